Context: an optimization exercise on an open-source flow, tuned for small area, a short achievable clock period and few clock cycles per item. The choices shown serve that exercise and are no tape-out recipe.
RTL that was checked went through simulation tests only; none was proved equivalent to the original.
Runs are listed by start time; runs that overlapped did not see each other's results, and the first one shown may already differ from the original design.
Not every run is shown, and edits may drop behaviour that the tests do not exercise.
No functional check of the RTL was part of runs 1, 2 and 8.
Power figures rest on the tool's default switching activity, not on a simulated workload.

==> design.v <==
module npe_cc (
    input  wire [7:0]  r,
    input  wire [7:0]  g,
    input  wire [7:0]  b,
    output wire [15:0] rgb565,
    input  wire [3:0]  hex_len,
    input  wire [63:0] hex,         
    output wire [15:0] hex565,
    output wire        hex_err
);
    assign rgb565 = {r[7:3], g[7:2], b[7:3]};
    function is_hex;
        input [7:0] c;
        is_hex = (c >= 8'h30 && c <= 8'h39) ||
                 (c >= 8'h41 && c <= 8'h46) ||
                 (c >= 8'h61 && c <= 8'h66);
    endfunction
    function [3:0] hexval;
        input [7:0] c;
        if (c <= 8'h39)      hexval = c[3:0];
        else                 hexval = c[3:0] + 4'd9;    
    endfunction
    wire [7:0] h1 = hex[15:8];
    wire [7:0] h2 = hex[23:16];
    wire [7:0] h3 = hex[31:24];
    wire [7:0] h4 = hex[39:32];
    wire [7:0] h5 = hex[47:40];
    wire [7:0] h6 = hex[55:48];
    wire ok = (hex_len == 4'd7) && (hex[7:0] == 8'h23) &&
              is_hex(h1) && is_hex(h2) && is_hex(h3) &&
              is_hex(h4) && is_hex(h5) && is_hex(h6);
    wire [7:0] hr = {hexval(h1), hexval(h2)};
    wire [7:0] hg = {hexval(h3), hexval(h4)};
    wire [7:0] hb = {hexval(h5), hexval(h6)};
    assign hex_err = !ok;
    assign hex565  = ok ? {hr[7:3], hg[7:2], hb[7:3]} : 16'h0000;
endmodule
module npe_enc #(
    parameter COMP_MAX = 8,
    parameter TEXT_MAX = 16,
    parameter LW       = 5
) (
    input  wire                  clk,
    input  wire                  rst,
    input  wire                  cmd_valid,
    output wire                  cmd_ready,
    input  wire [3:0]            cmd_op,
    input  wire [15:0]           cmd_n,
    input  wire [15:0]           cmd_x,
    input  wire [15:0]           cmd_y,
    input  wire [15:0]           cmd_r,
    input  wire                  cmd_vis,
    input  wire [1:0]            cmd_ckind,
    input  wire [2:0]            cmd_cname,
    input  wire [15:0]           cmd_cpacked,
    input  wire [7:0]            cmd_cr,
    input  wire [7:0]            cmd_cg,
    input  wire [7:0]            cmd_cb,
    input  wire [3:0]            cmd_chex_len,
    input  wire [63:0]           cmd_chex,
    input  wire [LW-1:0]         cmd_comp_len,
    input  wire [8*COMP_MAX-1:0] cmd_comp,
    input  wire [LW-1:0]         cmd_text_len,
    input  wire [8*TEXT_MAX-1:0] cmd_text,
    output wire                  tx_valid,
    output wire [7:0]            tx_data,
    input  wire                  tx_ready,
    output wire                  enc_busy,
    output reg                   err_v,
    output reg  [1:0]            err_code
);
    localparam OP_SENDME = 4'd0, OP_PAGE = 4'd1, OP_SETTXT = 4'd2,
               OP_VIS    = 4'd3, OP_CIR  = 4'd4, OP_CIRS   = 4'd5,
               OP_SETBCO = 4'd6, OP_CLICK = 4'd7, OP_RAW   = 4'd8;
    localparam CK_NAMED = 2'd0, CK_PACKED = 2'd1, CK_RGB = 2'd2, CK_HEX = 2'd3;
    localparam ERR_NONE = 2'd0, ERR_COLOR = 2'd1, ERR_ILLEGAL = 2'd2;
    localparam K_LIT  = 4'd0, K_NUM0 = 4'd1, K_NUM1 = 4'd2, K_NUM2 = 4'd3,
               K_COL  = 4'd4, K_COMP = 4'd5, K_TEXT = 4'd6, K_VIS  = 4'd7,
               K_TERM = 4'd8, K_END  = 4'd9;
    localparam L_SENDME = 4'd0,  L_PAGE = 4'd1, L_TXT = 4'd2,  L_QUOTE = 4'd3,
               L_VIS    = 4'd4,  L_COMMA = 4'd5, L_CIR = 4'd6, L_CIRS = 4'd7,
               L_BCO    = 4'd8,  L_REF = 4'd9,  L_CLICK = 4'd10,
               L_C1     = 4'd11, L_C0 = 4'd12;
    function [7:0] seg_desc;    
        input [3:0] op;
        input [3:0] s;
        begin
            seg_desc = {K_END, 4'd0};
            case (op)
            OP_SENDME: case (s)
                4'd0: seg_desc = {K_LIT, L_SENDME};
                4'd1: seg_desc = {K_TERM, 4'd0};
                default: ;
            endcase
            OP_PAGE: case (s)
                4'd0: seg_desc = {K_LIT, L_PAGE};
                4'd1: seg_desc = {K_NUM0, 4'd0};
                4'd2: seg_desc = {K_TERM, 4'd0};
                default: ;
            endcase
            OP_SETTXT: case (s)
                4'd0: seg_desc = {K_COMP, 4'd0};
                4'd1: seg_desc = {K_LIT, L_TXT};
                4'd2: seg_desc = {K_TEXT, 4'd0};
                4'd3: seg_desc = {K_LIT, L_QUOTE};
                4'd4: seg_desc = {K_TERM, 4'd0};
                default: ;
            endcase
            OP_VIS: case (s)
                4'd0: seg_desc = {K_LIT, L_VIS};
                4'd1: seg_desc = {K_COMP, 4'd0};
                4'd2: seg_desc = {K_LIT, L_COMMA};
                4'd3: seg_desc = {K_VIS, 4'd0};
                4'd4: seg_desc = {K_TERM, 4'd0};
                default: ;
            endcase
            OP_CIR, OP_CIRS: case (s)
                4'd0: seg_desc = {K_LIT, (op == OP_CIR) ? L_CIR : L_CIRS};
                4'd1: seg_desc = {K_NUM0, 4'd0};
                4'd2: seg_desc = {K_LIT, L_COMMA};
                4'd3: seg_desc = {K_NUM1, 4'd0};
                4'd4: seg_desc = {K_LIT, L_COMMA};
                4'd5: seg_desc = {K_NUM2, 4'd0};
                4'd6: seg_desc = {K_LIT, L_COMMA};
                4'd7: seg_desc = {K_COL, 4'd0};
                4'd8: seg_desc = {K_TERM, 4'd0};
                default: ;
            endcase
            OP_SETBCO: case (s)
                4'd0: seg_desc = {K_COMP, 4'd0};
                4'd1: seg_desc = {K_LIT, L_BCO};
                4'd2: seg_desc = {K_COL, 4'd0};
                4'd3: seg_desc = {K_TERM, 4'd0};
                4'd4: seg_desc = {K_LIT, L_REF};
                4'd5: seg_desc = {K_COMP, 4'd0};
                4'd6: seg_desc = {K_TERM, 4'd0};
                default: ;
            endcase
            OP_CLICK: case (s)
                4'd0: seg_desc = {K_LIT, L_CLICK};
                4'd1: seg_desc = {K_COMP, 4'd0};
                4'd2: seg_desc = {K_LIT, L_C1};
                4'd3: seg_desc = {K_TERM, 4'd0};
                4'd4: seg_desc = {K_LIT, L_CLICK};
                4'd5: seg_desc = {K_COMP, 4'd0};
                4'd6: seg_desc = {K_LIT, L_C0};
                4'd7: seg_desc = {K_TERM, 4'd0};
                default: ;
            endcase
            OP_RAW: case (s)
                4'd0: seg_desc = {K_TEXT, 4'd0};
                4'd1: seg_desc = {K_TERM, 4'd0};
                default: ;
            endcase
            default: ;
            endcase
        end
    endfunction
    function [2:0] lit_len;
        input [3:0] l;
        case (l)
            L_SENDME: lit_len = 3'd6;
            L_PAGE:   lit_len = 3'd5;
            L_TXT:    lit_len = 3'd6;
            L_QUOTE:  lit_len = 3'd1;
            L_VIS:    lit_len = 3'd4;
            L_COMMA:  lit_len = 3'd1;
            L_CIR:    lit_len = 3'd4;
            L_CIRS:   lit_len = 3'd5;
            L_BCO:    lit_len = 3'd5;
            L_REF:    lit_len = 3'd4;
            L_CLICK:  lit_len = 3'd6;
            L_C1:     lit_len = 3'd2;
            L_C0:     lit_len = 3'd2;
            default:  lit_len = 3'd1;
        endcase
    endfunction
    function [7:0] lit_byte;
        input [3:0] l;
        input [2:0] p;
        reg [47:0] s;    
        begin
            case (l)
                L_SENDME: s = "sendme";
                L_PAGE:   s = {"page ", 8'h00};
                L_TXT:    s = {".txt=", 8'h22};
                L_QUOTE:  s = {8'h22, 40'h0};
                L_VIS:    s = {"vis ", 16'h0};
                L_COMMA:  s = {",", 40'h0};
                L_CIR:    s = {"cir ", 16'h0};
                L_CIRS:   s = {"cirs ", 8'h0};
                L_BCO:    s = {".bco=", 8'h0};
                L_REF:    s = {"ref ", 16'h0};
                L_CLICK:  s = "click ";
                L_C1:     s = {",1", 32'h0};
                L_C0:     s = {",0", 32'h0};
                default:  s = 48'h0;
            endcase
            lit_byte = s[47 - 8*p -: 8];
        end
    endfunction
    function [2:0] name_len;
        input [2:0] c;
        case (c)
            3'd0: name_len = 3'd5;   
            3'd1: name_len = 3'd4;   
            3'd2: name_len = 3'd5;   
            3'd3: name_len = 3'd5;   
            3'd4: name_len = 3'd6;   
            3'd5: name_len = 3'd3;   
            3'd6: name_len = 3'd4;   
            default: name_len = 3'd5;   
        endcase
    endfunction
    function [7:0] name_byte;
        input [2:0] c;
        input [2:0] p;
        reg [47:0] s;
        begin
            case (c)
                3'd0: s = {"BLACK", 8'h0};
                3'd1: s = {"BLUE", 16'h0};
                3'd2: s = {"BROWN", 8'h0};
                3'd3: s = {"GREEN", 8'h0};
                3'd4: s = "YELLOW";
                3'd5: s = {"RED", 24'h0};
                3'd6: s = {"GRAY", 16'h0};
                default: s = {"WHITE", 8'h0};
            endcase
            name_byte = s[47 - 8*p -: 8];
        end
    endfunction
    function [19:0] bin2bcd;
        input [15:0] v;
        reg [35:0] s;
        integer i, j;
        begin
            s = {20'd0, v};
            for (i = 0; i < 16; i = i + 1) begin
                for (j = 0; j < 5; j = j + 1)
                    if (s[16 + 4*j +: 4] >= 4'd5)
                        s[16 + 4*j +: 4] = s[16 + 4*j +: 4] + 4'd3;
                s = s << 1;
            end
            bin2bcd = s[35:16];
        end
    endfunction
    function [2:0] ndigits;
        input [19:0] d;
        if      (d[19:16] != 4'd0) ndigits = 3'd5;
        else if (d[15:12] != 4'd0) ndigits = 3'd4;
        else if (d[11:8]  != 4'd0) ndigits = 3'd3;
        else if (d[7:4]   != 4'd0) ndigits = 3'd2;
        else                       ndigits = 3'd1;
    endfunction
    wire [15:0] cc_rgb;
    wire [15:0] cc_hex;
    wire        cc_hex_err;
    npe_cc u_cc (
        .r(cmd_cr), .g(cmd_cg), .b(cmd_cb), .rgb565(cc_rgb),
        .hex_len(cmd_chex_len), .hex(cmd_chex),
        .hex565(cc_hex), .hex_err(cc_hex_err)
    );
    wire reads_comp   = (cmd_op == OP_SETTXT) || (cmd_op == OP_VIS) ||
                        (cmd_op == OP_SETBCO) || (cmd_op == OP_CLICK);
    wire reads_text   = (cmd_op == OP_SETTXT) || (cmd_op == OP_RAW);
    wire reads_colour = (cmd_op == OP_CIR) || (cmd_op == OP_CIRS) ||
                        (cmd_op == OP_SETBCO);
    wire illegal = (cmd_op > OP_RAW) ||
                   (reads_comp && (cmd_comp_len > COMP_MAX)) ||
                   (reads_text && (cmd_text_len > TEXT_MAX));
    wire bad_colour = reads_colour && (cmd_ckind == CK_HEX) && cc_hex_err;
    wire [1:0] new_err = illegal    ? ERR_ILLEGAL :
                         bad_colour ? ERR_COLOR   : ERR_NONE;
    reg [15:0] colour_val;
    always @(*) begin
        case (cmd_ckind)
            CK_PACKED: colour_val = cmd_cpacked;
            CK_RGB:    colour_val = cc_rgb;
            CK_HEX:    colour_val = cc_hex;
            default:   colour_val = 16'd0;
        endcase
    end
    wire first_empty = (((cmd_op == OP_SETTXT) || (cmd_op == OP_SETBCO)) &&
                        (cmd_comp_len == 0)) ||
                       ((cmd_op == OP_RAW) && (cmd_text_len == 0));
    reg                  est;         
    reg [3:0]            seg;
    reg [4:0]            pos;
    reg [3:0]            op_q;
    reg [8*COMP_MAX-1:0] comp_q;
    reg [LW-1:0]         comp_len_q;
    reg [8*TEXT_MAX-1:0] text_q;
    reg [LW-1:0]         text_len_q;
    reg                  vis_q;
    reg                  named_q;
    reg [2:0]            cname_q;
    reg [19:0]           dig0_q, dig1_q, dig2_q, dig3_q;
    reg [2:0]            nd0_q, nd1_q, nd2_q, nd3_q;
    assign cmd_ready = !est && !rst;
    assign tx_valid  = est && !rst;
    assign enc_busy  = est;
    wire accept = cmd_valid && cmd_ready;
    wire send   = tx_valid && tx_ready;
    function [4:0] seg_len;
        input [7:0] d;
        case (d[7:4])
            K_LIT:  seg_len = {2'b00, lit_len(d[3:0])};
            K_NUM0: seg_len = {2'b00, nd0_q};
            K_NUM1: seg_len = {2'b00, nd1_q};
            K_NUM2: seg_len = {2'b00, nd2_q};
            K_COL:  seg_len = named_q ? {2'b00, name_len(cname_q)}
                                      : {2'b00, nd3_q};
            K_COMP: seg_len = comp_len_q;
            K_TEXT: seg_len = text_len_q;
            K_VIS:  seg_len = 5'd1;
            K_TERM: seg_len = 5'd3;
            default: seg_len = 5'd1;
        endcase
    endfunction
    function [7:0] digit_byte;
        input [19:0] d;
        input [2:0]  n;
        input [4:0]  p;
        reg [2:0] k;
        begin
            k = n - 3'd1 - p[2:0];
            digit_byte = {4'h3, d[4*k +: 4]};
        end
    endfunction
    wire [7:0] cur_desc = seg_desc(op_q, seg);
    wire [3:0] cur_kind = cur_desc[7:4];
    wire [4:0] cur_len  = seg_len(cur_desc);
    reg [7:0] cur_byte;
    always @(*) begin
        case (cur_kind)
            K_LIT:  cur_byte = lit_byte(cur_desc[3:0], pos[2:0]);
            K_NUM0: cur_byte = digit_byte(dig0_q, nd0_q, pos);
            K_NUM1: cur_byte = digit_byte(dig1_q, nd1_q, pos);
            K_NUM2: cur_byte = digit_byte(dig2_q, nd2_q, pos);
            K_COL:  cur_byte = named_q ? name_byte(cname_q, pos[2:0])
                                       : digit_byte(dig3_q, nd3_q, pos);
            K_COMP: cur_byte = comp_q[8*pos[2:0] +: 8];
            K_TEXT: cur_byte = text_q[8*pos[3:0] +: 8];
            K_VIS:  cur_byte = vis_q ? 8'h31 : 8'h30;
            K_TERM: cur_byte = 8'hFF;
            default: cur_byte = 8'h00;
        endcase
    end
    assign tx_data = tx_valid ? cur_byte : 8'h00;
    wire [7:0] desc1 = seg_desc(op_q, seg + 4'd1);
    wire [7:0] desc2 = seg_desc(op_q, seg + 4'd2);
    wire       skip1 = (seg_len(desc1) == 5'd0);
    wire [3:0] nseg  = skip1 ? seg + 4'd2 : seg + 4'd1;
    wire       ndone = skip1 ? (desc2[7:4] == K_END) : (desc1[7:4] == K_END);
    always @(posedge clk) begin
        if (rst) begin
            est      <= 1'b0;
            seg      <= 4'd0;
            pos      <= 5'd0;
            err_v    <= 1'b0;
            err_code <= ERR_NONE;
        end else begin
            err_v <= 1'b0;
            if (accept) begin
                err_code <= new_err;
                if (new_err != ERR_NONE) begin
                    err_v <= 1'b1;
                end else begin
                    est <= 1'b1;
                    seg <= first_empty ? 4'd1 : 4'd0;
                    pos <= 5'd0;
                end
            end else if (send) begin
                if (pos + 5'd1 == cur_len) begin
                    pos <= 5'd0;
                    if (ndone) begin
                        est <= 1'b0;
                        seg <= 4'd0;
                    end else begin
                        seg <= nseg;
                    end
                end else begin
                    pos <= pos + 5'd1;
                end
            end
        end
    end
    always @(posedge clk) begin
        if (accept) begin
            op_q       <= cmd_op;
            comp_q     <= cmd_comp;
            comp_len_q <= cmd_comp_len;
            text_q     <= cmd_text;
            text_len_q <= cmd_text_len;
            vis_q      <= cmd_vis;
            named_q    <= (cmd_ckind == CK_NAMED);
            cname_q    <= cmd_cname;
            dig0_q     <= bin2bcd((cmd_op == OP_PAGE) ? cmd_n : cmd_x);
            nd0_q      <= ndigits(bin2bcd((cmd_op == OP_PAGE) ? cmd_n : cmd_x));
            dig1_q     <= bin2bcd(cmd_y);
            nd1_q      <= ndigits(bin2bcd(cmd_y));
            dig2_q     <= bin2bcd(cmd_r);
            nd2_q      <= ndigits(bin2bcd(cmd_r));
            dig3_q     <= bin2bcd(colour_val);
            nd3_q      <= ndigits(bin2bcd(colour_val));
        end
    end
endmodule
==> run.sh <==
#!/bin/bash
# synth_recipe.tcl (not shown) runs the flow's synth.tcl, then flattens the netlist and writes it again
# the make line also repeats each setting of config.mk as NAME=value (left out here)
make -C /OpenROAD-flow-scripts/flow DESIGN_CONFIG=/design/flow/config.mk WORK_HOME=/design/flow/orfs CLKGATE_MAP_FILE= SYNTH_SCRIPT=/design/flow/synth_recipe.tcl finish
==> config.mk <==
export PLATFORM = sky130hd
export DESIGN_NAME = npe_enc
export DESIGN_NICKNAME = npe_enc
export VERILOG_FILES = /design/flow/design.v
export SDC_FILE = /design/flow/constraint.sdc
export NUM_CORES = 4
export LEC_CHECK = 0
export CAP_MARGIN = 20
export CORE_MARGIN = 2
export CORE_UTILIZATION = 40
export SLEW_MARGIN = 20
==> constraint.sdc <==
create_clock -name core_clock -period 20.0 [get_ports {clk}]
set_input_delay 4.0000 -clock core_clock [delete_from_list [all_inputs] [get_ports {clk}]]
set_output_delay 4.0000 -clock core_clock [all_outputs]
set_load 0.01 [all_outputs]
==> results of run 1 <==
-- layout make-up --
| type | count | area, µm² |
|---|---|---|
| Fill cell | 8027 | 43200 |
| Multi-Input combinational cell | 3016 | 23000 |
| Sequential cell | 322 | 9490 |
| Timing Repair Buffer | 453 | 4380 |
| Tap cell | 1134 | 1420 |
| Inverter | 329 | 1240 |
| Clock buffer | 46 | 938 |
| Clock inverter | 14 | 136 |
| Antenna cell | 3 | 7.51 |
-- stage by stage --
step                        TNS, ns  utilization  hold slack, ns  setup slack (ns)  cells
final                             0        0.484           0.518              1.11   5317
after global routing      -0.000352        0.484           0.540         -0.000352   5316
after CTS                         0        0.482           0.520             0.835   5309
after detailed placement          0        0.470           0.505             0.332   5249
after global placement            0        0.470           0.496             0.472   5249
after floorplan                   0            -           0.478              1.30   3758
-- layer usage --
layer  vias to the layer above  GRT usage
met2                       706      0.342
met5                         -          0
met1                     13632      0.264
li1                      14847          -
met3                        84     0.0221
met4                         2     0.0402
-- sequential cells by signal (all words and copies together) (netlist names), 2 cells and up, named ones only --
signal / cells
pos: 5
seg: 4
cname_q: 3
comp_len_q: 5
nd2_q: 3
nd1_q: 3
comp_q: 64
dig3_q: 20
text_len_q: 5
dig0_q: 20
nd0_q: 3
dig2_q: 20
dig1_q: 20
op_q: 4
err_code: 2
nd3_q: 3
text_q: 128
-- cells in the final DEF (no fill, tap or decap), types with 33 or more instances in the layout --
| master | n |
|---|---|
| clkdlybuf4s50_1 | 385 |
| inv_1 | 316 |
| nor2_1 | 311 |
| edfxtp_1 | 303 |
| ha_1 | 302 |
| a21oi_1 | 277 |
| nand2_1 | 243 |
| o21ai_0 | 203 |
| mux2i_1 | 183 |
| xnor2_1 | 110 |
| nor3_1 | 95 |
| nand2b_1 | 93 |
| mux2_2 | 81 |
| mux4_2 | 73 |
| nor2b_1 | 69 |
| nand3_1 | 69 |
| buf_4 | 66 |
| o211ai_1 | 47 |
| o22ai_1 | 46 |
| a211oi_1 | 43 |
| a31oi_1 | 43 |
| a21o_1 | 37 |
| o21a_1 | 36 |
| clkbuf_16 | 36 |
| a22oi_1 | 35 |
| a21boi_0 | 34 |
| and2_1 | 33 |
-- cells by family after synthesis --
logic type | synth area share
AO/OA/AOI/OAI | 0.220
XOR/XNOR | 0.0395
adder cells (fa/ha/maj) | 0.114
buffers and inverters | 0.0477
flip-flops | 0.279
multiplexers | 0.136
AND/OR/NAND/NOR | 0.164
-- critical path, delay by kind of cell --
kind | cells | cell delay (ns)
XOR/XNOR | 5 | 1.13
multiplexers | 2 | 0.38
adder cells (fa/ha/maj) | 14 | 3.09
buffers and inverters | 15 | 1.74
AND/OR/NAND/NOR | 18 | 3.79
AO/OA/AOI/OAI | 25 | 5.05
-- path summary, 6_finish.rpt --
kind                      from  slack (ns)        to  depth (start not counted)
hold / removal          pos[4]        0.52    pos[4]                          2
hold reg to reg         pos[4]        0.52    pos[4]                          2
setup / recovery  cmd_chex[40]        1.11  nd3_q[2]                         79
setup reg to reg        seg[0]       13.29  register                         20
-- timing repair --
| action | in CTS | in global routing |
|---|---|---|
| setup endpoints to repair | 0 | 5 |
| gates resized for setup | 0 | 14 |
| setup buffers | 0 | 3 |
==> results.yml, run 1 <==
outcome:
  run_status: "finished clean"
yosys:
  synthArstFlopShare: 0
  ys.flop_type: "edfxtp_1"
  synth_top_area_share: 0.268
  synth_most_common_cell: "inv_1"
  synthesis.area_um2: 34000
  synth_cell_types: 140
  synth_area_leaders: "edfxtp_1 27%, ha_1 11%, mux2i_1 5.4%, mux4_2 4.8%, a21oi_1 4.1%"
  netlist_instances: 3758
  ys_top_cells_by_count: "317 x inv_1, 311 x nor2_1, 303 x edfxtp_1"
  yosysSeqAreaShare: 0.279
  ys_warn_count: 2
  syn_area_per_cell_um2: 9.04
  ys_ff_latch: 322
  syn-num-nets: 4452
  synth_edf_count: 303
  synth_top_area_cell: "edfxtp_1"
floorplanning:
  start_util: 0.405
  die_w_um: 295
  fp-row-count: 106
  die_height_um: 295
  pin_count: 402
  die_area_um2: 87200
  coreArea_um2: 83800
place:
  dpl_cell_area_um2: 39400
  place_congestion: 0.919
  hpwlAfterDp_mm: 70.7
  portBuffers: 385
sta:
  max_freq_mhz: 52.9
  setup_violations: 0
  skew_ns: 0.0232
  post-route-min-period_ns: 18.89
  fin_crit_sh: 0.945
  hold_violations: 0
  tightest_slew_ns: 1.05
  max-slew-margin-rel: 0.296
  final_max_slew_viol_count: 0
routing:
  wl_per_cell_um: 16.8
  route.detailed.drc: 0
  drt-met1-wl_mm: 40.3
  drtIter0Drc: 1803
  drt-total-wl_mm: 89.5
  routed.top_layer: "met5"
  viasPerCell: 5.51
  wl_met3_mm: 4.87
  wl_met2_mm: 42.8
  drtAntennaViolNets: 0
  firstDrtPassIters: 6
  vias: 29271
grt:
  grt_max_degree: 91
  grt_pass1_vias: 27646
  grt_use_total: 0.197
  gr-total-overflow: 0
  antenna_found_initial: 6
  grt_pass1_wl_mm: 142
clocking:
  numCtsBuffers: 36
  clk_latency_ns: 0.54
  cts_root_buffer: "clkbuf_16"
  cts.sinks: 322
  clockBufferDepth: 3
  cts_tree: "done"
  cts.htree.levels: 2
  clk_pin_slew_ns: 0.06
  cts_hold_buf: 0
setup_path:
  slowest_delay_ns: 0.57
  cp_slowest_cell: "clkdlybuf4s50_1"
  cp_max_fo: 14
  end_kind: "register"
  cp-start-kind: "input pin"
  path_class: "in -> reg"
  crit_required_ns: 20.27
  cpMostUsedCell: "ha_1"
  arrival_ns: 19.16
layout:
  fin_nets: 4852
  syn2layout_area_growth_pct: 19.5
  stdcell_area_um2: 40600
  drive_above_1_share: 0.104
run:
  drv_cap: 0
worst_hold_path:
  hold_path.class: "reg -> reg"
Power of run 1 is left out: the tool's default activity adds up to more than one toggle a clock period on the data nets, which glitch-free logic cannot reach.
==> inputs of run 2 (changes only) <==
==> design.v (replaced) <==
module npe_cc (
    input  wire [7:0]  r,
    input  wire [7:0]  g,
    input  wire [7:0]  b,
    output wire [15:0] rgb565,
    input  wire [3:0]  hex_len,
    input  wire [63:0] hex,         
    output wire [15:0] hex565,
    output wire        hex_err
);
    assign rgb565 = {r[7:3], g[7:2], b[7:3]};
    function is_hex;
        input [7:0] c;
        is_hex = (c >= 8'h30 && c <= 8'h39) ||
                 (c >= 8'h41 && c <= 8'h46) ||
                 (c >= 8'h61 && c <= 8'h66);
    endfunction
    function [3:0] hexval;
        input [7:0] c;
        if (c <= 8'h39)      hexval = c[3:0];
        else                 hexval = c[3:0] + 4'd9;    
    endfunction
    wire [7:0] h1 = hex[15:8];
    wire [7:0] h2 = hex[23:16];
    wire [7:0] h3 = hex[31:24];
    wire [7:0] h4 = hex[39:32];
    wire [7:0] h5 = hex[47:40];
    wire [7:0] h6 = hex[55:48];
    wire ok = (hex_len == 4'd7) && (hex[7:0] == 8'h23) &&
              is_hex(h1) && is_hex(h2) && is_hex(h3) &&
              is_hex(h4) && is_hex(h5) && is_hex(h6);
    wire [7:0] hr = {hexval(h1), hexval(h2)};
    wire [7:0] hg = {hexval(h3), hexval(h4)};
    wire [7:0] hb = {hexval(h5), hexval(h6)};
    assign hex_err = !ok;
    assign hex565  = ok ? {hr[7:3], hg[7:2], hb[7:3]} : 16'h0000;
endmodule
module npe_enc #(
    parameter COMP_MAX = 8,
    parameter TEXT_MAX = 16,
    parameter LW       = 5
) (
    input  wire                  clk,
    input  wire                  rst,
    input  wire                  cmd_valid,
    output wire                  cmd_ready,
    input  wire [3:0]            cmd_op,
    input  wire [15:0]           cmd_n,
    input  wire [15:0]           cmd_x,
    input  wire [15:0]           cmd_y,
    input  wire [15:0]           cmd_r,
    input  wire                  cmd_vis,
    input  wire [1:0]            cmd_ckind,
    input  wire [2:0]            cmd_cname,
    input  wire [15:0]           cmd_cpacked,
    input  wire [7:0]            cmd_cr,
    input  wire [7:0]            cmd_cg,
    input  wire [7:0]            cmd_cb,
    input  wire [3:0]            cmd_chex_len,
    input  wire [63:0]           cmd_chex,
    input  wire [LW-1:0]         cmd_comp_len,
    input  wire [8*COMP_MAX-1:0] cmd_comp,
    input  wire [LW-1:0]         cmd_text_len,
    input  wire [8*TEXT_MAX-1:0] cmd_text,
    output wire                  tx_valid,
    output wire [7:0]            tx_data,
    input  wire                  tx_ready,
    output wire                  enc_busy,
    output reg                   err_v,
    output reg  [1:0]            err_code
);
    localparam OP_SENDME = 4'd0, OP_PAGE = 4'd1, OP_SETTXT = 4'd2,
               OP_VIS    = 4'd3, OP_CIR  = 4'd4, OP_CIRS   = 4'd5,
               OP_SETBCO = 4'd6, OP_CLICK = 4'd7, OP_RAW   = 4'd8;
    localparam CK_NAMED = 2'd0, CK_PACKED = 2'd1, CK_RGB = 2'd2, CK_HEX = 2'd3;
    localparam ERR_NONE = 2'd0, ERR_COLOR = 2'd1, ERR_ILLEGAL = 2'd2;
    localparam K_LIT = 3'd0, K_COMP = 3'd1, K_TEXT = 3'd2, K_NUM = 3'd3,
               K_COL = 3'd4, K_VIS  = 3'd5;
    function [15:0] tmpl;
        input [3:0] op;
        input [4:0] it;
        begin
            case (op)
            4'd0: case (it)
                5'd0: tmpl = 16'h0e60;
                5'd1: tmpl = 16'h0ca0;
                5'd2: tmpl = 16'h0dc0;
                5'd3: tmpl = 16'h0c80;
                5'd4: tmpl = 16'h0da0;
                5'd5: tmpl = 16'h0ca0;
                5'd6: tmpl = 16'h1fe0;
                5'd7: tmpl = 16'h1fe0;
                5'd8: tmpl = 16'h1ff0;
                default: tmpl = 16'h0000;
            endcase
            4'd1: case (it)
                5'd0: tmpl = 16'h0e00;
                5'd1: tmpl = 16'h0c20;
                5'd2: tmpl = 16'h0ce0;
                5'd3: tmpl = 16'h0ca0;
                5'd4: tmpl = 16'h0400;
                5'd5: tmpl = 16'h6000;
                5'd6: tmpl = 16'h1fe0;
                5'd7: tmpl = 16'h1fe0;
                5'd8: tmpl = 16'h1ff0;
                default: tmpl = 16'h0000;
            endcase
            4'd2: case (it)
                5'd0: tmpl = 16'h2000;
                5'd1: tmpl = 16'h05c0;
                5'd2: tmpl = 16'h0e80;
                5'd3: tmpl = 16'h0f00;
                5'd4: tmpl = 16'h0e80;
                5'd5: tmpl = 16'h07a0;
                5'd6: tmpl = 16'h0444;
                5'd7: tmpl = 16'h4000;
                5'd8: tmpl = 16'h0440;
                5'd9: tmpl = 16'h1fe0;
                5'd10: tmpl = 16'h1fe0;
                5'd11: tmpl = 16'h1ff0;
                default: tmpl = 16'h0000;
            endcase
            4'd3: case (it)
                5'd0: tmpl = 16'h0ec0;
                5'd1: tmpl = 16'h0d20;
                5'd2: tmpl = 16'h0e60;
                5'd3: tmpl = 16'h0408;
                5'd4: tmpl = 16'h2000;
                5'd5: tmpl = 16'h0580;
                5'd6: tmpl = 16'ha000;
                5'd7: tmpl = 16'h1fe0;
                5'd8: tmpl = 16'h1fe0;
                5'd9: tmpl = 16'h1ff0;
                default: tmpl = 16'h0000;
            endcase
            4'd4: case (it)
                5'd0: tmpl = 16'h0c60;
                5'd1: tmpl = 16'h0d20;
                5'd2: tmpl = 16'h0e40;
                5'd3: tmpl = 16'h0400;
                5'd4: tmpl = 16'h6000;
                5'd5: tmpl = 16'h0581;
                5'd6: tmpl = 16'h6000;
                5'd7: tmpl = 16'h0582;
                5'd8: tmpl = 16'h6000;
                5'd9: tmpl = 16'h0583;
                5'd10: tmpl = 16'h8000;
                5'd11: tmpl = 16'h1fe0;
                5'd12: tmpl = 16'h1fe0;
                5'd13: tmpl = 16'h1ff0;
                default: tmpl = 16'h0000;
            endcase
            4'd5: case (it)
                5'd0: tmpl = 16'h0c60;
                5'd1: tmpl = 16'h0d20;
                5'd2: tmpl = 16'h0e40;
                5'd3: tmpl = 16'h0e60;
                5'd4: tmpl = 16'h0400;
                5'd5: tmpl = 16'h6000;
                5'd6: tmpl = 16'h0581;
                5'd7: tmpl = 16'h6000;
                5'd8: tmpl = 16'h0582;
                5'd9: tmpl = 16'h6000;
                5'd10: tmpl = 16'h0583;
                5'd11: tmpl = 16'h8000;
                5'd12: tmpl = 16'h1fe0;
                5'd13: tmpl = 16'h1fe0;
                5'd14: tmpl = 16'h1ff0;
                default: tmpl = 16'h0000;
            endcase
            4'd6: case (it)
                5'd0: tmpl = 16'h2000;
                5'd1: tmpl = 16'h05c0;
                5'd2: tmpl = 16'h0c40;
                5'd3: tmpl = 16'h0c60;
                5'd4: tmpl = 16'h0de0;
                5'd5: tmpl = 16'h07a3;
                5'd6: tmpl = 16'h8000;
                5'd7: tmpl = 16'h1fe0;
                5'd8: tmpl = 16'h1fe0;
                5'd9: tmpl = 16'h1fe0;
                5'd10: tmpl = 16'h0e40;
                5'd11: tmpl = 16'h0ca0;
                5'd12: tmpl = 16'h0cc0;
                5'd13: tmpl = 16'h0408;
                5'd14: tmpl = 16'h2000;
                5'd15: tmpl = 16'h1fe0;
                5'd16: tmpl = 16'h1fe0;
                5'd17: tmpl = 16'h1ff0;
                default: tmpl = 16'h0000;
            endcase
            4'd7: case (it)
                5'd0: tmpl = 16'h0c60;
                5'd1: tmpl = 16'h0d80;
                5'd2: tmpl = 16'h0d20;
                5'd3: tmpl = 16'h0c60;
                5'd4: tmpl = 16'h0d60;
                5'd5: tmpl = 16'h0408;
                5'd6: tmpl = 16'h2000;
                5'd7: tmpl = 16'h0580;
                5'd8: tmpl = 16'h0620;
                5'd9: tmpl = 16'h1fe0;
                5'd10: tmpl = 16'h1fe0;
                5'd11: tmpl = 16'h1fe0;
                5'd12: tmpl = 16'h0c60;
                5'd13: tmpl = 16'h0d80;
                5'd14: tmpl = 16'h0d20;
                5'd15: tmpl = 16'h0c60;
                5'd16: tmpl = 16'h0d60;
                5'd17: tmpl = 16'h0408;
                5'd18: tmpl = 16'h2000;
                5'd19: tmpl = 16'h0580;
                5'd20: tmpl = 16'h0600;
                5'd21: tmpl = 16'h1fe0;
                5'd22: tmpl = 16'h1fe0;
                5'd23: tmpl = 16'h1ff0;
                default: tmpl = 16'h0000;
            endcase
            4'd8: case (it)
                5'd0: tmpl = 16'h4000;
                5'd1: tmpl = 16'h1fe0;
                5'd2: tmpl = 16'h1fe0;
                5'd3: tmpl = 16'h1ff0;
                default: tmpl = 16'h0000;
            endcase
            default: tmpl = 16'h0000;
            endcase
        end
    endfunction
    function [2:0] name_len;
        input [2:0] c;
        case (c)
            3'd0: name_len = 3'd5;   
            3'd1: name_len = 3'd4;   
            3'd2: name_len = 3'd5;   
            3'd3: name_len = 3'd5;   
            3'd4: name_len = 3'd6;   
            3'd5: name_len = 3'd3;   
            3'd6: name_len = 3'd4;   
            default: name_len = 3'd5;   
        endcase
    endfunction
    function [7:0] name_byte;
        input [2:0] c;
        input [2:0] p;
        reg [47:0] s;
        begin
            case (c)
                3'd0: s = {"BLACK", 8'h0};
                3'd1: s = {"BLUE", 16'h0};
                3'd2: s = {"BROWN", 8'h0};
                3'd3: s = {"GREEN", 8'h0};
                3'd4: s = "YELLOW";
                3'd5: s = {"RED", 24'h0};
                3'd6: s = {"GRAY", 16'h0};
                default: s = {"WHITE", 8'h0};
            endcase
            name_byte = s[47 - 8*p -: 8];
        end
    endfunction
    function [19:0] bin2bcd;
        input [15:0] v;
        reg [35:0] s;
        integer i, j;
        begin
            s = {20'd0, v};
            for (i = 0; i < 16; i = i + 1) begin
                for (j = 0; j < 5; j = j + 1)
                    if (s[16 + 4*j +: 4] >= 4'd5)
                        s[16 + 4*j +: 4] = s[16 + 4*j +: 4] + 4'd3;
                s = s << 1;
            end
            bin2bcd = s[35:16];
        end
    endfunction
    wire [15:0] cc_rgb;
    wire [15:0] cc_hex;
    wire        cc_hex_err;
    npe_cc u_cc (
        .r(cmd_cr), .g(cmd_cg), .b(cmd_cb), .rgb565(cc_rgb),
        .hex_len(cmd_chex_len), .hex(cmd_chex),
        .hex565(cc_hex), .hex_err(cc_hex_err)
    );
    wire reads_comp   = (cmd_op == OP_SETTXT) || (cmd_op == OP_VIS) ||
                        (cmd_op == OP_SETBCO) || (cmd_op == OP_CLICK);
    wire reads_text   = (cmd_op == OP_SETTXT) || (cmd_op == OP_RAW);
    wire reads_colour = (cmd_op == OP_CIR) || (cmd_op == OP_CIRS) ||
                        (cmd_op == OP_SETBCO);
    wire reads_xyr    = (cmd_op == OP_CIR) || (cmd_op == OP_CIRS);
    wire illegal = (cmd_op > OP_RAW) ||
                   (reads_comp && (cmd_comp_len > COMP_MAX)) ||
                   (reads_text && (cmd_text_len > TEXT_MAX));
    wire bad_colour = reads_colour && (cmd_ckind == CK_HEX) && cc_hex_err;
    wire [1:0] new_err = illegal    ? ERR_ILLEGAL :
                         bad_colour ? ERR_COLOR   : ERR_NONE;
    reg [15:0] colour_val;
    always @(*) begin
        case (cmd_ckind)
            CK_PACKED: colour_val = cmd_cpacked;
            CK_RGB:    colour_val = cc_rgb;
            CK_HEX:    colour_val = cc_hex;
            default:   colour_val = {13'd0, cmd_cname};
        endcase
    end
    wire first_empty = (((cmd_op == OP_SETTXT) || (cmd_op == OP_SETBCO)) &&
                        (cmd_comp_len == 0)) ||
                       ((cmd_op == OP_RAW) && (cmd_text_len == 0));
    reg          busy;
    reg  [4:0]   it;
    reg  [3:0]   sp;
    reg  [3:0]   op_q;
    reg  [63:0]  comp_q;        
    reg  [3:0]   clen_q;
    reg  [127:0] text_q;        
    reg  [4:0]   tlen_q;
    reg          flag_q;        
    reg  [19:0]  num_q;         
    wire [15:0] t       = tmpl(op_q, it);
    wire [2:0]  kind    = t[15:13];
    wire [7:0]  lit     = t[12:5];
    wire        fin     = t[4];
    wire        next_c  = t[3];
    wire        next_x  = t[2];
    wire [1:0]  nslot   = t[1:0];
    wire take      = !busy || (fin && tx_ready);
    assign cmd_ready = take && !rst;
    assign tx_valid  = busy && !rst;
    assign enc_busy  = busy;
    wire accept = cmd_valid && cmd_ready;
    wire send   = tx_valid && tx_ready;
    reg [2:0] nd1;
    always @(*) begin
        if      (num_q[19:16] != 4'd0) nd1 = 3'd4;
        else if (num_q[15:12] != 4'd0) nd1 = 3'd3;
        else if (num_q[11:8]  != 4'd0) nd1 = 3'd2;
        else if (num_q[7:4]   != 4'd0) nd1 = 3'd1;
        else                           nd1 = 3'd0;
    end
    wire [2:0] dk = nd1 - sp[2:0];
    wire [7:0] digit = {4'h3, num_q[4*dk +: 4]};
    wire named = flag_q;
    reg [7:0] cur_byte;
    always @(*) begin
        case (kind)
            K_LIT:  cur_byte = lit;
            K_COMP: cur_byte = comp_q[8*sp[2:0] +: 8];
            K_TEXT: cur_byte = text_q[8*sp +: 8];
            K_NUM:  cur_byte = digit;
            K_COL:  cur_byte = named ? name_byte(text_q[2:0], sp[2:0]) : digit;
            default: cur_byte = {7'h18, flag_q};    
        endcase
    end
    assign tx_data = cur_byte;
    reg item_end;
    always @(*) begin
        case (kind)
            K_COMP: item_end = (sp[2:0] == clen_q[2:0] - 3'd1);
            K_TEXT: item_end = (sp == tlen_q[3:0] - 4'd1);
            K_NUM:  item_end = (sp[2:0] == nd1);
            K_COL:  item_end = named ? (sp[2:0] == name_len(text_q[2:0]) - 3'd1)
                                     : (sp[2:0] == nd1);
            default: item_end = 1'b1;
        endcase
    end
    wire skip = (next_c && (clen_q == 4'd0)) || (next_x && (tlen_q == 5'd0));
    reg [15:0] nbin;
    always @(*) begin
        case (nslot)
            2'd0: nbin = comp_q[15:0];
            2'd1: nbin = comp_q[31:16];
            2'd2: nbin = comp_q[47:32];
            default: nbin = text_q[15:0];
        endcase
    end
    always @(posedge clk) begin
        if (rst) begin
            busy     <= 1'b0;
            err_v    <= 1'b0;
            err_code <= ERR_NONE;
        end else begin
            err_v <= 1'b0;
            if (send && item_end && fin)
                busy <= 1'b0;
            if (accept) begin
                err_code <= new_err;
                if (new_err != ERR_NONE)
                    err_v <= 1'b1;
                else
                    busy <= 1'b1;
            end
        end
    end
    always @(posedge clk) begin
        if (take) begin
            it <= first_empty ? 5'd1 : 5'd0;
            sp <= 4'd0;
        end else if (send) begin
            if (item_end) begin
                it <= it + (skip ? 5'd2 : 5'd1);
                sp <= 4'd0;
            end else begin
                sp <= sp + 4'd1;
            end
        end
        if (send && kind == K_LIT)
            num_q <= bin2bcd(nbin);
    end
    always @(posedge clk) begin
        if (take) begin
            op_q         <= cmd_op;
            comp_q[63:48] <= cmd_comp[63:48];
            comp_q[47:0] <= reads_xyr ? {cmd_r, cmd_y, cmd_x} :
                            (cmd_op == OP_PAGE) ? {cmd_comp[47:16], cmd_n} :
                            cmd_comp[47:0];
            clen_q       <= cmd_comp_len[3:0];
            text_q[127:16] <= cmd_text[127:16];
            text_q[15:0] <= reads_colour ? colour_val : cmd_text[15:0];
            tlen_q       <= cmd_text_len;
            flag_q       <= (cmd_op == OP_VIS) ? cmd_vis : (cmd_ckind == CK_NAMED);
        end
    end
endmodule
--- a/config.mk
+++ b/config.mk
@@ -6,4 +6,5 @@
 export NUM_CORES = 4
 export LEC_CHECK = 0
+export ABC_AREA = 1
 export CAP_MARGIN = 20
 export CORE_MARGIN = 2
==> results.yml, run 2 <==
grt:
  antenna_found_initial: 9
  grt_max_degree: 169
  grt_pass1_wl_mm: 105
  gr-total-overflow: 0
  grt_use_total: 0.287
  grt_pass1_vias: 17938
clocking:
  clockBufferDepth: 3
  post_cts_buffers: 0
  clk_pin_slew_ns: 0.06
  cts.sinks: 239
  cts_tree: "done"
  cts_hold_buf: 0
  cts_root_buffer: "clkbuf_16"
  clk_latency_ns: 0.59
  cts_resized: 0
  cts.htree.levels: 1
  numCtsBuffers: 29
layout:
  layout_common_cells: "525 x nand2_1, 385 x clkdlybuf4s50_1, 274 x inv_1"
  top_register: "text_q"
  fin_cells: 3353
  layout_commonest_cell: "nand2_1"
  syn2layout_area_growth_pct: 29.2
  fin_nets: 3188
  drive_above_1_share: 0.0940
  largestRegisters: "text_q (128), comp_q (64), num_q (20)"
  largest_reg_flops: 128
yosys:
  synthArstFlopShare: 0
  syn_area_per_cell_um2: 7.87
  ys.flop_type: "edfxtp_1"
  synthesis.area_um2: 18600
  synth_cell_types: 75
  netlist_instances: 2360
  ys_ff_latch: 239
  synth_area_leaders: "edfxtp_1 37%, nand2_1 11%, inv_1 5.6%, ha_1 5.1%, nand3_1 4.5%"
  synth_top_area_share: 0.374
  ys_top_cells_by_count: "527 x nand2_1, 276 x inv_1, 231 x edfxtp_1"
  synth_top_area_cell: "edfxtp_1"
  synth_most_common_cell: "nand2_1"
  synth_edf_count: 231
  yosysSeqAreaShare: 0.382
  syn-num-nets: 2825
  ys_warn_count: 2
place:
  hpwlAfterDp_mm: 55.5
  dpl.cell_count: 3292
  portBuffers: 385
  place_congestion: 0.937
  place_ws_ns: 8.19
sta:
  hold_violations: 0
  skew_ns: 0.0190
  final_max_slew_viol_count: 0
  rsz0062_at_grt: "false"
  tightest_slew_ns: 1.09
  max_freq_mhz: 82.4
  fin_crit_sh: 0.607
  post-route-min-period_ns: 12.14
  setup_slack_ns: 7.86
  max-slew-margin-rel: 0.266
  setup_violations: 0
  finalSetupTns_ns: 0
outcome:
  run_status: "finished clean"
routing:
  vias: 18467
  firstDrtPassIters: 5
  wl_per_cell_um: 21.1
  drt-total-wl_mm: 70.7
  drtAntennaViolNets: 0
  drtIter0Drc: 1337
  route.detailed.drc: 0
  viasPerCell: 5.51
floorplanning:
  coreArea_um2: 45600
  die_w_um: 219
  fp-row-count: 78
  start_util: 0.407
  die_height_um: 219
  pin_count: 402
  die_area_um2: 48200
setup_path:
  slowest_delay_ns: 0.37
  path_depth: 97
  cp-start-kind: "register"
  path_class: "reg -> reg"
  rr_worst_depth: 97
  cpMostUsedCell: "nand2_1"
  arrival_ns: 12.48
  setup.worst_path.start: "it[1]"
  critPathBufInv: 18
  crit_family: "simple AND/OR/NAND/NOR gates"
  cp_max_fo: 16
  reg2reg_to: "num_q[2]"
  endpoint: "num_q[2]"
  crit_required_ns: 20.34
  regToRegSetupSlack_ns: 7.86
  end_kind: "register"
  cp_slowest_cell: "ha_1"
  r2r-start: "it[1]"
worst_hold_path:
  hold_path.class: "reg -> reg"
  hold_start: "err_code[0]"
run:
  drv_cap: 0
[run 2: cell count changes after synthesis, sizes merged, moves of 82 or more]
cell / delta
nor2: -110
nor3: -82
nand3: +114
mux2i: -189
xnor2: -103
a21oi: -143
ha: -227
nand2b: -93
nand2: +355
[run 2: area by class of cell]
type / count / area [µm²]
antenna: 7 / 17.5
inverter: 308 / 1170
clock buffer: 33 / 741
tap: 600 / 751
multi-input combinational: 1739 / 10000
fill: 4322 / 21600
sequential: 239 / 7100
timing repair buffer: 406 / 4020
clock inverter: 21 / 184
[run 2: metrics by stage]
step	util	hold slack (ns)	area (µm²)
6_report	0.527	0.477	24000
4_1_cts	0.526	0.480	24000
3_3_place_gp	0.506	0.456	23100
5_1_grt	0.527	0.519	24000
3_5_place_dp	0.506	0.468	23100
2_1_floorplan	-	0.483	18600
[run 2: logic make-up (layout without fill, tap and decap cells)]
kind of cell               after synthesis  in the layout  share of synthesized area
and+or+nand+nor                       1077           1077                      0.266
AOI/OAI and AO/OA                      493            493                      0.165
buffers and inverters                  382            768                     0.0796
DFF                                    239            239                      0.382
adders and majority gates               77             77                     0.0527
xor gates and xnor gates                51             51                     0.0301
muxes                                   41             41                     0.0245
other                                    0              7                          0
[run 2: worst min path at each step]
| stage | end | slack, ns | cells past startpoint |
|---|---|---|---|
| 5_1_grt | err_code[0] | 0.52 | 2 |
| 4_1_cts | err_code[0] | 0.48 | 2 |
| 3_5_place_dp | err_code[0] | 0.47 | 2 |
| 3_3_place_gp | err_code[1] | 0.46 | 2 |
| 6_report | err_code[0] | 0.48 | 2 |
| 2_1_floorplan | err_code[0] | 0.48 | 2 |
[run 2: routing by layer]
metal  GRT usage  wire length (µm)
met1       0.349             28100
met2       0.524             35800
met3      0.0446              4740
met4      0.0782              1960
met5           0                26
[run 2: worst min-delay path, delay by kind of cell (launching register included)]
kind | cells | cell delay, ns
AO/OA/AOI/OAI | 1 | 0.06
flip-flops | 1 | 0.31
AND/OR/NAND/NOR | 1 | 0.06
Power of run 2 is left out for the same reason.
==> inputs of run 3 (changes only) <==
--- a/design.v
+++ b/design.v
@@ -76,156 +76,101 @@
     localparam ERR_NONE = 2'd0, ERR_COLOR = 2'd1, ERR_ILLEGAL = 2'd2;
     localparam K_LIT = 3'd0, K_COMP = 3'd1, K_TEXT = 3'd2, K_NUM = 3'd3,
-               K_COL = 3'd4, K_VIS  = 3'd5;
-    function [15:0] tmpl;
+               K_COL = 3'd4, K_VIS  = 3'd5, K_TERM = 3'd6;
+    localparam L_SENDME = 4'd0,  L_PAGE = 4'd1, L_TXT = 4'd2,  L_QUOTE = 4'd3,
+               L_VIS    = 4'd4,  L_COMMA = 4'd5, L_CIR = 4'd6, L_CIRS = 4'd7,
+               L_BCO    = 4'd8,  L_REF = 4'd9,  L_CLICK = 4'd10,
+               L_C1     = 4'd11, L_C0 = 4'd12;
+    function [7:0] seg_desc;
         input [3:0] op;
-        input [4:0] it;
+        input [3:0] s;
         begin
+            seg_desc = {K_TERM, 4'd0, 1'b1};
             case (op)
-            4'd0: case (it)
-                5'd0: tmpl = 16'h0e60;
-                5'd1: tmpl = 16'h0ca0;
-                5'd2: tmpl = 16'h0dc0;
-                5'd3: tmpl = 16'h0c80;
-                5'd4: tmpl = 16'h0da0;
-                5'd5: tmpl = 16'h0ca0;
-                5'd6: tmpl = 16'h1fe0;
-                5'd7: tmpl = 16'h1fe0;
-                5'd8: tmpl = 16'h1ff0;
-                default: tmpl = 16'h0000;
-            endcase
-            4'd1: case (it)
-                5'd0: tmpl = 16'h0e00;
-                5'd1: tmpl = 16'h0c20;
-                5'd2: tmpl = 16'h0ce0;
-                5'd3: tmpl = 16'h0ca0;
-                5'd4: tmpl = 16'h0400;
-                5'd5: tmpl = 16'h6000;
-                5'd6: tmpl = 16'h1fe0;
-                5'd7: tmpl = 16'h1fe0;
-                5'd8: tmpl = 16'h1ff0;
-                default: tmpl = 16'h0000;
-            endcase
-            4'd2: case (it)
-                5'd0: tmpl = 16'h2000;
-                5'd1: tmpl = 16'h05c0;
-                5'd2: tmpl = 16'h0e80;
-                5'd3: tmpl = 16'h0f00;
-                5'd4: tmpl = 16'h0e80;
-                5'd5: tmpl = 16'h07a0;
-                5'd6: tmpl = 16'h0444;
-                5'd7: tmpl = 16'h4000;
-                5'd8: tmpl = 16'h0440;
-                5'd9: tmpl = 16'h1fe0;
-                5'd10: tmpl = 16'h1fe0;
-                5'd11: tmpl = 16'h1ff0;
-                default: tmpl = 16'h0000;
-            endcase
-            4'd3: case (it)
-                5'd0: tmpl = 16'h0ec0;
-                5'd1: tmpl = 16'h0d20;
-                5'd2: tmpl = 16'h0e60;
-                5'd3: tmpl = 16'h0408;
-                5'd4: tmpl = 16'h2000;
-                5'd5: tmpl = 16'h0580;
-                5'd6: tmpl = 16'ha000;
-                5'd7: tmpl = 16'h1fe0;
-                5'd8: tmpl = 16'h1fe0;
-                5'd9: tmpl = 16'h1ff0;
-                default: tmpl = 16'h0000;
-            endcase
-            4'd4: case (it)
-                5'd0: tmpl = 16'h0c60;
-                5'd1: tmpl = 16'h0d20;
-                5'd2: tmpl = 16'h0e40;
-                5'd3: tmpl = 16'h0400;
-                5'd4: tmpl = 16'h6000;
-                5'd5: tmpl = 16'h0581;
-                5'd6: tmpl = 16'h6000;
-                5'd7: tmpl = 16'h0582;
-                5'd8: tmpl = 16'h6000;
-                5'd9: tmpl = 16'h0583;
-                5'd10: tmpl = 16'h8000;
-                5'd11: tmpl = 16'h1fe0;
-                5'd12: tmpl = 16'h1fe0;
-                5'd13: tmpl = 16'h1ff0;
-                default: tmpl = 16'h0000;
-            endcase
-            4'd5: case (it)
-                5'd0: tmpl = 16'h0c60;
-                5'd1: tmpl = 16'h0d20;
-                5'd2: tmpl = 16'h0e40;
-                5'd3: tmpl = 16'h0e60;
-                5'd4: tmpl = 16'h0400;
-                5'd5: tmpl = 16'h6000;
-                5'd6: tmpl = 16'h0581;
-                5'd7: tmpl = 16'h6000;
-                5'd8: tmpl = 16'h0582;
-                5'd9: tmpl = 16'h6000;
-                5'd10: tmpl = 16'h0583;
-                5'd11: tmpl = 16'h8000;
-                5'd12: tmpl = 16'h1fe0;
-                5'd13: tmpl = 16'h1fe0;
-                5'd14: tmpl = 16'h1ff0;
-                default: tmpl = 16'h0000;
-            endcase
-            4'd6: case (it)
-                5'd0: tmpl = 16'h2000;
-                5'd1: tmpl = 16'h05c0;
-                5'd2: tmpl = 16'h0c40;
-                5'd3: tmpl = 16'h0c60;
-                5'd4: tmpl = 16'h0de0;
-                5'd5: tmpl = 16'h07a3;
-                5'd6: tmpl = 16'h8000;
-                5'd7: tmpl = 16'h1fe0;
-                5'd8: tmpl = 16'h1fe0;
-                5'd9: tmpl = 16'h1fe0;
-                5'd10: tmpl = 16'h0e40;
-                5'd11: tmpl = 16'h0ca0;
-                5'd12: tmpl = 16'h0cc0;
-                5'd13: tmpl = 16'h0408;
-                5'd14: tmpl = 16'h2000;
-                5'd15: tmpl = 16'h1fe0;
-                5'd16: tmpl = 16'h1fe0;
-                5'd17: tmpl = 16'h1ff0;
-                default: tmpl = 16'h0000;
-            endcase
-            4'd7: case (it)
-                5'd0: tmpl = 16'h0c60;
-                5'd1: tmpl = 16'h0d80;
-                5'd2: tmpl = 16'h0d20;
-                5'd3: tmpl = 16'h0c60;
-                5'd4: tmpl = 16'h0d60;
-                5'd5: tmpl = 16'h0408;
-                5'd6: tmpl = 16'h2000;
-                5'd7: tmpl = 16'h0580;
-                5'd8: tmpl = 16'h0620;
-                5'd9: tmpl = 16'h1fe0;
-                5'd10: tmpl = 16'h1fe0;
-                5'd11: tmpl = 16'h1fe0;
-                5'd12: tmpl = 16'h0c60;
-                5'd13: tmpl = 16'h0d80;
-                5'd14: tmpl = 16'h0d20;
-                5'd15: tmpl = 16'h0c60;
-                5'd16: tmpl = 16'h0d60;
-                5'd17: tmpl = 16'h0408;
-                5'd18: tmpl = 16'h2000;
-                5'd19: tmpl = 16'h0580;
-                5'd20: tmpl = 16'h0600;
-                5'd21: tmpl = 16'h1fe0;
-                5'd22: tmpl = 16'h1fe0;
-                5'd23: tmpl = 16'h1ff0;
-                default: tmpl = 16'h0000;
-            endcase
-            4'd8: case (it)
-                5'd0: tmpl = 16'h4000;
-                5'd1: tmpl = 16'h1fe0;
-                5'd2: tmpl = 16'h1fe0;
-                5'd3: tmpl = 16'h1ff0;
-                default: tmpl = 16'h0000;
+            OP_SENDME: case (s)
+                4'd0: seg_desc = {K_LIT, L_SENDME, 1'b0};
+                default: ;
+            endcase
+            OP_PAGE: case (s)
+                4'd0: seg_desc = {K_LIT, L_PAGE, 1'b0};
+                4'd1: seg_desc = {K_NUM, 4'd0, 1'b0};
+                default: ;
+            endcase
+            OP_SETTXT: case (s)
+                4'd0: seg_desc = {K_COMP, 4'd0, 1'b0};
+                4'd1: seg_desc = {K_LIT, L_TXT, 1'b0};
+                4'd2: seg_desc = {K_TEXT, 4'd0, 1'b0};
+                4'd3: seg_desc = {K_LIT, L_QUOTE, 1'b0};
+                default: ;
+            endcase
+            OP_VIS: case (s)
+                4'd0: seg_desc = {K_LIT, L_VIS, 1'b0};
+                4'd1: seg_desc = {K_COMP, 4'd0, 1'b0};
+                4'd2: seg_desc = {K_LIT, L_COMMA, 1'b0};
+                4'd3: seg_desc = {K_VIS, 4'd0, 1'b0};
+                default: ;
+            endcase
+            OP_CIR, OP_CIRS: case (s)
+                4'd0: seg_desc = {K_LIT, (op == OP_CIR) ? L_CIR : L_CIRS, 1'b0};
+                4'd1: seg_desc = {K_NUM, 4'd0, 1'b0};
+                4'd2: seg_desc = {K_LIT, L_COMMA, 1'b0};
+                4'd3: seg_desc = {K_NUM, 4'd0, 1'b0};
+                4'd4: seg_desc = {K_LIT, L_COMMA, 1'b0};
+                4'd5: seg_desc = {K_NUM, 4'd0, 1'b0};
+                4'd6: seg_desc = {K_LIT, L_COMMA, 1'b0};
+                4'd7: seg_desc = {K_COL, 4'd0, 1'b0};
+                default: ;
+            endcase
+            OP_SETBCO: case (s)
+                4'd0: seg_desc = {K_COMP, 4'd0, 1'b0};
+                4'd1: seg_desc = {K_LIT, L_BCO, 1'b0};
+                4'd2: seg_desc = {K_COL, 4'd0, 1'b0};
+                4'd3: seg_desc = {K_TERM, 4'd0, 1'b0};
+                4'd4: seg_desc = {K_LIT, L_REF, 1'b0};
+                4'd5: seg_desc = {K_COMP, 4'd0, 1'b0};
+                default: ;
+            endcase
+            OP_CLICK: case (s)
+                4'd0: seg_desc = {K_LIT, L_CLICK, 1'b0};
+                4'd1: seg_desc = {K_COMP, 4'd0, 1'b0};
+                4'd2: seg_desc = {K_LIT, L_C1, 1'b0};
+                4'd3: seg_desc = {K_TERM, 4'd0, 1'b0};
+                4'd4: seg_desc = {K_LIT, L_CLICK, 1'b0};
+                4'd5: seg_desc = {K_COMP, 4'd0, 1'b0};
+                4'd6: seg_desc = {K_LIT, L_C0, 1'b0};
+                default: ;
+            endcase
+            OP_RAW: case (s)
+                4'd0: seg_desc = {K_TEXT, 4'd0, 1'b0};
+                default: ;
             endcase
-            default: tmpl = 16'h0000;
+            default: ;
             endcase
         end
     endfunction
+    function [8:0] lit_byte;
+        input [3:0] l;
+        input [2:0] p;
+        reg [47:0] s;    
+        reg [2:0]  n;    
+        begin
+            case (l)
+                L_SENDME: begin s = "sendme";           n = 3'd5; end
+                L_PAGE:   begin s = {"page ", 8'h00};   n = 3'd4; end
+                L_TXT:    begin s = {".txt=", 8'h22};   n = 3'd5; end
+                L_QUOTE:  begin s = {8'h22, 40'h0};     n = 3'd0; end
+                L_VIS:    begin s = {"vis ", 16'h0};    n = 3'd3; end
+                L_COMMA:  begin s = {",", 40'h0};       n = 3'd0; end
+                L_CIR:    begin s = {"cir ", 16'h0};    n = 3'd3; end
+                L_CIRS:   begin s = {"cirs ", 8'h0};    n = 3'd4; end
+                L_BCO:    begin s = {".bco=", 8'h0};    n = 3'd4; end
+                L_REF:    begin s = {"ref ", 16'h0};    n = 3'd3; end
+                L_CLICK:  begin s = "click ";           n = 3'd5; end
+                L_C1:     begin s = {",1", 32'h0};      n = 3'd1; end
+                L_C0:     begin s = {",0", 32'h0};      n = 3'd1; end
+                default:  begin s = 48'h0;              n = 3'd0; end
+            endcase
+            lit_byte = {p == n, s[47 - 8*p -: 8]};
+        end
+    endfunction
     function [2:0] name_len;
         input [2:0] c;
@@ -307,6 +252,7 @@
                        ((cmd_op == OP_RAW) && (cmd_text_len == 0));
     reg          busy;
-    reg  [4:0]   it;
+    reg  [3:0]   seg;
     reg  [3:0]   sp;
+    reg  [1:0]   ns;            
     reg  [3:0]   op_q;
     reg  [63:0]  comp_q;        
@@ -316,11 +262,10 @@
     reg          flag_q;        
     reg  [19:0]  num_q;         
-    wire [15:0] t       = tmpl(op_q, it);
-    wire [2:0]  kind    = t[15:13];
-    wire [7:0]  lit     = t[12:5];
-    wire        fin     = t[4];
-    wire        next_c  = t[3];
-    wire        next_x  = t[2];
-    wire [1:0]  nslot   = t[1:0];
+    wire [7:0]  d       = seg_desc(op_q, seg);
+    wire [2:0]  kind    = d[7:5];
+    wire [3:0]  lid     = d[4:1];
+    wire        fin_seg = d[0];
+    wire [8:0]  lb      = lit_byte(lid, sp[2:0]);
+    wire        fin     = fin_seg && (sp[1:0] == 2'd2);
     wire take      = !busy || (fin && tx_ready);
     assign cmd_ready = take && !rst;
@@ -343,28 +288,34 @@
     always @(*) begin
         case (kind)
-            K_LIT:  cur_byte = lit;
+            K_LIT:  cur_byte = lb[7:0];
             K_COMP: cur_byte = comp_q[8*sp[2:0] +: 8];
             K_TEXT: cur_byte = text_q[8*sp +: 8];
             K_NUM:  cur_byte = digit;
             K_COL:  cur_byte = named ? name_byte(text_q[2:0], sp[2:0]) : digit;
-            default: cur_byte = {7'h18, flag_q};    
+            K_VIS:  cur_byte = {7'h18, flag_q};
+            default: cur_byte = 8'hFF;
         endcase
     end
     assign tx_data = cur_byte;
-    reg item_end;
+    wire [3:0] sp1 = sp + 4'd1;
+    reg seg_end;
     always @(*) begin
         case (kind)
-            K_COMP: item_end = (sp[2:0] == clen_q[2:0] - 3'd1);
-            K_TEXT: item_end = (sp == tlen_q[3:0] - 4'd1);
-            K_NUM:  item_end = (sp[2:0] == nd1);
-            K_COL:  item_end = named ? (sp[2:0] == name_len(text_q[2:0]) - 3'd1)
-                                     : (sp[2:0] == nd1);
-            default: item_end = 1'b1;
+            K_LIT:  seg_end = lb[8];
+            K_COMP: seg_end = (sp1 == clen_q);
+            K_TEXT: seg_end = ({1'b0, sp} + 5'd1 == tlen_q);
+            K_NUM:  seg_end = (sp[2:0] == nd1);
+            K_COL:  seg_end = named ? (sp1[2:0] == name_len(text_q[2:0]))
+                                    : (sp[2:0] == nd1);
+            K_VIS:  seg_end = 1'b1;
+            default: seg_end = (sp[1:0] == 2'd2);
         endcase
     end
+    wire next_c = (kind == K_LIT) && ((lid == L_VIS) || (lid == L_REF) || (lid == L_CLICK));
+    wire next_x = (kind == K_LIT) && (lid == L_TXT);
     wire skip = (next_c && (clen_q == 4'd0)) || (next_x && (tlen_q == 5'd0));
     reg [15:0] nbin;
     always @(*) begin
-        case (nslot)
+        case (ns)
             2'd0: nbin = comp_q[15:0];
             2'd1: nbin = comp_q[31:16];
@@ -380,5 +331,5 @@
         end else begin
             err_v <= 1'b0;
-            if (send && item_end && fin)
+            if (send && fin)
                 busy <= 1'b0;
             if (accept) begin
@@ -393,12 +344,15 @@
     always @(posedge clk) begin
         if (take) begin
-            it <= first_empty ? 5'd1 : 5'd0;
-            sp <= 4'd0;
+            seg <= first_empty ? 4'd1 : 4'd0;
+            sp  <= 4'd0;
+            ns  <= (cmd_op == OP_SETBCO) ? 2'd3 : 2'd0;
         end else if (send) begin
-            if (item_end) begin
-                it <= it + (skip ? 5'd2 : 5'd1);
-                sp <= 4'd0;
+            if (seg_end) begin
+                seg <= seg + (skip ? 4'd2 : 4'd1);
+                sp  <= 4'd0;
+                if (kind == K_NUM)
+                    ns <= ns + 2'd1;
             end else begin
-                sp <= sp + 4'd1;
+                sp  <= sp1;
             end
         end
==> results.yml, run 3 <==
yosys:
  netlist_instances: 2333
  syn-num-nets: 2792
  ys.flop_type: "edfxtp_1"
  synth_cell_types: 67
  synth_edf_count: 232
  synthesis.area_um2: 18300
  synth_top_area_cell: "edfxtp_1"
  ys_warn_count: 2
  ys_ff_latch: 240
  synth_most_common_cell: "nand2_1"
  synthArstFlopShare: 0
  ys_top_cells_by_count: "521 x nand2_1, 239 x nor2_1, 236 x inv_1"
  syn_area_per_cell_um2: 7.84
  synth_top_area_share: 0.381
  synth_area_leaders: "edfxtp_1 38%, nand2_1 11%, nor2_1 4.9%, inv_1 4.8%, ha_1 4.7%"
  yosysSeqAreaShare: 0.390
sta:
  setup_violations: 0
  rsz0062_at_grt: "false"
  setup_slack_ns: 8.51
  fin_crit_sh: 0.575
  final_max_slew_viol_count: 0
  max-slew-margin-rel: 0.275
  tightest_slew_ns: 1.08
  timing.hold.ws_ns: 0.478
  post-route-min-period_ns: 11.49
  max_freq_mhz: 87.0
  skew_ns: 0.0102
  finalSetupTns_ns: 0
  hold_violations: 0
place:
  hpwlAfterDp_mm: 51.9
  portBuffers: 385
  place_ws_ns: 8.59
  place_congestion: 0.947
setup_path:
  path_class: "reg -> reg"
  slowest_delay_ns: 0.62
  crit_required_ns: 20.32
  critPathBufInv: 18
  crit_family: "simple AND/OR/NAND/NOR gates"
  setup.worst_path.start: "ns[0]"
  cp-start-kind: "register"
  cpMostUsedCell: "nand2_1"
  reg2reg_to: "num_q[18]"
  rr_worst_depth: 82
  arrival_ns: 11.81
  cp_max_fo: 16
  regToRegSetupSlack_ns: 8.51
  r2r-start: "ns[0]"
  end_kind: "register"
  cp_slowest_cell: "ha_1"
routing:
  wl_per_cell_um: 20.1
  vias: 18226
  route.detailed.drc: 0
  firstDrtPassIters: 6
  drtAntennaViolNets: 0
  drt-total-wl_mm: 66.6
  drtIter0Drc: 1443
  viasPerCell: 5.49
grt:
  antenna_found_initial: 11
  gr-total-overflow: 0
  grt_pass1_wl_mm: 99.7
  grt_pass1_vias: 17701
  grt_max_degree: 88
  grt_use_total: 0.273
clocking:
  clk_pin_slew_ns: 0.06
  numCtsBuffers: 29
  clk_latency_ns: 0.58
  cts_tree: "done"
  clockBufferDepth: 3
  cts.htree.levels: 1
  cts.sinks: 240
  post_cts_buffers: 0
  cts_root_buffer: "clkbuf_16"
  cts_hold_buf: 0
  cts_resized: 0
floorplanning:
  die_w_um: 218
  fp-row-count: 78
  pin_count: 402
  die_height_um: 218
  die_area_um2: 47500
  start_util: 0.404
  coreArea_um2: 45300
worst_hold_path:
  hold_path.class: "reg -> reg"
  hold_start: "err_code[1]"
  hold_depth: 2
  hold_end: "err_code[1]"
layout:
  fill_cells: 4353
  top_register: "text_q"
  drive_above_1_share: 0.0976
  layout_commonest_cell: "nand2_1"
  regArea_um2: 7130
  largest_reg_flops: 128
  largestRegisters: "text_q (128), comp_q (64), num_q (20)"
  fin_nets: 3150
  layout_common_cells: "519 x nand2_1, 385 x clkdlybuf4s50_1, 239 x nor2_1"
  multiInputGateArea_um2: 9900
  syn2layout_area_growth_pct: 30.2
outcome:
  run_status: "finished clean"
run:
  drv_cap: 0
## run 3: cell type report
cell class,count,area share
Clock buffer,32,0.0309
Sequential cell,240,0.299
Antenna cell,5,0.000525
Tap cell,600,0.0315
Clock inverter,22,0.0127
Multi-Input combinational cell,1755,0.416
Timing Repair Buffer,401,0.168
Inverter,264,0.0417
## run 3: tightest hold or removal path, stage by stage, from the launching register on
cell and delay [ns]:
dfxtp_1 0.31, nand2_1 0.06, a21oi_1 0.06
## run 3: worst max path at each step
stage,cells after the start,end,slack [ns]
after floorplan,4,cmd_ready,6.17
after global placement,82,num_q[18],9.15
after detailed placement,82,num_q[18],8.59
after CTS,82,num_q[18],8.55
after global routing,78,num_q[18],7.28
final,82,num_q[18],8.51
## run 3: stage by stage
step                instances  area, µm²   util
floorplan                2333      18300      -
global placement         3258      22700  0.502
detailed placement       3258      22700  0.502
CTS                      3312      23800  0.525
global route             3316      23800  0.526
finish                   3319      23800  0.526
## run 3: cells by family (layout without fill, tap and decap cells)
group | count (synthesis) | in the layout | synth area share
AND/OR/NAND/NOR | 1134 | 1134 | 0.286
buffers and inverters | 338 | 719 | 0.0706
adder cells (fa/ha/maj) | 71 | 71 | 0.0494
other | 0 | 5 | 0
AO/OA/AOI/OAI | 478 | 478 | 0.163
flip-flops | 240 | 240 | 0.390
XOR/XNOR | 40 | 40 | 0.0218
multiplexers | 32 | 32 | 0.0197
## run 3: layer usage
layer  track usage  vias up  wire (µm)
met1         0.328     8634      26800
met3        0.0570       98       4790
met5             0        -         73
met4        0.0660       12       1560
li1              -     8835          -
met2         0.495      647      33400
Testbench counts for the RTL of run 3, summed over its fixed seeds: cycles 26,281, items 1,280.
Power of run 3 is left out for the same reason.
==> inputs of run 4 (changes only) <==
--- a/design.v
+++ b/design.v
@@ -204,17 +204,32 @@
         end
     endfunction
-    function [19:0] bin2bcd;
+    function [18:0] dd_hi;
         input [15:0] v;
-        reg [35:0] s;
+        reg [23:0] s;
         integer i, j;
         begin
-            s = {20'd0, v};
-            for (i = 0; i < 16; i = i + 1) begin
-                for (j = 0; j < 5; j = j + 1)
-                    if (s[16 + 4*j +: 4] >= 4'd5)
-                        s[16 + 4*j +: 4] = s[16 + 4*j +: 4] + 4'd3;
+            s = {14'd0, v[15:6]};
+            for (i = 0; i < 10; i = i + 1) begin
+                for (j = 0; j < 3; j = j + 1)
+                    if (s[10 + 4*j +: 4] >= 4'd5)
+                        s[10 + 4*j +: 4] = s[10 + 4*j +: 4] + 4'd3;
                 s = s << 1;
             end
-            bin2bcd = s[35:16];
+            dd_hi = {s[22:10], v[5:0]};
+        end
+    endfunction
+    function [19:0] dd_lo;
+        input [18:0] p;
+        reg [25:0] s;
+        integer i, j;
+        begin
+            s = {7'd0, p};
+            for (i = 0; i < 6; i = i + 1) begin
+                for (j = 0; j < 4; j = j + 1)
+                    if (s[6 + 4*j +: 4] >= 4'd5)
+                        s[6 + 4*j +: 4] = s[6 + 4*j +: 4] + 4'd3;
+                s = s << 1;
+            end
+            dd_lo = s[25:6];
         end
     endfunction
@@ -262,4 +277,5 @@
     reg          flag_q;        
     reg  [19:0]  num_q;         
+    reg  [18:0]  half_q;        
     wire [7:0]  d       = seg_desc(op_q, seg);
     wire [2:0]  kind    = d[7:5];
@@ -314,4 +330,7 @@
     wire next_c = (kind == K_LIT) && ((lid == L_VIS) || (lid == L_REF) || (lid == L_CLICK));
     wire next_x = (kind == K_LIT) && (lid == L_TXT);
+    wire next_num = (kind == K_LIT) &&
+                    ((lid == L_PAGE) || (lid == L_CIR) || (lid == L_CIRS) ||
+                     (lid == L_BCO) || ((lid == L_COMMA) && (op_q != OP_VIS)));
     wire skip = (next_c && (clen_q == 4'd0)) || (next_x && (tlen_q == 5'd0));
     reg [15:0] nbin;
@@ -351,5 +370,5 @@
                 seg <= seg + (skip ? 4'd2 : 4'd1);
                 sp  <= 4'd0;
-                if (kind == K_NUM)
+                if (next_num)
                     ns <= ns + 2'd1;
             end else begin
@@ -357,6 +376,7 @@
             end
         end
+        half_q <= dd_hi(nbin);
         if (send && kind == K_LIT)
-            num_q <= bin2bcd(nbin);
+            num_q <= dd_lo(half_q);
     end
     always @(posedge clk) begin
==> flow/run.sh (new file) <==
#!/bin/bash
# Standard ORFS layout, with the port buffers made from the smallest buffer
# cell instead of the one buffer_ports picks by default.
set -euo pipefail
export BUFFER_PORTS_ARGS="-buffer_cell sky130_fd_sc_hd__buf_1"
bash standard.sh > standard.log 2>&1
==> standard.sh (new file) <==
#!/bin/bash
# synth_recipe.tcl (not shown) runs the flow's synth.tcl, then flattens the netlist and writes it again
# the make line also repeats each setting of config.mk as NAME=value (left out here)
make -C /OpenROAD-flow-scripts/flow DESIGN_CONFIG=/design/flow/config.mk WORK_HOME=/design/flow/orfs CLKGATE_MAP_FILE= SYNTH_SCRIPT=/design/flow/synth_recipe.tcl "${@:-finish}"
removed: run.sh
==> results.yml, run 4 <==
clocking:
  cts.htree.levels: 1
  cts_root_buffer: "clkbuf_16"
  numCtsBuffers: 31
  cts_hold_buf: 0
  cts_tree: "done"
  post_cts_buffers: 0
  clk_pin_slew_ns: 0.06
  cts_resized: 0
  clockBufferDepth: 3
  cts.sinks: 259
  clk_latency_ns: 0.60
run:
  drv_cap: 0
setup_path:
  cpMostUsedCell: "buf_1"
  cp_slowest_cell: "nand2_4"
  slowest_delay_ns: 0.75
  arrival_ns: 5.70
  critPathBufInv: 3
  crit_required_ns: 16.00
  cp-start-kind: "input pin"
  crit_family: "simple AND/OR/NAND/NOR gates"
  cp_max_fo: 76
  path_cells: "buf_1 -> nand3_1 -> nand2_4 -> inv_1 -> nor2_1 -> buf_1"
  path_class: "in -> out"
  end_kind: "primary output"
yosys:
  synth_area_leaders: "edfxtp_1 38%, nand2_1 9.7%, ha_1 6.1%, inv_1 6.0%, o21ai_0 5.1%"
  synthMuxAreaShare: 0.0213
  synth_simple_gate_area_frac: 0.224
  synth_compound_area_frac: 0.181
  synth_most_common_cell: "nand2_1"
  synth_cell_types: 72
  synth_xor_area_frac: 0.0224
  ys.flop_type: "edfxtp_1"
  syn_area_per_cell_um2: 7.96
  synth_comb_area_leader: "simple AND/OR/NAND/NOR gates"
  ys_top_cells_by_count: "475 x nand2_1, 291 x inv_1, 241 x nor2_1"
  synthesis.area_um2: 18400
  netlist_instances: 2306
  syn-num-nets: 2786
  yosysSeqAreaShare: 0.409
  synth_fa_ha_area_frac: 0.0635
  ys_warn_count: 2
  synth_top_area_share: 0.380
  synthArstFlopShare: 0
  synth_top_area_cell: "edfxtp_1"
  synth_edf_count: 232
  ys_ff_latch: 259
floorplanning:
  die_area_um2: 47600
  coreArea_um2: 45400
  die_w_um: 218
  pin_count: 402
  start_util: 0.404
  fp-row-count: 78
  die_height_um: 218
sta:
  fin_crit_sh: 0.485
  max-slew-margin-rel: 0.323
  post-route-min-period_ns: 9.70
  hold_violations: 0
  max_freq_mhz: 103
  rsz0062_at_grt: "false"
  tightest_slew_ns: 1.02
  setup_violations: 0
  final_max_slew_viol_count: 0
  skew_ns: 0.0169
  finalSetupTns_ns: 0
layout:
  largest_reg_flops: 128
  fin_cells: 3300
  layout_common_cells: "473 x nand2_1, 385 x buf_1, 291 x inv_1"
  multiInputGateArea_um2: 9410
  drive_above_1_share: 0.0784
  syn2layout_area_growth_pct: 16.8
  layout_commonest_cell: "nand2_1"
  fin_nets: 3148
  top_register: "text_q"
  largestRegisters: "text_q (128), comp_q (64), num_q (20)"
  fill_cells: 4531
  regArea_um2: 7510
place:
  dpl.cell_count: 3235
  place_congestion: 0.989
  hpwlAfterDp_mm: 51.3
  portBuffers: 385
grt:
  gr-total-overflow: 0
  grt_pass1_wl_mm: 97.4
  grt_pass1_vias: 17058
  grt_use_total: 0.267
  grt_max_degree: 79
  antenna_found_initial: 13
routing:
  route.detailed.drc: 0
  firstDrtPassIters: 5
  drt-total-wl_mm: 65.5
  wl_per_cell_um: 19.8
  drtAntennaViolNets: 0
  viasPerCell: 5.39
  drtIter0Drc: 1347
  vias: 17787
outcome:
  run_status: "finished clean"
worst_hold_path:
  hold_path.class: "reg -> reg"
## run 4: final cells by class
class                   count  share of cell area
diodes                      8            0.000934
clock buffers              38              0.0374
clock inverters            19             0.00946
inverters                 310              0.0543
multi-input cells        1663               0.439
flip-flops and latches    259               0.350
well taps                 600              0.0350
repair buffers            403              0.0737
## run 4: worst paths after layout
check / start / end / slack [ns] / depth (start not counted)
min: half_q[0] / num_q[0] / 0.45 / 0
max reg2reg: ns[0] / half_q[16] / 12.96 / 44
min reg2reg: half_q[0] / num_q[0] / 0.45 / 0
max: tx_ready / cmd_ready / 10.30 / 6
## run 4: cells by family (layout without fill, tap and decap cells)
logic type	after synthesis	in the layout
other	0	8
DFF	259	259
muxes	35	35
adders and majority gates	92	92
buffers and inverters	384	770
AOI/OAI and AO/OA	533	533
xor gates and xnor gates	46	46
and+or+nand+nor	957	957
## run 4: stage by stage
stage / utilization / worst slack, ns / cell area [µm²] / hold slack (ns)
floorplan: - / 9.32 / 18400 / 0.386
global placement: 0.450 / 10.28 / 20400 / 0.425
detailed placement: 0.450 / 10.25 / 20400 / 0.420
CTS: 0.472 / 10.26 / 21400 / 0.440
global route: 0.472 / 10.12 / 21400 / 0.450
finish: 0.472 / 10.30 / 21400 / 0.446
## run 4: worst reg2reg max path: cells and delay by family (launching register included)
kind / cells / cell delay [ns]
AOI/OAI and AO/OA: 6 / 1.13
buffers and inverters: 11 / 1.21
adders and majority gates: 7 / 1.63
and+or+nand+nor: 20 / 2.49
DFF: 1 / 0.47
## run 4: metal layers
layer | vias up | track usage | wire, µm | share of wire
met4 | 8 | 0.0857 | 2100 | 0.032
met3 | 89 | 0.0529 | 4770 | 0.073
met2 | 646 | 0.471 | 32000 | 0.49
met1 | 8371 | 0.326 | 26600 | 0.41
li1 | 8673 | - | - | -
met5 | - | 0 | 54 | 0.00082
Testbench counts for the RTL of run 4, summed over its fixed seeds: cycles 26,281, items 1,280.
Power of run 4 is left out for the same reason.
==> inputs of run 5 (changes only) <==
==> flow/run.sh (replaced) <==
#!/bin/bash
set -euo pipefail
W=$PWD
rm -rf "$W/scripts_abc"
cp -r "$FLOW_HOME/scripts" "$W/scripts_abc"
cp "$W/flow/abc_area.script" "$W/scripts_abc/abc_area.script"
bash standard.sh SCRIPTS_DIR="$W/scripts_abc" synth > synth.log 2>&1
export BUFFER_PORTS_ARGS="-buffer_cell sky130_fd_sc_hd__buf_1"
bash standard.sh > layout.log 2>&1
==> flow/abc_area.script (new file) <==
strash
&get -n
&fraig -x
&put
scorr
dc2
strash
&get -n
&dch -f
&nf -R 1000
&put
strash
&get -n
&dch -f
&nf -R 1000
&put
==> results.yml, run 5 <==
setup_path:
  path_cells: "clkinv_1 -> ha_1 -> nand2_1 -> xnor2_1 -> nor2_1 -> nand2_1 -> o32ai_1 -> o21ai_0 -> o311ai_0 -> buf_1"
  cp-start-kind: "register"
  path_class: "reg -> out"
  crit_required_ns: 16.00
  cp_slowest_cell: "nor2_1"
  cpMostUsedCell: "nand2_1"
  slowest_delay_ns: 0.77
  arrival_ns: 5.49
  end_kind: "primary output"
  cp_max_fo: 32
sta:
  max_freq_mhz: 105
  skew_ns: 0.0202
  setup_violations: 0
  final_max_slew_viol_count: 0
  max-slew-margin-rel: 0.205
  finalSetupTns_ns: 0
  hold_violations: 0
  fin_crit_sh: 0.474
  tightest_slew_ns: 1.19
  rsz0062_at_grt: "false"
  post-route-min-period_ns: 9.49
layout:
  top_register: "text_q"
  fill_cells: 3924
  largestRegisters: "text_q (128), comp_q (64), num_q (20)"
  layout_commonest_cell: "buf_1"
  drive_above_1_share: 0.0662
  layout_common_cells: "385 x buf_1, 232 x edfxtp_1, 221 x nor2_1"
  regArea_um2: 7510
  largest_reg_flops: 128
  syn2layout_area_growth_pct: 20.6
  multiInputGateArea_um2: 8790
  fin_nets: 2542
clocking:
  cts.htree.levels: 1
  post_cts_buffers: 0
  clk_pin_slew_ns: 0.06
  cts.sinks: 259
  cts_hold_buf: 0
  clockBufferDepth: 3
  numCtsBuffers: 30
  cts_root_buffer: "clkbuf_16"
  clk_latency_ns: 0.58
  cts_tree: "done"
  cts_resized: 0
grt:
  grt_max_degree: 194
  antenna_found_initial: 10
  grt_pass1_wl_mm: 84.7
  grt_use_total: 0.255
  grt_pass1_vias: 14858
  gr-total-overflow: 0
floorplanning:
  coreArea_um2: 40900
  start_util: 0.405
  fp-row-count: 74
  die_height_um: 208
  die_w_um: 208
  pin_count: 402
  die_area_um2: 43100
routing:
  drt-total-wl_mm: 56.2
  wl_met2_mm: 28.2
  drtAntennaViolNets: 0
  drtIter0Drc: 1291
  drt-met1-wl_mm: 22.3
  routed.top_layer: "met5"
  viasPerCell: 5.67
  firstDrtPassIters: 6
  wl_met3_mm: 3.78
  wl_per_cell_um: 21.4
  route.detailed.drc: 0
  vias: 14910
worst_hold_path:
  hold_path.class: "reg -> reg"
place:
  hpwlAfterDp_mm: 43.9
  place_congestion: 0.954
  portBuffers: 385
yosys:
  synthArstFlopShare: 0
  synth_edf_count: 232
  yosysSeqAreaShare: 0.452
  synth_most_common_cell: "edfxtp_1"
  synthesis.area_um2: 16600
  ys_top_cells_by_count: "232 x edfxtp_1, 223 x nor2_1, 173 x nand2_1"
  ys_warn_count: 2
  synth_top_area_cell: "edfxtp_1"
  synth_area_leaders: "edfxtp_1 42%, mux4_2 7.7%, ha_1 6.8%, nor2_1 5.0%, o21ai_0 4.1%"
  syn-num-nets: 2101
  syn_area_per_cell_um2: 10.2
  synth_top_area_share: 0.420
  ys_ff_latch: 259
  netlist_instances: 1621
  ys.flop_type: "edfxtp_1"
  synth_cell_types: 60
outcome:
  run_status: "finished clean"
run:
  drv_cap: 0
run 5: routing by layer:
layer / GRT usage / vias to the layer above
li1: - / 7076
met1: 0.311 / 7147
met2: 0.453 / 579
met3: 0.0410 / 106
met4: 0.0993 / 2
met5: 0 / -
run 5: worst paths after layout:
check / from / end / slack (ns) / depth (start not counted)
setup / recovery: sp[0] / tx_data[2] / 10.51 / 10
hold / removal: half_q[0] / num_q[0] / 0.45 / 0
setup reg to reg: ns[0] / half_q[12] / 11.81 / 35
hold reg to reg: half_q[0] / num_q[0] / 0.45 / 0
run 5: cell type report:
cell class,count,share of cell area
diodes,10,0.00125
clock buffers,37,0.0409
clock inverters,19,0.0115
inverters,88,0.0165
multi-input cells,1274,0.439
flip-flops and latches,259,0.376
well taps,532,0.0333
repair buffers,409,0.0819
run 5: stage by stage:
stage / util / setup WS (ns) / area [µm²] / hold slack, ns / std cells
floorplan: - / 10.44 / 16600 / 0.386 / 1621
CTS: 0.488 / 10.73 / 20000 / 0.461 / 2618
detailed placement: 0.463 / 11.14 / 18900 / 0.444 / 2562
global placement: 0.463 / 11.15 / 18900 / 0.447 / 2562
finish: 0.489 / 10.51 / 20000 / 0.455 / 2628
global route: 0.489 / 10.37 / 20000 / 0.464 / 2625
run 5: logic make-up after synthesis:
family,share of synthesized area
fa+ha+maj,0.0703
flops,0.452
xor+xnor,0.0406
mux,0.0933
simple gates,0.150
buf+inv,0.0199
compound gates,0.174
run 5: worst max-delay path: cells and delay by family (launching register included):
| family | cells | cell delay, ns |
|---|---|---|
| and+or+nand+nor | 3 | 1.38 |
| buffers and inverters | 2 | 0.78 |
| AOI/OAI and AO/OA | 3 | 1.31 |
| adders and majority gates | 1 | 0.48 |
| xor gates and xnor gates | 1 | 0.26 |
| DFF | 1 | 0.71 |
Power of run 5 is left out for the same reason.
==> inputs of run 6 (changes only) <==
--- a/design.v
+++ b/design.v
@@ -285,4 +285,5 @@
     wire        fin     = fin_seg && (sp[1:0] == 2'd2);
     wire take      = !busy || (fin && tx_ready);
+    wire load      = !busy || fin;
     assign cmd_ready = take && !rst;
     assign tx_valid  = busy && !rst;
@@ -381,6 +382,9 @@
     end
     always @(posedge clk) begin
-        if (take) begin
-            op_q         <= cmd_op;
+        if (take)
+            op_q <= cmd_op;
+    end
+    always @(posedge clk) begin
+        if (load) begin
             comp_q[63:48] <= cmd_comp[63:48];
             comp_q[47:0] <= reads_xyr ? {cmd_r, cmd_y, cmd_x} :
==> results.yml, run 6 <==
sta:
  tightest_slew_ns: 1.07
  rsz0062_at_grt: "false"
  max_freq_mhz: 111
  setup_violations: 0
  final_max_slew_viol_count: 0
  skew_ns: 0.0208
  fin_crit_sh: 0.452
  finalSetupTns_ns: 0
  max-slew-margin-rel: 0.284
  post-route-min-period_ns: 9.05
  hold_violations: 0
setup_path:
  cp-start-kind: "register"
  setup.worst_path.start: "sp[0]"
  end_kind: "primary output"
  crit_required_ns: 16.00
  path_class: "reg -> out"
  arrival_ns: 5.05
  r2r-start: "ns[0]"
  rr_worst_depth: 38
  cp_max_fo: 45
  regToRegSetupSlack_ns: 11.50
  endpoint: "tx_data[3]"
  reg2reg_to: "half_q[12]"
routing:
  drtIter0Drc: 1379
  drt-total-wl_mm: 57.1
  vias: 14995
  firstDrtPassIters: 7
  wl_per_cell_um: 21.8
  route.detailed.drc: 0
  drtAntennaViolNets: 0
  viasPerCell: 5.72
clocking:
  clk_pin_slew_ns: 0.06
  cts_tree: "done"
  cts.htree.levels: 1
  post_cts_buffers: 0
  cts_hold_buf: 0
  clk_latency_ns: 0.57
  cts.sinks: 259
  clockBufferDepth: 3
  numCtsBuffers: 28
  cts_resized: 0
  cts_root_buffer: "clkbuf_16"
floorplanning:
  start_util: 0.405
  coreArea_um2: 40800
  die_area_um2: 43000
  die_height_um: 207
  die_w_um: 207
  fp-row-count: 74
  pin_count: 402
outcome:
  run_status: "finished clean"
grt:
  antenna_found_initial: 10
  grt_pass1_vias: 14758
  grt_use_total: 0.257
  gr-total-overflow: 0
  grt_pass1_wl_mm: 85.2
  grt_max_degree: 80
yosys:
  synth_top_area_cell: "edfxtp_1"
  synth_top_area_share: 0.421
  ys_top_cells_by_count: "241 x nor2_1, 232 x edfxtp_1, 166 x nand2_1"
  synthesis.area_um2: 16600
  netlist_instances: 1628
  synthArstFlopShare: 0
  ys_ff_latch: 259
  ys_warn_count: 2
  syn_area_per_cell_um2: 10.2
  ys.flop_type: "edfxtp_1"
  synth_area_leaders: "edfxtp_1 42%, mux4_2 7.3%, ha_1 6.8%, nor2_1 5.5%, o21ai_0 4.4%"
  synth_edf_count: 232
  synth_most_common_cell: "nor2_1"
  syn-num-nets: 2108
  synth_cell_types: 59
  yosysSeqAreaShare: 0.454
layout:
  top_register: "text_q"
  layout_commonest_cell: "buf_1"
  layout_common_cells: "385 x buf_1, 240 x nor2_1, 232 x edfxtp_1"
  largest_reg_flops: 128
  syn2layout_area_growth_pct: 19.2
  drive_above_1_share: 0.0595
  fin_nets: 2543
  largestRegisters: "text_q (128), comp_q (64), num_q (20)"
  fill_cells: 3870
place:
  place_congestion: 0.937
  hpwlAfterDp_mm: 44.6
  portBuffers: 385
worst_hold_path:
  hold_path.class: "reg -> reg"
run:
  drv_cap: 0
run 6: changes by cell type after synthesis, sizes merged, moves of 5 or more:
cell   change
a41oi      +5
a32o       -5
a21o       -5
mux2i      +8
and3       +5
a32oi      +5
nor2b     +10
nor2      +18
o21a      -14
o21ai      +8
nand2      -7
run 6: per-layer routing:
metal / global-route usage / vias up / wire (µm)
met5: 0 / - / 13
met4: 0.0901 / 2 / 2140
met3: 0.0306 / 103 / 3400
met2: 0.469 / 596 / 28800
met1: 0.313 / 7227 / 22700
li1: - / 7067 / -
run 6: how the worst min path moves through the flow:
stage,slack [ns],from,end,cells after the start
after floorplan,0.39,half_q[0],num_q[0],0
after global placement,0.39,half_q[0],num_q[0],0
after global routing,0.42,half_q[0],num_q[0],0
after detailed placement,0.40,half_q[0],num_q[0],0
after CTS,0.42,half_q[0],num_q[0],0
final,0.42,half_q[0],num_q[0],0
run 6: through the flow:
stage / utilization / setup slack, ns / hold slack, ns / area [µm²] / std cells
floorplan: - / 7.09 / 0.386 / 16600 / 1628
global placement: 0.462 / 11.36 / 0.391 / 18800 / 2565
detailed placement: 0.462 / 11.37 / 0.404 / 18800 / 2565
CTS: 0.483 / 10.93 / 0.417 / 19700 / 2615
global route: 0.483 / 10.59 / 0.416 / 19700 / 2619
finish: 0.483 / 10.95 / 0.418 / 19700 / 2622
run 6: cell type report:
type | instances | area, µm² | area share
Multi-Input combinational cell | 1281 | 8750 | 0.443
Sequential cell | 259 | 7510 | 0.381
Timing Repair Buffer | 405 | 1600 | 0.0808
Clock buffer | 38 | 748 | 0.0379
Tap cell | 532 | 666 | 0.0337
Inverter | 88 | 330 | 0.0167
Clock inverter | 12 | 114 | 0.00577
Antenna cell | 7 | 17.5 | 0.000888
run 6: kinds of logic (layout without fill, tap and decap cells):
kind of cell / count (synthesis) / in the layout / synth area share
AND/OR/NAND/NOR: 585 / 585 / 0.157
AO/OA/AOI/OAI: 441 / 441 / 0.165
flip-flops: 259 / 259 / 0.454
adder cells (fa/ha/maj): 92 / 92 / 0.0704
buffers and inverters: 88 / 543 / 0.0200
multiplexers: 87 / 87 / 0.0937
XOR/XNOR: 76 / 76 / 0.0402
other: 0 / 7 / 0
run 6: worst max-delay path, stage by stage, from the launching register on:
cell	delay (ns)
dfxtp_4	0.84
clkinv_1	0.70
ha_1	0.65
buf_4	0.29
nor3_1	0.10
o21ai_0	0.15
nor2_1	0.06
a211oi_1	0.26
nor3_1	0.10
and3_1	0.24
a21oi_1	0.12
nor4b_1	0.58
o21ai_0	0.20
buf_1	0.17
Testbench counts for the RTL of run 6, summed over its fixed seeds: cycles 26,281, items 1,280.
Power of run 6 is left out for the same reason.
==> inputs of run 7 (changes only) <==
==> design.v (replaced) <==
module npe_cc (
    input  wire [7:0]  r,
    input  wire [7:0]  g,
    input  wire [7:0]  b,
    output wire [15:0] rgb565,
    input  wire [3:0]  hex_len,
    input  wire [63:0] hex,         
    output wire [15:0] hex565,
    output wire        hex_err
);
    assign rgb565 = {r[7:3], g[7:2], b[7:3]};
    function is_hex;
        input [7:0] c;
        is_hex = (c >= 8'h30 && c <= 8'h39) ||
                 (c >= 8'h41 && c <= 8'h46) ||
                 (c >= 8'h61 && c <= 8'h66);
    endfunction
    function [3:0] hexval;
        input [7:0] c;
        if (c <= 8'h39)      hexval = c[3:0];
        else                 hexval = c[3:0] + 4'd9;    
    endfunction
    wire [7:0] h1 = hex[15:8];
    wire [7:0] h2 = hex[23:16];
    wire [7:0] h3 = hex[31:24];
    wire [7:0] h4 = hex[39:32];
    wire [7:0] h5 = hex[47:40];
    wire [7:0] h6 = hex[55:48];
    wire ok = (hex_len == 4'd7) && (hex[7:0] == 8'h23) &&
              is_hex(h1) && is_hex(h2) && is_hex(h3) &&
              is_hex(h4) && is_hex(h5) && is_hex(h6);
    wire [7:0] hr = {hexval(h1), hexval(h2)};
    wire [7:0] hg = {hexval(h3), hexval(h4)};
    wire [7:0] hb = {hexval(h5), hexval(h6)};
    assign hex_err = !ok;
    assign hex565  = ok ? {hr[7:3], hg[7:2], hb[7:3]} : 16'h0000;
endmodule
module npe_enc #(
    parameter COMP_MAX = 8,
    parameter TEXT_MAX = 16,
    parameter LW       = 5
) (
    input  wire                  clk,
    input  wire                  rst,
    input  wire                  cmd_valid,
    output wire                  cmd_ready,
    input  wire [3:0]            cmd_op,
    input  wire [15:0]           cmd_n,
    input  wire [15:0]           cmd_x,
    input  wire [15:0]           cmd_y,
    input  wire [15:0]           cmd_r,
    input  wire                  cmd_vis,
    input  wire [1:0]            cmd_ckind,
    input  wire [2:0]            cmd_cname,
    input  wire [15:0]           cmd_cpacked,
    input  wire [7:0]            cmd_cr,
    input  wire [7:0]            cmd_cg,
    input  wire [7:0]            cmd_cb,
    input  wire [3:0]            cmd_chex_len,
    input  wire [63:0]           cmd_chex,
    input  wire [LW-1:0]         cmd_comp_len,
    input  wire [8*COMP_MAX-1:0] cmd_comp,
    input  wire [LW-1:0]         cmd_text_len,
    input  wire [8*TEXT_MAX-1:0] cmd_text,
    output wire                  tx_valid,
    output wire [7:0]            tx_data,
    input  wire                  tx_ready,
    output wire                  enc_busy,
    output reg                   err_v,
    output reg  [1:0]            err_code
);
    localparam OP_SENDME = 4'd0, OP_PAGE = 4'd1, OP_SETTXT = 4'd2,
               OP_VIS    = 4'd3, OP_CIR  = 4'd4, OP_CIRS   = 4'd5,
               OP_SETBCO = 4'd6, OP_CLICK = 4'd7, OP_RAW   = 4'd8;
    localparam CK_NAMED = 2'd0, CK_PACKED = 2'd1, CK_RGB = 2'd2, CK_HEX = 2'd3;
    localparam ERR_NONE = 2'd0, ERR_COLOR = 2'd1, ERR_ILLEGAL = 2'd2;
    localparam K_LIT = 3'd0, K_COMP = 3'd1, K_TEXT = 3'd2, K_NUM = 3'd3,
               K_COL = 3'd4, K_VIS  = 3'd5, K_TERM = 3'd6;
    localparam L_SENDME = 5'd0,  L_PAGE  = 5'd1,  L_TXT   = 5'd2,  L_QUOTE = 5'd3,
               L_VIS    = 5'd4,  L_COMMA = 5'd5,  L_CIR   = 5'd6,  L_CIRS  = 5'd7,
               L_BCO    = 5'd8,  L_REF   = 5'd9,  L_CLICK = 5'd10, L_C1    = 5'd11,
               L_C0     = 5'd12, L_COMMC = 5'd13, L_ZERO  = 5'd14, L_ONE   = 5'd15,
               L_TERM   = 5'd24;
    function [7:0] seg_desc;
        input [3:0] op;
        input [3:0] s;
        begin
            seg_desc = {K_TERM, 4'd0, 1'b1};
            case (op)
            OP_SENDME: case (s)
                4'd0: seg_desc = {K_LIT, L_SENDME[3:0], 1'b0};
                default: ;
            endcase
            OP_PAGE: case (s)
                4'd0: seg_desc = {K_LIT, L_PAGE[3:0], 1'b0};
                4'd1: seg_desc = {K_NUM, 4'd0, 1'b0};
                default: ;
            endcase
            OP_SETTXT: case (s)
                4'd0: seg_desc = {K_COMP, 4'd0, 1'b0};
                4'd1: seg_desc = {K_LIT, L_TXT[3:0], 1'b0};
                4'd2: seg_desc = {K_TEXT, 4'd0, 1'b0};
                4'd3: seg_desc = {K_LIT, L_QUOTE[3:0], 1'b0};
                default: ;
            endcase
            OP_VIS: case (s)
                4'd0: seg_desc = {K_LIT, L_VIS[3:0], 1'b0};
                4'd1: seg_desc = {K_COMP, 4'd0, 1'b0};
                4'd2: seg_desc = {K_LIT, L_COMMA[3:0], 1'b0};
                4'd3: seg_desc = {K_VIS, 4'd0, 1'b0};
                default: ;
            endcase
            OP_CIR, OP_CIRS: case (s)
                4'd0: seg_desc = {K_LIT, (op == OP_CIR) ? L_CIR[3:0] : L_CIRS[3:0], 1'b0};
                4'd1: seg_desc = {K_NUM, 4'd0, 1'b0};
                4'd2: seg_desc = {K_LIT, L_COMMA[3:0], 1'b0};
                4'd3: seg_desc = {K_NUM, 4'd0, 1'b0};
                4'd4: seg_desc = {K_LIT, L_COMMA[3:0], 1'b0};
                4'd5: seg_desc = {K_NUM, 4'd0, 1'b0};
                4'd6: seg_desc = {K_LIT, L_COMMC[3:0], 1'b0};
                4'd7: seg_desc = {K_COL, 4'd0, 1'b0};
                default: ;
            endcase
            OP_SETBCO: case (s)
                4'd0: seg_desc = {K_COMP, 4'd0, 1'b0};
                4'd1: seg_desc = {K_LIT, L_BCO[3:0], 1'b0};
                4'd2: seg_desc = {K_COL, 4'd0, 1'b0};
                4'd3: seg_desc = {K_TERM, 4'd0, 1'b0};
                4'd4: seg_desc = {K_LIT, L_REF[3:0], 1'b0};
                4'd5: seg_desc = {K_COMP, 4'd0, 1'b0};
                default: ;
            endcase
            OP_CLICK: case (s)
                4'd0: seg_desc = {K_LIT, L_CLICK[3:0], 1'b0};
                4'd1: seg_desc = {K_COMP, 4'd0, 1'b0};
                4'd2: seg_desc = {K_LIT, L_C1[3:0], 1'b0};
                4'd3: seg_desc = {K_TERM, 4'd0, 1'b0};
                4'd4: seg_desc = {K_LIT, L_CLICK[3:0], 1'b0};
                4'd5: seg_desc = {K_COMP, 4'd0, 1'b0};
                4'd6: seg_desc = {K_LIT, L_C0[3:0], 1'b0};
                default: ;
            endcase
            OP_RAW: case (s)
                4'd0: seg_desc = {K_TEXT, 4'd0, 1'b0};
                default: ;
            endcase
            default: ;
            endcase
        end
    endfunction
    function [8:0] lit_byte;
        input [4:0] l;
        input [2:0] p;
        reg [47:0] s;    
        reg [2:0]  n;    
        begin
            case (l)
                L_SENDME: begin s = "sendme";             n = 3'd5; end
                L_PAGE:   begin s = {"page ", 8'h00};     n = 3'd4; end
                L_TXT:    begin s = {".txt=", 8'h22};     n = 3'd5; end
                L_QUOTE:  begin s = {8'h22, 40'h0};       n = 3'd0; end
                L_VIS:    begin s = {"vis ", 16'h0};      n = 3'd3; end
                L_COMMA,
                L_COMMC:  begin s = {",", 40'h0};         n = 3'd0; end
                L_CIR:    begin s = {"cir ", 16'h0};      n = 3'd3; end
                L_CIRS:   begin s = {"cirs ", 8'h0};      n = 3'd4; end
                L_BCO:    begin s = {".bco=", 8'h0};      n = 3'd4; end
                L_REF:    begin s = {"ref ", 16'h0};      n = 3'd3; end
                L_CLICK:  begin s = "click ";             n = 3'd5; end
                L_C1:     begin s = {",1", 32'h0};        n = 3'd1; end
                L_C0:     begin s = {",0", 32'h0};        n = 3'd1; end
                L_ZERO:   begin s = {"0", 40'h0};         n = 3'd0; end
                L_ONE:    begin s = {"1", 40'h0};         n = 3'd0; end
                L_TERM:   begin s = {24'hFFFFFF, 24'h0};  n = 3'd2; end
                5'd16:    begin s = {"BLACK", 8'h0};      n = 3'd4; end
                5'd17:    begin s = {"BLUE", 16'h0};      n = 3'd3; end
                5'd18:    begin s = {"BROWN", 8'h0};      n = 3'd4; end
                5'd19:    begin s = {"GREEN", 8'h0};      n = 3'd4; end
                5'd20:    begin s = "YELLOW";             n = 3'd5; end
                5'd21:    begin s = {"RED", 24'h0};       n = 3'd2; end
                5'd22:    begin s = {"GRAY", 16'h0};      n = 3'd3; end
                5'd23:    begin s = {"WHITE", 8'h0};      n = 3'd4; end
                default:  begin s = 48'h0;                n = 3'd0; end
            endcase
            lit_byte = {p == n, s[47 - 8*p -: 8]};
        end
    endfunction
    function [19:0] dd4;
        input [19:0] a;
        input [3:0]  n;
        reg [23:0] t;
        integer i, j;
        begin
            t = {a, n};
            for (i = 0; i < 4; i = i + 1) begin
                for (j = 0; j < 5; j = j + 1)
                    if (t[4 + 4*j +: 4] >= 4'd5)
                        t[4 + 4*j +: 4] = t[4 + 4*j +: 4] + 4'd3;
                t = t << 1;
            end
            dd4 = t[23:4];
        end
    endfunction
    wire [15:0] cc_rgb;
    wire [15:0] cc_hex;
    wire        cc_hex_err;
    npe_cc u_cc (
        .r(cmd_cr), .g(cmd_cg), .b(cmd_cb), .rgb565(cc_rgb),
        .hex_len(cmd_chex_len), .hex(cmd_chex),
        .hex565(cc_hex), .hex_err(cc_hex_err)
    );
    wire reads_comp   = (cmd_op == OP_SETTXT) || (cmd_op == OP_VIS) ||
                        (cmd_op == OP_SETBCO) || (cmd_op == OP_CLICK);
    wire reads_text   = (cmd_op == OP_SETTXT) || (cmd_op == OP_RAW);
    wire reads_colour = (cmd_op == OP_CIR) || (cmd_op == OP_CIRS) ||
                        (cmd_op == OP_SETBCO);
    wire reads_xyr    = (cmd_op == OP_CIR) || (cmd_op == OP_CIRS);
    wire illegal = (cmd_op > OP_RAW) ||
                   (reads_comp && (cmd_comp_len > COMP_MAX)) ||
                   (reads_text && (cmd_text_len > TEXT_MAX));
    wire bad_colour = reads_colour && (cmd_ckind == CK_HEX) && cc_hex_err;
    wire [1:0] new_err = illegal    ? ERR_ILLEGAL :
                         bad_colour ? ERR_COLOR   : ERR_NONE;
    reg [15:0] colour_val;
    always @(*) begin
        case (cmd_ckind)
            CK_PACKED: colour_val = cmd_cpacked;
            CK_RGB:    colour_val = cc_rgb;
            CK_HEX:    colour_val = cc_hex;
            default:   colour_val = {13'd0, cmd_cname};
        endcase
    end
    wire first_empty = (((cmd_op == OP_SETTXT) || (cmd_op == OP_SETBCO)) &&
                        (cmd_comp_len == 0)) ||
                       ((cmd_op == OP_RAW) && (cmd_text_len == 0));
    reg          busy;
    reg  [3:0]   seg;
    reg  [3:0]   sp;
    reg  [1:0]   ns;            
    reg  [1:0]   ph;            
    reg  [3:0]   op_q;
    reg  [63:0]  comp_q;        
    reg  [3:0]   clen_q;
    reg  [127:0] text_q;        
    reg  [4:0]   tlen_q;
    reg          flag_q;        
    wire [14:0]  acc = text_q[86:72];    
    wire [7:0]  d       = seg_desc(op_q, seg);
    wire [2:0]  skind   = d[7:5];
    wire        fin_seg = d[0];
    wire        named   = flag_q;
    reg  [1:0] kind;            
    reg  [4:0] lid;
    always @(*) begin
        kind = 2'd0;
        lid  = {1'b0, d[4:1]};
        case (skind)
            K_COMP: kind = 2'd1;
            K_TEXT: kind = 2'd2;
            K_NUM:  kind = 2'd3;
            K_COL:  if (named) lid = {2'b10, text_q[2:0]};
                    else       kind = 2'd3;
            K_VIS:  lid = flag_q ? L_ONE : L_ZERO;
            K_TERM: lid = L_TERM;
            default: ;
        endcase
    end
    wire [8:0]  lb      = lit_byte(lid, sp[2:0]);
    wire        lit     = (kind == 2'd0);
    wire        fin     = fin_seg && lb[8];
    wire next_col = lit && ((lid == L_BCO) || (lid == L_COMMC)) && !named;
    wire next_num = lit && ((lid == L_PAGE) || (lid == L_CIR) || (lid == L_CIRS) ||
                            ((lid == L_COMMA) && (op_q != OP_VIS))) || next_col;
    wire stall = next_num && lb[8] && (ph != 2'd3);
    wire take      = !busy || (fin && tx_ready);
    wire load      = !busy || fin;
    assign cmd_ready = take && !rst;
    assign tx_valid  = busy && !stall && !rst;
    assign enc_busy  = busy;
    wire accept = cmd_valid && cmd_ready;
    wire send   = tx_valid && tx_ready;
    wire nload  = send && next_num && lb[8];
    wire [7:0] tbyte = text_q[8*sp +: 8];
    reg  [7:0] cur_byte;
    always @(*) begin
        case (kind)
            2'd0: cur_byte = lb[7:0];
            2'd1: cur_byte = comp_q[8*sp[2:0] +: 8];
            2'd2: cur_byte = tbyte;
            default: cur_byte = {4'h3, tbyte[3:0]};
        endcase
    end
    assign tx_data = cur_byte;
    wire [3:0] sp1 = sp + 4'd1;
    reg seg_end;
    always @(*) begin
        case (kind)
            2'd0: seg_end = lb[8];
            2'd1: seg_end = (sp1 == clen_q);
            2'd2: seg_end = ({1'b0, sp} + 5'd1 == tlen_q);
            default: seg_end = (sp == 4'd15);
        endcase
    end
    wire next_c = lit && ((lid == L_VIS) || (lid == L_REF) || (lid == L_CLICK));
    wire next_x = lit && (lid == L_TXT);
    wire skip = (next_c && (clen_q == 4'd0)) || (next_x && (tlen_q == 5'd0));
    reg [15:0] nbin;
    always @(*) begin
        case (ns)
            2'd0: nbin = comp_q[15:0];
            2'd1: nbin = comp_q[31:16];
            2'd2: nbin = comp_q[47:32];
            default: nbin = text_q[15:0];
        endcase
    end
    wire [19:0] conv = dd4((ph == 2'd0) ? 20'd0 : {5'd0, acc}, nbin[4*(3-ph) +: 4]);
    reg [3:0] first;
    always @(*) begin
        if      (conv[19:16] != 4'd0) first = 4'd11;
        else if (conv[15:12] != 4'd0) first = 4'd12;
        else if (conv[11:8]  != 4'd0) first = 4'd13;
        else if (conv[7:4]   != 4'd0) first = 4'd14;
        else                          first = 4'd15;
    end
    always @(posedge clk) begin
        if (rst) begin
            busy     <= 1'b0;
            err_v    <= 1'b0;
            err_code <= ERR_NONE;
        end else begin
            err_v <= 1'b0;
            if (send && fin)
                busy <= 1'b0;
            if (accept) begin
                err_code <= new_err;
                if (new_err != ERR_NONE)
                    err_v <= 1'b1;
                else
                    busy <= 1'b1;
            end
        end
    end
    always @(posedge clk) begin
        if (take) begin
            seg <= first_empty ? 4'd1 : 4'd0;
            sp  <= 4'd0;
            ns  <= (cmd_op == OP_SETBCO) ? 2'd3 : 2'd0;
            ph  <= (cmd_op == OP_PAGE || reads_colour) ? 2'd0 : 2'd3;
        end else if (send) begin
            if (seg_end) begin
                seg <= seg + (skip ? 4'd2 : 4'd1);
                sp  <= nload ? first : 4'd0;
            end else begin
                sp  <= sp1;
            end
        end
        if (nload) begin
            ns    <= ns + 2'd1;
            ph    <= 2'd0;
        end else if (!take && ph != 2'd3) begin
            ph    <= ph + 2'd1;
        end
    end
    always @(posedge clk) begin
        if (take)
            op_q <= cmd_op;
    end
    always @(posedge clk) begin
        if (load) begin
            comp_q[63:48] <= cmd_comp[63:48];
            comp_q[47:0] <= reads_xyr ? {cmd_r, cmd_y, cmd_x} :
                            (cmd_op == OP_PAGE) ? {cmd_comp[47:16], cmd_n} :
                            cmd_comp[47:0];
            clen_q       <= cmd_comp_len[3:0];
            text_q[127:16] <= cmd_text[127:16];
            text_q[15:0] <= reads_colour ? colour_val : cmd_text[15:0];
            tlen_q       <= cmd_text_len;
            flag_q       <= (cmd_op == OP_VIS) ? cmd_vis : (cmd_ckind == CK_NAMED);
        end else if (nload) begin
            text_q[91:88]   <= conv[19:16];
            text_q[99:96]   <= conv[15:12];
            text_q[107:104] <= conv[11:8];
            text_q[115:112] <= conv[7:4];
            text_q[123:120] <= conv[3:0];
        end else if (ph != 2'd3) begin
            text_q[86:72]   <= conv[14:0];
        end
    end
endmodule
==> results.yml, run 7 <==
clocking:
  clk_pin_slew_ns: 0.06
  cts.sinks: 222
  cts_tree: "done"
  post_cts_buffers: 0
  clk_latency_ns: 0.57
  cts_resized: 0
  cts.htree.levels: 1
  clockBufferDepth: 3
  numCtsBuffers: 26
  cts_root_buffer: "clkbuf_16"
  cts_hold_buf: 0
place:
  portBuffers: 385
  hpwlAfterDp_mm: 41.9
  place_congestion: 0.958
routing:
  firstDrtPassIters: 6
  vias: 13968
  drtAntennaViolNets: 0
  drt-total-wl_mm: 54.1
  wl_per_cell_um: 22.5
  route.detailed.drc: 0
  drtIter0Drc: 1230
  viasPerCell: 5.79
layout:
  syn2layout_area_growth_pct: 20.7
  fin_nets: 2379
  layout_commonest_cell: "buf_1"
  top_register: "text_q"
  largestRegisters: "text_q (128), comp_q (64), tlen_q (5)"
  drive_above_1_share: 0.0587
  layout_common_cells: "385 x buf_1, 223 x nor2_1, 212 x edfxtp_1"
  largest_reg_flops: 128
sta:
  rsz0062_at_grt: "false"
  max-slew-margin-rel: 0.260
  finalSetupTns_ns: 0
  skew_ns: 0.0125
  post-route-min-period_ns: 11.09
  final_max_slew_viol_count: 0
  hold_violations: 0
  max_freq_mhz: 90.2
  fin_crit_sh: 0.554
  setup_violations: 0
  tightest_slew_ns: 1.11
setup_path:
  end_kind: "primary output"
  path_class: "reg -> out"
  cp_max_fo: 14
  arrival_ns: 7.09
  cp-start-kind: "register"
  crit_required_ns: 16.00
yosys:
  synthArstFlopShare: 0
  ys_warn_count: 2
  ys.flop_type: "edfxtp_1"
  synth_edf_count: 212
  yosysSeqAreaShare: 0.447
  ys_ff_latch: 222
  synth_area_leaders: "edfxtp_1 43%, mux4_2 7.2%, nor2_1 5.7%, ha_1 5.6%, o21ai_0 4.8%"
  syn-num-nets: 1946
  synth_top_area_share: 0.433
  synthesis.area_um2: 14700
  netlist_instances: 1491
  ys_top_cells_by_count: "224 x nor2_1, 212 x edfxtp_1, 180 x nand2_1"
  synth_most_common_cell: "nor2_1"
  synth_top_area_cell: "edfxtp_1"
  synth_cell_types: 55
  syn_area_per_cell_um2: 9.85
grt:
  grt_pass1_wl_mm: 80.9
  gr-total-overflow: 0
  grt_max_degree: 116
  grt_use_total: 0.278
  grt_pass1_vias: 13765
  antenna_found_initial: 2
floorplanning:
  pin_count: 402
  die_area_um2: 38300
  die_height_um: 196
  die_w_um: 196
  coreArea_um2: 36300
  start_util: 0.404
  fp-row-count: 70
outcome:
  run_status: "finished clean"
run:
  drv_cap: 0
worst_hold_path:
  hold_path.class: "reg -> reg"
-- run 7: cell type report --
class	count	area, µm²
Fill cell	3479	18600
Multi-Input combinational cell	1207	7910
Sequential cell	222	6570
Timing Repair Buffer	405	1600
Clock buffer	31	669
Tap cell	468	586
Inverter	62	240
Clock inverter	15	159
Antenna cell	1	2.50
-- run 7: final timing paths --
| kind | slack (ns) | from | cells after the start | to |
|---|---|---|---|---|
| min | 0.53 | err_code[1] | 2 | err_code[1] |
| max reg2reg | 11.87 | ph[0] | 26 | sp[0] |
| max | 8.91 | seg[2] | 21 | cmd_ready |
| min reg2reg | 0.53 | err_code[1] | 2 | err_code[1] |
-- run 7: kinds of logic (layout without fill, tap and decap cells) --
family / after synthesis / after routing / synth area share
AO/OA/AOI/OAI: 438 / 438 / 0.189
AND/OR/NAND/NOR: 585 / 585 / 0.175
XOR/XNOR: 49 / 49 / 0.0292
flip-flops: 222 / 222 / 0.447
multiplexers: 68 / 68 / 0.0868
adder cells (fa/ha/maj): 67 / 67 / 0.0576
other: 0 / 1 / 0
buffers and inverters: 62 / 513 / 0.0158
-- run 7: metrics by stage --
| stage | utilization | hold slack (ns) | worst slack [ns] | area (µm²) | std cells |
|---|---|---|---|---|---|
| 2_1_floorplan | - | 0.524 | 9.48 | 14700 | 1491 |
| 3_3_place_gp | 0.465 | 0.515 | 9.60 | 16900 | 2363 |
| 3_5_place_dp | 0.465 | 0.516 | 9.64 | 16900 | 2363 |
| 4_1_cts | 0.488 | 0.532 | 9.04 | 17700 | 2409 |
| 5_1_grt | 0.488 | 0.585 | 8.57 | 17700 | 2411 |
| 6_report | 0.488 | 0.527 | 8.91 | 17700 | 2411 |
-- run 7: routing by layer --
metal,up-vias,wire length (µm),GRT usage
met5,-,13,0
met4,2,1480,0.0777
met3,85,3320,0.0454
met2,540,26000,0.470
met1,6782,23300,0.371
li1,6559,-,-
-- run 7: worst max-delay path, stage by stage, from the launching register on --
cell	delay, ns
edfxtp_1	0.54
or2_0	0.41
or3_1	0.47
a22oi_1	0.26
nand2_1	0.08
nor4b_1	0.64
nand3_1	0.27
nor2_1	0.50
nand2_1	0.17
and2_0	0.35
clkinv_1	0.20
ha_1	0.28
nand2_1	0.12
nand2_1	0.18
o21a_1	0.22
o21ai_0	0.14
xnor2_1	0.14
and3_1	0.28
o21ai_0	0.26
o21a_1	0.48
nor2_1	0.32
buf_1	0.19
Testbench counts for the RTL of run 7, summed over its fixed seeds: cycles 26,452, items 1,280.
Power of run 7 is not shown: the default activity estimate is doubtful for this run.
==> inputs of run 8 (changes only) <==
--- a/design.v
+++ b/design.v
@@ -186,4 +186,15 @@
         end
     endfunction
+    function [3:0] add3;
+        input [3:0] d;
+        reg ge5;
+        begin
+            ge5 = d[3] | (d[2] & (d[1] | d[0]));
+            add3[3] = ge5;
+            add3[2] = (d[2] & ~d[1] & ~d[0]) | (d[3] & d[0]);
+            add3[1] = (~d[3] & ~d[2] & d[1]) | (d[2] & d[1] & d[0]) | (d[3] & ~d[0]);
+            add3[0] = d[0] ^ ge5;
+        end
+    endfunction
     function [19:0] dd4;
         input [19:0] a;
@@ -195,6 +206,5 @@
             for (i = 0; i < 4; i = i + 1) begin
                 for (j = 0; j < 5; j = j + 1)
-                    if (t[4 + 4*j +: 4] >= 4'd5)
-                        t[4 + 4*j +: 4] = t[4 + 4*j +: 4] + 4'd3;
+                    t[4 + 4*j +: 4] = add3(t[4 + 4*j +: 4]);
                 t = t << 1;
             end
==> flow/run.sh (replaced) <==
#!/bin/bash
set -euo pipefail
W=$PWD
rm -rf "$W/scripts_abc"
cp -r "$FLOW_HOME/scripts" "$W/scripts_abc"
cp "$W/flow/abc_area.script" "$W/scripts_abc/abc_area.script"
bash standard.sh SCRIPTS_DIR="$W/scripts_abc" ADDER_MAP_FILE= synth > synth.log 2>&1
export BUFFER_PORTS_ARGS="-buffer_cell sky130_fd_sc_hd__buf_1"
bash standard.sh > layout.log 2>&1
--- a/config.mk
+++ b/config.mk
@@ -9,4 +9,5 @@
 export CAP_MARGIN = 20
 export CORE_MARGIN = 2
-export CORE_UTILIZATION = 40
+export CORE_UTILIZATION = 60
+export CTS_BUF_LIST = sky130_fd_sc_hd__clkbuf_4 sky130_fd_sc_hd__clkbuf_8
 export SLEW_MARGIN = 20
==> results.yml, run 8 <==
sta:
  setup_slack_ns: 7.08
  skew_ns: 0.0312
  hold_violations: 0
  rsz0062_at_grt: "false"
  fin_crit_sh: 0.646
  finalSetupTns_ns: 0
  setup_violations: 0
  max-slew-margin-rel: 0.164
  max_freq_mhz: 77.4
  final_max_slew_viol_count: 0
  post-route-min-period_ns: 12.92
  timing.hold.ws_ns: 0.466
  tightest_slew_ns: 1.25
clocking:
  clk_latency_ns: 0.55
  cts.htree.levels: 2
  clk_pin_slew_ns: 0.06
  cts_resized: 0
  post_cts_buffers: 0
  cts_root_buffer: "clkbuf_8"
  cts_tree: "done"
  cts.sinks: 222
  cts_hold_buf: 0
  numCtsBuffers: 37
  clockBufferDepth: 3
floorplanning:
  die_area_um2: 22900
  fp-row-count: 53
  die_height_um: 151
  die_w_um: 151
  start_util: 0.614
  pin_count: 402
  coreArea_um2: 21200
routing:
  routed.top_layer: "met4"
  vias: 14880
  wl_per_cell_um: 24.8
  wl_met2_mm: 24.7
  viasPerCell: 6.84
  firstDrtPassIters: 8
  drtIter0Drc: 2412
  route.detailed.drc: 0
  wl_met3_mm: 7.48
  drt-met1-wl_mm: 17.3
  drtAntennaViolNets: 0
  drt-total-wl_mm: 53.9
worst_hold_path:
  hold_start: "err_code[0]"
  hold_end: "err_code[0]"
  hold_depth: 2
  hold_path.class: "reg -> reg"
setup_path:
  path_class: "reg -> out"
  reg2reg_to: "busy"
  arrival_ns: 8.92
  cpMostUsedCell: "nor2_1"
  crit_required_ns: 16.00
  r2r-start: "seg[3]"
  cp_max_fo: 62
  cp-start-kind: "register"
  regToRegSetupSlack_ns: 11.26
  slowest_delay_ns: 0.75
  cp_slowest_cell: "o21ai_0"
  end_kind: "primary output"
  path_cells: "or2_0 -> or3_1 -> mux2i_1 -> nand3_1 -> nor4_1 -> nor2_1 -> and3_1 -> a2111o_1 -> nor2_1 -> nand2_1 -> o21ai_0 -> a31oi_1 -> xnor2_1 -> nor3_1 -> o31ai_1 -> and2_0 -> buf_4 -> inv_6 -> o21ai_1 -> nor2_1 -> buf_1"
  rr_worst_depth: 23
yosys:
  synth_edf_count: 212
  yosysSeqAreaShare: 0.505
  synth_cell_types: 57
  synthesis.area_um2: 13000
  netlist_instances: 1418
  synth_most_common_cell: "nor2_1"
  synth_top_area_cell: "edfxtp_1"
  ys_warn_count: 2
  ys_ff_latch: 222
  syn_area_per_cell_um2: 9.17
  synth_area_leaders: "edfxtp_1 49%, nor2_1 6.9%, nand2_1 6.2%, a21oi_1 4.3%, a22oi_1 4.2%"
  syn-num-nets: 1806
  ys_top_cells_by_count: "239 x nor2_1, 216 x nand2_1, 212 x edfxtp_1"
  synthArstFlopShare: 0
  synth_top_area_share: 0.490
  ys.flop_type: "edfxtp_1"
layout:
  top_register: "text_q"
  fin_cells: 2174
  layout_commonest_cell: "buf_1"
  drive_above_1_share: 0.0507
  syn2layout_area_growth_pct: 21.6
  largestRegisters: "text_q (128), comp_q (64), tlen_q (5)"
  fin_nets: 2255
  layout_common_cells: "385 x buf_1, 236 x nor2_1, 216 x nand2_1"
  utilization: 0.747
  largest_reg_flops: 128
grt:
  grt_use_total: 0.461
  grt_pass1_wl_mm: 78.4
  antenna_found_initial: 4
  grt_pass1_vias: 13983
  gr-total-overflow: 0
  grt_max_degree: 78
place:
  place_ws_ns: 8.10
  dpl.cell_count: 2103
  place_congestion: 1.01
  hpwlAfterDp_mm: 39.2
  portBuffers: 385
power_and_ir_drop:
  power.density_nw_per_um2: 169
  ir_worst_vdd_mv: 0.106
  p_leak_nw: 5.57
run:
  drv_cap: 0
outcome:
  run_status: "finished clean"
[run 8: per-layer routing]
| layer | global-route usage | vias up |
|---|---|---|
| met3 | 0.119 | 307 |
| met5 | 0 | - |
| met2 | 0.740 | 1392 |
| met1 | 0.554 | 6741 |
| li1 | - | 6440 |
| met4 | 0.293 | 0 |
[run 8: report_power, final]
part	internal [W]	total [W]	switching (W)
combinational	0.000449	0.00143	0.000979
clock	0.000247	0.000438	0.000192
sequential	0.000704	0.000811	0.000107
[run 8: cell type report]
cell class	count	area [µm²]
Sequential cell	222	6570
Multi-Input combinational cell	1170	6370
Fill cell	1566	5340
Timing Repair Buffer	410	1630
Clock buffer	48	592
Tap cell	275	344
Clock inverter	16	186
Inverter	26	103
Antenna cell	7	17.5
[run 8: critical path, delay by kind of cell, from the launching register on]
family	cells	cell delay [ns]
flip-flops	1	0.54
AO/OA/AOI/OAI	5	2.23
AND/OR/NAND/NOR	11	4.31
buffers and inverters	3	0.89
XOR/XNOR	1	0.19
multiplexers	1	0.16
[run 8: cell families (layout without fill, tap and decap cells)]
| kind of cell | Yosys count | after routing | share of synthesized area |
|---|---|---|---|
| multiplexers | 12 | 12 | 0.00963 |
| buffers and inverters | 26 | 500 | 0.00751 |
| AND/OR/NAND/NOR | 639 | 639 | 0.214 |
| XOR/XNOR | 28 | 28 | 0.0189 |
| AO/OA/AOI/OAI | 491 | 491 | 0.244 |
| flip-flops | 222 | 222 | 0.505 |
| other | 0 | 7 | 0 |
[run 8: worst max path at each step]
stage | to | startpoint | depth (start not counted) | slack [ns]
floorplan | cmd_ready | seg[3] | 19 | 4.93
global placement | cmd_ready | seg[3] | 21 | 8.07
detailed placement | cmd_ready | seg[3] | 21 | 8.10
CTS | cmd_ready | seg[3] | 21 | 7.56
global route | cmd_ready | seg[3] | 21 | 6.74
finish | cmd_ready | seg[3] | 21 | 7.08
[run 8: metrics by stage]
step / total power (W) / area, µm²
floorplan: 0.00173 / 13000
global route: 0.00281 / 15800
global placement: 0.00212 / 15000
CTS: 0.00260 / 15800
detailed placement: 0.00216 / 15000
finish: 0.00268 / 15800
==> inputs of run 9 (changes only) <==
--- a/design.v
+++ b/design.v
@@ -244,5 +244,8 @@
                         (cmd_comp_len == 0)) ||
                        ((cmd_op == OP_RAW) && (cmd_text_len == 0));
-    reg          busy;
+    reg          busy;          
+    reg          fin_q;         
+    reg          valid_q;       
+    reg  [7:0]   tx_q;
     reg  [3:0]   seg;
     reg  [3:0]   sp;
@@ -278,17 +281,18 @@
     wire [8:0]  lb      = lit_byte(lid, sp[2:0]);
     wire        lit     = (kind == 2'd0);
-    wire        fin     = fin_seg && lb[8];
     wire next_col = lit && ((lid == L_BCO) || (lid == L_COMMC)) && !named;
     wire next_num = lit && ((lid == L_PAGE) || (lid == L_CIR) || (lid == L_CIRS) ||
                             ((lid == L_COMMA) && (op_q != OP_VIS))) || next_col;
     wire stall = next_num && lb[8] && (ph != 2'd3);
-    wire take      = !busy || (fin && tx_ready);
-    wire load      = !busy || fin;
+    wire refill    = !valid_q || tx_ready;
+    wire adv       = busy && !stall && refill;
+    wire take      = !busy || (fin_q && refill);
+    wire load      = !busy || fin_q;
     assign cmd_ready = take && !rst;
-    assign tx_valid  = busy && !stall && !rst;
-    assign enc_busy  = busy;
+    assign tx_valid  = valid_q && !rst;
+    assign tx_data   = tx_q;
+    assign enc_busy  = busy || valid_q;
     wire accept = cmd_valid && cmd_ready;
-    wire send   = tx_valid && tx_ready;
-    wire nload  = send && next_num && lb[8];
+    wire nload  = adv && next_num && lb[8];
     wire [7:0] tbyte = text_q[8*sp +: 8];
     reg  [7:0] cur_byte;
@@ -301,5 +305,4 @@
         endcase
     end
-    assign tx_data = cur_byte;
     wire [3:0] sp1 = sp + 4'd1;
     reg seg_end;
@@ -336,9 +339,12 @@
         if (rst) begin
             busy     <= 1'b0;
+            valid_q  <= 1'b0;
             err_v    <= 1'b0;
             err_code <= ERR_NONE;
         end else begin
             err_v <= 1'b0;
-            if (send && fin)
+            if (refill)
+                valid_q <= adv;
+            if (adv && fin_q)
                 busy <= 1'b0;
             if (accept) begin
@@ -352,10 +358,14 @@
     end
     always @(posedge clk) begin
+        if (adv)
+            tx_q <= cur_byte;
         if (take) begin
+            fin_q <= 1'b0;
             seg <= first_empty ? 4'd1 : 4'd0;
             sp  <= 4'd0;
             ns  <= (cmd_op == OP_SETBCO) ? 2'd3 : 2'd0;
             ph  <= (cmd_op == OP_PAGE || reads_colour) ? 2'd0 : 2'd3;
-        end else if (send) begin
+        end else if (adv) begin
+            fin_q <= fin_seg && (sp[1:0] == 2'd1);
             if (seg_end) begin
                 seg <= seg + (skip ? 4'd2 : 4'd1);
--- a/config.mk
+++ b/config.mk
@@ -9,5 +9,4 @@
 export CAP_MARGIN = 20
 export CORE_MARGIN = 2
-export CORE_UTILIZATION = 60
-export CTS_BUF_LIST = sky130_fd_sc_hd__clkbuf_4 sky130_fd_sc_hd__clkbuf_8
+export CORE_UTILIZATION = 40
 export SLEW_MARGIN = 20
==> results.yml, run 9 <==
outcome:
  run_status: "finished clean"
power_and_ir_drop:
  p_leak_nw: 5.78
  power.density_nw_per_um2: 130
  power.total_w: 0.00214
  ir_worst_vdd_mv: 0.0665
grt:
  grt_use_total: 0.315
  antenna_found_initial: 10
  grt_pass1_vias: 13479
  gr-total-overflow: 0
  grt_pass1_wl_mm: 80.4
  grt_max_degree: 139
worst_hold_path:
  hold_end: "fin_q"
  hold_depth: 2
  hold_path.class: "reg -> reg"
  hold_start: "fin_q"
clocking:
  cts_resized: 0
  clk_latency_ns: 0.57
  clockBufferDepth: 3
  cts.htree.levels: 1
  cts_tree: "done"
  clk_pin_slew_ns: 0.06
  cts.sinks: 232
  numCtsBuffers: 27
  cts_hold_buf: 0
  cts_root_buffer: "clkbuf_16"
  post_cts_buffers: 0
sta:
  tightest_slew_ns: 1.11
  setup_violations: 0
  fin_crit_sh: 0.448
  skew_ns: 0.0307
  max-slew-margin-rel: 0.251
  timing.hold.ws_ns: 0.499
  finalSetupTns_ns: 0
  max_freq_mhz: 112
  final_max_slew_viol_count: 0
  hold_violations: 0
  post-route-min-period_ns: 8.96
  rsz0062_at_grt: "false"
setup_path:
  r2r-start: "seg[0]"
  regToRegSetupSlack_ns: 12.55
  arrival_ns: 4.96
  cp_slowest_cell: "nor2_1"
  reg2reg_to: "text_q[123]"
  crit_required_ns: 16.00
  critPathBufInv: 2
  crit_family: "simple AND/OR/NAND/NOR gates"
  path_cells: "buf_1 -> nor2b_1 -> nand2_1 -> nand2_1 -> nor2_1 -> buf_1"
  path_class: "in -> out"
  slowest_delay_ns: 0.26
  end_kind: "primary output"
  rr_worst_depth: 20
  cp_max_fo: 5
  cp-start-kind: "input pin"
yosys:
  synth_xor_area_frac: 0.0172
  synth_edf_count: 220
  ys_ff_latch: 232
  yosysSeqAreaShare: 0.517
  synth_comb_area_leader: "compound AO/OA/AOI/OAI gates"
  synth_area_leaders: "edfxtp_1 50%, nor2_1 7.1%, nand2_1 5.3%, a22oi_1 4.8%, a21oi_1 4.6%"
  synth_most_common_cell: "nor2_1"
  synthMuxAreaShare: 0.00718
  synthesis.area_um2: 13200
  synthArstFlopShare: 0
  ys_warn_count: 2
  synth_cell_types: 52
  syn-num-nets: 1805
  synth_simple_gate_area_frac: 0.203
  syn_area_per_cell_um2: 9.35
  synth_top_area_cell: "edfxtp_1"
  synth_top_area_share: 0.499
  ys.flop_type: "edfxtp_1"
  synth_fa_ha_area_frac: 0
  synth_compound_area_frac: 0.250
  netlist_instances: 1417
  ys_top_cells_by_count: "251 x nor2_1, 220 x edfxtp_1, 186 x nand2_1"
layout:
  top_register: "text_q"
  drive_above_1_share: 0.0441
  largestRegisters: "text_q (128), comp_q (64), tx_q (8)"
  layout_commonest_cell: "buf_1"
  syn2layout_area_growth_pct: 24.4
  largest_reg_flops: 128
  fin_nets: 2247
  layout_common_cells: "385 x buf_1, 249 x nor2_1, 220 x edfxtp_1"
  fin_cells: 2331
routing:
  firstDrtPassIters: 7
  viasPerCell: 5.97
  vias: 13908
  route.detailed.drc: 0
  drtAntennaViolNets: 0
  wl_per_cell_um: 23.8
  drt-total-wl_mm: 55.4
  drtIter0Drc: 1318
place:
  place_congestion: 0.937
  hpwlAfterDp_mm: 42.0
  portBuffers: 385
  dpl.cell_count: 2272
floorplanning:
  die_w_um: 186
  pin_count: 402
  fp-row-count: 66
  die_area_um2: 34600
  coreArea_um2: 32500
  start_util: 0.407
  die_height_um: 186
run:
  drv_cap: 0
run 9: changes by cell type in the layout (fill, tap and decap cells not counted), sizes merged, moves of 10 or more:
cell    change
a21o       +25
nor3       -10
a22oi      +13
nor2       +12
o22ai      -11
nand2      -30
a21oi      +12
clkbuf     -15
run 9: area by class of cell:
class                   instances  area (µm²)
fillers                      3209       16100
flip-flops and latches        232        6850
multi-input cells            1164        6350
repair buffers                413        1660
clock buffers                  33         728
well taps                     442         553
clock inverters                17         230
inverters                      21        86.3
diodes                          9        22.5
run 9: worst max-delay path by stage:
stage / startpoint / to / slack, ns / cells after the start
floorplan: busy / cmd_ready / 9.86 / 4
global placement: tx_ready / cmd_ready / 11.07 / 6
detailed placement: tx_ready / cmd_ready / 11.06 / 6
CTS: tx_ready / cmd_ready / 11.05 / 6
global route: tx_ready / cmd_ready / 10.98 / 6
finish: tx_ready / cmd_ready / 11.04 / 6
run 9: stage by stage:
step / util / area (µm²) / setup slack [ns]
2_1_floorplan: - / 13200 / 9.86
3_3_place_gp: 0.476 / 15500 / 11.07
3_5_place_dp: 0.476 / 15500 / 11.06
4_1_cts: 0.506 / 16400 / 11.05
5_1_grt: 0.506 / 16500 / 10.98
6_report: 0.506 / 16500 / 11.04
run 9: power by group:
part	switching, W	leakage (nW)	internal [W]
registers	0.0000710	2.37	0.000658
clock network	0.000215	0.456	0.000315
logic	0.000592	2.96	0.000288
total	0.000878	5.78	0.00126
run 9: kinds of logic after synthesis:
| family | count (synthesis) |
|---|---|
| xor gates and xnor gates | 26 |
| and+or+nand+nor | 615 |
| DFF | 232 |
| buffers and inverters | 21 |
| muxes | 9 |
| AOI/OAI and AO/OA | 514 |
run 9: routing by layer:
layer  GRT usage  routed length, µm  vias up
met4       0.143               2570        0
met3      0.0366               3810      113
met5           0                  0        -
met1       0.393              21300     6688
met2       0.548              27700      676
li1            -                  -     6431
run 9: worst min-delay path, cell delays in order (launching register included):
cell and delay (ns):
dfxtp_1 0.31, nor2_1 0.09, nor3_1 0.05
Testbench counts for the RTL of run 9, summed over its fixed seeds: cycles 26,460, items 1,280.
==> inputs of run 10 (changes only) <==
--- a/config.mk
+++ b/config.mk
@@ -9,4 +9,6 @@
 export CAP_MARGIN = 20
 export CORE_MARGIN = 2
-export CORE_UTILIZATION = 40
+export CORE_UTILIZATION = 55
+export CTS_BUF_LIST = sky130_fd_sc_hd__clkbuf_8
+export CTS_CLUSTER_SIZE = 20
 export SLEW_MARGIN = 20
==> results.yml, run 10 <==
outcome:
  run_status: "finished clean"
worst_hold_path:
  hold_end: "err_code[0]"
  hold_depth: 2
  hold_path.class: "reg -> reg"
  hold_start: "err_code[0]"
routing:
  firstDrtPassIters: 7
  drtIter0Drc: 2070
  route.detailed.drc: 0
  drtAntennaViolNets: 0
  viasPerCell: 6.39
  vias: 14250
  wl_per_cell_um: 23.2
  drt-total-wl_mm: 51.8
clocking:
  post_cts_buffers: 0
  clk_latency_ns: 0.55
  cts_resized: 0
  clk_pin_slew_ns: 0.06
  cts.sinks: 232
  cts.htree.levels: 2
  cts_hold_buf: 0
  numCtsBuffers: 40
  clockBufferDepth: 3
  cts_root_buffer: "clkbuf_8"
  cts_tree: "done"
sta:
  rsz0062_at_grt: "false"
  final_max_slew_viol_count: 0
  skew_ns: 0.0253
  fin_crit_sh: 0.442
  max-slew-margin-rel: 0.260
  setup_violations: 0
  tightest_slew_ns: 1.11
  post-route-min-period_ns: 8.84
  finalSetupTns_ns: 0
  max_freq_mhz: 113
  hold_violations: 0
yosys:
  synth_most_common_cell: "nor2_1"
  yosysSeqAreaShare: 0.517
  synth_area_leaders: "edfxtp_1 50%, nor2_1 7.1%, nand2_1 5.3%, a22oi_1 4.8%, a21oi_1 4.6%"
  synth_top_area_share: 0.499
  netlist_instances: 1417
  synthesis.area_um2: 13200
  ys_warn_count: 2
  ys_top_cells_by_count: "251 x nor2_1, 220 x edfxtp_1, 186 x nand2_1"
  synth_top_area_cell: "edfxtp_1"
  synthArstFlopShare: 0
  syn-num-nets: 1805
  synth_cell_types: 52
  syn_area_per_cell_um2: 9.35
  ys_ff_latch: 232
  synth_edf_count: 220
  ys.flop_type: "edfxtp_1"
layout:
  stdcell_area_um2: 16100
  largestRegisters: "text_q (128), comp_q (64), tx_q (8)"
  fill_cells: 1980
  layout_common_cells: "385 x buf_1, 248 x nor2_1, 220 x edfxtp_1"
  fin_nets: 2256
  drive_above_1_share: 0.0453
  layout_commonest_cell: "buf_1"
  largest_reg_flops: 128
  regArea_um2: 6850
  syn2layout_area_growth_pct: 21.4
  utilization: 0.683
  multiInputGateArea_um2: 6360
  fin_cells: 2231
  top_register: "text_q"
run:
  drv_cap: 0
power_and_ir_drop:
  p_leak_nw: 5.75
  power.total_w: 0.00199
  ir_worst_vdd_mv: 0.0773
  power.density_nw_per_um2: 124
setup_path:
  arrival_ns: 4.84
  cp-start-kind: "input pin"
  crit_required_ns: 16.00
  reg2reg_to: "text_q[114]"
  regToRegSetupSlack_ns: 12.46
  r2r-start: "seg[0]"
  rr_worst_depth: 21
  end_kind: "primary output"
  path_class: "in -> out"
  cp_max_fo: 5
grt:
  grt_pass1_wl_mm: 77.8
  grt_util_met1: 0.489
  gr-total-overflow: 0
  grt_use_total: 0.399
  antenna_found_initial: 16
  grt.busiest_layer: "met2"
  grt.met2_usage: 0.656
  grt_max_degree: 153
  grt_pass1_vias: 13810
  met3_usage: 0.0709
place:
  dpl.cell_count: 2145
  place_congestion: 0.987
  hpwlAfterDp_mm: 38.4
  portBuffers: 385
  dpl_cell_area_um2: 15300
floorplanning:
  start_util: 0.563
  die_w_um: 159
  die_area_um2: 25300
  pin_count: 402
  coreArea_um2: 23500
  fp-row-count: 56
  die_height_um: 159
## run 10: cells by family (layout without fill, tap and decap cells)
| family | Yosys count | in the layout | share of synthesized area |
|---|---|---|---|
| AO/OA/AOI/OAI | 514 | 514 | 0.250 |
| XOR/XNOR | 26 | 26 | 0.0172 |
| buffers and inverters | 21 | 502 | 0.00595 |
| flip-flops | 232 | 232 | 0.517 |
| multiplexers | 9 | 9 | 0.00718 |
| other | 0 | 14 | 0 |
| AND/OR/NAND/NOR | 615 | 615 | 0.203 |
## run 10: layout make-up
cell class | count | share of cell area
timing repair buffer | 409 | 0.101
clock inverter | 29 | 0.00794
antenna | 14 | 0.00218
multi-input combinational | 1164 | 0.396
inverter | 21 | 0.00537
sequential | 232 | 0.426
tap | 319 | 0.0248
clock buffer | 43 | 0.0368
## run 10: worst max path at each step
stage / end / startpoint
floorplan: cmd_ready / busy
global placement: cmd_ready / tx_ready
detailed placement: cmd_ready / tx_ready
CTS: cmd_ready / tx_ready
global route: cmd_ready / tx_ready
finish: cmd_ready / tx_ready
## run 10: stage by stage
step | setup slack (ns) | hold WS, ns
after floorplan | 9.86 | 0.476
after global placement | 11.19 | 0.490
after detailed placement | 11.19 | 0.483
after CTS | 11.19 | 0.496
after global routing | 11.06 | 0.560
final | 11.16 | 0.499
## run 10: routing by layer
metal,vias to the layer above,share of wire
met5,-,0.00044
met4,4,0.064
met3,199,0.10
met2,983,0.48
met1,6610,0.35
li1,6454,-
## run 10: power by group
part	internal, W	switching (W)
logic	0.000289	0.000586
registers	0.000659	0.0000677
clock network	0.000199	0.000195
total	0.00115	0.000848
## run 10: critical path: stages
cell and delay (ns):
buf_1 0.10, nor2b_1 0.06, nand2_1 0.06, nand2_1 0.15, nor2_1 0.28, buf_1 0.18
==> inputs of run 11 (changes only) <==
--- a/design.v
+++ b/design.v
@@ -248,4 +248,5 @@
     reg          valid_q;       
     reg  [7:0]   tx_q;
+    reg          rdy_q;         
     reg  [3:0]   seg;
     reg  [3:0]   sp;
@@ -287,5 +288,5 @@
     wire refill    = !valid_q || tx_ready;
     wire adv       = busy && !stall && refill;
-    wire take      = !busy || (fin_q && refill);
+    wire take      = rdy_q || (fin_q && tx_ready);
     wire load      = !busy || fin_q;
     assign cmd_ready = take && !rst;
@@ -336,23 +337,22 @@
         else                          first = 4'd15;
     end
+    wire busy_d  = accept ? (new_err == ERR_NONE) : (busy && !(adv && fin_q));
+    wire valid_d = refill ? adv : valid_q;
+    wire fin_d   = take ? 1'b0 : adv ? (fin_seg && (sp[1:0] == 2'd1)) : fin_q;
     always @(posedge clk) begin
+        fin_q <= fin_d;
         if (rst) begin
             busy     <= 1'b0;
             valid_q  <= 1'b0;
+            rdy_q    <= 1'b1;
             err_v    <= 1'b0;
             err_code <= ERR_NONE;
         end else begin
-            err_v <= 1'b0;
-            if (refill)
-                valid_q <= adv;
-            if (adv && fin_q)
-                busy <= 1'b0;
-            if (accept) begin
+            busy     <= busy_d;
+            valid_q  <= valid_d;
+            rdy_q    <= !busy_d || (fin_d && !valid_d);
+            err_v    <= accept && (new_err != ERR_NONE);
+            if (accept)
                 err_code <= new_err;
-                if (new_err != ERR_NONE)
-                    err_v <= 1'b1;
-                else
-                    busy <= 1'b1;
-            end
         end
     end
@@ -361,5 +361,4 @@
             tx_q <= cur_byte;
         if (take) begin
-            fin_q <= 1'b0;
             seg <= first_empty ? 4'd1 : 4'd0;
             sp  <= 4'd0;
@@ -367,5 +366,4 @@
             ph  <= (cmd_op == OP_PAGE || reads_colour) ? 2'd0 : 2'd3;
         end else if (adv) begin
-            fin_q <= fin_seg && (sp[1:0] == 2'd1);
             if (seg_end) begin
                 seg <= seg + (skip ? 4'd2 : 4'd1);
--- a/config.mk
+++ b/config.mk
@@ -11,4 +11,3 @@
 export CORE_UTILIZATION = 55
 export CTS_BUF_LIST = sky130_fd_sc_hd__clkbuf_8
-export CTS_CLUSTER_SIZE = 20
 export SLEW_MARGIN = 20
==> results.yml, run 11 <==
setup_path:
  arrival_ns: 4.77
  critPathBufInv: 3
  path_cells: "buf_1 -> a21oi_1 -> buf_4 -> nor2_1 -> buf_1"
  reg2reg_to: "text_q[123]"
  crit_required_ns: 16.00
  crit_family: "buffers and inverters"
  path_class: "in -> out"
  r2r-start: "seg[0]"
  cp_max_fo: 8
  cp_slowest_cell: "nor2_1"
  cp-start-kind: "input pin"
  setup.worst_path.start: "tx_ready"
  regToRegSetupSlack_ns: 11.96
  rr_worst_depth: 20
  path_depth: 5
  end_kind: "primary output"
  slowest_delay_ns: 0.22
  endpoint: "cmd_ready"
  cpMostUsedCell: "buf_1"
yosys:
  ys_warn_count: 2
  synth_most_common_cell: "nor2_1"
  synth_comb_area_leader: "compound AO/OA/AOI/OAI gates"
  synth_compound_area_frac: 0.242
  synth_simple_gate_area_frac: 0.208
  synth_cell_types: 56
  synthMuxAreaShare: 0.00793
  syn_area_per_cell_um2: 9.40
  yosysSeqAreaShare: 0.518
  ys.flop_type: "edfxtp_1"
  synth_fa_ha_area_frac: 0
  netlist_instances: 1410
  synth_top_area_share: 0.499
  synth_edf_count: 220
  synthArstFlopShare: 0
  synth_xor_area_frac: 0.0178
  syn-num-nets: 1798
  synth_top_area_cell: "edfxtp_1"
  ys_ff_latch: 233
  ys_top_cells_by_count: "251 x nor2_1, 220 x edfxtp_1, 190 x nand2_1"
  synthesis.area_um2: 13200
  synth_area_leaders: "edfxtp_1 50%, nor2_1 7.1%, nand2_1 5.4%, a22oi_1 4.6%, a21oi_1 4.1%"
power_and_ir_drop:
  p_sw_frac: 0.415
  ir_worst_vdd_mv: 0.0821
  p_leak_nw: 5.73
  clkPwrFrac: 0.213
  p_seq_frac: 0.367
  comb_power_share: 0.420
  p_switching_w: 0.000796
  power.internal_w: 0.00112
  power.total_w: 0.00192
  power.density_nw_per_um2: 119
sta:
  max-slew-margin-rel: 0.311
  fin_crit_sh: 0.439
  post-route-min-period_ns: 8.77
  tightest_slew_ns: 1.02
  rsz0062_at_grt: "false"
  setup_violations: 0
  finalSetupTns_ns: 0
  hold_violations: 0
  setup_slack_ns: 11.23
  skew_ns: 0.0441
  timing.hold.ws_ns: 0.545
  final_max_slew_viol_count: 0
  max_freq_mhz: 114
routing:
  drtIter0Drc: 1879
  wl_per_cell_um: 23.3
  drt-total-wl_mm: 51.9
  route.detailed.drc: 0
  drtAntennaViolNets: 0
  firstDrtPassIters: 9
  viasPerCell: 6.47
  vias: 14392
layout:
  fin_nets: 2251
  fill_cells: 2027
  syn2layout_area_growth_pct: 21.7
  top_register: "text_q"
  layout_common_cells: "385 x buf_1, 248 x nor2_1, 220 x edfxtp_1"
  layout_commonest_cell: "buf_1"
  largest_reg_flops: 128
  largestRegisters: "text_q (128), comp_q (64), tx_q (8)"
  fin_cells: 2224
  drive_above_1_share: 0.0481
clocking:
  clk_pin_slew_ns: 0.05
  clockBufferDepth: 3
  cts_resized: 0
  cts_root_buffer: "clkbuf_8"
  cts.sinks: 233
  cts_hold_buf: 0
  cts.htree.levels: 2
  cts_tree: "done"
  clk_latency_ns: 0.56
  post_cts_buffers: 0
  numCtsBuffers: 39
floorplanning:
  die_height_um: 159
  pin_count: 402
  coreArea_um2: 23500
  start_util: 0.563
  die_w_um: 159
  die_area_um2: 25300
  fp-row-count: 56
grt:
  grt_pass1_wl_mm: 77.2
  grt_use_total: 0.395
  grt_max_degree: 120
  antenna_found_initial: 13
  grt_pass1_vias: 13597
  gr-total-overflow: 0
place:
  portBuffers: 385
  hpwlAfterDp_mm: 38.7
  place_ws_ns: 11.27
  dpl.cell_count: 2140
  place_congestion: 0.954
worst_hold_path:
  hold_start: "valid_q"
  hold_path.class: "reg -> reg"
run:
  drv_cap: 0
outcome:
  run_status: "finished clean"
run 11: per-stage QoR:
step / util / area [µm²]
after floorplan: - / 13200
after global placement: 0.651 / 15300
after detailed placement: 0.651 / 15300
after CTS: 0.682 / 16100
after global routing: 0.685 / 16100
final: 0.685 / 16100
run 11: cells by family (layout without fill, tap and decap cells):
logic type                after synthesis  in the layout
AOI/OAI and AO/OA                     490            490
xor gates and xnor gates               27             27
buffers and inverters                  22            504
DFF                                   233            233
muxes                                  10             10
other                                   0             13
and+or+nand+nor                       628            628
run 11: metal layers:
| metal | track usage | vias up | share of wire |
|---|---|---|---|
| li1 | - | 6429 | - |
| met5 | 0 | - | 0 |
| met1 | 0.511 | 6713 | 0.36 |
| met3 | 0.0802 | 195 | 0.12 |
| met2 | 0.635 | 1055 | 0.46 |
| met4 | 0.200 | 0 | 0.057 |
run 11: worst min path at each step:
stage | end | slack (ns) | cells after the start
5_1_grt | fin_q | 0.58 | 2
3_3_place_gp | err_code[0] | 0.50 | 2
4_1_cts | valid_q | 0.55 | 2
6_report | valid_q | 0.54 | 2
3_5_place_dp | valid_q | 0.54 | 2
2_1_floorplan | busy | 0.48 | 2
run 11: cell type report:
class / instances / area, µm² / area share
clock buffer: 41 / 564 / 0.0350
tap: 319 / 399 / 0.0248
antenna: 13 / 32.5 / 0.00202
inverter: 22 / 90.1 / 0.00559
timing repair buffer: 412 / 1670 / 0.103
sequential: 233 / 6870 / 0.426
clock inverter: 29 / 165 / 0.0102
multi-input combinational: 1155 / 6330 / 0.393
run 11: power groups by stage:
| stage | registers [W] | logic (W) | clock network, W |
|---|---|---|---|
| final | 0.000703 | 0.000805 | 0.000407 |
| after global placement | 0.000708 | 0.000755 | 0 |
| after floorplan | 0.000695 | 0.000549 | 0 |
| after detailed placement | 0.000710 | 0.000774 | 0 |
| after global routing | 0.000711 | 0.000885 | 0.000427 |
| after CTS | 0.000701 | 0.000779 | 0.000405 |
run 11: worst reg2reg max path: stages, from the launching register on:
cell and delay [ns]:
edfxtp_1 0.57, or2_0 0.41, or3_1 0.47, or4_1 0.43, a21oi_1 0.29, nand3_1 0.23
and3_1 0.26, or4_1 0.65, a21oi_1 0.52, nand2_1 0.30, nor2_1 0.21, nor2_1 0.12
a21oi_1 0.35, a21oi_1 0.13, xor2_1 0.16, nand3_1 0.12, o21bai_1 0.20, o21ai_0 0.31
nand2b_1 0.41, or2_0 0.66, nand2_1 0.77
Testbench counts for the RTL of run 11, summed over its fixed seeds: cycles 26,460, items 1,280.
==> inputs of run 12 (changes only) <==
--- a/design.v
+++ b/design.v
@@ -339,5 +339,5 @@
     wire busy_d  = accept ? (new_err == ERR_NONE) : (busy && !(adv && fin_q));
     wire valid_d = refill ? adv : valid_q;
-    wire fin_d   = take ? 1'b0 : adv ? (fin_seg && (sp[1:0] == 2'd1)) : fin_q;
+    wire fin_d   = accept ? 1'b0 : adv ? (fin_seg && (sp[1:0] == 2'd1)) : fin_q;
     always @(posedge clk) begin
         fin_q <= fin_d;
@@ -360,5 +360,5 @@
         if (adv)
             tx_q <= cur_byte;
-        if (take) begin
+        if (accept) begin
             seg <= first_empty ? 4'd1 : 4'd0;
             sp  <= 4'd0;
@@ -376,10 +376,10 @@
             ns    <= ns + 2'd1;
             ph    <= 2'd0;
-        end else if (!take && ph != 2'd3) begin
+        end else if (!accept && ph != 2'd3) begin
             ph    <= ph + 2'd1;
         end
     end
     always @(posedge clk) begin
-        if (take)
+        if (accept)
             op_q <= cmd_op;
     end
==> results.yml, run 12 <==
layout:
  top_register: "text_q"
  largestRegisters: "text_q (128), comp_q (64), tx_q (8)"
  largest_reg_flops: 128
  fin_nets: 2247
  drive_above_1_share: 0.0450
  layout_commonest_cell: "buf_1"
  layout_common_cells: "385 x buf_1, 227 x nor2_1, 220 x edfxtp_1"
  syn2layout_area_growth_pct: 21.2
sta:
  finalSetupTns_ns: 0
  tightest_slew_ns: 1.07
  setup_violations: 0
  hold_violations: 0
  post-route-min-period_ns: 8.52
  final_max_slew_viol_count: 0
  fin_crit_sh: 0.426
  max_freq_mhz: 117
  rsz0062_at_grt: "false"
  skew_ns: 0.0186
  max-slew-margin-rel: 0.284
  setup_slack_ns: 11.48
yosys:
  synthesis.area_um2: 13300
  synth_fa_ha_area_frac: 0
  synth_area_leaders: "edfxtp_1 50%, nor2_1 6.5%, nand2_1 5.1%, a22oi_1 4.7%, a21oi_1 4.4%"
  ys_top_cells_by_count: "231 x nor2_1, 220 x edfxtp_1, 180 x nand2_1"
  ys.flop_type: "edfxtp_1"
  synthMuxAreaShare: 0.00800
  ys_warn_count: 2
  syn-num-nets: 1797
  synth_edf_count: 220
  synth_most_common_cell: "nor2_1"
  syn_area_per_cell_um2: 9.43
  synth_comb_area_leader: "compound AO/OA/AOI/OAI gates"
  synth_xor_area_frac: 0.0171
  ys_ff_latch: 233
  synth_cell_types: 58
  synth_simple_gate_area_frac: 0.200
  synth_top_area_cell: "edfxtp_1"
  yosysSeqAreaShare: 0.517
  synth_compound_area_frac: 0.252
  netlist_instances: 1409
  synth_top_area_share: 0.497
  synthArstFlopShare: 0
routing:
  drt-total-wl_mm: 51.8
  firstDrtPassIters: 8
  drtIter0Drc: 1816
  wl_per_cell_um: 23.4
  drt-met1-wl_mm: 18.2
  drtAntennaViolNets: 0
  wl_met3_mm: 5.79
  vias: 14387
  routed.top_layer: "met4"
  route.detailed.drc: 0
  wl_met2_mm: 24.5
  viasPerCell: 6.49
clocking:
  clk_latency_ns: 0.55
  post_cts_buffers: 0
  cts_resized: 0
  cts.htree.levels: 2
  clockBufferDepth: 3
  cts_hold_buf: 0
  cts.sinks: 233
  clk_pin_slew_ns: 0.06
  cts_tree: "done"
  numCtsBuffers: 38
  cts_root_buffer: "clkbuf_8"
setup_path:
  regToRegSetupSlack_ns: 11.90
  reg2reg_to: "text_q[91]"
  cp_max_fo: 6
  arrival_ns: 4.52
  r2r-start: "seg[2]"
  rr_worst_depth: 23
  crit_required_ns: 16.00
  endpoint: "cmd_ready"
  setup.worst_path.start: "rst"
  path_class: "in -> out"
  cp-start-kind: "input pin"
  end_kind: "primary output"
floorplanning:
  fp-row-count: 56
  start_util: 0.563
  die_area_um2: 25400
  die_height_um: 159
  coreArea_um2: 23600
  die_w_um: 159
  pin_count: 402
power_and_ir_drop:
  power.density_nw_per_um2: 134
  clkPwrFrac: 0.188
  ir_worst_vdd_mv: 0.116
  p_switching_w: 0.000949
  power.internal_w: 0.00121
  p_seq_frac: 0.350
  p_leak_nw: 5.68
  p_sw_frac: 0.440
  comb_power_share: 0.462
outcome:
  run_status: "finished clean"
place:
  place_congestion: 1.00
  place_ws_ns: 11.48
  portBuffers: 385
  hpwlAfterDp_mm: 38.3
grt:
  grt_pass1_wl_mm: 77.2
  gr-total-overflow: 0
  grt_use_total: 0.394
  grt_max_degree: 133
  antenna_found_initial: 8
  grt_pass1_vias: 13808
run:
  drv_cap: 0
worst_hold_path:
  hold_path.class: "reg -> reg"
==> run 12: final cells by class <==
type	count	area, µm²
multi-input cells	1155	6380
repair buffers	410	1630
inverters	21	86.3
flip-flops and latches	233	6870
fillers	1923	7500
clock inverters	30	180
well taps	319	399
diodes	9	22.5
clock buffers	39	537
==> run 12: logic make-up (layout without fill, tap and decap cells) <==
| group | count (synthesis) | count (layout) |
|---|---|---|
| multiplexers | 10 | 10 |
| other | 0 | 9 |
| AO/OA/AOI/OAI | 519 | 519 |
| buffers and inverters | 21 | 500 |
| AND/OR/NAND/NOR | 600 | 600 |
| flip-flops | 233 | 233 |
| XOR/XNOR | 26 | 26 |
==> run 12: critical path, stage by stage <==
cell,delay [ns]
buf_1,0.16
nor2_1,0.18
buf_1,0.18
==> run 12: routing by layer <==
layer  up-vias  track usage
met5         -            0
met4         0        0.230
met3       225       0.0729
met2      1087        0.647
met1      6648        0.490
li1       6427            -
==> run 12: stage by stage <==
| stage | hold slack (ns) | instances | instance area [µm²] | power (W) | utilization |
|---|---|---|---|---|---|
| after floorplan | 0.510 | 1409 | 13300 | 0.00139 | - |
| after global placement | 0.492 | 2137 | 15400 | 0.00167 | 0.650 |
| after detailed placement | 0.482 | 2137 | 15400 | 0.00171 | 0.650 |
| after CTS | 0.493 | 2206 | 16100 | 0.00211 | 0.681 |
| after global routing | 0.509 | 2214 | 16100 | 0.00226 | 0.682 |
| final | 0.493 | 2216 | 16100 | 0.00216 | 0.682 |
==> run 12: how the worst min path moves through the flow <==
stage,start,end,slack (ns),depth (start not counted)
6_report,err_code[1],err_code[1],0.49,2
5_1_grt,err_code[1],err_code[1],0.51,2
4_1_cts,err_code[1],err_code[1],0.49,2
3_5_place_dp,err_code[1],err_code[1],0.48,2
3_3_place_gp,err_code[1],err_code[1],0.49,2
2_1_floorplan,err_code[1],err_code[1],0.51,2
==> run 12: power by group through the flow <==
stage / Sequential (W) / Combinational (W) / Clock, W
6_report: 0.000754 / 0.000997 / 0.000405
2_1_floorplan: 0.000741 / 0.000644 / 0
3_5_place_dp: 0.000757 / 0.000950 / 0
4_1_cts: 0.000749 / 0.000959 / 0.000406
3_3_place_gp: 0.000754 / 0.000917 / 0
5_1_grt: 0.000761 / 0.00107 / 0.000428
Testbench counts for the RTL of run 12, summed over its fixed seeds: cycles 26,460, items 1,280.
==> inputs of run 13 (changes only) <==
--- a/config.mk
+++ b/config.mk
@@ -11,3 +11,5 @@
 export CORE_UTILIZATION = 55
 export CTS_BUF_LIST = sky130_fd_sc_hd__clkbuf_8
+export CTS_CLUSTER_DIAMETER = 60
+export CTS_CLUSTER_SIZE = 16
 export SLEW_MARGIN = 20
==> results.yml, run 13 <==
outcome:
  run_status: "finished clean"
floorplanning:
  die_area_um2: 25400
  die_height_um: 159
  start_util: 0.563
  coreArea_um2: 23600
  die_w_um: 159
  fp-row-count: 56
  pin_count: 402
place:
  dpl_cell_area_um2: 15400
  hpwlAfterDp_mm: 38.3
  portBuffers: 385
  place_congestion: 1.00
layout:
  syn2layout_area_growth_pct: 19.7
  fill_cells: 1959
  largestRegisters: "text_q (128), comp_q (64), tx_q (8)"
  stdcell_area_um2: 15900
  fin_nets: 2231
  top_register: "text_q"
  layout_commonest_cell: "buf_1"
  drive_above_1_share: 0.0398
  layout_common_cells: "385 x buf_1, 227 x nor2_1, 220 x edfxtp_1"
  largest_reg_flops: 128
yosys:
  ys.flop_type: "edfxtp_1"
  ys_ff_latch: 233
  yosysSeqAreaShare: 0.517
  syn_area_per_cell_um2: 9.43
  synth_top_area_cell: "edfxtp_1"
  synthesis.area_um2: 13300
  ys_warn_count: 2
  synth_top_area_share: 0.497
  syn-num-nets: 1797
  synth_area_leaders: "edfxtp_1 50%, nor2_1 6.5%, nand2_1 5.1%, a22oi_1 4.7%, a21oi_1 4.4%"
  synthArstFlopShare: 0
  netlist_instances: 1409
  synth_most_common_cell: "nor2_1"
  ys_top_cells_by_count: "231 x nor2_1, 220 x edfxtp_1, 180 x nand2_1"
  synth_cell_types: 58
  synth_edf_count: 220
grt:
  grt_pass1_wl_mm: 76.6
  antenna_found_initial: 8
  grt_max_degree: 133
  gr-total-overflow: 0
  grt_use_total: 0.391
  grt_pass1_vias: 13621
clocking:
  cts_tree: "done"
  cts.sinks: 233
  post_cts_buffers: 0
  clockBufferDepth: 3
  cts_resized: 0
  cts_hold_buf: 0
  clk_pin_slew_ns: 0.10
  cts_root_buffer: "clkbuf_8"
  numCtsBuffers: 22
  clk_latency_ns: 0.57
  cts.htree.levels: 1
sta:
  post-route-min-period_ns: 8.53
  tightest_slew_ns: 1.06
  skew_ns: 0.0420
  finalSetupTns_ns: 0
  rsz0062_at_grt: "false"
  fin_crit_sh: 0.426
  max_freq_mhz: 117
  hold_violations: 0
  final_max_slew_viol_count: 0
  max-slew-margin-rel: 0.292
  timing.hold.ws_ns: 0.497
  setup_violations: 0
routing:
  wl_met3_mm: 5.55
  route.detailed.drc: 0
  wl_per_cell_um: 23.4
  routed.top_layer: "met4"
  vias: 14205
  drtIter0Drc: 2036
  drt-total-wl_mm: 51.2
  viasPerCell: 6.50
  wl_met2_mm: 24.3
  firstDrtPassIters: 6
  drtAntennaViolNets: 0
  drt-met1-wl_mm: 18.2
setup_path:
  end_kind: "primary output"
  path_class: "in -> out"
  cp-start-kind: "input pin"
  r2r-start: "seg[2]"
  cp_max_fo: 6
  crit_required_ns: 16.00
  setup.worst_path.start: "rst"
  arrival_ns: 4.53
run:
  drv_cap: 0
power_and_ir_drop:
  p_leak_nw: 5.55
  ir_worst_vdd_mv: 0.125
  power.density_nw_per_um2: 130
worst_hold_path:
  hold_start: "err_code[1]"
  hold_path.class: "reg -> reg"
[run 13: cell type report]
type	instances	area, µm²	area share
Tap cell	319	399	0.0251
Clock inverter	15	201	0.0127
Clock buffer	23	317	0.0199
Inverter	21	86.3	0.00543
Antenna cell	9	22.5	0.00142
Multi-Input combinational cell	1155	6380	0.401
Sequential cell	233	6870	0.432
Timing Repair Buffer	410	1630	0.103
[run 13: final timing paths]
path	endpoint	slack, ns	cells after the start
max	cmd_ready	11.47	3
min	err_code[1]	0.50	2
max reg2reg	text_q[123]	11.94	23
min reg2reg	err_code[1]	0.50	2
[run 13: per-stage QoR]
stage               utilization  worst slack (ns)  instances  power [W]
finish                    0.674             11.47       2185    0.00208
global placement          0.650             11.49       2137    0.00167
CTS                       0.672             11.48       2175    0.00204
detailed placement        0.650             11.48       2137    0.00171
global route              0.674             11.46       2182    0.00219
floorplan                     -             11.77       1409    0.00139
[run 13: cell families after synthesis]
kind of cell,synth area share
AND/OR/NAND/NOR,0.200
AO/OA/AOI/OAI,0.252
flip-flops,0.517
XOR/XNOR,0.0171
buffers and inverters,0.00593
multiplexers,0.00800
[run 13: worst max-delay path, stage by stage]
cell and delay, ns:
buf_1 0.16, nor2_1 0.19, buf_1 0.18
[run 13: metal layers]
layer,GRT usage,vias to the layer above
met5,0,-
met4,0.225,0
met3,0.0667,197
met2,0.647,1019
met1,0.487,6611
li1,-,6378
[run 13: where the power goes]
part / switching (W) / total (W) / internal (W)
Combinational: 0.000662 / 0.000984 / 0.000322
Clock: 0.000176 / 0.000339 / 0.000164
Sequential: 0.0000767 / 0.000752 / 0.000675
Total: 0.000915 / 0.00208 / 0.00116
==> inputs of run 14 (changes only) <==
--- a/config.mk
+++ b/config.mk
@@ -10,6 +10,6 @@
 export CORE_MARGIN = 2
 export CORE_UTILIZATION = 55
-export CTS_BUF_LIST = sky130_fd_sc_hd__clkbuf_8
-export CTS_CLUSTER_DIAMETER = 60
-export CTS_CLUSTER_SIZE = 16
+export CTS_BUF_LIST = sky130_fd_sc_hd__clkbuf_16
+export CTS_CLUSTER_DIAMETER = 80
+export CTS_CLUSTER_SIZE = 30
 export SLEW_MARGIN = 20
==> results.yml, run 14 <==
outcome:
  run_status: "finished clean"
place:
  portBuffers: 385
  dpl_cell_area_um2: 15400
  place_congestion: 1.00
  hpwlAfterDp_mm: 38.3
setup_path:
  path_class: "in -> out"
  crit_required_ns: 16.00
  end_kind: "primary output"
  arrival_ns: 4.53
  cp_max_fo: 6
  cp-start-kind: "input pin"
  rr_worst_depth: 23
clocking:
  cts_root_buffer: "clkbuf_16"
  cts_hold_buf: 0
  cts.htree.levels: 1
  numCtsBuffers: 13
  post_cts_buffers: 0
  clk_latency_ns: 0.50
  clockBufferDepth: 3
  cts_tree: "done"
  clk_pin_slew_ns: 0.11
  cts_resized: 0
  cts.sinks: 233
sta:
  max-slew-margin-rel: 0.279
  finalSetupTns_ns: 0
  hold_violations: 0
  fin_crit_sh: 0.426
  skew_ns: 0.0229
  setup_violations: 0
  timing.hold.ws_ns: 0.501
  post-route-min-period_ns: 8.53
  tightest_slew_ns: 1.08
  max_freq_mhz: 117
  rsz0062_at_grt: "false"
  final_max_slew_viol_count: 0
layout:
  drive_above_1_share: 0.0310
  largest_reg_flops: 128
  layout_common_cells: "385 x buf_1, 227 x nor2_1, 220 x edfxtp_1"
  largestRegisters: "text_q (128), comp_q (64), tx_q (8)"
  syn2layout_area_growth_pct: 18.9
  top_register: "text_q"
  utilization: 0.669
  layout_commonest_cell: "buf_1"
  fin_nets: 2222
  stdcell_area_um2: 15800
floorplanning:
  coreArea_um2: 23600
  fp-row-count: 56
  die_height_um: 159
  start_util: 0.563
  die_w_um: 159
  pin_count: 402
  die_area_um2: 25400
yosys:
  synth_cell_types: 58
  synth_simple_gate_area_frac: 0.200
  synth_most_common_cell: "nor2_1"
  synthMuxAreaShare: 0.00800
  synth_xor_area_frac: 0.0171
  ys_ff_latch: 233
  synth_edf_count: 220
  synth_comb_area_leader: "compound AO/OA/AOI/OAI gates"
  yosysSeqAreaShare: 0.517
  ys.flop_type: "edfxtp_1"
  synth_area_leaders: "edfxtp_1 50%, nor2_1 6.5%, nand2_1 5.1%, a22oi_1 4.7%, a21oi_1 4.4%"
  synthesis.area_um2: 13300
  syn_area_per_cell_um2: 9.43
  synth_fa_ha_area_frac: 0
  ys_top_cells_by_count: "231 x nor2_1, 220 x edfxtp_1, 180 x nand2_1"
  synth_compound_area_frac: 0.252
  synth_top_area_cell: "edfxtp_1"
  synthArstFlopShare: 0
  syn-num-nets: 1797
  ys_warn_count: 2
  synth_top_area_share: 0.497
  netlist_instances: 1409
routing:
  route.detailed.drc: 0
  drtIter0Drc: 1921
  drtAntennaViolNets: 0
  wl_per_cell_um: 23.6
  firstDrtPassIters: 6
  viasPerCell: 6.56
  drt-total-wl_mm: 51.2
  vias: 14224
power_and_ir_drop:
  ir_worst_vdd_mv: 0.127
  p_leak_nw: 5.50
  comb_power_share: 0.484
  power.density_nw_per_um2: 129
  p_sw_frac: 0.448
  power.total_w: 0.00204
  clkPwrFrac: 0.147
  power.internal_w: 0.00113
  p_seq_frac: 0.369
  p_switching_w: 0.000912
run:
  drv_cap: 0
worst_hold_path:
  hold_depth: 2
  hold_path.class: "reg -> reg"
grt:
  grt_max_degree: 133
  antenna_found_initial: 8
  grt_pass1_vias: 13528
  grt_pass1_wl_mm: 76.3
  grt_use_total: 0.389
  gr-total-overflow: 0
-- run 14: power groups by stage --
stage / clock [W] / combinational, W / sequential, W
2_1_floorplan: 0 / 0.000644 / 0.000741
6_report: 0.000300 / 0.000986 / 0.000751
3_3_place_gp: 0 / 0.000917 / 0.000754
4_1_cts: 0.000299 / 0.000955 / 0.000747
3_5_place_dp: 0 / 0.000950 / 0.000757
5_1_grt: 0.000316 / 0.00107 / 0.000759
-- run 14: logic make-up after synthesis --
group / Yosys count
AOI/OAI and AO/OA: 519
buffers and inverters: 21
xor gates and xnor gates: 26
and+or+nand+nor: 600
muxes: 10
DFF: 233
-- run 14: path summary, 6_finish.rpt --
check              startpoint     endpoint  slack (ns)
setup / recovery          rst    cmd_ready       11.47
hold / removal    err_code[1]  err_code[1]        0.50
setup reg to reg       seg[2]   text_q[99]       12.05
hold reg to reg   err_code[1]  err_code[1]        0.50
-- run 14: critical path, cell delays in order --
cell,delay [ns]
buf_1,0.16
nor2_1,0.18
buf_1,0.18
-- run 14: per-stage QoR --
stage,worst slack [ns],instances
finish,11.47,2168
global route,11.45,2166
CTS,11.48,2158
detailed placement,11.48,2137
global placement,11.49,2137
floorplan,11.77,1409
-- run 14: area by class of cell --
type / count / area (µm²)
fillers: 1964 / 7810
flip-flops and latches: 233 / 6870
multi-input cells: 1155 / 6380
repair buffers: 410 / 1630
well taps: 319 / 399
clock buffers: 13 / 325
inverters: 21 / 86.3
clock inverters: 8 / 85.1
diodes: 9 / 22.5
-- run 14: layer usage --
metal  wire length, µm  up-vias  GRT usage  part of all wire
li1                  -     6357          -                 -
met5                 0        -          0                 0
met3              5490      173     0.0589              0.11
met2             24500     1070      0.644              0.48
met4              2840        0      0.217             0.056
met1             18300     6624      0.491              0.36
==> inputs of run 15 (changes only) <==
--- a/config.mk
+++ b/config.mk
@@ -7,9 +7,9 @@
 export LEC_CHECK = 0
 export ABC_AREA = 1
-export CAP_MARGIN = 20
+export CAP_MARGIN = 10
 export CORE_MARGIN = 2
-export CORE_UTILIZATION = 55
+export CORE_UTILIZATION = 60
 export CTS_BUF_LIST = sky130_fd_sc_hd__clkbuf_16
 export CTS_CLUSTER_DIAMETER = 80
 export CTS_CLUSTER_SIZE = 30
-export SLEW_MARGIN = 20
+export SLEW_MARGIN = 10
==> results.yml, run 15 <==
sta:
  fin_crit_sh: 0.434
  setup_slack_ns: 11.33
  max_freq_mhz: 115
  post-route-min-period_ns: 8.67
  skew_ns: 0.0251
  hold_violations: 0
  rsz0062_at_grt: "false"
  tightest_slew_ns: 1.26
  final_max_slew_viol_count: 0
  finalSetupTns_ns: 0
  setup_violations: 0
  max-slew-margin-rel: 0.155
layout:
  largest_reg_flops: 128
  fill_cells: 1637
  top_register: "text_q"
  utilization: 0.723
  syn2layout_area_growth_pct: 18.3
  drive_above_1_share: 0.0277
  fin_nets: 2220
  layout_commonest_cell: "buf_1"
  largestRegisters: "text_q (128), comp_q (64), tx_q (8)"
  layout_common_cells: "385 x buf_1, 228 x nor2_1, 220 x edfxtp_1"
yosys:
  synth_top_area_cell: "edfxtp_1"
  synthArstFlopShare: 0
  ys_warn_count: 2
  synth_top_area_share: 0.497
  synth_xor_area_frac: 0.0171
  yosysSeqAreaShare: 0.517
  synth_simple_gate_area_frac: 0.200
  synthMuxAreaShare: 0.00800
  netlist_instances: 1409
  ys_ff_latch: 233
  ys.flop_type: "edfxtp_1"
  synth_cell_types: 58
  synth_most_common_cell: "nor2_1"
  ys_top_cells_by_count: "231 x nor2_1, 220 x edfxtp_1, 180 x nand2_1"
  synth_compound_area_frac: 0.252
  synth_fa_ha_area_frac: 0
  synth_comb_area_leader: "compound AO/OA/AOI/OAI gates"
  syn-num-nets: 1797
  synthesis.area_um2: 13300
  synth_area_leaders: "edfxtp_1 50%, nor2_1 6.5%, nand2_1 5.1%, a22oi_1 4.7%, a21oi_1 4.4%"
  syn_area_per_cell_um2: 9.43
  synth_edf_count: 220
clocking:
  cts.htree.levels: 1
  clockBufferDepth: 3
  clk_pin_slew_ns: 0.11
  post_cts_buffers: 0
  clk_latency_ns: 0.51
  cts_resized: 0
  cts_hold_buf: 0
  numCtsBuffers: 13
  cts_root_buffer: "clkbuf_16"
  cts_tree: "done"
  cts.sinks: 233
run:
  drv_cap: 0
routing:
  route.detailed.drc: 0
  drtIter0Drc: 2146
  viasPerCell: 6.89
  vias: 14676
  firstDrtPassIters: 8
  wl_per_cell_um: 25.1
  drtAntennaViolNets: 0
  drt-total-wl_mm: 53.5
setup_path:
  crit_required_ns: 20.03
  cp-start-kind: "register"
  cp_max_fo: 20
  end_kind: "register"
  path_class: "reg -> reg"
  arrival_ns: 8.70
grt:
  grt_max_degree: 113
  gr-total-overflow: 0
  grt_pass1_wl_mm: 78.6
  grt_use_total: 0.438
  antenna_found_initial: 9
  grt_pass1_vias: 13886
power_and_ir_drop:
  power.density_nw_per_um2: 131
  ir_worst_vdd_mv: 0.0795
  p_leak_nw: 5.47
worst_hold_path:
  hold_path.class: "reg -> reg"
floorplanning:
  coreArea_um2: 21800
  fp-row-count: 54
  die_w_um: 153
  start_util: 0.611
  die_height_um: 153
  pin_count: 402
  die_area_um2: 23400
outcome:
  run_status: "finished clean"
place:
  place_ws_ns: 11.35
  hpwlAfterDp_mm: 39.4
  place_congestion: 1.04
  portBuffers: 385
-- run 15: changes by cell type in the layout (fill, tap and decap cells not counted), sizes merged --
| cell | change |
|---|---|
| diode | +4 |
| buf | -2 |
| clkinvlp | +2 |
| clkinv | -1 |
| inv | -1 |
-- run 15: worst paths after layout --
kind                                  start     endpoint  slack (ns)  cells past startpoint
worst min register to register  err_code[1]  err_code[1]        0.54                      2
worst min-delay path            err_code[1]  err_code[1]        0.54                      2
worst max register to register       seg[2]  text_q[120]       11.33                     21
worst max-delay path                 seg[2]  text_q[120]       11.33                     21
-- run 15: cells by family (layout without fill, tap and decap cells) --
logic type | after synthesis | in the layout
simple gates | 600 | 600
compound gates | 519 | 519
flops | 233 | 233
xor+xnor | 26 | 26
buf+inv | 21 | 450
mux | 10 | 10
other cells | 0 | 13
-- run 15: through the flow --
step	hold slack (ns)	power (W)	instance area (µm²)	std cells
6_report	0.544	0.00206	15700	2131
3_5_place_dp	0.518	0.00171	15300	2097
3_3_place_gp	0.492	0.00166	15300	2097
5_1_grt	0.563	0.00215	15700	2125
4_1_cts	0.536	0.00201	15700	2118
2_1_floorplan	0.510	0.00139	13300	1409
-- run 15: layout make-up --
cell class                      count  area (µm²)  area share
Sequential cell                   233        6870       0.437
Multi-Input combinational cell   1155        6370       0.405
Timing Repair Buffer              408        1620       0.103
Tap cell                          280         350      0.0223
Clock buffer                       13         325      0.0207
Inverter                           21        86.3     0.00549
Clock inverter                      8        73.8     0.00469
Antenna cell                       13        32.5     0.00207
-- run 15: routing by layer --
layer / global-route usage / wire length (µm)
met5: 0 / 0
met4: 0.237 / 3740
met3: 0.0851 / 6910
met2: 0.725 / 25100
met1: 0.547 / 17700
-- run 15: power by group --
group / switching (W) / internal, W / leakage, nW
Combinational: 0.000689 / 0.000322 / 2.92
Clock: 0.000172 / 0.000127 / 0.194
Sequential: 0.0000781 / 0.000675 / 2.36
-- run 15: worst max-delay path: stages, from the launching register on --
cell	delay [ns]
edfxtp_1	0.57
or2_0	0.42
or3_1	0.49
o41ai_1	0.29
nand2_1	0.17
or4_1	0.69
and3_1	0.22
and2_0	0.40
nand2_1	0.32
nand4_1	0.32
nor2_1	0.68
nand2_1	0.32
nand2_1	0.29
a21oi_1	0.13
xnor2_1	0.14
nor3_1	0.36
o21ai_0	0.18
a21oi_1	0.23
nor2b_1	0.09
nand2b_1	0.35
or2_0	0.74
nand2_1	0.79
==> inputs of run 16 (changes only) <==
==> flow/run.sh (replaced) <==
#!/bin/bash
# Standard ORFS layout with these changes:
#  - every port still gets a buffer: the inputs buf_1, the outputs buf_2
#    (flow/pre_gp.tcl, run just before ORFS's own port buffering);
#  - repair_timing aims for 11.7 ns of setup slack (SETUP_SLACK_MARGIN), so
#    it also speeds up the input-to-output paths; the clock and the
#    constraints are the standard flow's.
set -euo pipefail
W=$PWD
rm -rf "$W/scripts_abc"
cp -r "$FLOW_HOME/scripts" "$W/scripts_abc"
cp "$W/flow/abc_area.script" "$W/scripts_abc/abc_area.script"
bash standard.sh SCRIPTS_DIR="$W/scripts_abc" ADDER_MAP_FILE= synth > synth.log 2>&1
export BUFFER_PORTS_ARGS="-inputs -buffer_cell sky130_fd_sc_hd__buf_1"
export PRE_GLOBAL_PLACE_TCL="$W/flow/pre_gp.tcl"
export SETUP_SLACK_MARGIN=11.7
bash standard.sh > layout.log 2>&1
==> flow/pre_gp.tcl (new file) <==
# Runs before ORFS's own port buffering in global placement: buffers the
# outputs with buf_2 (the inputs then get buf_1 from BUFFER_PORTS_ARGS).
buffer_ports -outputs -buffer_cell sky130_fd_sc_hd__buf_2
--- a/config.mk
+++ b/config.mk
@@ -7,9 +7,9 @@
 export LEC_CHECK = 0
 export ABC_AREA = 1
-export CAP_MARGIN = 10
+export CAP_MARGIN = 20
 export CORE_MARGIN = 2
-export CORE_UTILIZATION = 60
+export CORE_UTILIZATION = 55
 export CTS_BUF_LIST = sky130_fd_sc_hd__clkbuf_16
 export CTS_CLUSTER_DIAMETER = 80
 export CTS_CLUSTER_SIZE = 30
-export SLEW_MARGIN = 10
+export SLEW_MARGIN = 20
==> results.yml, run 16 <==
outcome:
  run_status: "finished clean"
yosys:
  synth_cell_types: 58
  ys_ff_latch: 233
  yosysSeqAreaShare: 0.517
  synth_top_area_share: 0.497
  synth_most_common_cell: "nor2_1"
  syn_area_per_cell_um2: 9.43
  synthArstFlopShare: 0
  ys_top_cells_by_count: "231 x nor2_1, 220 x edfxtp_1, 180 x nand2_1"
  syn-num-nets: 1797
  netlist_instances: 1409
  synth_edf_count: 220
  synth_area_leaders: "edfxtp_1 50%, nor2_1 6.5%, nand2_1 5.1%, a22oi_1 4.7%, a21oi_1 4.4%"
  ys.flop_type: "edfxtp_1"
  ys_warn_count: 2
  synth_top_area_cell: "edfxtp_1"
  synthesis.area_um2: 13300
setup_path:
  crit_required_ns: 16.00
  end_kind: "primary output"
  cp_max_fo: 2
  arrival_ns: 4.30
  regToRegSetupSlack_ns: 11.87
  r2r-start: "seg[2]"
  path_class: "in -> out"
  reg2reg_to: "text_q[97]"
  cp-start-kind: "input pin"
  rr_worst_depth: 23
routing:
  drt-total-wl_mm: 51.7
  wl_per_cell_um: 24.0
  route.detailed.drc: 0
  drtIter0Drc: 1971
  viasPerCell: 6.57
  firstDrtPassIters: 6
  drtAntennaViolNets: 0
  vias: 14153
layout:
  largestRegisters: "text_q (128), comp_q (64), tx_q (8)"
  top_register: "text_q"
  stdcell_area_um2: 15800
  syn2layout_area_growth_pct: 18.7
  largest_reg_flops: 128
  fin_nets: 2207
  layout_commonest_cell: "buf_1"
  layout_common_cells: "369 x buf_1, 226 x nor2_1, 220 x edfxtp_1"
  fin_cells: 2155
  drive_above_1_share: 0.0334
place:
  portBuffers: 385
  dpl.cell_count: 2123
  dpl_cell_area_um2: 15300
  place_congestion: 0.975
  hpwlAfterDp_mm: 38.4
sta:
  finalSetupTns_ns: 0
  hold_violations: 0
  rsz0062_at_grt: "true"
  setup_violations: 0
  max_freq_mhz: 121
  max-slew-margin-rel: 0.239
  final_max_slew_viol_count: 0
  skew_ns: 0.0222
  fin_crit_sh: 0.415
  tightest_slew_ns: 1.13
  post-route-min-period_ns: 8.30
grt:
  gr-total-overflow: 0
  grt_use_total: 0.391
  grt_max_degree: 144
  grt_pass1_vias: 13659
  grt_pass1_wl_mm: 76.6
  antenna_found_initial: 11
floorplanning:
  die_height_um: 159
  die_w_um: 159
  pin_count: 402
  start_util: 0.563
  die_area_um2: 25400
  coreArea_um2: 23600
  fp-row-count: 56
clocking:
  cts.sinks: 233
  clockBufferDepth: 3
  post_cts_buffers: 0
  numCtsBuffers: 13
  cts_tree: "done"
  clk_pin_slew_ns: 0.11
  cts_root_buffer: "clkbuf_16"
  clk_latency_ns: 0.51
  cts.htree.levels: 1
worst_hold_path:
  hold_end: "err_code[1]"
  hold_path.class: "reg -> reg"
  hold_depth: 2
  hold_start: "err_code[1]"
run:
  drv_cap: 0
power_and_ir_drop:
  power.density_nw_per_um2: 129
  p_leak_nw: 5.49
  ir_worst_vdd_mv: 0.0758
run 16: cell counts after synthesis:
No cell type changed its count.
run 16: how the worst max path moves through the flow:
stage / startpoint / end / slack [ns] / cells after the start
global placement: rst / cmd_ready / 11.56 / 2
detailed placement: rst / cmd_ready / 11.56 / 2
finish: tx_ready / cmd_ready / 11.70 / 3
floorplan: tx_ready / cmd_ready / 11.77 / 2
CTS: rst / cmd_ready / 11.68 / 2
global route: tx_ready / cmd_ready / 11.69 / 3
run 16: power breakdown:
part           total (W)  switching [W]  internal [W]  leakage [nW]
Clock           0.000300       0.000173      0.000128         0.205
Sequential      0.000754      0.0000788      0.000675          2.36
Combinational   0.000985       0.000664      0.000321          2.92
Total            0.00204       0.000916       0.00112          5.49
run 16: cell type report:
class                           count  area [µm²]
Fill cell                        1988        7830
Tap cell                          319         399
Clock inverter                      8        80.1
Clock buffer                       13         325
Timing Repair Buffer              395        1580
Sequential cell                   233        6870
Antenna cell                       11        27.5
Multi-Input combinational cell   1155        6410
Inverter                           21        86.3
run 16: repair_timing:
| action | 4_1_cts | 5_1_grt |
|---|---|---|
| pin swaps | 1 | 0 |
| hold buffers | 0 | 0 |
| endpoints found under the setup margin | 2 | 2 |
| cloned | 0 | 0 |
| gates resized for setup | 6 | 5 |
run 16: logic make-up (layout without fill, tap and decap cells):
kind of cell / after synthesis / after routing / share of synthesized area
buffers and inverters: 21 / 437 / 0.00593
other: 0 / 11 / 0
and+or+nand+nor: 600 / 600 / 0.200
AOI/OAI and AO/OA: 519 / 519 / 0.252
DFF: 233 / 233 / 0.517
muxes: 10 / 10 / 0.00800
xor gates and xnor gates: 26 / 26 / 0.0171
run 16: critical path, cell delays in order:
cell,delay (ns)
buf_6,0.10
a21oi_4,0.13
nor2_4,0.07
run 16: layer usage:
layer	part of all wire	track usage	vias to the layer above
li1	-	-	6341
met1	0.35	0.475	6568
met2	0.48	0.650	1046
met3	0.11	0.0794	198
met4	0.064	0.224	0
met5	0	0	-
run 16: stage by stage:
step                      hold slack (ns)  total power [W]  setup slack [ns]  utilization
after floorplan                     0.510          0.00139             11.77            -
after global placement              0.540          0.00167             11.56        0.648
after detailed placement            0.541          0.00170             11.56        0.648
after CTS                           0.560          0.00199             11.68        0.666
after global routing                0.593          0.00214             11.69        0.668
final                               0.564          0.00204             11.70        0.668
==> inputs of run 17 (changes only) <==
==> flow/run.sh (replaced) <==
#!/bin/bash
# Standard ORFS layout with these changes:
#  - the port buffers are made from the smallest buffer cell;
#  - repair_timing aims for 11.7 ns of setup slack (SETUP_SLACK_MARGIN), so
#    it also speeds up the input-to-output paths, and removes no buffer
#    (SKIP_BUFFER_REMOVAL), so every port keeps its buffer; the clock and
#    the constraints are the standard flow's.
set -euo pipefail
W=$PWD
rm -rf "$W/scripts_abc"
cp -r "$FLOW_HOME/scripts" "$W/scripts_abc"
cp "$W/flow/abc_area.script" "$W/scripts_abc/abc_area.script"
bash standard.sh SCRIPTS_DIR="$W/scripts_abc" ADDER_MAP_FILE= synth > synth.log 2>&1
export BUFFER_PORTS_ARGS="-buffer_cell sky130_fd_sc_hd__buf_1"
export SETUP_SLACK_MARGIN=11.7
export SKIP_BUFFER_REMOVAL=1
bash standard.sh > layout.log 2>&1
removed: flow/pre_gp.tcl
==> results.yml, run 17 <==
outcome:
  run_status: "finished clean"
floorplanning:
  start_util: 0.563
  die_w_um: 159
  die_area_um2: 25400
  die_height_um: 159
  coreArea_um2: 23600
  fp-row-count: 56
  pin_count: 402
place:
  place_congestion: 1.00
  hpwlAfterDp_mm: 38.3
  portBuffers: 385
yosys:
  synth_top_area_share: 0.497
  netlist_instances: 1409
  yosysSeqAreaShare: 0.517
  ys_warn_count: 2
  synth_top_area_cell: "edfxtp_1"
  synth_most_common_cell: "nor2_1"
  synthesis.area_um2: 13300
  ys_top_cells_by_count: "231 x nor2_1, 220 x edfxtp_1, 180 x nand2_1"
  synthArstFlopShare: 0
  syn-num-nets: 1797
  syn_area_per_cell_um2: 9.43
  synth_edf_count: 220
  synth_area_leaders: "edfxtp_1 50%, nor2_1 6.5%, nand2_1 5.1%, a22oi_1 4.7%, a21oi_1 4.4%"
  synth_cell_types: 58
  ys_ff_latch: 233
  ys.flop_type: "edfxtp_1"
layout:
  syn2layout_area_growth_pct: 19.3
  largestRegisters: "text_q (128), comp_q (64), tx_q (8)"
  drive_above_1_share: 0.0364
  layout_common_cells: "381 x buf_1, 225 x nor2_1, 220 x edfxtp_1"
  layout_commonest_cell: "buf_1"
  fin_nets: 2224
  top_register: "text_q"
  largest_reg_flops: 128
clocking:
  cts_tree: "done"
  clk_pin_slew_ns: 0.11
  clockBufferDepth: 3
  numCtsBuffers: 13
  cts_hold_buf: 0
  cts.htree.levels: 1
  clk_latency_ns: 0.50
  cts.sinks: 233
  cts_root_buffer: "clkbuf_16"
routing:
  drtIter0Drc: 1892
  route.detailed.drc: 0
  drt-total-wl_mm: 51.2
  firstDrtPassIters: 8
  drtAntennaViolNets: 0
  viasPerCell: 6.54
  vias: 14184
  wl_per_cell_um: 23.6
power_and_ir_drop:
  p_leak_nw: 5.53
  power.density_nw_per_um2: 129
  ir_worst_vdd_mv: 0.128
  power.total_w: 0.00204
sta:
  rsz0062_at_grt: "true"
  setup_violations: 0
  finalSetupTns_ns: 0
  post-route-min-period_ns: 8.39
  max_freq_mhz: 119
  hold_violations: 0
  fin_crit_sh: 0.420
  final_max_slew_viol_count: 0
  skew_ns: 0.0278
  max-slew-margin-rel: 0.275
  tightest_slew_ns: 1.09
setup_path:
  arrival_ns: 4.39
  end_kind: "primary output"
  crit_required_ns: 16.00
  path_class: "in -> out"
  regToRegSetupSlack_ns: 12.16
  cp_max_fo: 2
  cp-start-kind: "input pin"
  rr_worst_depth: 24
worst_hold_path:
  hold_depth: 2
  hold_path.class: "reg -> reg"
grt:
  grt_pass1_wl_mm: 76.2
  gr-total-overflow: 0
  grt_pass1_vias: 13551
  antenna_found_initial: 8
  grt_use_total: 0.389
  grt_max_degree: 133
run:
  drv_cap: 0
run 17: stage by stage:
| stage | hold slack [ns] | instances | utilization | setup WS, ns | area, µm² |
|---|---|---|---|---|---|
| floorplan | 0.510 | 1409 | - | 11.77 | 13300 |
| global placement | 0.492 | 2137 | 0.650 | 11.49 | 15400 |
| detailed placement | 0.482 | 2137 | 0.650 | 11.48 | 15400 |
| CTS | 0.500 | 2159 | 0.669 | 11.58 | 15800 |
| global route | 0.518 | 2168 | 0.671 | 11.60 | 15900 |
| finish | 0.498 | 2170 | 0.671 | 11.61 | 15900 |
run 17: worst max-delay path: stages:
cell	delay (ns)
buf_6	0.09
a21oi_2	0.12
nor2_2	0.05
buf_2	0.13
run 17: timing repair:
item / in CTS / in global routing
setup buffers: 1 / 1
gates resized for setup: 10 / 2
pin swaps: 2 / 2
setup endpoints to repair: 2 / 22
run 17: kinds of logic after synthesis:
family	synth area share
AND/OR/NAND/NOR	0.200
AO/OA/AOI/OAI	0.252
flip-flops	0.517
XOR/XNOR	0.0171
buffers and inverters	0.00593
multiplexers	0.00800
run 17: path summary, 6_finish.rpt:
check,start,endpoint
max,tx_ready,cmd_ready
min,err_code[1],err_code[1]
max reg2reg,seg[2],text_q[89]
min reg2reg,err_code[1],err_code[1]
run 17: power breakdown:
group / internal [W] / total, W / leakage, nW / switching [W]
clock network: 0.000128 / 0.000300 / 0.209 / 0.000171
registers: 0.000675 / 0.000751 / 2.36 / 0.0000765
logic: 0.000323 / 0.000990 / 2.96 / 0.000667
run 17: cell type report:
cell class / instances / area, µm²
Antenna cell: 9 / 22.5
Clock buffer: 13 / 325
Clock inverter: 8 / 85.1
Fill cell: 1963 / 7760
Inverter: 21 / 86.3
Multi-Input combinational cell: 1155 / 6400
Sequential cell: 233 / 6870
Tap cell: 319 / 399
Timing Repair Buffer: 412 / 1670
run 17: layer usage:
metal	track usage	share of wire	wire length, µm
met1	0.493	0.36	18200
met2	0.643	0.48	24500
met3	0.0586	0.11	5570
met4	0.217	0.056	2870
met5	0	0	0

re-timing with driven ports:
The results above use ideal ports. As a check the final layouts listed here were re-extracted and re-timed, cells and wires unchanged. Step 1: set_driving_cell puts a clkbuf_16 on clk and a buf_2 on each other input, an assumption about the parent block. Step 2 moves the port delays by t, midway between the first and last clock arrival at a register: inputs arrive t later, outputs are due t later. That takes back most of the time a late clock gives input paths. Slacks: ideal / step 1 / step 2; pairs: ideal / step 1.
run	t, ns	slack for setup (ns)	worst setup path after step 2
run 1	0.577	1.108 / 1.130 / 0.553	input to register
run 2	0.639	7.862 / 7.862 / 7.862	register to register
run 3	0.631	8.506 / 8.506 / 8.506	register to register
run 4	0.644	10.301 / 10.279 / 10.279	input to output
run 5	0.626	10.512 / 10.452 / 11.078	register to output
run 6	0.613	10.954 / 10.904 / 11.339	input to output
run 7	0.619	8.911 / 8.852 / 9.472	register to output
run 8	0.581	7.082 / 7.035 / 7.615	register to output
run 9	0.607	11.040 / 11.009 / 11.009	input to output
run 10	0.593	11.164 / 11.136 / 11.136	input to output
run 11	0.586	11.227 / 11.202 / 11.202	input to output
run 12	0.587	11.477 / 11.455 / 11.455	input to output
run 13	0.599	11.472 / 11.449 / 11.449	input to output
run 14	0.538	11.471 / 11.449 / 11.449	input to output
run 15	0.542	11.326 / 11.326 / 11.326	register to register
run 16	0.546	11.704 / 11.662 / 11.662	input to output
run 17	0.538	11.606 / 11.563 / 11.563	input to output
After both steps every run listed still meets setup and hold. For run 1, which loses most, drivers alone change the setup slack by +0.022 ns; drivers and shift together by -0.555 ns.
